This is an optimization exercise on Yosys and OpenROAD, whose aim is small area, a short achievable clock period and few clock cycles, not a production implementation.
Only simulation tests tie the RTL to the original design; equivalence was not proved.
The runs stand in the order in which they began. Some may have run side by side, so a run need not build on the results above it, and the first need not be the original design.
The series may have gaps, and a smaller design here may also do less where the tests do not look.
Power figures rest on the tool's default switching activity, not on a simulated workload.

**run.sh**
```bash
#!/bin/bash
# synth_recipe.tcl (not shown) runs the flow's synth.tcl, then flattens the netlist and writes it again
# the make line also repeats each setting of config.mk as NAME=value (left out here)
make -C /OpenROAD-flow-scripts/flow DESIGN_CONFIG=/design/flow/config.mk WORK_HOME=/design/flow/orfs CLKGATE_MAP_FILE= SYNTH_SCRIPT=/design/flow/synth_recipe.tcl finish
```
**config.mk**
```make
export PLATFORM = sky130hd
export DESIGN_NAME = tgui_blit
export DESIGN_NICKNAME = tgui_blit
export VERILOG_FILES = /design/flow/design.v
export SDC_FILE = /design/flow/constraint.sdc
export NUM_CORES = 4
export LEC_CHECK = 0
export CAP_MARGIN = 20
export CORE_MARGIN = 2
export CORE_UTILIZATION = 40
export PLACE_DENSITY = 0.6
export SLEW_MARGIN = 20
```
**constraint.sdc**
```tcl
create_clock -name core_clock -period 12.0 [get_ports {clk}]
set_input_delay 2.4000 -clock core_clock [delete_from_list [all_inputs] [get_ports {clk}]]
set_output_delay 2.4000 -clock core_clock [all_outputs]
set_load 0.01 [all_outputs]
```
**design.v**
```verilog
module tgui_blit (
    input             clk,
    input             rst,
    input             cmd_valid,
    input      [7:0]  cmd_code,
    input      [7:0]  cmd_rop,
    input      [15:0] cmd_flags,
    input      [31:0] cmd_fg,
    input      [31:0] cmd_bg,
    input      [15:0] cmd_dst_x,
    input      [15:0] cmd_dst_y,
    input      [15:0] cmd_src_x,
    input      [15:0] cmd_src_y,
    input      [15:0] cmd_size_x,
    input      [15:0] cmd_size_y,
    input      [15:0] cmd_clip_left,
    input      [15:0] cmd_clip_top,
    input      [15:0] cmd_clip_right,
    input      [15:0] cmd_clip_bottom,
    input      [9:0]  cmd_rowoffset,
    input      [1:0]  cmd_bpp,
    input             pat_we,
    input      [5:0]  pat_addr,
    input      [7:0]  pat_data,
    output            busy,
    output            mem_req,
    output            mem_we,
    output     [19:0] mem_addr,
    output     [1:0]  mem_size,
    output     [31:0] mem_wdata,
    input             mem_ready,
    input             mem_rvalid,
    input      [31:0] mem_rdata
);
    localparam F_SRCPAT    = 1;
    localparam F_SRCDISP   = 2;
    localparam F_PATMONO   = 5;
    localparam F_SRCMONO   = 6;
    localparam F_YNEG      = 8;
    localparam F_XNEG      = 9;
    localparam F_YMAJ      = 10;
    localparam F_TRANSENA  = 12;
    localparam F_TRANSREV  = 13;
    localparam F_SOLIDFILL = 14;
    localparam S_IDLE     = 3'd0;
    localparam S_SRC_REQ  = 3'd1;
    localparam S_SRC_WAIT = 3'd2;
    localparam S_PIX      = 3'd3;
    localparam S_DST_REQ  = 3'd4;
    localparam S_DST_WAIT = 3'd5;
    localparam S_WR       = 3'd6;
    localparam S_ADV      = 3'd7;
    localparam M_BLT  = 2'd0;    
    localparam M_LINE = 2'd1;    
    localparam M_VEC  = 2'd2;    
    localparam SRC_DISP = 2'd0;
    localparam SRC_PAT  = 2'd1;
    localparam SRC_ZERO = 2'd2;
    reg [2:0] state;
    assign busy = (state != S_IDLE);
    reg [7:0] pat_mem [0:63];
    always @(posedge clk)
        if (pat_we)
            pat_mem[pat_addr] <= pat_data;
    reg [1:0]         mode;
    reg [1:0]         src_kind;
    reg               trans_en;     
    reg [7:0]         rop_s;
    reg [15:0]        flags_s;
    reg [31:0]        fg_s, bg_s;
    reg signed [31:0] size_x_s, size_y_s;
    reg signed [31:0] clip_l, clip_t, clip_r, clip_b;
    reg [31:0]        pitch_s;
    reg [1:0]         shift_s;
    reg signed [31:0] k1_s, k2_s;
    reg signed [31:0] x, y;
    reg signed [31:0] dx, dy, x0;
    reg [31:0]        src_off, dst_off, row_src, row_dst;
    reg signed [31:0] err;
    reg [31:0] src_v;
    reg [31:0] dst_v;
    wire [1:0]  in_shift = (cmd_bpp == 2'd0) ? 2'd0 : (cmd_bpp == 2'd1) ? 2'd1 : 2'd2;
    wire [31:0] in_pitch = {22'd0, cmd_rowoffset} << (2'd3 - in_shift);
    wire [31:0] in_dx    = {{16{cmd_dst_x[15]}}, cmd_dst_x};
    wire [31:0] in_dy    = {{16{cmd_dst_y[15]}}, cmd_dst_y};
    wire [31:0] in_sx    = {{16{cmd_src_x[15]}}, cmd_src_x};
    wire [31:0] in_sy    = {{16{cmd_src_y[15]}}, cmd_src_y};
    wire [31:0] in_src_off = in_sx + in_sy * in_pitch;
    wire [31:0] in_dst_off = in_dx + in_dy * in_pitch;
    wire        in_use_src = (((cmd_rop & 8'h33) ^ ((cmd_rop >> 2) & 8'h33)) != 8'h00);
    function [31:0] mix;
        input [7:0]  rop;
        input [31:0] d, p, s;
        integer i;
        begin
            for (i = 0; i < 32; i = i + 1)
                mix[i] = rop[{p[i], s[i], d[i]}];
        end
    endfunction
    wire [31:0] emask = (shift_s == 2'd0) ? 32'h000000ff :
                        (shift_s == 2'd1) ? 32'h0000ffff : 32'hffffffff;
    wire [2:0]  pat_px  = dx[2:0];
    wire [2:0]  pat_py  = dy[2:0];
    wire [7:0]  pat_row = pat_mem[{pat_py, 3'b000}];
    wire [7:0]  pat_byte = pat_mem[{pat_py, pat_px}];
    wire [31:0] pat_cur = flags_s[F_SOLIDFILL] ? fg_s :
                          flags_s[F_PATMONO]   ? (pat_row[3'd7 - pat_px] ? fg_s : bg_s) :
                                                 {24'd0, pat_byte};
    wire [31:0] zero_src = flags_s[F_SRCMONO] ? bg_s : 32'd0;
    wire [31:0] src_cur  = (mode != M_BLT)       ? fg_s :
                           (src_kind == SRC_DISP) ? src_v :
                           (src_kind == SRC_PAT)  ? pat_cur : zero_src;
    wire [31:0] pat_use  = (mode != M_BLT) ? fg_s : pat_cur;
    wire [31:0] line_off = dx + dy * pitch_s;
    wire [31:0] pix_off  = (mode == M_BLT) ? dst_off : line_off;
    wire clip_ok = (dx >= clip_l) && (dx <= clip_r) && (dy >= clip_t) && (dy <= clip_b);
    wire [31:0] trans_col = flags_s[F_TRANSREV] ? fg_s : bg_s;
    wire transparent = trans_en && flags_s[F_TRANSENA] &&
                       ((src_cur & emask) == (trans_col & emask));
    wire draw = clip_ok && !transparent;
    function [19:0] byte_addr;
        input [31:0] off;
        input [1:0]  sh;
        reg   [31:0] b;
        begin
            b = off << sh;
            byte_addr = b[19:0];
        end
    endfunction
    assign mem_req   = (state == S_SRC_REQ) || (state == S_DST_REQ) || (state == S_WR);
    assign mem_we    = (state == S_WR);
    assign mem_addr  = byte_addr((state == S_SRC_REQ) ? src_off : pix_off, shift_s);
    assign mem_size  = shift_s;
    assign mem_wdata = mix(rop_s, dst_v, pat_use, src_cur) & emask;
    wire signed [31:0] xdir = flags_s[F_XNEG] ? -32'sd1 : 32'sd1;
    wire signed [31:0] ydir = flags_s[F_YNEG] ? -32'sd1 : 32'sd1;
    wire [31:0] ypitch = flags_s[F_YNEG] ? (32'd0 - pitch_s) : pitch_s;
    reg signed [31:0] vsx, vsy;
    always @* begin
        case (flags_s[10:8])
            3'd0: begin vsx =  32'sd1; vsy =  32'sd0; end
            3'd1: begin vsx =  32'sd1; vsy = -32'sd1; end
            3'd2: begin vsx =  32'sd0; vsy = -32'sd1; end
            3'd3: begin vsx = -32'sd1; vsy = -32'sd1; end
            3'd4: begin vsx = -32'sd1; vsy =  32'sd0; end
            3'd5: begin vsx = -32'sd1; vsy =  32'sd1; end
            3'd6: begin vsx =  32'sd0; vsy =  32'sd1; end
            default: begin vsx = 32'sd1; vsy = 32'sd1; end
        endcase
    end
    always @(posedge clk) begin
        if (rst) begin
            state <= S_IDLE;
        end else begin
            case (state)
            S_IDLE: begin
                if (cmd_valid) begin
                    rop_s    <= cmd_rop;
                    flags_s  <= cmd_flags;
                    fg_s     <= cmd_fg;
                    bg_s     <= cmd_bg;
                    size_x_s <= {{16{cmd_size_x[15]}}, cmd_size_x};
                    size_y_s <= {{16{cmd_size_y[15]}}, cmd_size_y};
                    clip_l   <= {{16{cmd_clip_left[15]}},   cmd_clip_left};
                    clip_t   <= {{16{cmd_clip_top[15]}},    cmd_clip_top};
                    clip_r   <= {{16{cmd_clip_right[15]}},  cmd_clip_right};
                    clip_b   <= {{16{cmd_clip_bottom[15]}}, cmd_clip_bottom};
                    pitch_s  <= in_pitch;
                    shift_s  <= in_shift;
                    k1_s     <= in_sy;
                    k2_s     <= in_sx;
                    x        <= 32'sd0;
                    y        <= 32'sd0;
                    dx       <= in_dx;
                    dy       <= in_dy;
                    x0       <= in_dx;
                    err      <= {{16{cmd_size_x[15]}}, cmd_size_x};
                    src_off  <= in_src_off;
                    dst_off  <= in_dst_off;
                    row_src  <= in_src_off;
                    row_dst  <= in_dst_off;
                    trans_en <= 1'b0;
                    case (cmd_code)
                    8'h01: begin
                        mode     <= M_BLT;
                        trans_en <= 1'b1;
                        if (cmd_flags[F_SRCDISP]) begin
                            src_kind <= SRC_DISP;
                            state    <= S_SRC_REQ;
                        end else if (cmd_flags[F_SRCPAT]) begin
                            src_kind <= SRC_PAT;
                            state    <= S_PIX;
                        end else if (!in_use_src) begin
                            src_kind <= SRC_ZERO;
                            state    <= S_PIX;
                        end
                    end
                    8'h03: begin
                        mode     <= M_BLT;
                        size_y_s <= 32'sd0;
                        if (!cmd_flags[F_SRCDISP] && cmd_flags[F_SRCPAT]) begin
                            src_kind <= SRC_PAT;
                            state    <= S_PIX;
                        end else begin
                            src_kind <= SRC_DISP;
                            state    <= S_SRC_REQ;
                        end
                    end
                    8'h04: begin
                        mode  <= M_LINE;
                        state <= S_PIX;
                    end
                    8'h05, 8'h06: begin
                        mode  <= M_VEC;
                        state <= S_PIX;
                    end
                    default: ;
                    endcase
                end
            end
            S_SRC_REQ:
                if (mem_ready) state <= S_SRC_WAIT;
            S_SRC_WAIT:
                if (mem_rvalid) begin
                    src_v <= mem_rdata & emask;
                    state <= S_PIX;
                end
            S_PIX:
                state <= draw ? S_DST_REQ : S_ADV;
            S_DST_REQ:
                if (mem_ready) state <= S_DST_WAIT;
            S_DST_WAIT:
                if (mem_rvalid) begin
                    dst_v <= mem_rdata & emask;
                    state <= S_WR;
                end
            S_WR:
                if (mem_ready) state <= S_ADV;
            S_ADV: begin
                state <= (mode == M_BLT && src_kind == SRC_DISP) ? S_SRC_REQ : S_PIX;
                case (mode)
                M_BLT: begin
                    if (x + 32'sd1 > size_x_s) begin
                        x       <= 32'sd0;
                        y       <= y + 32'sd1;
                        row_src <= row_src + ypitch;
                        row_dst <= row_dst + ypitch;
                        src_off <= row_src + ypitch;
                        dst_off <= row_dst + ypitch;
                        dx      <= x0;
                        dy      <= dy + ydir;
                        if (y + 32'sd1 > size_y_s)
                            state <= S_IDLE;
                    end else begin
                        x       <= x + 32'sd1;
                        src_off <= src_off + xdir;
                        dst_off <= dst_off + xdir;
                        dx      <= dx + xdir;
                    end
                end
                M_LINE: begin
                    x <= x + 32'sd1;
                    if (x + 32'sd1 > size_y_s)
                        state <= S_IDLE;
                    if (err >= 0) begin
                        err <= err + k2_s;
                        dx  <= dx + xdir;
                        dy  <= dy + ydir;
                    end else begin
                        err <= err + k1_s;
                        if (flags_s[F_YMAJ]) dy <= dy + ydir;
                        else                 dx <= dx + xdir;
                    end
                end
                default: begin
                    x  <= x + 32'sd1;
                    dx <= dx + vsx;
                    dy <= dy + vsy;
                    if (x + 32'sd1 > size_y_s)
                        state <= S_IDLE;
                end
                endcase
            end
            endcase
        end
    end
endmodule
```
==> results of run 1 <==
==> final timing paths <==
kind	depth (start not counted)	startpoint	to	slack [ns]
hold reg to reg	2	state[1]	state[0]	0.64
setup reg to reg	19	x[2]	flip-flop	5.58
setup / recovery	26	pitch_s[3]	mem_addr[17]	0.56
hold / removal	2	state[1]	state[0]	0.64
==> timing repair <==
| action | CTS | global route |
|---|---|---|
| setup buffers | 0 | 0 |
| resized for setup | 0 | 1 |
| setup endpoints to repair | 0 | 1 |
==> state kept, by name, summed over array words and instances (netlist names), 13 cells and up, named ones only <==
signal,count
row_dst,20
src_off,20
dy,32
clip_t,16
clip_l,16
dst_off,20
dx,32
src_v,32
k2_s,16
row_src,20
size_y_s,16
y,32
size_x_s,16
clip_r,16
clip_b,16
x0,16
pat_mem,512
err,32
fg_s,32
dst_v,32
k1_s,16
pitch_s,13
bg_s,32
x,32
==> kinds of logic (layout without fill, tap and decap cells) <==
| logic type | after synthesis | after routing | synth area share [%] |
|---|---|---|---|
| adders and majority gates | 1077 | 1077 | 20.5 |
| buffers and inverters | 1052 | 1463 | 5.08 |
| muxes | 405 | 405 | 7.71 |
| and+or+nand+nor | 2059 | 2059 | 12.3 |
| other | 2 | 37 | 0.00926 |
| DFF | 1066 | 1066 | 39.4 |
| AOI/OAI and AO/OA | 1365 | 1365 | 10.9 |
| xor gates and xnor gates | 377 | 377 | 4.07 |
==> per-layer routing <==
| metal | wire length, µm | track usage, % | up-vias | part of all wire (%) |
|---|---|---|---|---|
| li1 | - | - | 27100 | - |
| met1 | 103000 | 31.6 | 29900 | 41 |
| met2 | 119000 | 39.6 | 2378 | 47 |
| met3 | 18400 | 4.01 | 510 | 7.3 |
| met4 | 11900 | 10.6 | 2 | 4.7 |
| met5 | 13 | 0 | - | 0.0052 |
==> worst register-to-register path, delay by kind of cell, from the launching register on <==
kind | cells | cell delay (ns)
simple gates | 11 | 3.46
buf+inv | 3 | 0.90
compound gates | 2 | 0.55
mux | 1 | 0.47
flops | 1 | 0.40
xor+xnor | 1 | 0.27
fa+ha+maj | 1 | 0.21
==> cell type report <==
class                   count  area [µm²]
well taps                2672        3340
flip-flops and latches   1066       32000
inverters                 730        2740
clock inverters            79         933
diodes                      6        15.0
multi-input cells        5314       45400
fillers                 18500      110000
repair buffers            502        4710
clock buffers             152        3360
==> cells in the mapped netlist (all sizes together), types with 39 or more instances <==
cell / instances
and2: 312
nand3: 126
nor3: 79
buf: 83
nand4: 80
a22oi: 66
o211ai: 39
a31oi: 67
o21ai: 336
or3: 44
o21a: 56
edfxtp: 1060
fa: 421
nor2b: 84
and3: 65
xnor2: 270
mux2: 41
nor2: 370
xor2: 107
a21o: 130
mux2i: 192
mux4: 172
a21oi: 330
ha: 656
nand2b: 63
inv: 728
clkbuf: 239
nand2: 739
==> report_power, final <==
part / internal (mW) / switching, mW
combinational: 4.37 / 5.79
clock: 2.24 / 1.74
sequential: 4.80 / 0.162
==> per-stage QoR <==
step / setup slack [ns] / total power [mW] / instances / area (µm²)
global placement: 1.24 / 15.0 / 10300 / 88000
CTS: 0.334 / 19.2 / 10500 / 92400
finish: 0.563 / 19.1 / 10500 / 92400
global route: 0.163 / 20.7 / 10500 / 92400
detailed placement: 1.23 / 15.2 / 10300 / 88100
floorplan: 2.46 / 12.6 / 7432 / 81200
==> cells in the final DEF (no fill, tap or decap), types with 130 or more instances in the layout <==
cell type        instances
mux4_2                 172
fa_1                   421
a21o_1                 130
buf_4                  131
ha_1                   656
a21oi_1                327
mux2i_1                191
nor2_1                 363
o21ai_0                325
clkdlybuf4s50_1        361
edfxtp_1              1060
xnor2_1                270
inv_1                  725
clkbuf_16              131
nand2_1                738
and2_1                 310
==> results_dict.tcl, run 1 <==
set metrics [dict create \
    insertion_delay_ns 0.82 \
    cp.required_ns 9.60 \
    crit_path_start_kind "flip-flop" \
    hp-class "flip-flop to flip-flop" \
    synth.top_cell.area_share_pct 39.2 \
    slew-limit-headroom_pct 18.2 \
    cts_tree "built" \
    ctsHoldBuffers 0 \
    wl_per_cell_um 24.0 \
    post-route-period-util_pct 95.3 \
    gp_routability_congestion 0.913 \
    finalMaxSlewViolations 0 \
    clockBufferDepth 3 \
    cp_top_family "adder cells" \
    critical_path_class "flip-flop to primary output" \
    timing.critical_path.buf_inv 8 \
    port-buffer-count 370 \
    grt_max_degree 79 \
    clock_skew_ns 0.0581 \
    rows 165 \
    die_w_um 454 \
    maxClockFrequency_ghz 0.0874 \
    wirelength_um 252000 \
    crit_fanout 14 \
    cts_buffers 130 \
    p_per_area_nw_per_um2 207 \
    synth_largest_area_cell "edfxtp_1" \
    syn2layout_area_growth_pct 13.9 \
    rsz0062_at_grt "false" \
    ir_drop_uv 369 \
    grt_pass1_wl_um 378000 \
    drc 0 \
    status "timing/DRC/antenna clean" \
    setup_violations 0 \
    layout.nets 9141 \
    cts_root_buffer "clkbuf_16" \
    finalHoldViolCount 0 \
    vias 60000 \
    drive_gt1_share_pct 7.98 \
    synth_flop_cell "edfxtp_1" \
    grt-ovfl-total 0 \
    final.min_clock_period_ns 11.44 \
    syn_inst 7403 \
    die-area_um2 206000 \
    drt_iter0_drc 5315 \
    netlist_area_um2 81100 \
    track_usage_pct 24.2 \
    coreArea_um2 202000 \
    maxCapViolations 0 \
    p_leak_nw 36.9 \
    setup_tns_ns 0 \
    synth-seq-cells 1066 \
    async_reset_ff_share_pct 0 \
    slowest_delay_ns 0.65 \
    worstMarginPinSlew_ns 1.20 \
    start_util_pct 40.2 \
    antenna_found_initial 21 \
    clock-sinks 1066 \
    yosysUniqueCellTypes 97 \
    synth_edf_count 1060 \
    dieHeight_um 454 \
    postSynthAreaPerCell_um2 11.0 \
    holdWs_ns 0.641 \
    synth_area_leaders "edfxtp_1 39%, fa_1 10%, ha_1 10%, mux4_2 4.8%, nand2_1 3.4%" \
    htreeDepth 4 \
    vias_per_cell 5.70 \
    drtPass1Iterations 8 \
    clkTransAtPathRegs_ns 0.06 \
    ios 377 \
    ys.warnings.count 1 \
    fin_util_pct 45.8 \
    place_hpwl_um 186000 \
    cp_slowest_cell "clkdlybuf4s50_1" \
    endpoint_kind "primary output" \
    seq_area_frac_synth_pct 39.4 \
    final_antenna_net_count 0 \
    grt_pass1_vias 60400 \
    cp.arrival_ns 9.04 \
]
Testbench counts, summed over its fixed seeds: cycles 1,063,818.
==> inputs of run 2 (changes only) <==
==> design.v (replaced) <==
module tgui_blit (
    input             clk,
    input             rst,
    input             cmd_valid,
    input      [7:0]  cmd_code,
    input      [7:0]  cmd_rop,
    input      [15:0] cmd_flags,
    input      [31:0] cmd_fg,
    input      [31:0] cmd_bg,
    input      [15:0] cmd_dst_x,
    input      [15:0] cmd_dst_y,
    input      [15:0] cmd_src_x,
    input      [15:0] cmd_src_y,
    input      [15:0] cmd_size_x,
    input      [15:0] cmd_size_y,
    input      [15:0] cmd_clip_left,
    input      [15:0] cmd_clip_top,
    input      [15:0] cmd_clip_right,
    input      [15:0] cmd_clip_bottom,
    input      [9:0]  cmd_rowoffset,
    input      [1:0]  cmd_bpp,
    input             pat_we,
    input      [5:0]  pat_addr,
    input      [7:0]  pat_data,
    output            busy,
    output            mem_req,
    output            mem_we,
    output     [19:0] mem_addr,
    output     [1:0]  mem_size,
    output     [31:0] mem_wdata,
    input             mem_ready,
    input             mem_rvalid,
    input      [31:0] mem_rdata
);
    localparam F_SRCPAT    = 1;
    localparam F_SRCDISP   = 2;
    localparam F_PATMONO   = 5;
    localparam F_SRCMONO   = 6;
    localparam F_YNEG      = 8;
    localparam F_XNEG      = 9;
    localparam F_YMAJ      = 10;
    localparam F_TRANSENA  = 12;
    localparam F_TRANSREV  = 13;
    localparam F_SOLIDFILL = 14;
    localparam P_IDLE  = 2'd0;
    localparam P_SETUP = 2'd1;
    localparam P_RUN   = 2'd2;
    localparam M_BLT  = 2'd0;    
    localparam M_LINE = 2'd1;    
    localparam M_VEC  = 2'd2;    
    localparam SRC_DISP  = 2'd0;
    localparam SRC_PAT   = 2'd1;    
    localparam SRC_CONST = 2'd2;    
    localparam E_FREE = 3'd0;
    localparam E_WS   = 3'd1;       
    localparam E_ND   = 3'd2;       
    localparam E_WD   = 3'd3;       
    localparam E_NW   = 3'd4;       
    reg [1:0] phase;
    reg [7:0] pat_mem [0:63];
    always @(posedge clk)
        if (pat_we)
            pat_mem[pat_addr] <= pat_data;
    reg [1:0]  mode;
    reg [1:0]  srcm;
    reg        usedst;
    reg        trans_on, transrev, solid, patmono, srcmono;
    reg        xneg, yneg, ymaj, vxen, vyen;
    reg [7:0]  rop_s;
    reg [31:0] fg_s, bg_s;
    reg [1:0]  sh;
    reg signed [15:0] clip_l, clip_t, clip_r, clip_b;
    reg [15:0] x0;
    reg [15:0] k1_s, k2_s;
    reg [19:0] stepA, stepB;
    reg [9:0]  ro_n;
    reg [3:0]  mcnt;
    reg        first_setup;
    reg signed [17:0] dx, dy;
    reg [14:0] xcnt, xrel, ycnt;
    reg signed [31:0] err;
    reg [19:0] dst_a, src_a;        
    reg [8:0]  e_st_v;
    reg [59:0] e_dst_v;
    reg [95:0] e_dat_v;
    reg [23:0] e_pb_v;
    reg [1:0] tq0, tq1, tq2;
    reg [1:0] tcnt;
    wire [1:0]  in_sh   = (cmd_bpp == 2'd0) ? 2'd0 : (cmd_bpp == 2'd1) ? 2'd1 : 2'd2;
    wire        in_use_src = (((cmd_rop & 8'h33) ^ ((cmd_rop >> 2) & 8'h33)) != 8'h00);
    wire        in_use_dst = (((cmd_rop ^ (cmd_rop >> 1)) & 8'h55) != 8'h00);
    wire        in_line = (cmd_code == 8'h04);
    wire        in_vec  = (cmd_code == 8'h05) || (cmd_code == 8'h06);
    wire [2:0]  in_dir  = cmd_flags[10:8];
    wire        in_xneg = in_vec ? (in_dir == 3'd3 || in_dir == 3'd4 || in_dir == 3'd5) : cmd_flags[F_XNEG];
    wire        in_yneg = in_vec ? (in_dir == 3'd1 || in_dir == 3'd2 || in_dir == 3'd3) : cmd_flags[F_YNEG];
    wire        in_vxen = !in_vec || !(in_dir == 3'd2 || in_dir == 3'd6);
    wire        in_vyen = !in_vec || !(in_dir == 3'd0 || in_dir == 3'd4);
    wire [19:0] in_xb   = {17'd0, in_sh == 2'd2, in_sh == 2'd1, in_sh == 2'd0};
    wire [19:0] in_xdb  = in_xneg ? (20'd0 - in_xb) : in_xb;
    wire [19:0] in_ro8  = {7'd0, cmd_rowoffset, 3'd0};
    wire [19:0] in_yb   = in_yneg ? (20'd0 - in_ro8) : in_ro8;
    wire [14:0] in_szx  = cmd_size_x[15] ? 15'd0 : cmd_size_x[14:0];
    wire [14:0] in_szy  = cmd_size_y[15] ? 15'd0 : cmd_size_y[14:0];
    wire [9:0] ro_a = (cmd_rowoffset[9:2] == 8'd0) ? {cmd_rowoffset[1:0], 8'd0} : cmd_rowoffset;
    wire [3:0] sh_a = (cmd_rowoffset[9:2] == 8'd0) ? 4'd8 : 4'd0;
    wire [9:0] ro_b = (ro_a[9:6] == 4'd0) ? {ro_a[5:0], 4'd0} : ro_a;
    wire [3:0] sh_b = sh_a + ((ro_a[9:6] == 4'd0) ? 4'd4 : 4'd0);
    wire [9:0] ro_c = (ro_b[9:8] == 2'd0) ? {ro_b[7:0], 2'd0} : ro_b;
    wire [3:0] sh_c = sh_b + ((ro_b[9:8] == 2'd0) ? 4'd2 : 4'd0);
    wire [9:0] ro_d = (ro_c[9] == 1'b0) ? {ro_c[8:0], 1'b0} : ro_c;
    wire [3:0] sh_d = sh_c + ((ro_c[9] == 1'b0) ? 4'd1 : 4'd0);
    wire [3:0] in_mcnt = (cmd_rowoffset == 10'd0) ? 4'd0 : (4'd10 - sh_d);
    function [31:0] mix;
        input [7:0]  rop;
        input [31:0] d, p, s;
        integer i;
        begin
            for (i = 0; i < 32; i = i + 1)
                mix[i] = rop[{p[i], s[i], d[i]}];
        end
    endfunction
    wire [31:0] emask = (sh == 2'd0) ? 32'h000000ff :
                        (sh == 2'd1) ? 32'h0000ffff : 32'hffffffff;
    function [31:0] patv;
        input [7:0] pb;
        input       sol, mono;
        input [31:0] fg, bg;
        begin
            patv = sol ? fg : mono ? (pb[0] ? fg : bg) : {24'd0, pb};
        end
    endfunction
    wire [31:0] sconst   = srcmono ? bg_s : 32'd0;
    wire [31:0] tcol_m   = (transrev ? fg_s : bg_s) & emask;
    wire [2:0]  pat_px   = dx[2:0];
    wire [2:0]  pat_py   = dy[2:0];
    wire [7:0]  pat_row  = pat_mem[{pat_py, 3'b000}];
    wire [7:0]  pat_byte = pat_mem[{pat_py, pat_px}];
    wire [7:0]  pb_cur   = patmono ? {7'd0, pat_row[3'd7 - pat_px]} : pat_byte;
    wire [31:0] pv_cur   = patv(pb_cur, solid, patmono, fg_s, bg_s);
    wire [31:0] sv_cur   = (srcm == SRC_PAT) ? pv_cur : sconst;
    wire signed [17:0] cl18 = {{2{clip_l[15]}}, clip_l};
    wire signed [17:0] cr18 = {{2{clip_r[15]}}, clip_r};
    wire signed [17:0] ct18 = {{2{clip_t[15]}}, clip_t};
    wire signed [17:0] cb18 = {{2{clip_b[15]}}, clip_b};
    wire clip_ok = (dx >= cl18) && (dx <= cr18) && (dy >= ct18) && (dy <= cb18);
    wire trans_cur = trans_on && (srcm != SRC_DISP) && ((sv_cur & emask) == tcol_m);
    wire pix_act   = clip_ok && !trans_cur;
    wire need_rd   = (srcm == SRC_DISP) || usedst;
    wire running   = (phase == P_RUN);
    reg  [2:0] e_val, e_nw, e_nd, e_hz;
    integer j;
    always @* begin
        for (j = 0; j < 3; j = j + 1) begin
            e_val[j] = (e_st_v[3*j +: 3] != E_FREE);
            e_nw[j]  = (e_st_v[3*j +: 3] == E_NW);
            e_nd[j]  = (e_st_v[3*j +: 3] == E_ND);
            e_hz[j]  = e_val[j] && ((e_dst_v[20*j +: 20] == dst_a) ||
                                    ((srcm == SRC_DISP) && (e_dst_v[20*j +: 20] == src_a)));
        end
    end
    wire       any_free = !(&e_val);
    wire [1:0] free_i   = !e_val[0] ? 2'd0 : !e_val[1] ? 2'd1 : 2'd2;
    wire       can_alloc = any_free && !(|e_hz);
    wire       slot_bus = (|e_nw) || (|e_nd);
    wire [1:0] sel_i    = (|e_nw) ? (e_nw[0] ? 2'd0 : e_nw[1] ? 2'd1 : 2'd2)
                                  : (e_nd[0] ? 2'd0 : e_nd[1] ? 2'd1 : 2'd2);
    wire       cur_rd   = running && pix_act && need_rd && can_alloc && !slot_bus;
    wire       adv      = running && (!pix_act || (can_alloc && (need_rd ? (!slot_bus && mem_ready) : 1'b1)));
    wire       alloc    = adv && pix_act;
    assign mem_req   = slot_bus || cur_rd;
    assign mem_we    = |e_nw;
    assign mem_addr  = slot_bus ? e_dst_v[20*sel_i +: 20] : (srcm == SRC_DISP) ? src_a : dst_a;
    assign mem_size  = sh;
    assign mem_wdata = e_dat_v[32*sel_i +: 32];
    assign busy = (phase != P_IDLE) || (|e_val);
    wire        rv     = mem_rvalid && (tcnt != 2'd0);
    wire [1:0]  rt     = tq0;
    wire        rt_ws  = (e_st_v[3*rt +: 3] == E_WS);
    wire [31:0] rdm    = mem_rdata & emask;
    wire [7:0]  m_pb   = rv ? e_pb_v[8*rt +: 8] : pb_cur;
    wire [31:0] m_p    = patv(m_pb, solid, patmono, fg_s, bg_s);
    wire [31:0] m_s    = (srcm == SRC_DISP) ? (rt_ws ? rdm : e_dat_v[32*rt +: 32]) :
                         (srcm == SRC_PAT)  ? m_p : sconst;
    wire [31:0] m_out  = mix(rop_s, rdm, m_p, m_s) & emask;
    wire        rt_tr  = trans_on && (rdm == tcol_m);
    wire rd_taken = mem_req && !mem_we && mem_ready;
    wire        row_end = (xcnt == 15'd0);
    wire        err_ge  = !err[31];
    wire        last    = (mode == M_BLT) ? (row_end && ycnt == 15'd0) : (ycnt == 15'd0);
    wire        use_b   = (mode == M_BLT) ? row_end : (mode == M_LINE) ? err_ge : 1'b1;
    wire        mvx     = (mode == M_BLT) ? !row_end : (mode == M_LINE) ? (err_ge || !ymaj) : vxen;
    wire        mvy     = (mode == M_BLT) ? row_end  : (mode == M_LINE) ? (err_ge || ymaj)  : vyen;
    wire signed [17:0] dx_n = dx + (xneg ? -18'sd1 : 18'sd1);
    wire signed [17:0] dy_n = dy + (yneg ? -18'sd1 : 18'sd1);
    wire        setup_fin = (mcnt == 4'd0);
    wire [19:0] y8   = {dy[16:0], 3'd0};
    wire [19:0] sy8  = {k1_s[15], k1_s, 3'd0};
    wire [19:0] xs   = {{2{dx[17]}}, dx} << sh;
    wire [19:0] sxs  = {{4{k2_s[15]}}, k2_s} << sh;
    wire [19:0] stp  = use_b ? stepB : stepA;
    wire [19:0] da_a = running ? dst_a : setup_fin ? dst_a : {dst_a[18:0], 1'b0};
    wire [19:0] da_b = running ? stp   : setup_fin ? xs    : (ro_n[9] ? y8 : 20'd0);
    wire [19:0] sa_a = running ? src_a : setup_fin ? src_a : {src_a[18:0], 1'b0};
    wire [19:0] sa_b = running ? stp   : setup_fin ? sxs   : (ro_n[9] ? sy8 : 20'd0);
    wire [19:0] da_n = da_a + da_b;
    wire [19:0] sa_n = sa_a + sa_b;
    wire [19:0] xrs  = {5'd0, xrel} << sh;
    wire [19:0] xdb  = xneg ? (20'd0 - {17'd0, sh == 2'd2, sh == 2'd1, sh == 2'd0})
                            : {17'd0, sh == 2'd2, sh == 2'd1, sh == 2'd0};
    wire [19:0] q2   = (mode == M_BLT) ? (xneg ? xrs : (20'd0 - xrs)) : vxen ? xdb : 20'd0;
    integer i;
    always @(posedge clk) begin
        if (rst) begin
            phase <= P_IDLE;
            e_st_v <= 9'd0;
            tcnt <= 2'd0;
        end else begin
            if (rv) begin
                tq0 <= tq1;
                tq1 <= tq2;
            end
            if (rd_taken) begin
                case (tcnt - (rv ? 2'd1 : 2'd0))
                2'd0: tq0 <= slot_bus ? sel_i : free_i;
                2'd1: tq1 <= slot_bus ? sel_i : free_i;
                default: tq2 <= slot_bus ? sel_i : free_i;
                endcase
            end
            tcnt <= tcnt + (rd_taken ? 2'd1 : 2'd0) - (rv ? 2'd1 : 2'd0);
            for (i = 0; i < 3; i = i + 1) begin
                if (slot_bus && mem_ready && sel_i == i)
                    e_st_v[3*i +: 3] <= mem_we ? E_FREE : E_WD;
                if (rv && rt == i) begin
                    if (rt_ws) begin
                        e_dat_v[32*i +: 32] <= usedst ? rdm : m_out;
                        e_st_v[3*i +: 3]    <= rt_tr ? E_FREE : usedst ? E_ND : E_NW;
                    end else begin
                        e_dat_v[32*i +: 32] <= m_out;
                        e_st_v[3*i +: 3]    <= E_NW;
                    end
                end
                if (alloc && free_i == i) begin
                    e_st_v[3*i +: 3]    <= (srcm == SRC_DISP) ? E_WS : usedst ? E_WD : E_NW;
                    e_dst_v[20*i +: 20] <= dst_a;
                    e_pb_v[8*i +: 8]    <= pb_cur;
                    e_dat_v[32*i +: 32] <= m_out;
                end
            end
            case (phase)
            P_IDLE: begin
                if (cmd_valid && !busy) begin
                    rop_s    <= cmd_rop;
                    fg_s     <= cmd_fg;
                    bg_s     <= cmd_bg;
                    sh       <= in_sh;
                    clip_l   <= cmd_clip_left;
                    clip_t   <= cmd_clip_top;
                    clip_r   <= cmd_clip_right;
                    clip_b   <= cmd_clip_bottom;
                    x0       <= cmd_dst_x;
                    dx       <= {{2{cmd_dst_x[15]}}, cmd_dst_x};
                    dy       <= {{2{cmd_dst_y[15]}}, cmd_dst_y};
                    k1_s     <= cmd_src_y;
                    k2_s     <= cmd_src_x;
                    err      <= {{16{cmd_size_x[15]}}, cmd_size_x};
                    xrel     <= in_szx;
                    xcnt     <= in_szx;
                    ycnt     <= (cmd_code == 8'h03) ? 15'd0 : in_szy;
                    usedst   <= in_use_dst;
                    transrev <= cmd_flags[F_TRANSREV];
                    srcmono  <= cmd_flags[F_SRCMONO];
                    patmono  <= cmd_flags[F_PATMONO];
                    solid    <= cmd_flags[F_SOLIDFILL] || in_line || in_vec;
                    trans_on <= (cmd_code == 8'h01) && cmd_flags[F_TRANSENA];
                    xneg     <= in_xneg;
                    yneg     <= in_yneg;
                    ymaj     <= cmd_flags[F_YMAJ];
                    vxen     <= in_vxen;
                    vyen     <= in_vyen;
                    stepA    <= (in_line && cmd_flags[F_YMAJ]) ? in_yb : in_xdb;
                    stepB    <= in_vyen ? in_yb : 20'd0;
                    ro_n     <= ro_d;
                    mcnt     <= in_mcnt;
                    first_setup <= 1'b1;
                    dst_a    <= 20'd0;
                    src_a    <= 20'd0;
                    mode     <= in_line ? M_LINE : in_vec ? M_VEC : M_BLT;
                    srcm     <= SRC_PAT;
                    case (cmd_code)
                    8'h01: begin
                        if (cmd_flags[F_SRCDISP]) begin
                            srcm  <= SRC_DISP;
                            phase <= P_SETUP;
                        end else if (cmd_flags[F_SRCPAT]) begin
                            phase <= P_SETUP;
                        end else if (!in_use_src) begin
                            srcm  <= SRC_CONST;
                            phase <= P_SETUP;
                        end
                    end
                    8'h03: begin
                        if (cmd_flags[F_SRCDISP] || !cmd_flags[F_SRCPAT])
                            srcm <= SRC_DISP;
                        phase <= P_SETUP;
                    end
                    8'h04, 8'h05, 8'h06:
                        phase <= P_SETUP;
                    default: ;
                    endcase
                end
            end
            P_SETUP: begin
                first_setup <= 1'b0;
                if (first_setup)
                    stepB <= stepB + q2;
                dst_a <= da_n;
                src_a <= sa_n;
                ro_n  <= {ro_n[8:0], 1'b0};
                mcnt  <= mcnt - 4'd1;
                if (setup_fin)
                    phase <= P_RUN;
            end
            P_RUN: begin
                if (adv) begin
                    dst_a <= da_n;
                    src_a <= sa_n;
                    if (mode == M_BLT) begin
                        xcnt <= row_end ? xrel : xcnt - 15'd1;
                        if (row_end) begin
                            dx <= {{2{x0[15]}}, x0};
                            ycnt <= ycnt - 15'd1;
                        end else
                            dx <= dx_n;
                        if (row_end) dy <= dy_n;
                    end else begin
                        ycnt <= ycnt - 15'd1;
                        if (mvx) dx <= dx_n;
                        if (mvy) dy <= dy_n;
                        if (mode == M_LINE)
                            err <= err + (err_ge ? {{16{k2_s[15]}}, k2_s} : {{16{k1_s[15]}}, k1_s});
                    end
                    if (last)
                        phase <= P_IDLE;
                end
            end
            default: ;
            endcase
        end
    end
endmodule
==> run 2 against run 1 <==
Effect of this change: still clean on timing, DRC and antenna; area after synthesis decreased by 19%; core utilization is 0.60 points higher; global-route usage grew 1.5 points; sequential power is 2% higher; die area shrank 19%; maximum frequency increased by 22%; register-to-register slack got worse by 0.49 ns; clock skew decreased by 0.00064 ns; critical path depth decreased by 11; critical path type unchanged.
==> results_dict.tcl, run 2 <==
set metrics [dict create \
    yosysUniqueCellTypes 104 \
    setup_tns_ns 0 \
    finalMaxSlewViolations 0 \
    final_cell_mix "1101 x edfxtp_1, 462 x nand2_1, 395 x nor2_1" \
    slew-limit-headroom_pct 22.5 \
    cts_buffers 131 \
    grt_pass1_wl_um 321000 \
    insertion_delay_ns 0.80 \
    drt_iter0_drc 5499 \
    port-buffer-count 370 \
    grt_max_degree 93 \
    async_reset_ff_share_pct 0 \
    clockBufferDepth 3 \
    cp_top_family "compound AO/OA/AOI/OAI gates" \
    maxCapViolations 0 \
    layout.nets 6329 \
    vias_per_cell 6.09 \
    finalHoldViolCount 0 \
    coreArea_um2 163000 \
    largestRegisters "pat_mem: 512 flops, e_dat_v: 96 flops, e_dst_v: 60 flops" \
    ctsResizeCount 0 \
    drive_gt1_share_pct 12.7 \
    netlist_area_um2 65600 \
    syn2layout_area_growth_pct 15.0 \
    cts_tree "built" \
    hold_path_depth 2 \
    post-place-ws_ns 3.44 \
    syn_inst 5585 \
    worstMarginPinSlew_ns 1.16 \
    endpoint_kind "primary output" \
    vias 49200 \
    die-area_um2 167000 \
    fillers 14600 \
    cp.required_ns 9.60 \
    synth_flop_cell "edfxtp_1" \
    wl_per_cell_um 27.3 \
    grt-ovfl-total 0 \
    place_hpwl_um 153000 \
    seq_area_frac_synth_pct 50.9 \
    track_usage_pct 25.7 \
    rr_worst_depth 16 \
    synth.top_cell.area_share_pct 50.4 \
    synth_edf_count 1101 \
    maxClockFrequency_ghz 0.107 \
    cp_slowest_cell "dfxtp_1" \
    final_antenna_net_count 0 \
    clkTransAtPathRegs_ns 0.06 \
    post-route-period-util_pct 78.2 \
    crit_fanout 22 \
    holdCritStartpoint "ro_n[4]" \
    grt_pass1_vias 47300 \
    synth_area_leaders "edfxtp_1 50%, mux4_2 7.1%, ha_1 3.9%, mux2i_1 3.6%, mux2_2 2.8%" \
    antenna_found_initial 14 \
    dieHeight_um 409 \
    critical_path_class "flip-flop to primary output" \
    ys.warnings.count 1 \
    rows 148 \
    htreeDepth 4 \
    crit_path_start_kind "flip-flop" \
    slowest_delay_ns 0.88 \
    worst-r2r-setup-slack_ns 5.09 \
    timing.critical_path.buf_inv 3 \
    largest-register "pat_mem" \
    synth_largest_area_cell "edfxtp_1" \
    layout_commonest_cell "edfxtp_1" \
    status "timing/DRC/antenna clean" \
    crit_chain "buf_4, mux4_2, mux2_2, a22oi_2, o2111ai_4, o21ai_2, buf_4, a21oi_1, a211oi_1, mux2i_1, nor4_1, o2111a_1, a2111oi_2, nand2b_1, clkdlybuf4s50_1" \
    p_per_area_nw_per_um2 175 \
    rsz0062_at_grt "false" \
    ctsHoldBuffers 0 \
    start_util_pct 40.3 \
    hp-class "flip-flop to flip-flop" \
    ys_top_cells_by_count "1101 x edfxtp_1, 462 x nand2_1, 405 x nor2_1" \
    final.min_clock_period_ns 9.38 \
    postSynthAreaPerCell_um2 11.8 \
    gp_routability_congestion 0.974 \
    drtPass1Iterations 6 \
    worst_slack_ns 2.62 \
    path_common_cell "buf_4" \
    min_to "ro_n[5]" \
    p_leak_nw 26.6 \
    cts_root_buffer "clkbuf_16" \
    clock-sinks 1117 \
    synth.most_common_cell "edfxtp_1" \
    cts_setup_buffers 0 \
    largest_register_ffs 512 \
    drc 0 \
    holdWs_ns 0.526 \
    die_w_um 409 \
    ios 377 \
    cp.arrival_ns 6.98 \
    ir_drop_uv 177 \
    clock_skew_ns 0.0575 \
    setup_violations 0 \
    synth-seq-cells 1117 \
    r2r-end "ycnt[2]" \
    wirelength_um 221000 \
]
==> run 2: cell count changes after synthesis, moves of 120 or more <==
cell | previous run | this run
mux2_2 | 41 | 161
xnor2_1 | 270 | 150
nand2_1 | 738 | 462
ha_1 | 656 | 206
fa_1 | 421 | 6
and2_1 | 310 | 77
inv_1 | 727 | 202
==> run 2: power breakdown <==
group          internal (mW)  leakage (nW)  switching, mW
Sequential              4.70          10.2          0.366
Clock                   2.17          2.02           1.73
Combinational           1.74          14.4           2.52
==> run 2: how the worst max path moves through the flow <==
| stage | slack (ns) | startpoint | cells after the start | to |
|---|---|---|---|---|
| detailed placement | 3.44 | flip-flop | 15 | mem_req |
| floorplan | 0.59 | sh[1] | 19 | dst_a[0] |
| global route | 2.32 | flip-flop | 15 | mem_req |
| CTS | 2.54 | flip-flop | 15 | mem_req |
| finish | 2.62 | flip-flop | 15 | mem_req |
| global placement | 3.44 | flip-flop | 15 | mem_req |
==> run 2: logic make-up (layout without fill, tap and decap cells) <==
kind of cell               after synthesis  after routing  share of synthesized area [%]
and+or+nand+nor                       1486           1486                           10.7
AOI/OAI and AO/OA                     1262           1262                           12.7
DFF                                   1117           1117                           50.9
muxes                                  633            633                           14.1
buffers and inverters                  595            914                           3.81
xor gates and xnor gates               280            280                           3.74
adders and majority gates              212            212                           4.11
other                                    0              2                              0
==> run 2: per-stage QoR <==
| step | cell area [µm²] | instances | util [%] | power, mW |
|---|---|---|---|---|
| after floorplan | 65600 | 5585 | - | 7.91 |
| after global placement | 71200 | 7838 | 43.8 | 9.26 |
| after detailed placement | 71300 | 7839 | 43.8 | 9.31 |
| after CTS | 75500 | 8079 | 46.4 | 13.2 |
| after global routing | 75500 | 8079 | 46.4 | 13.8 |
| final | 75500 | 8081 | 46.4 | 13.2 |
==> run 2: layout make-up <==
class	instances	area [µm²]	area share, %
sequential	1117	33400	44.2
multi-input combinational	3873	30000	39.7
timing repair buffer	467	4440	5.89
clock buffer	149	3350	4.43
tap	2175	2720	3.61
clock inverter	91	852	1.13
inverter	207	777	1.03
antenna	2	5.00	0.00663
==> run 2: worst reg2reg max path: stages, from the launching register on <==
cell and delay (ns):
dfxtp_1 0.88, buf_4 0.41, mux4_2 0.55, mux2_2 0.29, a22oi_2 0.23, o2111ai_4 0.31, o21ai_2 0.14, buf_4 0.33
a21oi_1 0.42, a211oi_1 0.40, mux2i_1 0.16, nor4_1 0.36, o2111a_1 0.58, a211oi_4 0.24, a211oi_1 0.33, buf_4 0.23
o21a_1 0.65
==> run 2: per-layer routing <==
| layer | vias to the layer above | share of wire, % | GRT usage, % |
|---|---|---|---|
| met5 | - | 0.053 | 0 |
| met4 | 18 | 3.3 | 8.47 |
| met3 | 414 | 9.2 | 4.98 |
| met2 | 2529 | 43 | 38.1 |
| met1 | 24500 | 44 | 37.8 |
| li1 | 21800 | - | - |
Testbench counts for the RTL of run 2, summed over its fixed seeds: cycles 326,234.
==> inputs of run 3 (changes only) <==
--- a/design.v
+++ b/design.v
@@ -57,4 +57,5 @@
     localparam E_WD   = 3'd3;       
     localparam E_NW   = 3'd4;       
+    localparam E_OW   = 3'd5;       
     reg [1:0] phase;
     reg [7:0] pat_mem [0:63];
@@ -70,5 +71,5 @@
     reg [31:0] fg_s, bg_s;
     reg [1:0]  sh;
-    reg signed [15:0] clip_l, clip_t, clip_r, clip_b;
+    reg [15:0] clip_l, clip_t, clip_r, clip_b;
     reg [15:0] x0;
     reg [15:0] k1_s, k2_s;
@@ -81,4 +82,7 @@
     reg signed [31:0] err;
     reg [19:0] dst_a, src_a;        
+    reg        p_val;
+    reg [19:0] p_dst, p_src;
+    reg [7:0]  p_pb;
     reg [8:0]  e_st_v;
     reg [59:0] e_dst_v;
@@ -87,4 +91,8 @@
     reg [1:0] tq0, tq1, tq2;
     reg [1:0] tcnt;
+    reg        o_req, o_we;
+    reg [1:0]  o_slot;
+    reg [19:0] o_addr;
+    reg [31:0] o_wdata;
     wire [1:0]  in_sh   = (cmd_bpp == 2'd0) ? 2'd0 : (cmd_bpp == 2'd1) ? 2'd1 : 2'd2;
     wire        in_use_src = (((cmd_rop & 8'h33) ^ ((cmd_rop >> 2) & 8'h33)) != 8'h00);
@@ -133,9 +141,10 @@
     wire [31:0] sconst   = srcmono ? bg_s : 32'd0;
     wire [31:0] tcol_m   = (transrev ? fg_s : bg_s) & emask;
+    wire        need_rd  = (srcm == SRC_DISP) || usedst;
+    wire        running  = (phase == P_RUN);
     wire [2:0]  pat_px   = dx[2:0];
     wire [2:0]  pat_py   = dy[2:0];
-    wire [7:0]  pat_row  = pat_mem[{pat_py, 3'b000}];
-    wire [7:0]  pat_byte = pat_mem[{pat_py, pat_px}];
-    wire [7:0]  pb_cur   = patmono ? {7'd0, pat_row[3'd7 - pat_px]} : pat_byte;
+    wire [7:0]  pat_byte = pat_mem[{pat_py, patmono ? 3'd0 : pat_px}];
+    wire [7:0]  pb_cur   = patmono ? {7'd0, pat_byte[3'd7 - pat_px]} : pat_byte;
     wire [31:0] pv_cur   = patv(pb_cur, solid, patmono, fg_s, bg_s);
     wire [31:0] sv_cur   = (srcm == SRC_PAT) ? pv_cur : sconst;
@@ -144,9 +153,7 @@
     wire signed [17:0] ct18 = {{2{clip_t[15]}}, clip_t};
     wire signed [17:0] cb18 = {{2{clip_b[15]}}, clip_b};
-    wire clip_ok = (dx >= cl18) && (dx <= cr18) && (dy >= ct18) && (dy <= cb18);
+    wire clip_ok   = (dx >= cl18) && (dx <= cr18) && (dy >= ct18) && (dy <= cb18);
     wire trans_cur = trans_on && (srcm != SRC_DISP) && ((sv_cur & emask) == tcol_m);
-    wire pix_act   = clip_ok && !trans_cur;
-    wire need_rd   = (srcm == SRC_DISP) || usedst;
-    wire running   = (phase == P_RUN);
+    wire w_act     = clip_ok && !trans_cur;
     reg  [2:0] e_val, e_nw, e_nd, e_hz;
     integer j;
@@ -156,40 +163,52 @@
             e_nw[j]  = (e_st_v[3*j +: 3] == E_NW);
             e_nd[j]  = (e_st_v[3*j +: 3] == E_ND);
-            e_hz[j]  = e_val[j] && ((e_dst_v[20*j +: 20] == dst_a) ||
-                                    ((srcm == SRC_DISP) && (e_dst_v[20*j +: 20] == src_a)));
+            e_hz[j]  = e_val[j] && !((e_st_v[3*j +: 3] == E_OW) && mem_ready) &&
+                       ((e_dst_v[20*j +: 20] == p_dst) ||
+                        ((srcm == SRC_DISP) && (e_dst_v[20*j +: 20] == p_src)));
         end
     end
-    wire       any_free = !(&e_val);
-    wire [1:0] free_i   = !e_val[0] ? 2'd0 : !e_val[1] ? 2'd1 : 2'd2;
-    wire       can_alloc = any_free && !(|e_hz);
-    wire       slot_bus = (|e_nw) || (|e_nd);
-    wire [1:0] sel_i    = (|e_nw) ? (e_nw[0] ? 2'd0 : e_nw[1] ? 2'd1 : 2'd2)
-                                  : (e_nd[0] ? 2'd0 : e_nd[1] ? 2'd1 : 2'd2);
-    wire       cur_rd   = running && pix_act && need_rd && can_alloc && !slot_bus;
-    wire       adv      = running && (!pix_act || (can_alloc && (need_rd ? (!slot_bus && mem_ready) : 1'b1)));
-    wire       alloc    = adv && pix_act;
-    assign mem_req   = slot_bus || cur_rd;
-    assign mem_we    = |e_nw;
-    assign mem_addr  = slot_bus ? e_dst_v[20*sel_i +: 20] : (srcm == SRC_DISP) ? src_a : dst_a;
-    assign mem_size  = sh;
-    assign mem_wdata = e_dat_v[32*sel_i +: 32];
-    assign busy = (phase != P_IDLE) || (|e_val);
+    wire       any_free  = !(&e_val);
+    wire [1:0] free_i    = !e_val[0] ? 2'd0 : !e_val[1] ? 2'd1 : 2'd2;
+    wire [1:0] nw_i      = e_nw[0] ? 2'd0 : e_nw[1] ? 2'd1 : 2'd2;
+    wire [1:0] nd_i      = e_nd[0] ? 2'd0 : e_nd[1] ? 2'd1 : 2'd2;
+    wire       p_ok      = p_val && any_free && !(|e_hz);
     wire        rv     = mem_rvalid && (tcnt != 2'd0);
     wire [1:0]  rt     = tq0;
-    wire        rt_ws  = (e_st_v[3*rt +: 3] == E_WS);
+    wire [2:0]  rt_st  = e_st_v[3*rt +: 3];
+    wire        rt_ws  = (rt_st == E_WS);
     wire [31:0] rdm    = mem_rdata & emask;
-    wire [7:0]  m_pb   = rv ? e_pb_v[8*rt +: 8] : pb_cur;
+    wire        rt_tr  = trans_on && (rdm == tcol_m);
+    wire        rv_w   = rv && (rt_ws ? (!usedst && !rt_tr) : 1'b1);
+    wire        rv_d   = rv && rt_ws && usedst && !rt_tr;
+    wire [7:0]  m_pb   = rv ? e_pb_v[8*rt +: 8] : p_pb;
     wire [31:0] m_p    = patv(m_pb, solid, patmono, fg_s, bg_s);
     wire [31:0] m_s    = (srcm == SRC_DISP) ? (rt_ws ? rdm : e_dat_v[32*rt +: 32]) :
                          (srcm == SRC_PAT)  ? m_p : sconst;
     wire [31:0] m_out  = mix(rop_s, rdm, m_p, m_s) & emask;
-    wire        rt_tr  = trans_on && (rdm == tcol_m);
-    wire rd_taken = mem_req && !mem_we && mem_ready;
+    wire hold     = o_req && !mem_ready;
+    wire sel_rvw  = !hold && rv_w;
+    wire sel_nw   = !hold && !rv_w && (|e_nw);
+    wire sel_rvd  = !hold && !rv_w && !(|e_nw) && rv_d;
+    wire sel_nd   = !hold && !rv_w && !(|e_nw) && !rv_d && (|e_nd);
+    wire sel_p    = !hold && !rv_w && !(|e_nw) && !rv_d && !(|e_nd) && p_ok && need_rd;
+    wire alloc_w  = p_ok && !need_rd;           
+    wire p_take   = sel_p || alloc_w;
+    wire p_free   = !p_val || p_take;
+    wire adv      = running && (!w_act || p_free);
+    wire p_load   = adv && w_act;
+    assign mem_req   = o_req;
+    assign mem_we    = o_we;
+    assign mem_addr  = o_addr;
+    assign mem_size  = sh;
+    assign mem_wdata = o_wdata;
+    assign busy = (phase != P_IDLE) || p_val || (|e_val);
+    wire taken    = o_req && mem_ready;
+    wire rd_taken = taken && !o_we;
     wire        row_end = (xcnt == 15'd0);
     wire        err_ge  = !err[31];
     wire        last    = (mode == M_BLT) ? (row_end && ycnt == 15'd0) : (ycnt == 15'd0);
     wire        use_b   = (mode == M_BLT) ? row_end : (mode == M_LINE) ? err_ge : 1'b1;
-    wire        mvx     = (mode == M_BLT) ? !row_end : (mode == M_LINE) ? (err_ge || !ymaj) : vxen;
-    wire        mvy     = (mode == M_BLT) ? row_end  : (mode == M_LINE) ? (err_ge || ymaj)  : vyen;
+    wire        mvx     = (mode == M_LINE) ? (err_ge || !ymaj) : vxen;
+    wire        mvy     = (mode == M_LINE) ? (err_ge || ymaj)  : vyen;
     wire signed [17:0] dx_n = dx + (xneg ? -18'sd1 : 18'sd1);
     wire signed [17:0] dy_n = dy + (yneg ? -18'sd1 : 18'sd1);
@@ -213,7 +232,9 @@
     always @(posedge clk) begin
         if (rst) begin
-            phase <= P_IDLE;
+            phase  <= P_IDLE;
             e_st_v <= 9'd0;
-            tcnt <= 2'd0;
+            tcnt   <= 2'd0;
+            p_val  <= 1'b0;
+            o_req  <= 1'b0;
         end else begin
             if (rv) begin
@@ -223,29 +244,59 @@
             if (rd_taken) begin
                 case (tcnt - (rv ? 2'd1 : 2'd0))
-                2'd0: tq0 <= slot_bus ? sel_i : free_i;
-                2'd1: tq1 <= slot_bus ? sel_i : free_i;
-                default: tq2 <= slot_bus ? sel_i : free_i;
+                2'd0: tq0 <= o_slot;
+                2'd1: tq1 <= o_slot;
+                default: tq2 <= o_slot;
                 endcase
             end
             tcnt <= tcnt + (rd_taken ? 2'd1 : 2'd0) - (rv ? 2'd1 : 2'd0);
+            if (!hold) begin
+                o_req <= sel_rvw || sel_nw || sel_rvd || sel_nd || sel_p;
+                o_we  <= sel_rvw || sel_nw;
+                if (sel_rvw || sel_rvd) begin
+                    o_slot <= rt;
+                    o_addr <= e_dst_v[20*rt +: 20];
+                end else if (sel_nw) begin
+                    o_slot <= nw_i;
+                    o_addr <= e_dst_v[20*nw_i +: 20];
+                end else if (sel_nd) begin
+                    o_slot <= nd_i;
+                    o_addr <= e_dst_v[20*nd_i +: 20];
+                end else begin
+                    o_slot <= free_i;
+                    o_addr <= (srcm == SRC_DISP) ? p_src : p_dst;
+                end
+                o_wdata <= sel_rvw ? m_out : e_dat_v[32*nw_i +: 32];
+            end
             for (i = 0; i < 3; i = i + 1) begin
-                if (slot_bus && mem_ready && sel_i == i)
-                    e_st_v[3*i +: 3] <= mem_we ? E_FREE : E_WD;
+                if (taken && o_we && o_slot == i)
+                    e_st_v[3*i +: 3] <= E_FREE;
+                if (sel_nw && nw_i == i)
+                    e_st_v[3*i +: 3] <= E_OW;
+                if (sel_nd && nd_i == i)
+                    e_st_v[3*i +: 3] <= E_WD;
                 if (rv && rt == i) begin
                     if (rt_ws) begin
                         e_dat_v[32*i +: 32] <= usedst ? rdm : m_out;
-                        e_st_v[3*i +: 3]    <= rt_tr ? E_FREE : usedst ? E_ND : E_NW;
+                        e_st_v[3*i +: 3]    <= rt_tr ? E_FREE : sel_rvw ? E_OW : sel_rvd ? E_WD :
+                                               usedst ? E_ND : E_NW;
                     end else begin
                         e_dat_v[32*i +: 32] <= m_out;
-                        e_st_v[3*i +: 3]    <= E_NW;
+                        e_st_v[3*i +: 3]    <= sel_rvw ? E_OW : E_NW;
                     end
                 end
-                if (alloc && free_i == i) begin
+                if (p_take && free_i == i) begin
                     e_st_v[3*i +: 3]    <= (srcm == SRC_DISP) ? E_WS : usedst ? E_WD : E_NW;
-                    e_dst_v[20*i +: 20] <= dst_a;
-                    e_pb_v[8*i +: 8]    <= pb_cur;
+                    e_dst_v[20*i +: 20] <= p_dst;
+                    e_pb_v[8*i +: 8]    <= p_pb;
                     e_dat_v[32*i +: 32] <= m_out;
                 end
             end
+            if (p_load) begin
+                p_val <= 1'b1;
+                p_dst <= dst_a;
+                p_src <= src_a;
+                p_pb  <= pb_cur;
+            end else if (p_take)
+                p_val <= 1'b0;
             case (phase)
             P_IDLE: begin
@@ -271,5 +322,5 @@
                     transrev <= cmd_flags[F_TRANSREV];
                     srcmono  <= cmd_flags[F_SRCMONO];
-                    patmono  <= cmd_flags[F_PATMONO];
+                    patmono  <= cmd_flags[F_PATMONO] && !(in_line || in_vec);
                     solid    <= cmd_flags[F_SOLIDFILL] || in_line || in_vec;
                     trans_on <= (cmd_code == 8'h01) && cmd_flags[F_TRANSENA];
@@ -329,9 +380,9 @@
                         xcnt <= row_end ? xrel : xcnt - 15'd1;
                         if (row_end) begin
-                            dx <= {{2{x0[15]}}, x0};
+                            dx   <= {{2{x0[15]}}, x0};
+                            dy   <= dy_n;
                             ycnt <= ycnt - 15'd1;
                         end else
                             dx <= dx_n;
-                        if (row_end) dy <= dy_n;
                     end else begin
                         ycnt <= ycnt - 15'd1;
==> run 3 against run 2 <==
Effect of this change: still clean on timing, DRC and antenna; non-clock buffer count up 35; sequential share of layout area up 0.93 points; final cell count up 10%.
==> results_dict.tcl, run 3 <==
set metrics [dict create \
    gp_routability_congestion 0.993 \
    ir_drop_uv 131 \
    cts_buffers 143 \
    track_usage_pct 25.9 \
    post_dp_cell_area_um2 76000 \
    rsz0062_at_grt "false" \
    die-area_um2 178000 \
    seq_area_frac_synth_pct 52.2 \
    dieHeight_um 422 \
    ys_top_cells_by_count "1204 x edfxtp_1, 592 x nand2_1, 464 x nor2_1" \
    drt_iter0_drc 6424 \
    drive_gt1_share_pct 10.6 \
    yosysUniqueCellTypes 101 \
    clkTransAtPathRegs_ns 0.06 \
    synth_area_leaders "edfxtp_1 52%, mux2i_1 5.5%, ha_1 3.7%, nand2_1 3.2%, a21oi_1 3.1%" \
    p_int_mw 10.4 \
    antenna_found_initial 11 \
    p_comb_share_pct 38.4 \
    setup_violations 0 \
    finalMaxSlewViolations 0 \
    cp.required_ns 12.47 \
    synth-seq-cells 1219 \
    rows 153 \
    crit_path_start_kind "flip-flop" \
    p_per_area_nw_per_um2 206 \
    hp-class "flip-flop to flip-flop" \
    ctsResizeCount 0 \
    critical_path_class "flip-flop to flip-flop" \
    grt_pass1_vias 51300 \
    layout_commonest_cell "edfxtp_1" \
    wl_met2_um 109000 \
    grt_pass1_wl_um 346000 \
    clockBufferDepth 3 \
    maxCapViolations 0 \
    insertion_delay_ns 0.80 \
    final.min_clock_period_ns 9.13 \
    clock_skew_ns 0.0367 \
    synth.top_cell.area_share_pct 51.8 \
    cts_setup_buffers 0 \
    final_antenna_net_count 0 \
    largestRegisters "pat_mem: 512 flops, e_dat_v: 96 flops, e_dst_v: 60 flops" \
    reg2reg_from "dx[0]" \
    worstSetupStartpoint "dx[0]" \
    endpoint_kind "flip-flop" \
    post-route-period-util_pct 76.1 \
    layout.nets 7015 \
    largest-register "pat_mem" \
    die_w_um 422 \
    wl_per_cell_um 26.7 \
    maxClockFrequency_ghz 0.110 \
    holdCritStartpoint "src_a[19]" \
    switching_share_pct 37.4 \
    start_util_pct 40.2 \
    worstMarginPinSlew_ns 1.21 \
    post-place-ws_ns 3.05 \
    ios 377 \
    clkPwrFrac_pct 26.4 \
    ctsHoldBuffers 0 \
    grt_max_degree 146 \
    largest_register_ffs 512 \
    ys.warnings.count 1 \
    wirelength_um 238000 \
    fin_util_pct 46.5 \
    coreArea_um2 174000 \
    worst_slack_ns 2.87 \
    synth_flop_cell "edfxtp_1" \
    place_hpwl_um 164000 \
    port-buffer-count 370 \
    setup_tns_ns 0 \
    htreeDepth 4 \
    grt-ovfl-total 0 \
    synth_edf_count 1204 \
    crit_fanout 26 \
    cts_root_buffer "clkbuf_16" \
    p_sw_mw 6.22 \
    clock-sinks 1219 \
    vias_per_cell 6.01 \
    synth_largest_area_cell "edfxtp_1" \
    drc 0 \
    met3_length_um 19800 \
    async_reset_ff_share_pct 0 \
    fillers 15800 \
    cp.arrival_ns 9.60 \
    slew-limit-headroom_pct 19.0 \
    drtPass1Iterations 6 \
    cts_tree "built" \
    p_leak_nw 28.4 \
    status "timing/DRC/antenna clean" \
    netlist_area_um2 69900 \
    vias 53700 \
    synth.most_common_cell "edfxtp_1" \
    finalHoldViolCount 0 \
    final_area_um2 80700 \
    postSynthAreaPerCell_um2 11.2 \
    top_layer "met5" \
    syn_inst 6249 \
    syn2layout_area_growth_pct 15.6 \
    wl_met1_um 100000 \
    seq_power_share_pct 35.2 \
    final_cell_mix "1204 x edfxtp_1, 592 x nand2_1, 451 x nor2_1" \
]
run 3: cell types whose count changed after synthesis, moves of 26 or more:
cell      before   now
and2_1        77    42
a22oi_1      119    63
nand2_1      462   592
xnor2_1      150   187
o211ai_1      32    58
mux2i_1      238   387
a211oi_1      66   107
a21oi_1      352   427
edfxtp_1    1101  1204
o21ai_0      220   394
nor2_1       405   464
buf_2         21    50
mux4_2       207    87
run 3: path summary, 6_finish.rpt:
kind	endpoint	slack (ns)	cells after the start
worst min register to register	p_src[19]	0.46	0
worst min-delay path	p_src[19]	0.46	0
worst max register to register	err[17]	2.87	17
worst max-delay path	err[17]	2.87	17
run 3: cell families (layout without fill, tap and decap cells):
logic type / count (synthesis) / count (layout) / share of synthesized area [%]
AO/OA/AOI/OAI: 1604 / 1604 / 14.7
XOR/XNOR: 294 / 294 / 3.69
adder cells (fa/ha/maj): 211 / 211 / 3.84
buffers and inverters: 600 / 949 / 3.43
flip-flops: 1219 / 1219 / 52.2
multiplexers: 623 / 623 / 10.8
other: 0 / 5 / 0
AND/OR/NAND/NOR: 1698 / 1698 / 11.4
run 3: area by class of cell:
| class | count | area (µm²) | share of cell area [%] |
|---|---|---|---|
| Inverter | 188 | 706 | 0.874 |
| Timing Repair Buffer | 502 | 4700 | 5.82 |
| Clock inverter | 82 | 925 | 1.15 |
| Antenna cell | 5 | 12.5 | 0.0155 |
| Multi-Input combinational cell | 4430 | 31200 | 38.7 |
| Sequential cell | 1219 | 36500 | 45.2 |
| Clock buffer | 177 | 3770 | 4.67 |
| Tap cell | 2325 | 2910 | 3.60 |
run 3: critical path: stages (launching register included):
cell and delay (ns):
edfxtp_1 0.82, buf_4 0.47, o21ba_2 0.63, buf_4 0.42, o221ai_1 0.15, o211ai_1 0.29
nand4_1 0.44, a2111oi_0 0.80, a211o_1 0.79, o31a_1 0.68, nand2_1 0.14, a221oi_1 0.50
nand4_1 0.15, nor4_1 0.37, nand3_2 0.25, a21oi_2 0.69, a21boi_4 0.80, buf_4 0.34
run 3: power groups by stage:
stage               clock [mW]  combinational, mW  sequential, mW
global placement             0               6.17            5.91
floorplan                    0               4.30            5.75
finish                    4.40               6.38            5.85
CTS                       4.47               6.30            5.84
global route              4.62               6.90            5.89
detailed placement           0               6.26            5.92
run 3: stage by stage:
step / cells / power (mW) / hold slack [ns]
global route: 8926 / 17.4 / 0.485
floorplan: 6249 / 10.1 / 0.426
global placement: 8663 / 12.1 / 0.442
detailed placement: 8664 / 12.2 / 0.447
finish: 8928 / 16.6 / 0.462
CTS: 8923 / 16.6 / 0.467
run 3: routing by layer:
metal,global-route usage [%],up-vias
met5,0,-
met4,10.1,8
met3,4.52,423
met2,40.7,2611
met1,35.6,26400
li1,-,24200
Testbench counts for the RTL of run 3, summed over its fixed seeds: cycles 328,608.
==> inputs of run 4 (changes only) <==
--- a/design.v
+++ b/design.v
@@ -82,7 +82,10 @@
     reg signed [31:0] err;
     reg [19:0] dst_a, src_a;        
-    reg        p_val;
-    reg [19:0] p_dst, p_src;
-    reg [7:0]  p_pb;
+    reg [1:0]  q_cnt;
+    reg        q_hd, q_tl;
+    reg [19:0] q_dst0, q_dst1, q_src0, q_src1;
+    reg [7:0]  q_pb0, q_pb1;
+    reg        q_tr0, q_tr1;
+    reg        skip_r, stop_r;
     reg [8:0]  e_st_v;
     reg [59:0] e_dst_v;
@@ -143,4 +146,5 @@
     wire        need_rd  = (srcm == SRC_DISP) || usedst;
     wire        running  = (phase == P_RUN);
+    wire        row_end = (xcnt == 15'd0);
     wire [2:0]  pat_px   = dx[2:0];
     wire [2:0]  pat_py   = dy[2:0];
@@ -153,7 +157,16 @@
     wire signed [17:0] ct18 = {{2{clip_t[15]}}, clip_t};
     wire signed [17:0] cb18 = {{2{clip_b[15]}}, clip_b};
-    wire clip_ok   = (dx >= cl18) && (dx <= cr18) && (dy >= ct18) && (dy <= cb18);
+    wire x_lo      = (dx < cl18);
+    wire x_hi      = (dx > cr18);
+    wire y_lo      = (dy < ct18);
+    wire y_hi      = (dy > cb18);
+    wire clip_ok   = !x_lo && !x_hi && !y_lo && !y_hi;
+    wire far_y     = (y_hi && (!yneg || !vyen)) || (y_lo && (yneg || !vyen));
+    wire far_x     = (x_hi && (!xneg || !vxen)) || (x_lo && (xneg || !vxen));
+    wire w_stop    = far_y || ((mode != M_BLT) && far_x);
+    wire w_skip    = (mode == M_BLT) && !row_end && (y_lo || y_hi || far_x);
+    wire stop_now  = stop_r;
+    wire skip_now  = skip_r && !row_end;
     wire trans_cur = trans_on && (srcm != SRC_DISP) && ((sv_cur & emask) == tcol_m);
-    wire w_act     = clip_ok && !trans_cur;
     reg  [2:0] e_val, e_nw, e_nd, e_hz;
     integer j;
@@ -172,5 +185,10 @@
     wire [1:0] nw_i      = e_nw[0] ? 2'd0 : e_nw[1] ? 2'd1 : 2'd2;
     wire [1:0] nd_i      = e_nd[0] ? 2'd0 : e_nd[1] ? 2'd1 : 2'd2;
-    wire       p_ok      = p_val && any_free && !(|e_hz);
+    wire       p_val     = (q_cnt != 2'd0);
+    wire [19:0] p_dst    = q_hd ? q_dst1 : q_dst0;
+    wire [19:0] p_src    = q_hd ? q_src1 : q_src0;
+    wire [7:0]  p_pb     = q_hd ? q_pb1  : q_pb0;
+    wire        p_tr     = q_hd ? q_tr1  : q_tr0;
+    wire       p_ok      = p_val && !p_tr && any_free && !(|e_hz);
     wire        rv     = mem_rvalid && (tcnt != 2'd0);
     wire [1:0]  rt     = tq0;
@@ -179,6 +197,7 @@
     wire [31:0] rdm    = mem_rdata & emask;
     wire        rt_tr  = trans_on && (rdm == tcol_m);
-    wire        rv_w   = rv && (rt_ws ? (!usedst && !rt_tr) : 1'b1);
-    wire        rv_d   = rv && rt_ws && usedst && !rt_tr;
+    wire        rv_w   = rv && (rt_ws ? !usedst : 1'b1);
+    wire        rv_d   = rv && rt_ws && usedst;
+    wire        rv_sq  = rt_ws && rt_tr;
     wire [7:0]  m_pb   = rv ? e_pb_v[8*rt +: 8] : p_pb;
     wire [31:0] m_p    = patv(m_pb, solid, patmono, fg_s, bg_s);
@@ -194,7 +213,7 @@
     wire alloc_w  = p_ok && !need_rd;           
     wire p_take   = sel_p || alloc_w;
-    wire p_free   = !p_val || p_take;
-    wire adv      = running && (!w_act || p_free);
-    wire p_load   = adv && w_act;
+    wire p_pop    = p_take || (p_val && p_tr);   
+    wire adv      = running && !stop_now && !skip_now && (q_cnt != 2'd2);
+    wire p_load   = adv && clip_ok;
     assign mem_req   = o_req;
     assign mem_we    = o_we;
@@ -205,5 +224,4 @@
     wire taken    = o_req && mem_ready;
     wire rd_taken = taken && !o_we;
-    wire        row_end = (xcnt == 15'd0);
     wire        err_ge  = !err[31];
     wire        last    = (mode == M_BLT) ? (row_end && ycnt == 15'd0) : (ycnt == 15'd0);
@@ -218,5 +236,6 @@
     wire [19:0] xs   = {{2{dx[17]}}, dx} << sh;
     wire [19:0] sxs  = {{4{k2_s[15]}}, k2_s} << sh;
-    wire [19:0] stp  = use_b ? stepB : stepA;
+    wire [19:0] xcs  = {5'd0, xcnt} << sh;
+    wire [19:0] stp  = skip_now ? (xneg ? (20'd0 - xcs) : xcs) : use_b ? stepB : stepA;
     wire [19:0] da_a = running ? dst_a : setup_fin ? dst_a : {dst_a[18:0], 1'b0};
     wire [19:0] da_b = running ? stp   : setup_fin ? xs    : (ro_n[9] ? y8 : 20'd0);
@@ -235,5 +254,7 @@
             e_st_v <= 9'd0;
             tcnt   <= 2'd0;
-            p_val  <= 1'b0;
+            q_cnt  <= 2'd0;
+            q_hd   <= 1'b0;
+            q_tl   <= 1'b0;
             o_req  <= 1'b0;
         end else begin
@@ -251,5 +272,5 @@
             tcnt <= tcnt + (rd_taken ? 2'd1 : 2'd0) - (rv ? 2'd1 : 2'd0);
             if (!hold) begin
-                o_req <= sel_rvw || sel_nw || sel_rvd || sel_nd || sel_p;
+                o_req <= ((sel_rvw || sel_rvd) && !rv_sq) || sel_nw || sel_nd || sel_p;
                 o_we  <= sel_rvw || sel_nw;
                 if (sel_rvw || sel_rvd) begin
@@ -293,10 +314,20 @@
             end
             if (p_load) begin
-                p_val <= 1'b1;
-                p_dst <= dst_a;
-                p_src <= src_a;
-                p_pb  <= pb_cur;
-            end else if (p_take)
-                p_val <= 1'b0;
+                if (q_tl) begin
+                    q_dst1 <= dst_a;
+                    q_src1 <= src_a;
+                    q_pb1  <= pb_cur;
+                    q_tr1  <= trans_cur;
+                end else begin
+                    q_dst0 <= dst_a;
+                    q_src0 <= src_a;
+                    q_pb0  <= pb_cur;
+                    q_tr0  <= trans_cur;
+                end
+                q_tl <= !q_tl;
+            end
+            if (p_pop)
+                q_hd <= !q_hd;
+            q_cnt <= q_cnt + (p_load ? 2'd1 : 2'd0) - (p_pop ? 2'd1 : 2'd0);
             case (phase)
             P_IDLE: begin
@@ -335,4 +366,6 @@
                     mcnt     <= in_mcnt;
                     first_setup <= 1'b1;
+                    skip_r   <= 1'b0;
+                    stop_r   <= 1'b0;
                     dst_a    <= 20'd0;
                     src_a    <= 20'd0;
@@ -374,5 +407,14 @@
             end
             P_RUN: begin
-                if (adv) begin
+                if (stop_now)
+                    phase <= P_IDLE;
+                else if (skip_now) begin
+                    dst_a  <= da_n;
+                    src_a  <= sa_n;
+                    xcnt   <= 15'd0;
+                    skip_r <= 1'b0;
+                end else if (adv) begin
+                    skip_r <= w_skip;
+                    stop_r <= w_stop;
                     dst_a <= da_n;
                     src_a <= sa_n;
--- a/config.mk
+++ b/config.mk
@@ -10,3 +10,4 @@
 export CORE_UTILIZATION = 40
 export PLACE_DENSITY = 0.6
+export SETUP_SLACK_MARGIN = 5
 export SLEW_MARGIN = 20
==> run 4 against run 3 <==
Effect of this change: wire length about the same; area after synthesis grew 3.6%; die area up 3.5%; non-clock buffer count fell by 10; critical path type unchanged; largest cell class unchanged.
==> results_dict.tcl, run 4 <==
set metrics [dict create \
    hp-class "flip-flop to flip-flop" \
    rr_worst_depth 15 \
    rsz0062_at_grt "true" \
    synth_edf_count 1256 \
    worst_slack_ns 5.08 \
    crit_fanout 34 \
    htreeDepth 4 \
    coreArea_um2 180000 \
    post-place-ws_ns 4.47 \
    grt-ovfl-total 0 \
    layout.nets 7154 \
    crit_path_start_kind "flip-flop" \
    clockBufferDepth 3 \
    endpoint "q_tr0" \
    cts_buffers 147 \
    slowest_delay_ns 0.88 \
    synth_flop_cell "edfxtp_1" \
    ys_top_cells_by_count "1256 x edfxtp_1, 598 x nand2_1, 483 x a21oi_1" \
    grt_pass1_wl_um 348000 \
    cp.required_ns 12.51 \
    drtPass1Iterations 6 \
    clkTransAtPathRegs_ns 0.06 \
    largest-register "pat_mem" \
    grt_max_degree 160 \
    worstSetupStartpoint "dx[1]" \
    setup_violations 0 \
    netlist_area_um2 72300 \
    dieHeight_um 429 \
    maxCapViolations 0 \
    final.min_clock_period_ns 6.92 \
    stdcell_count 9105 \
    clock-sinks 1274 \
    vias 54800 \
    synth-seq-cells 1274 \
    rows 156 \
    ys.warnings.count 1 \
    post-route-period-util_pct 57.7 \
    status "timing/DRC/antenna clean" \
    start_util_pct 40.2 \
    synth.top_cell.area_share_pct 52.1 \
    p_leak_nw 29.0 \
    maxClockFrequency_ghz 0.145 \
    synth_area_leaders "edfxtp_1 52%, mux2i_1 4.7%, ha_1 3.6%, mux4_2 3.5%, a21oi_1 3.3%" \
    cp_slowest_cell "nor2b_2" \
    setup_tns_ns 0 \
    reg2reg_from "dx[1]" \
    cp.arrival_ns 7.43 \
    die-area_um2 184000 \
    fillers 16300 \
    final_cell_mix "1256 x edfxtp_1, 597 x nand2_1, 479 x a21oi_1" \
    drc 0 \
    yosysUniqueCellTypes 104 \
    cp_top_family "simple AND/OR/NAND/NOR gates" \
    endpoint_kind "flip-flop" \
    seqCellArea_um2 38100 \
    die_w_um 429 \
    multi_input_area_um2 32000 \
    worstMarginPinSlew_ns 1.12 \
    syn_inst 6387 \
    ir_drop_uv 130 \
    postSynthAreaPerCell_um2 11.3 \
    finalMaxSlewViolations 0 \
    r2r-end "q_tr0" \
    seq_area_frac_synth_pct 52.6 \
    place_inst 8831 \
    ctsHoldBuffers 0 \
    insertion_delay_ns 0.82 \
    clock_skew_ns 0.0290 \
    grtUsageMet2_pct 39.2 \
    port-buffer-count 370 \
    drt_iter0_drc 5818 \
    async_reset_ff_share_pct 0 \
    track_usage_pct 25.1 \
    p_per_area_nw_per_um2 205 \
    top_usage_layer "met2" \
    wirelength_um 238000 \
    antenna_found_initial 11 \
    power.total_mw 17.1 \
    ios 377 \
    slew-limit-headroom_pct 24.7 \
    finalHoldViolCount 0 \
    drive_gt1_share_pct 11.2 \
    largestRegisters "pat_mem: 512 flops, e_dat_v: 96 flops, e_dst_v: 60 flops" \
    worst-r2r-setup-slack_ns 5.08 \
    crit_chain "buf_4, nor2b_2, nor2_1, o221a_2, o31ai_1, a22o_1, a2111oi_4, a2111oi_4, a21oi_2, nor2_2, a221oi_1, a211oi_1, nand4_1, or4_1, nor4b_2" \
    largest_register_ffs 512 \
    synth_largest_area_cell "edfxtp_1" \
    vias_per_cell 6.01 \
    path_common_cell "a2111oi_4" \
    use_met1_pct 34.9 \
    grt_pass1_vias 52300 \
    syn2layout_area_growth_pct 15.2 \
    place_hpwl_um 163000 \
    wl_per_cell_um 26.1 \
    final_antenna_net_count 0 \
    critical_path_class "flip-flop to flip-flop" \
    gp_routability_congestion 0.939 \
    use_met3_pct 3.75 \
    crit_cells 15 \
    layout_commonest_cell "edfxtp_1" \
    cts_tree "built" \
    synth.most_common_cell "edfxtp_1" \
    timing.critical_path.buf_inv 1 \
    fin_util_pct 46.2 \
    cts_root_buffer "clkbuf_16" \
]
## run 4: worst min path at each step
stage,slack [ns],start,depth (start not counted),end
global route,0.51,src_a[11],0,q_src1[11]
floorplan,0.44,dst_a[19],0,q_dst0[19]
CTS,0.49,src_a[11],0,q_src1[11]
detailed placement,0.48,src_a[19],0,q_src0[19]
finish,0.49,src_a[11],0,q_src0[11]
global placement,0.48,src_a[7],0,q_src0[7]
## run 4: repair_timing
action / 4_1_cts / 5_1_grt
setup endpoints to repair: 12 / 16
setup buffers: 1 / 9
pin swaps: 1 / 4
cloned: 1 / 0
gates resized for setup: 5 / 18
## run 4: area by class of cell
cell class	instances	area share, %
multi-input combinational	4495	38.4
clock buffer	189	4.73
timing repair buffer	492	5.57
clock inverter	69	1.02
antenna	5	0.0150
sequential	1274	45.7
tap	2370	3.56
inverter	211	0.963
## run 4: logic make-up (layout without fill, tap and decap cells)
group           after synthesis  count (layout)  synth area share [%]
other cells                   0               5                     0
xor+xnor                    306             306                  3.70
flops                      1274            1274                  52.6
fa+ha+maj                   213             213                  3.75
buf+inv                     619             961                  3.51
compound gates             1675            1676                  14.7
simple gates               1662            1662                  10.6
mux                         638             638                  11.1
## run 4: metrics by stage
stage,hold slack [ns],instance area [µm²]
after floorplan,0.444,72400
after global placement,0.475,78300
after detailed placement,0.484,78300
after CTS,0.487,83200
after global routing,0.511,83300
final,0.488,83300
## run 4: metal layers
layer	up-vias	wire [µm]	share of wire (%)
li1	24700	-	-
met1	27100	100000	42
met2	2538	109000	46
met3	434	18400	7.7
met4	8	10300	4.3
met5	-	46	0.019
## run 4: power by group
part | switching, mW | leakage, nW | internal [mW]
logic | 3.97 | 15.1 | 2.50
registers | 0.451 | 11.6 | 5.65
clock network | 1.90 | 2.33 | 2.62
Testbench counts for the RTL of run 4, summed over its fixed seeds: cycles 298,733.
==> inputs of run 5 (changes only) <==
--- a/design.v
+++ b/design.v
@@ -71,4 +71,7 @@
     reg [31:0] fg_s, bg_s;
     reg [1:0]  sh;
+    reg        em1, em2;                 
+    reg        tr_fg, tr_bg, tr_cst, thz;    
+    reg        xz;                       
     reg [15:0] clip_l, clip_t, clip_r, clip_b;
     reg [15:0] x0;
@@ -114,4 +117,10 @@
     wire [14:0] in_szx  = cmd_size_x[15] ? 15'd0 : cmd_size_x[14:0];
     wire [14:0] in_szy  = cmd_size_y[15] ? 15'd0 : cmd_size_y[14:0];
+    wire [31:0] in_em   = (in_sh == 2'd0) ? 32'h000000ff : (in_sh == 2'd1) ? 32'h0000ffff : 32'hffffffff;
+    wire [31:0] in_tcol = cmd_flags[F_TRANSREV] ? cmd_fg : cmd_bg;
+    wire        in_trfg = (((cmd_fg ^ in_tcol) & in_em) == 32'd0);
+    wire        in_trbg = (((cmd_bg ^ in_tcol) & in_em) == 32'd0);
+    wire        in_tz   = ((in_tcol & in_em) == 32'd0);
+    wire        in_thz  = ((in_tcol[31:8] & in_em[31:8]) == 24'd0);
     wire [9:0] ro_a = (cmd_rowoffset[9:2] == 8'd0) ? {cmd_rowoffset[1:0], 8'd0} : cmd_rowoffset;
     wire [3:0] sh_a = (cmd_rowoffset[9:2] == 8'd0) ? 4'd8 : 4'd0;
@@ -132,6 +141,5 @@
         end
     endfunction
-    wire [31:0] emask = (sh == 2'd0) ? 32'h000000ff :
-                        (sh == 2'd1) ? 32'h0000ffff : 32'hffffffff;
+    wire [31:0] emask = {{16{em2}}, {8{em1}}, 8'hff};
     function [31:0] patv;
         input [7:0] pb;
@@ -146,11 +154,11 @@
     wire        need_rd  = (srcm == SRC_DISP) || usedst;
     wire        running  = (phase == P_RUN);
-    wire        row_end = (xcnt == 15'd0);
+    wire        row_end = xz;
     wire [2:0]  pat_px   = dx[2:0];
     wire [2:0]  pat_py   = dy[2:0];
     wire [7:0]  pat_byte = pat_mem[{pat_py, patmono ? 3'd0 : pat_px}];
     wire [7:0]  pb_cur   = patmono ? {7'd0, pat_byte[3'd7 - pat_px]} : pat_byte;
-    wire [31:0] pv_cur   = patv(pb_cur, solid, patmono, fg_s, bg_s);
-    wire [31:0] sv_cur   = (srcm == SRC_PAT) ? pv_cur : sconst;
+    wire [7:0]  tcol8    = transrev ? fg_s[7:0] : bg_s[7:0];
+    wire        pat_tr   = solid ? tr_fg : patmono ? (pb_cur[0] ? tr_fg : tr_bg) : (thz && (pat_byte == tcol8));
     wire signed [17:0] cl18 = {{2{clip_l[15]}}, clip_l};
     wire signed [17:0] cr18 = {{2{clip_r[15]}}, clip_r};
@@ -168,5 +176,5 @@
     wire stop_now  = stop_r;
     wire skip_now  = skip_r && !row_end;
-    wire trans_cur = trans_on && (srcm != SRC_DISP) && ((sv_cur & emask) == tcol_m);
+    wire trans_cur = trans_on && (srcm != SRC_DISP) && ((srcm == SRC_PAT) ? pat_tr : tr_cst);
     reg  [2:0] e_val, e_nw, e_nd, e_hz;
     integer j;
@@ -237,15 +245,17 @@
     wire [19:0] sxs  = {{4{k2_s[15]}}, k2_s} << sh;
     wire [19:0] xcs  = {5'd0, xcnt} << sh;
-    wire [19:0] stp  = skip_now ? (xneg ? (20'd0 - xcs) : xcs) : use_b ? stepB : stepA;
+    wire        s_inv = skip_now && xneg;
+    wire [19:0] stp  = skip_now ? (xcs ^ {20{xneg}}) : use_b ? stepB : stepA;
     wire [19:0] da_a = running ? dst_a : setup_fin ? dst_a : {dst_a[18:0], 1'b0};
     wire [19:0] da_b = running ? stp   : setup_fin ? xs    : (ro_n[9] ? y8 : 20'd0);
     wire [19:0] sa_a = running ? src_a : setup_fin ? src_a : {src_a[18:0], 1'b0};
     wire [19:0] sa_b = running ? stp   : setup_fin ? sxs   : (ro_n[9] ? sy8 : 20'd0);
-    wire [19:0] da_n = da_a + da_b;
-    wire [19:0] sa_n = sa_a + sa_b;
+    wire [19:0] da_n = da_a + da_b + {19'd0, running && s_inv};
+    wire [19:0] sa_n = sa_a + sa_b + {19'd0, running && s_inv};
     wire [19:0] xrs  = {5'd0, xrel} << sh;
     wire [19:0] xdb  = xneg ? (20'd0 - {17'd0, sh == 2'd2, sh == 2'd1, sh == 2'd0})
                             : {17'd0, sh == 2'd2, sh == 2'd1, sh == 2'd0};
-    wire [19:0] q2   = (mode == M_BLT) ? (xneg ? xrs : (20'd0 - xrs)) : vxen ? xdb : 20'd0;
+    wire        q2_inv = (mode == M_BLT) && !xneg;
+    wire [19:0] q2   = (mode == M_BLT) ? (xrs ^ {20{q2_inv}}) : vxen ? xdb : 20'd0;
     integer i;
     always @(posedge clk) begin
@@ -313,5 +323,5 @@
                 end
             end
-            if (p_load) begin
+            if (adv) begin
                 if (q_tl) begin
                     q_dst1 <= dst_a;
@@ -325,6 +335,7 @@
                     q_tr0  <= trans_cur;
                 end
-                q_tl <= !q_tl;
             end
+            if (p_load)
+                q_tl <= !q_tl;
             if (p_pop)
                 q_hd <= !q_hd;
@@ -337,4 +348,11 @@
                     bg_s     <= cmd_bg;
                     sh       <= in_sh;
+                    em1      <= (in_sh != 2'd0);
+                    em2      <= (in_sh == 2'd2);
+                    tr_fg    <= in_trfg;
+                    tr_bg    <= in_trbg;
+                    tr_cst   <= cmd_flags[F_SRCMONO] ? in_trbg : in_tz;
+                    thz      <= in_thz;
+                    xz       <= (in_szx == 15'd0);
                     clip_l   <= cmd_clip_left;
                     clip_t   <= cmd_clip_top;
@@ -398,5 +416,5 @@
                 first_setup <= 1'b0;
                 if (first_setup)
-                    stepB <= stepB + q2;
+                    stepB <= stepB + q2 + {19'd0, q2_inv};
                 dst_a <= da_n;
                 src_a <= sa_n;
@@ -413,4 +431,5 @@
                     src_a  <= sa_n;
                     xcnt   <= 15'd0;
+                    xz     <= 1'b1;
                     skip_r <= 1'b0;
                 end else if (adv) begin
@@ -421,4 +440,5 @@
                     if (mode == M_BLT) begin
                         xcnt <= row_end ? xrel : xcnt - 15'd1;
+                        xz   <= row_end ? (xrel == 15'd0) : (xcnt == 15'd1);
                         if (row_end) begin
                             dx   <= {{2{x0[15]}}, x0};
==> run 5 against run 4 <==
Effect of this change: largest cell class unchanged; first-iteration DRC count grew 7.3%; sequential share of layout area grew 0.76 points; maximum frequency grew 16%; via count shrank 4.2%; clock-buffer cell count shrank 3; flip-flop and latch count grew 6; sequential power is essentially flat; worst hold slack gained 0.0029 ns.
==> results_dict.tcl, run 5 <==
set metrics [dict create \
    clock-sinks 1280 \
    seqCellArea_um2 38300 \
    crit_path_start_kind "flip-flop" \
    cts_setup_buffers 0 \
    worstMarginPinSlew_ns 1.18 \
    ios 377 \
    rsz0062_at_grt "false" \
    critical_path_class "flip-flop to flip-flop" \
    min_to "q_src1[0]" \
    synth.top_cell.area_share_pct 52.9 \
    cts_buffers 146 \
    gp_routability_congestion 0.929 \
    setup_violations 0 \
    clockBufferDepth 3 \
    holdCritStartpoint "src_a[0]" \
    port-buffer-count 370 \
    clkTransAtPathRegs_ns 0.06 \
    drt_iter0_drc 6242 \
    async_reset_ff_share_pct 0 \
    r2r-end "src_a[18]" \
    final_cell_mix "1262 x edfxtp_1, 516 x nand2_1, 463 x nor2_1" \
    track_usage_pct 24.4 \
    endpoint_kind "flip-flop" \
    htreeDepth 4 \
    cp.required_ns 12.51 \
    p_leak_nw 28.6 \
    fillers 16100 \
    status "timing/DRC/antenna clean" \
    crit_fanout 65 \
    cts_root_buffer "clkbuf_16" \
    slowest_delay_ns 0.80 \
    wirelength_um 227000 \
    grt_max_degree 113 \
    cts_tree "built" \
    layout_commonest_cell "edfxtp_1" \
    final_antenna_net_count 0 \
    rr_worst_depth 18 \
    drtPass1Iterations 6 \
    layout.nets 6887 \
    ys.warnings.count 1 \
    synth-seq-cells 1280 \
    path_common_cell "buf_4" \
    multi_input_area_um2 31200 \
    vias 52500 \
    largest_register_ffs 512 \
    netlist_area_um2 71600 \
    largestRegisters "pat_mem: 512 flops, e_dat_v: 96 flops, e_dst_v: 60 flops" \
    synth_largest_area_cell "edfxtp_1" \
    clock_skew_ns 0.0352 \
    drc 0 \
    p_per_area_nw_per_um2 202 \
    start_util_pct 40.2 \
    reg2reg_from "phase[0]" \
    synth_edf_count 1262 \
    finalHoldViolCount 0 \
    vias_per_cell 5.93 \
    hp-class "flip-flop to flip-flop" \
    maxClockFrequency_ghz 0.168 \
    post-route-period-util_pct 49.5 \
    maxCapViolations 0 \
    largest-register "pat_mem" \
    crit_chain "inv_1, ha_4, buf_4, inv_2, buf_4, nand3_1, o21ai_0, fa_1, a21o_1, a21oi_1, o211ai_1, nand2_1, o311a_1, a211oi_1, a41o_1, o41ai_1, xor2_1, nor2_1" \
    place_inst 8563 \
    syn2layout_area_growth_pct 15.0 \
    slew-limit-headroom_pct 20.9 \
    stdcell_count 8844 \
    synth.most_common_cell "edfxtp_1" \
    ctsHoldBuffers 0 \
    rows 155 \
    insertion_delay_ns 0.80 \
    antenna_found_initial 20 \
    finalMaxSlewViolations 0 \
    drive_gt1_share_pct 11.5 \
    seq_area_frac_synth_pct 53.4 \
    final.min_clock_period_ns 5.94 \
    dieHeight_um 427 \
    hold_path_depth 0 \
    syn_inst 6090 \
    cp_slowest_cell "o21ai_0" \
    postSynthAreaPerCell_um2 11.8 \
    synth_area_leaders "edfxtp_1 53%, mux2i_1 4.5%, ha_1 3.5%, mux2_2 3.3%, xnor2_1 2.9%" \
    ys_top_cells_by_count "1262 x edfxtp_1, 517 x nand2_1, 469 x nor2_1" \
    synth_flop_cell "edfxtp_1" \
    place_hpwl_um 158000 \
    worst-r2r-setup-slack_ns 6.06 \
    grt_pass1_wl_um 333000 \
    die_w_um 427 \
    coreArea_um2 178000 \
    yosysUniqueCellTypes 108 \
    die-area_um2 182000 \
    cp.arrival_ns 6.45 \
    grt-ovfl-total 0 \
    grt_pass1_vias 50300 \
    ctsResizeCount 0 \
    setup_tns_ns 0 \
    ir_drop_uv 174 \
    wl_per_cell_um 25.7 \
]
run 5: changes by cell type after synthesis, sizes merged, moves of 26 or more:
cell,change
a21oi,-96
nand2,-80
nand3,+76
clkbuf,-70
o21ai,-47
inv,-45
a221oi,+42
o22ai,-39
mux2,+37
xnor2,+35
buf,+30
nor4,+26
run 5: worst max-delay path by stage:
stage                    start     endpoint  slack [ns]  cells after the start
detailed placement  mem_rvalid  o_wdata[30]        5.92                     13
CTS                      sh[1]    src_a[18]        6.14                     20
global placement    mem_rvalid  o_wdata[30]        6.04                     13
finish                phase[0]    src_a[18]        6.06                     18
global route             sh[1]    src_a[18]        5.77                     20
floorplan            cmd_valid      bg_s[0]        2.97                      2
run 5: worst max-delay path: cells and delay by family (launching register included):
kind                     cells  cell delay (ns)
AO/OA/AOI/OAI                8             2.43
buffers and inverters        4             1.45
adder cells (fa/ha/maj)      2             0.73
AND/OR/NAND/NOR              3             0.40
flip-flops                   1             0.37
XOR/XNOR                     1             0.14
run 5: power breakdown:
group | switching [mW] | internal, mW | leakage [nW]
registers | 0.435 | 5.66 | 11.6
clock network | 1.86 | 2.63 | 2.31
logic | 3.72 | 2.36 | 14.7
total | 6.02 | 10.6 | 28.6
run 5: cell families (layout without fill, tap and decap cells):
family	Yosys count	in the layout	synth area share (%)
simple gates	1606	1606	10.3
other cells	0	17	0
xor+xnor	362	362	4.43
fa+ha+maj	211	211	3.78
compound gates	1434	1434	12.9
mux	665	665	11.8
flops	1280	1280	53.4
buf+inv	532	914	3.34
run 5: final cells by class:
cell class,instances,share of cell area (%)
clock inverters,78,1.02
inverters,164,0.748
multi-input cells,4278,37.8
repair buffers,486,5.56
flip-flops and latches,1280,46.5
well taps,2355,3.58
clock buffers,186,4.73
diodes,17,0.0517
run 5: through the flow:
| stage | util (%) | area (µm²) | worst slack [ns] | total power [mW] | hold WS, ns |
|---|---|---|---|---|---|
| 6_report | 46.2 | 82300 | 6.06 | 16.7 | 0.491 |
| 5_1_grt | 46.2 | 82300 | 5.77 | 17.5 | 0.508 |
| 4_1_cts | 46.2 | 82300 | 6.14 | 16.6 | 0.473 |
| 3_5_place_dp | 43.5 | 77600 | 5.92 | 12.2 | 0.487 |
| 3_3_place_gp | 43.5 | 77500 | 6.04 | 12.1 | 0.485 |
| 2_1_floorplan | - | 71600 | 2.97 | 10.2 | 0.444 |
run 5: per-layer routing:
layer  vias up  share of wire (%)  global-route usage (%)
met3       363                8.3                    4.59
met1     25900                 43                    34.0
li1      23800                  -                       -
met2      2459                 45                    37.4
met5         -             0.0031                       0
met4         2                3.9                    9.70
Testbench counts for the RTL of run 5, summed over its fixed seeds: cycles 298,733.
==> inputs of run 6 (changes only) <==
--- a/config.mk
+++ b/config.mk
@@ -8,6 +8,6 @@
 export CAP_MARGIN = 20
 export CORE_MARGIN = 2
-export CORE_UTILIZATION = 40
-export PLACE_DENSITY = 0.6
+export CORE_UTILIZATION = 55
+export PLACE_DENSITY = 0.7
 export SETUP_SLACK_MARGIN = 5
 export SLEW_MARGIN = 20
==> run 6 against run 5 <==
Effect of this change: still clean on timing, DRC and antenna; combinational power decreased by 0.8%; non-clock buffer count unchanged; cell area decreased by 1.1%; maximum frequency increased by 4.7%; global-route usage increased by 7.9 points; die area decreased by 27%; synthesized cell count unchanged; critical path depth decreased by 1; critical endpoint unchanged; highest routed layer unchanged.
==> results_dict.tcl, run 6 <==
set metrics [dict create \
    p_comb_share_pct 36.8 \
    ys.warnings.count 1 \
    cp_top_family "compound AO/OA/AOI/OAI gates" \
    final_antenna_net_count 0 \
    ir_drop_uv 159 \
    final.min_clock_period_ns 5.67 \
    largest_register_ffs 512 \
    insertion_delay_ns 0.80 \
    dieHeight_um 365 \
    clockBufferDepth 3 \
    slew-limit-headroom_pct 18.8 \
    gp_routability_congestion 0.955 \
    final_area_um2 81400 \
    syn2layout_area_growth_pct 13.7 \
    crit_fanout 25 \
    cts_buffers 139 \
    endpoint_kind "flip-flop" \
    synth_compound_area_share_pct 12.9 \
    wl_per_cell_um 26.4 \
    slowest_delay_ns 0.97 \
    yosys.area_share.simple_pct 10.3 \
    cp.required_ns 12.55 \
    ctsResizeCount 0 \
    crit_path_start_kind "flip-flop" \
    cp.arrival_ns 6.22 \
    synth_comb_area_leader "compound AO/OA/AOI/OAI gates" \
    finalMaxSlewViolations 0 \
    layout.nets 6880 \
    postSynthAreaPerCell_um2 11.8 \
    drtPass1Iterations 6 \
    ys_top_cells_by_count "1262 x edfxtp_1, 517 x nand2_1, 469 x nor2_1" \
    async_reset_ff_share_pct 0 \
    place_hpwl_um 146000 \
    wirelength_um 217000 \
    drc 0 \
    synth_xor_area_share_pct 4.43 \
    clock-sinks 1280 \
    p_int_mw 10.5 \
    p_sw_mw 5.93 \
    cts_setup_buffers 0 \
    vias 53500 \
    drt_iter0_drc 6774 \
    clkTransAtPathRegs_ns 0.06 \
    critical_path_class "flip-flop to flip-flop" \
    synthMuxAreaShare_pct 11.8 \
    synth.top_cell.area_share_pct 52.9 \
    rsz0062_at_grt "false" \
    ios 377 \
    syn_inst 6090 \
    start_util_pct 55.4 \
    drive_gt1_share_pct 11.5 \
    crit_chain "o21ai_0, and2_0, nand2_1, a31oi_1, a32o_1, fa_1, fa_1, a21o_1, a21oi_1, o211ai_1, nand2_1, o311a_1, a211oi_1, a41o_1, o41ai_1, xor2_1, nor2_1" \
    layout_commonest_cell "edfxtp_1" \
    setup_violations 0 \
    synth_largest_area_cell "edfxtp_1" \
    post-route-period-util_pct 47.3 \
    synth_edf_count 1262 \
    synth.most_common_cell "edfxtp_1" \
    clkPwrFrac_pct 26.3 \
    rows 132 \
    netlist_area_um2 71600 \
    synth_flop_cell "edfxtp_1" \
    post_dp_cell_area_um2 76700 \
    grt-ovfl-total 0 \
    synth-seq-cells 1280 \
    worstMarginPinSlew_ns 1.21 \
    status "timing/DRC/antenna clean" \
    htreeDepth 4 \
    cp_slowest_cell "edfxtp_1" \
    hp-class "flip-flop to flip-flop" \
    grt_pass1_vias 51200 \
    seq_power_share_pct 36.9 \
    ctsHoldBuffers 0 \
    yosysUniqueCellTypes 108 \
    die_w_um 365 \
    cts_tree "built" \
    setup_tns_ns 0 \
    p_per_area_nw_per_um2 202 \
    coreArea_um2 129000 \
    largestRegisters "pat_mem: 512 flops, e_dat_v: 96 flops, e_dst_v: 60 flops" \
    antenna_found_initial 11 \
    vias_per_cell 6.51 \
    maxClockFrequency_ghz 0.176 \
    grt_pass1_wl_um 322000 \
    final_cell_mix "1262 x edfxtp_1, 516 x nand2_1, 463 x nor2_1" \
    track_usage_pct 32.2 \
    synth_adder_area_share_pct 3.78 \
    synth_area_leaders "edfxtp_1 53%, mux2i_1 4.5%, ha_1 3.5%, mux2_2 3.3%, xnor2_1 2.9%" \
    power.total_mw 16.4 \
    maxCapViolations 0 \
    finalHoldViolCount 0 \
    port-buffer-count 370 \
    timing.critical_path.buf_inv 0 \
    clock_skew_ns 0.0364 \
    largest-register "pat_mem" \
    p_leak_nw 28.5 \
    seq_area_frac_synth_pct 53.4 \
    cts_root_buffer "clkbuf_16" \
    die-area_um2 133000 \
    switching_share_pct 36.1 \
    grt_max_degree 154 \
]
-- run 6: cell count changes in the layout (fill, tap and decap cells not counted), moves of 3 or more --
cell        previous run  this run
clkinvlp_4             4         9
clkinv_16              1         5
bufinv_16             15        12
clkbuf_1              35        23
diode_2               17         8
clkinv_2              22        25
clkbuf_16            150       141
inv_16                 1         4
-- run 6: cell type report --
cell class	instances	area, µm²
clock inverter	88	942
fill	10000	47900
tap	1742	2180
sequential	1280	38300
multi-input combinational	4278	31200
antenna	8	20.0
inverter	164	616
clock buffer	165	3630
timing repair buffer	486	4610
-- run 6: cell families (layout without fill, tap and decap cells) --
kind of cell | after synthesis | count (layout)
xor+xnor | 362 | 362
simple gates | 1606 | 1606
compound gates | 1434 | 1434
other cells | 0 | 8
flops | 1280 | 1280
fa+ha+maj | 211 | 211
mux | 665 | 665
buf+inv | 532 | 903
-- run 6: power groups by stage --
stage	combinational [mW]	sequential [mW]	clock (mW)
after detailed placement	5.89	6.13	0
after floorplan	4.17	6.02	0
after CTS	5.93	6.04	4.37
final	6.04	6.05	4.32
after global placement	5.79	6.11	0
after global routing	6.53	6.09	4.53
-- run 6: routing by layer --
metal	vias to the layer above	part of all wire [%]	global-route usage, %
li1	23700	-	-
met1	26100	41	45.5
met2	3190	45	49.5
met3	479	11	6.73
met4	6	3.3	11.3
met5	-	0.020	0
-- run 6: metrics by stage --
step           instances  hold WS [ns]  utilization, %  worst slack, ns
2_1_floorplan       6090         0.444               -             2.97
3_3_place_gp        7948         0.473            59.3             5.79
3_5_place_dp        7948         0.480            59.3             5.71
4_1_cts             8201         0.498            62.9             6.30
5_1_grt             8210         0.510            62.9             6.03
6_report            8211         0.496            62.9             6.33
-- run 6: path summary, 6_finish.rpt --
check             startpoint  slack [ns]          to  depth (start not counted)
setup / recovery          xz        6.33   src_a[18]                         17
hold / removal     src_a[11]        0.50  q_src0[11]                          0
setup reg to reg          xz        6.33   src_a[18]                         17
hold reg to reg    src_a[11]        0.50  q_src0[11]                          0
==> inputs of run 7 (changes only) <==
==> flow/run.sh (new file) <==
#!/bin/bash
set -euo pipefail
bash standard.sh SETUP_SLACK_MARGIN=7 finish > layout_make.log 2>&1
==> standard.sh (new file) <==
#!/bin/bash
# synth_recipe.tcl (not shown) runs the flow's synth.tcl, then flattens the netlist and writes it again
# the make line also repeats each setting of config.mk as NAME=value (left out here)
make -C /OpenROAD-flow-scripts/flow DESIGN_CONFIG=/design/flow/config.mk WORK_HOME=/design/flow/orfs CLKGATE_MAP_FILE= SYNTH_SCRIPT=/design/flow/synth_recipe.tcl "${@:-finish}"
removed: run.sh
==> run 7 against run 6 <==
Effect of this change: highest routed layer unchanged; area after synthesis stayed put; critical path type is now primary input to flip-flop; global-route usage is 0.32 points lower; clock-buffer cell count grew 4; cell area up 0.31%; register-to-register slack better by 0.76 ns; still clean; clock power is 1% higher; die area is the same; flip-flop and latch count unchanged; via count fell by 0.33%.
==> results_dict.tcl, run 7 <==
set metrics [dict create \
    layout_commonest_cell "edfxtp_1" \
    finalHoldViolCount 0 \
    finalMaxSlewViolations 0 \
    cp_slowest_cell "nor4_1" \
    wirelength_um 216000 \
    critical_path_class "primary input to flip-flop" \
    endpoint_kind "flip-flop" \
    syn_inst 6090 \
    hp-class "flip-flop to flip-flop" \
    place_hpwl_um 144000 \
    cts_buffers 139 \
    fin_util_pct 63.1 \
    seq_power_share_pct 36.5 \
    maxCapViolations 0 \
    cp.required_ns 12.65 \
    ys_top_cells_by_count "1262 x edfxtp_1, 517 x nand2_1, 469 x nor2_1" \
    postSynthAreaPerCell_um2 11.8 \
    ys.warnings.count 1 \
    cts_root_buffer "clkbuf_16" \
    clkPwrFrac_pct 26.6 \
    gp_routability_congestion 0.954 \
    largest_register_ffs 512 \
    synth_edf_count 1262 \
    rows 132 \
    power.total_mw 16.5 \
    ir_drop_uv 143 \
    rsz0062_at_grt "true" \
    grt_pass1_wl_um 319000 \
    setup_violations 0 \
    async_reset_ff_share_pct 0 \
    synth_xor_area_share_pct 4.43 \
    status "timing/DRC/antenna clean" \
    slew-limit-headroom_pct 23.7 \
    synth.most_common_cell "edfxtp_1" \
    ctsHoldBuffers 0 \
    final_area_um2 81700 \
    vias 53300 \
    grt_max_degree 186 \
    synth-seq-cells 1280 \
    setup_tns_ns 0 \
    antenna_found_initial 14 \
    p_comb_share_pct 37.0 \
    htreeDepth 4 \
    drc 0 \
    place_inst 7949 \
    drtPass1Iterations 9 \
    track_usage_pct 31.9 \
    clock_skew_ns 0.0373 \
    clockBufferDepth 3 \
    drt_iter0_drc 7107 \
    synth_area_leaders "edfxtp_1 53%, mux2i_1 4.5%, ha_1 3.5%, mux2_2 3.3%, xnor2_1 2.9%" \
    synth_largest_area_cell "edfxtp_1" \
    synth_adder_area_share_pct 3.78 \
    layout.nets 6884 \
    crit_chain "clkdlybuf4s50_1, xnor2_1, nor4_1, nand4b_1, a221oi_1, buf_4, o21ai_0, a221o_1, o21ai_1, a21oi_1" \
    dieHeight_um 365 \
    grt-ovfl-total 0 \
    p_per_area_nw_per_um2 202 \
    vias_per_cell 6.49 \
    p_int_mw 10.5 \
    synth.top_cell.area_share_pct 52.9 \
    switching_share_pct 36.1 \
    final_antenna_net_count 0 \
    p_leak_nw 28.6 \
    post-route-period-util_pct 41.4 \
    die-area_um2 133000 \
    ios 377 \
    synthMuxAreaShare_pct 11.8 \
    clkTransAtPathRegs_ns 0.06 \
    worstMarginPinSlew_ns 1.13 \
    post_dp_cell_area_um2 76800 \
    cp.arrival_ns 5.62 \
    seq_area_frac_synth_pct 53.4 \
    stdcell_count 8218 \
    clock-sinks 1280 \
    final.min_clock_period_ns 4.97 \
    wl_per_cell_um 26.3 \
    slowest_delay_ns 0.72 \
    synth_flop_cell "edfxtp_1" \
    crit_fanout 7 \
    synth_comb_area_leader "compound AO/OA/AOI/OAI gates" \
    p_sw_mw 5.95 \
    die_w_um 365 \
    syn2layout_area_growth_pct 14.0 \
    start_util_pct 55.4 \
    synth_compound_area_share_pct 12.9 \
    largest-register "pat_mem" \
    coreArea_um2 129000 \
    fillers 9900 \
    yosys.area_share.simple_pct 10.3 \
    yosysUniqueCellTypes 108 \
    drive_gt1_share_pct 11.8 \
    port-buffer-count 370 \
    grt_pass1_vias 50500 \
    maxClockFrequency_ghz 0.201 \
    final_cell_mix "1262 x edfxtp_1, 515 x nand2_1, 462 x nor2_1" \
    netlist_area_um2 71600 \
    cts_tree "built" \
    insertion_delay_ns 0.80 \
    crit_path_start_kind "primary input" \
    largestRegisters "pat_mem: 512 flops, e_dat_v: 96 flops, e_dst_v: 60 flops" \
]
==> run 7: kinds of logic (layout without fill, tap and decap cells) <==
group                      count (synthesis)  count (layout)
and+or+nand+nor                         1606            1606
xor gates and xnor gates                 362             362
muxes                                    665             665
DFF                                     1280            1280
buffers and inverters                    532             908
adders and majority gates                211             211
AOI/OAI and AO/OA                       1434            1434
other                                      0              10
==> run 7: timing repair <==
action	CTS	global route
endpoints found under the setup margin	201	60
gates resized for setup	18	22
cloned	1	0
pin swaps	2	0
setup buffers	2	2
==> run 7: path summary, 6_finish.rpt <==
kind | start | end | slack (ns) | depth (start not counted)
worst min register to register | dst_a[14] | q_dst1[14] | 0.49 | 0
worst min-delay path | dst_a[14] | q_dst1[14] | 0.49 | 0
worst max-delay path | mem_rdata[6] | e_st_v[8] | 7.03 | 10
worst max register to register | dx[2] | q_tr0 | 7.09 | 12
==> run 7: power by group through the flow <==
| stage | Sequential, mW | Clock, mW | Combinational, mW |
|---|---|---|---|
| finish | 6.02 | 4.38 | 6.10 |
| CTS | 6.01 | 4.42 | 5.97 |
| global route | 6.06 | 4.59 | 6.58 |
| detailed placement | 6.10 | 0 | 5.89 |
| floorplan | 6.02 | 0 | 4.17 |
| global placement | 6.09 | 0 | 5.79 |
==> run 7: cell type report <==
class                           count  area, µm²  area share, %
Clock buffer                      169       3640           4.46
Clock inverter                     85       1000           1.23
Sequential cell                  1280      38300           46.9
Timing Repair Buffer              490       4700           5.75
Tap cell                         1742       2180           2.67
Antenna cell                       10       25.0         0.0306
Inverter                          164        619          0.758
Multi-Input combinational cell   4278      31200           38.2
==> run 7: per-layer routing <==
metal	global-route usage (%)	up-vias	part of all wire, %
met1	45.4	25900	41
met3	7.33	474	12
met4	10.9	10	3.4
met2	48.4	3154	44
li1	-	23800	-
met5	0	-	0.023
==> run 7: through the flow <==
stage | hold WS, ns | worst slack [ns]
3_3_place_gp | 0.477 | 5.86
3_5_place_dp | 0.481 | 5.81
2_1_floorplan | 0.444 | 2.97
4_1_cts | 0.493 | 7.01
6_report | 0.495 | 7.03
5_1_grt | 0.517 | 6.93
==> run 7: critical path, delay by kind of cell <==
kind / cells / cell delay, ns
compound gates: 5 / 1.20
buf+inv: 2 / 0.94
simple gates: 2 / 0.90
xor+xnor: 1 / 0.17
==> inputs of run 8 (changes only) <==
--- a/design.v
+++ b/design.v
@@ -208,5 +208,5 @@
     wire        rv_d   = rv && rt_ws && usedst;
     wire        rv_sq  = rt_ws && rt_tr;
-    wire [7:0]  m_pb   = rv ? e_pb_v[8*rt +: 8] : p_pb;
+    wire [7:0]  m_pb   = need_rd ? e_pb_v[8*rt +: 8] : p_pb;
     wire [31:0] m_p    = patv(m_pb, solid, patmono, fg_s, bg_s);
     wire [31:0] m_s    = (srcm == SRC_DISP) ? (rt_ws ? rdm : e_dat_v[32*rt +: 32]) :
@@ -229,5 +229,6 @@
     assign mem_size  = sh;
     assign mem_wdata = o_wdata;
-    assign busy = (phase != P_IDLE) || p_val || (|e_val);
+    reg  [2:0] ev;                       
+    assign busy = (phase != P_IDLE) || p_val || (|ev);
     wire taken    = o_req && mem_ready;
     wire rd_taken = taken && !o_we;
@@ -258,4 +259,26 @@
     wire        q2_inv = (mode == M_BLT) && !xneg;
     wire [19:0] q2   = (mode == M_BLT) ? (xrs ^ {20{q2_inv}}) : vxen ? xdb : 20'd0;
+    reg [8:0] e_st_n;
+    integer k;
+    always @* begin
+        e_st_n = e_st_v;
+        for (k = 0; k < 3; k = k + 1) begin
+            if (taken && o_we && o_slot == k)
+                e_st_n[3*k +: 3] = E_FREE;
+            if (sel_nw && nw_i == k)
+                e_st_n[3*k +: 3] = E_OW;
+            if (sel_nd && nd_i == k)
+                e_st_n[3*k +: 3] = E_WD;
+            if (rv && rt == k) begin
+                if (rt_ws)
+                    e_st_n[3*k +: 3] = rt_tr ? E_FREE : sel_rvw ? E_OW : sel_rvd ? E_WD :
+                                       usedst ? E_ND : E_NW;
+                else
+                    e_st_n[3*k +: 3] = sel_rvw ? E_OW : E_NW;
+            end
+            if (p_take && free_i == k)
+                e_st_n[3*k +: 3] = (srcm == SRC_DISP) ? E_WS : usedst ? E_WD : E_NW;
+        end
+    end
     integer i;
     always @(posedge clk) begin
@@ -263,4 +286,5 @@
             phase  <= P_IDLE;
             e_st_v <= 9'd0;
+            ev     <= 3'd0;
             tcnt   <= 2'd0;
             q_cnt  <= 2'd0;
@@ -299,23 +323,10 @@
                 o_wdata <= sel_rvw ? m_out : e_dat_v[32*nw_i +: 32];
             end
+            e_st_v <= e_st_n;
             for (i = 0; i < 3; i = i + 1) begin
-                if (taken && o_we && o_slot == i)
-                    e_st_v[3*i +: 3] <= E_FREE;
-                if (sel_nw && nw_i == i)
-                    e_st_v[3*i +: 3] <= E_OW;
-                if (sel_nd && nd_i == i)
-                    e_st_v[3*i +: 3] <= E_WD;
-                if (rv && rt == i) begin
-                    if (rt_ws) begin
-                        e_dat_v[32*i +: 32] <= usedst ? rdm : m_out;
-                        e_st_v[3*i +: 3]    <= rt_tr ? E_FREE : sel_rvw ? E_OW : sel_rvd ? E_WD :
-                                               usedst ? E_ND : E_NW;
-                    end else begin
-                        e_dat_v[32*i +: 32] <= m_out;
-                        e_st_v[3*i +: 3]    <= sel_rvw ? E_OW : E_NW;
-                    end
-                end
+                ev[i] <= (e_st_n[3*i +: 3] != E_FREE);
+                if (rv && rt == i)
+                    e_dat_v[32*i +: 32] <= (rt_ws && usedst) ? rdm : m_out;
                 if (p_take && free_i == i) begin
-                    e_st_v[3*i +: 3]    <= (srcm == SRC_DISP) ? E_WS : usedst ? E_WD : E_NW;
                     e_dst_v[20*i +: 20] <= p_dst;
                     e_pb_v[8*i +: 8]    <= p_pb;
==> flow/run.sh (replaced) <==
#!/bin/bash
set -euo pipefail
bash standard.sh SETUP_SLACK_MARGIN=8 finish > layout_make.log 2>&1
==> run 8 against run 7 <==
Effect of this change: clock-buffer cell count rose by 14; core utilization rose by 3.8 points; critical endpoint is now dst_a[18]; worst hold slack got worse by 0.0077 ns; still clean.
==> results_dict.tcl, run 8 <==
set metrics [dict create \
    cts_tree "built" \
    crit_path_start_kind "flip-flop" \
    post_dp_cell_area_um2 77100 \
    drt_iter0_drc 6906 \
    postSynthAreaPerCell_um2 11.8 \
    place_inst 7932 \
    worst-r2r-setup-slack_ns 7.39 \
    holdWs_ns 0.487 \
    stdcell_count 8415 \
    final_area_um2 86600 \
    final_antenna_net_count 0 \
    seq_area_frac_synth_pct 53.5 \
    fillers 9394 \
    largest_register_ffs 512 \
    hp-class "flip-flop to flip-flop" \
    layout_commonest_cell "edfxtp_1" \
    syn2layout_area_growth_pct 20.9 \
    wirelength_um 226000 \
    synth_edf_count 1262 \
    maxCapViolations 0 \
    final_cell_mix "1262 x edfxtp_1, 466 x nand2_1, 431 x mux2i_1" \
    clockBufferDepth 3 \
    r2r-end "dst_a[18]" \
    post-place-ws_ns 5.94 \
    port-buffer-count 370 \
    cp_slowest_cell "edfxtp_1" \
    p_leak_nw 31.4 \
    grt_pass1_vias 51800 \
    holdCritStartpoint "src_a[19]" \
    die-area_um2 133000 \
    ctsHoldBuffers 0 \
    finalHoldViolCount 0 \
    yosysUniqueCellTypes 91 \
    slowest_delay_ns 0.51 \
    slew-limit-headroom_pct 19.1 \
    clock-sinks 1283 \
    place_hpwl_um 141000 \
    vias_per_cell 6.54 \
    drc 0 \
    vias 55000 \
    hold_path_depth 0 \
    antenna_found_initial 6 \
    worstMarginPinSlew_ns 1.21 \
    cp.arrival_ns 5.14 \
    wl_per_cell_um 26.9 \
    grt-ovfl-total 0 \
    gp_routability_congestion 0.926 \
    reg2reg_from "sh[1]" \
    ys_top_cells_by_count "1262 x edfxtp_1, 508 x nand2_1, 470 x mux2i_1" \
    synth-seq-cells 1283 \
    track_usage_pct 32.7 \
    largestRegisters "pat_mem: 512 flops, e_dat_v: 96 flops, e_dst_v: 60 flops" \
    syn_inst 6093 \
    ir_drop_uv 170 \
    grt_max_degree 145 \
    setup_tns_ns 0 \
    synth_largest_area_cell "edfxtp_1" \
    grt_pass1_wl_um 327000 \
    htreeDepth 4 \
    critical_path_class "flip-flop to flip-flop" \
    async_reset_ff_share_pct 0 \
    coreArea_um2 129000 \
    layout.nets 7090 \
    crit_fanout 6 \
    insertion_delay_ns 0.81 \
    netlist_area_um2 71700 \
    power.total_mw 16.9 \
    setup_violations 0 \
    min_to "q_src0[19]" \
    largest-register "pat_mem" \
    drive_gt1_share_pct 18.9 \
    worst_slack_ns 7.39 \
    ys.warnings.count 1 \
    maxClockFrequency_ghz 0.217 \
    rows 132 \
    synth_flop_cell "edfxtp_1" \
    cts_root_buffer "clkbuf_16" \
    synth_area_leaders "edfxtp_1 53%, mux2i_1 6.6%, ha_1 3.5%, mux2_2 3.0%, nand2_1 2.7%" \
    seqCellArea_um2 38300 \
    ios 377 \
    multi_input_area_um2 33600 \
    fin_util_pct 66.9 \
    final.min_clock_period_ns 4.61 \
    status "timing/DRC/antenna clean" \
    synth.top_cell.area_share_pct 52.9 \
    clock_skew_ns 0.0526 \
    clkTransAtPathRegs_ns 0.06 \
    crit_chain "buf_12, buf_16, nor2_4, nand2_2, xnor2_1, nor2_1, a31oi_2, a22o_1, fa_2, fa_2, a21o_1, a21oi_2, o21bai_2, a2111oi_4, o31ai_2, nor4_2, o31ai_2, o41ai_2, xor2_1, nor2_1" \
    die_w_um 365 \
    drtPass1Iterations 7 \
    rsz0062_at_grt "true" \
    finalMaxSlewViolations 0 \
    cp.required_ns 12.52 \
    dieHeight_um 365 \
    rr_worst_depth 20 \
    cts_buffers 143 \
    start_util_pct 55.4 \
    post-route-period-util_pct 38.4 \
    synth.most_common_cell "edfxtp_1" \
    p_per_area_nw_per_um2 195 \
    endpoint_kind "flip-flop" \
]
-- run 8: cell count changes after synthesis, moves of 57 or more --
| cell | before | now |
|---|---|---|
| a22oi_1 | 53 | 113 |
| nor2_1 | 469 | 395 |
| mux2i_1 | 323 | 470 |
| o21ai_1 | 120 | 46 |
| o21ai_0 | 245 | 302 |
-- run 8: critical path: cells and delay by family, from the launching register on --
kind                     cells  cell delay, ns
AO/OA/AOI/OAI                9            1.77
adder cells (fa/ha/maj)      2            0.71
XOR/XNOR                     2            0.31
buffers and inverters        2            0.32
flip-flops                   1            0.51
AND/OR/NAND/NOR              5            0.71
-- run 8: logic make-up (layout without fill, tap and decap cells) --
family | Yosys count | after routing | share of synthesized area [%]
AO/OA/AOI/OAI | 1412 | 1415 | 12.7
XOR/XNOR | 350 | 350 | 4.28
adder cells (fa/ha/maj) | 211 | 211 | 3.78
buffers and inverters | 552 | 1119 | 3.09
flip-flops | 1283 | 1283 | 53.5
multiplexers | 777 | 777 | 12.8
other | 0 | 4 | 0
AND/OR/NAND/NOR | 1508 | 1514 | 9.90
-- run 8: worst max-delay path by stage --
stage | start | end | slack (ns) | cells after the start
after CTS | sh[1] | dst_a[18] | 7.54 | 20
after floorplan | rst | bg_s[0] | 5.43 | 3
after detailed placement | sh[0] | dst_a[19] | 5.94 | 18
after global placement | sh[0] | dst_a[19] | 6.04 | 18
after global routing | sh[1] | dst_a[18] | 7.22 | 20
final | sh[1] | dst_a[18] | 7.39 | 20
-- run 8: layer usage --
metal | vias to the layer above | GRT usage [%] | part of all wire (%)
met5 | - | 0 | 0.0053
li1 | 24200 | - | -
met4 | 2 | 12.4 | 4.1
met1 | 26800 | 46.1 | 40
met2 | 3487 | 49.8 | 44
met3 | 562 | 6.91 | 12
-- run 8: repair_timing --
item | 4_1_cts | 5_1_grt
gates cloned | 25 | 12
setup buffers | 100 | 87
gates resized for setup | 550 | 270
endpoints found under the setup margin | 1238 | 681
pin swaps | 119 | 106
-- run 8: area by class of cell --
cell class | instances | area share (%)
multi-input combinational | 4267 | 38.8
inverter | 173 | 0.784
clock inverter | 72 | 1.03
timing repair buffer | 691 | 8.34
tap | 1742 | 2.52
antenna | 4 | 0.0116
clock buffer | 183 | 4.30
sequential | 1283 | 44.2
-- run 8: report_power, final --
part | internal (mW) | leakage [nW] | switching (mW)
clock network | 2.47 | 2.22 | 1.89
logic | 2.71 | 17.5 | 3.90
registers | 5.62 | 11.6 | 0.346
Testbench counts for the RTL of run 8, summed over its fixed seeds: cycles 298,733.
==> inputs of run 9 (changes only) <==
--- a/config.mk
+++ b/config.mk
@@ -6,4 +6,5 @@
 export NUM_CORES = 4
 export LEC_CHECK = 0
+export ABC_AREA = 1
 export CAP_MARGIN = 20
 export CORE_MARGIN = 2
==> run 9 against run 8 <==
Effect of this change: synthesized cell count up 35%; wire length is 12% higher; via count increased by 18%; die area grew 1.8%; cell area rose by 0.69%; combinational power decreased by 15%; clock skew fell by 0.0021 ns; register-to-register slack better by 0.50 ns; first-iteration DRC count increased by 35%; core utilization decreased by 0.64 points; global-route usage grew 3.1 points; setup slack improved by 0.48 ns.
==> results_dict.tcl, run 9 <==
set metrics [dict create \
    status "timing/DRC/antenna clean" \
    yosys.area_share.simple_pct 21.0 \
    clkPwrFrac_pct 27.1 \
    vias_per_cell 6.16 \
    seq_area_frac_synth_pct 52.5 \
    drt_iter0_drc 9338 \
    finalMaxSlewViolations 0 \
    final_cell_mix "2151 x nand2_1, 1262 x edfxtp_1, 722 x nand3_1" \
    grt_pass1_wl_um 368000 \
    post-route-period-util_pct 34.4 \
    antenna_found_initial 10 \
    netlist_area_um2 72900 \
    cts_tree "built" \
    grt_pass1_vias 59200 \
    synth_xor_area_share_pct 2.50 \
    synth_adder_area_share_pct 3.71 \
    synth_flop_cell "edfxtp_1" \
    worst-r2r-setup-slack_ns 7.89 \
    start_util_pct 55.4 \
    synth.most_common_cell "nand2_1" \
    wl_per_cell_um 24.0 \
    ys_top_cells_by_count "2199 x nand2_1, 1262 x edfxtp_1, 736 x nand3_1" \
    p_leak_nw 34.3 \
    clockBufferDepth 3 \
    port-buffer-count 370 \
    hp-class "flip-flop to flip-flop" \
    critical_path_class "flip-flop to primary output" \
    p_comb_share_pct 36.0 \
    p_sw_mw 5.88 \
    synth_compound_area_share_pct 14.1 \
    synth_area_leaders "edfxtp_1 52%, nand2_1 11%, nand3_1 5.0%, o21ai_0 4.4%, ha_1 3.5%" \
    cp.arrival_ns 1.73 \
    rows 133 \
    grt_max_degree 89 \
    insertion_delay_ns 0.80 \
    cts_buffers 141 \
    rsz0062_at_grt "true" \
    setup_tns_ns 0 \
    ys.warnings.count 1 \
    ir_drop_uv 168 \
    synth_largest_area_cell "edfxtp_1" \
    synthMuxAreaShare_pct 0.120 \
    synth-seq-cells 1283 \
    die-area_um2 136000 \
    synth_comb_area_leader "simple AND/OR/NAND/NOR gates" \
    place_hpwl_um 162000 \
    drtPass1Iterations 7 \
    track_usage_pct 35.8 \
    clkTransAtPathRegs_ns 0.06 \
    maxCapViolations 0 \
    dieHeight_um 368 \
    ios 377 \
    clock-sinks 1283 \
    synth.top_cell.area_share_pct 51.9 \
    post-place-ws_ns 5.26 \
    setup_violations 0 \
    slew-limit-headroom_pct 10.6 \
    crit_fanout 3 \
    cts_root_buffer "clkbuf_16" \
    layout.nets 9195 \
    p_int_mw 9.62 \
    syn_inst 8216 \
    ctsHoldBuffers 0 \
    die_w_um 368 \
    yosysUniqueCellTypes 72 \
    postSynthAreaPerCell_um2 8.88 \
    clock_skew_ns 0.0505 \
    holdWs_ns 0.482 \
    largestRegisters "pat_mem: 512 flops, e_dat_v: 96 flops, e_dst_v: 60 flops" \
    htreeDepth 4 \
    largest-register "pat_mem" \
    synth_edf_count 1262 \
    cp.required_ns 9.60 \
    drc 0 \
    grt-ovfl-total 0 \
    final_antenna_net_count 0 \
    worstMarginPinSlew_ns 1.34 \
    coreArea_um2 132000 \
    p_per_area_nw_per_um2 178 \
    seq_power_share_pct 36.9 \
    finalHoldViolCount 0 \
    crit_path_start_kind "flip-flop" \
    final.min_clock_period_ns 4.13 \
    switching_share_pct 37.9 \
    maxClockFrequency_ghz 0.242 \
    layout_commonest_cell "nand2_1" \
    endpoint_kind "primary output" \
    gp_routability_congestion 0.981 \
    worst_slack_ns 7.87 \
    syn2layout_area_growth_pct 19.6 \
    wirelength_um 253000 \
    largest_register_ffs 512 \
    drive_gt1_share_pct 11.7 \
    vias 64900 \
    async_reset_ff_share_pct 0 \
]
==> run 9: cell count changes after synthesis, moves of 63 or more <==
cell / before / now
a21oi_1: 348 / 438
a22oi_1: 113 / 6
buf_2: 39 / 106
inv_1: 166 / 657
mux2_2: 190 / 0
mux2i_1: 470 / 6
mux4_2: 63 / 0
nand2_1: 508 / 2199
nand3_1: 132 / 736
nor2b_1: 71 / 0
o21ai_0: 302 / 648
o21ai_1: 46 / 112
o22ai_1: 28 / 106
xnor2_1: 213 / 41
==> run 9: power by group through the flow <==
stage,clock (mW),sequential [mW],combinational (mW)
after floorplan,0,5.80,3.07
after global placement,0,5.80,4.65
after detailed placement,0,5.82,4.74
after CTS,4.22,5.71,5.14
after global routing,4.38,5.74,5.97
final,4.20,5.71,5.59
==> run 9: repair_timing <==
item,4_1_cts,5_1_grt
gates cloned,31,14
endpoints found under the setup margin,1308,568
resized for setup,486,275
pin swaps,68,102
setup buffers,121,69
==> run 9: metal layers <==
layer | track usage (%) | vias up | wire length, µm
li1 | - | 29700 | -
met1 | 50.5 | 30500 | 100000
met2 | 53.5 | 4026 | 111000
met3 | 7.61 | 707 | 29700
met4 | 15.3 | 6 | 12200
met5 | 0 | - | 47
==> run 9: path summary, 6_finish.rpt <==
path / startpoint / endpoint / cells past startpoint
worst max-delay path: phase[0] / busy / 6
worst max register to register: mode[1] / dst_a[14] / 26
worst min-delay path: src_a[19] / q_src1[19] / 0
worst min register to register: src_a[19] / q_src1[19] / 0
==> run 9: area by class of cell <==
cell class | instances | area [µm²]
fill | 10400 | 44400
sequential | 1283 | 38300
multi-input combinational | 5827 | 32200
timing repair buffer | 683 | 7160
clock buffer | 175 | 3690
inverter | 721 | 2920
tap | 1755 | 2200
clock inverter | 77 | 729
timing repair inverter | 7 | 45.0
antenna | 7 | 17.5
==> run 9: critical path: stages, from the launching register on <==
cell	delay, ns
dfxtp_2	0.32
inv_2	0.08
ha_4	0.16
inv_6	0.04
nor2_4	0.10
nand3_4	0.11
buf_6	0.15
==> run 9: metrics by stage <==
stage	util, %	cells	power (mW)	cell area (µm²)
floorplan	-	8216	8.87	73000
global placement	59.2	10000	10.4	77900
detailed placement	59.3	10000	10.6	78000
CTS	64.9	10400	15.1	85400
global route	66.3	10500	16.1	87200
finish	66.3	10500	15.5	87200
==> run 9: kinds of logic (layout without fill, tap and decap cells) <==
family | count (synthesis) | after routing
AND/OR/NAND/NOR | 3624 | 3635
AO/OA/AOI/OAI | 1765 | 1765
flip-flops | 1283 | 1283
buffers and inverters | 1117 | 1663
adder cells (fa/ha/maj) | 211 | 211
XOR/XNOR | 208 | 208
multiplexers | 8 | 8
other | 0 | 7
==> inputs of run 10 (changes only) <==
==> flow/run.sh (replaced) <==
#!/bin/bash
set -euo pipefail
bash standard.sh SETUP_SLACK_MARGIN=8 "BUFFER_PORTS_ARGS=-buffer_cell sky130_fd_sc_hd__buf_2" finish > layout_make.log 2>&1
--- a/config.mk
+++ b/config.mk
@@ -6,5 +6,4 @@
 export NUM_CORES = 4
 export LEC_CHECK = 0
-export ABC_AREA = 1
 export CAP_MARGIN = 20
 export CORE_MARGIN = 2
==> run 10 against run 9 <==
Effect of this change: sequential power is 4.6% higher; critical endpoint unchanged; area after synthesis down 1.7%; global-route usage fell by 3.6 points; worst hold slack lost 0.0021 ns; still clean; combinational power rose by 14%; clock power is 5.7% higher; largest power group is now combinational logic; power rose by 8.3%; setup slack worse by 0.25 ns; sequential share of layout area is 1.7 points higher.
==> results_dict.tcl, run 10 <==
set metrics [dict create \
    postSynthAreaPerCell_um2 11.8 \
    grt-ovfl-total 0 \
    worstMarginPinSlew_ns 1.08 \
    layout_commonest_cell "edfxtp_1" \
    rr_worst_depth 20 \
    holdWs_ns 0.480 \
    gp_routability_congestion 0.944 \
    p_per_area_nw_per_um2 200 \
    cp_slowest_cell "dfxtp_2" \
    clock_skew_ns 0.0457 \
    slowest_delay_ns 0.35 \
    synth_comb_area_leader "multiplexers" \
    syn2layout_area_growth_pct 17.2 \
    drtPass1Iterations 9 \
    status "timing/DRC/antenna clean" \
    cp.required_ns 9.60 \
    drive_gt1_share_pct 21.8 \
    largest-register "pat_mem" \
    vias 54500 \
    seq_power_share_pct 35.6 \
    place_hpwl_um 141000 \
    ir_drop_uv 153 \
    ys.warnings.count 1 \
    synth-seq-cells 1283 \
    crit_fanout 7 \
    dieHeight_um 365 \
    synth_xor_area_share_pct 4.28 \
    maxClockFrequency_ghz 0.228 \
    ys_top_cells_by_count "1262 x edfxtp_1, 508 x nand2_1, 470 x mux2i_1" \
    grt_max_degree 145 \
    holdCritStartpoint "src_a[19]" \
    crit_cells 4 \
    yosysUniqueCellTypes 91 \
    post-route-period-util_pct 36.5 \
    drc 0 \
    r2r-end "dst_a[18]" \
    grt_pass1_vias 51000 \
    reg2reg_from "sh[1]" \
    async_reset_ff_share_pct 0 \
    coreArea_um2 129000 \
    synth_flop_cell "edfxtp_1" \
    cts_tree "built" \
    seq_area_frac_synth_pct 53.5 \
    slew-limit-headroom_pct 27.8 \
    synth.top_cell.area_share_pct 52.9 \
    power.total_mw 16.8 \
    clockBufferDepth 3 \
    cts_root_buffer "clkbuf_16" \
    endpoint_kind "primary output" \
    setup_violations 0 \
    p_leak_nw 30.8 \
    wirelength_um 223000 \
    final_cell_mix "1262 x edfxtp_1, 492 x nand2_1, 418 x mux2i_1" \
    switching_share_pct 36.1 \
    insertion_delay_ns 0.80 \
    layout.nets 7031 \
    synth_largest_area_cell "edfxtp_1" \
    cp_top_family "flip-flops" \
    seqCellArea_um2 38300 \
    clkTransAtPathRegs_ns 0.06 \
    drt_iter0_drc 7340 \
    critical_path_class "flip-flop to primary output" \
    fin_util_pct 64.9 \
    finalHoldViolCount 0 \
    hp-class "flip-flop to flip-flop" \
    p_comb_share_pct 38.0 \
    largest_register_ffs 512 \
    port-buffer-count 370 \
    finalMaxSlewViolations 0 \
    clkPwrFrac_pct 26.4 \
    timing.critical_path.buf_inv 2 \
    synth.most_common_cell "edfxtp_1" \
    clock-sinks 1283 \
    crit_path_start_kind "flip-flop" \
    synth_adder_area_share_pct 3.78 \
    ios 377 \
    rsz0062_at_grt "true" \
    rows 132 \
    final.min_clock_period_ns 4.39 \
    start_util_pct 55.4 \
    worst-r2r-setup-slack_ns 7.62 \
    vias_per_cell 6.52 \
    maxCapViolations 0 \
    syn_inst 6093 \
    cp.arrival_ns 1.99 \
    min_to "q_src0[19]" \
    p_int_mw 10.7 \
    largestRegisters "pat_mem: 512 flops, e_dat_v: 96 flops, e_dst_v: 60 flops" \
    multi_input_area_um2 33100 \
    antenna_found_initial 15 \
    final_antenna_net_count 0 \
    htreeDepth 4 \
    synthMuxAreaShare_pct 12.8 \
    die-area_um2 133000 \
    synth_edf_count 1262 \
    netlist_area_um2 71700 \
    grt_pass1_wl_um 322000 \
    setup_tns_ns 0 \
    cts_buffers 138 \
    wl_per_cell_um 26.6 \
    hold_path_depth 0 \
    die_w_um 365 \
    track_usage_pct 32.1 \
    synth_compound_area_share_pct 12.7 \
    crit_chain "inv_1, ha_4, nand3b_1, buf_2" \
    synth_area_leaders "edfxtp_1 53%, mux2i_1 6.6%, ha_1 3.5%, mux2_2 3.0%, nand2_1 2.7%" \
    yosys.area_share.simple_pct 9.90 \
    fillers 9700 \
    p_sw_mw 6.06 \
]
## run 10: cell count changes after synthesis, sizes merged, moves of 71 or more
cell,previous run,this run
nor2b,0,71
a21oi,449,349
mux2,0,227
o21ai,787,348
o22ai,106,28
mux4,0,79
mux2i,8,471
xnor2,41,213
inv,695,170
a22oi,6,113
nand2,2215,508
nand3,758,132
## run 10: power groups by stage
stage | Sequential [mW] | Clock, mW | Combinational [mW]
floorplan | 5.95 | 0 | 3.93
global placement | 6.03 | 0 | 5.33
detailed placement | 6.04 | 0 | 5.44
CTS | 5.95 | 4.47 | 5.89
global route | 6.01 | 4.64 | 6.82
finish | 5.97 | 4.44 | 6.38
## run 10: cells by family after synthesis
| group | count (synthesis) |
|---|---|
| and+or+nand+nor | 1508 |
| AOI/OAI and AO/OA | 1412 |
| DFF | 1283 |
| muxes | 777 |
| buffers and inverters | 552 |
| xor gates and xnor gates | 350 |
| adders and majority gates | 211 |
## run 10: worst max path at each step
stage | start | endpoint | slack [ns]
floorplan | rst | bg_s[0] | 5.43
global placement | phase[0] | dst_a[19] | 6.09
detailed placement | phase[0] | dst_a[19] | 5.96
CTS | q_cnt[0] | busy | 7.59
global route | sh[1] | dst_a[18] | 7.48
finish | phase[1] | busy | 7.61
## run 10: through the flow
stage / area, µm² / std cells / setup slack, ns
2_1_floorplan: 71900 / 6093 / 5.43
3_5_place_dp: 75400 / 7934 / 5.96
3_3_place_gp: 75300 / 7929 / 6.09
4_1_cts: 82400 / 8284 / 7.59
5_1_grt: 84000 / 8363 / 7.48
6_report: 84000 / 8366 / 7.61
## run 10: layer usage
layer	vias to the layer above	part of all wire, %	global-route usage, %
met2	3291	44	48.4
met1	26700	41	46.5
li1	24100	-	-
met3	484	11	6.24
met5	-	0.022	0
met4	8	3.6	11.7
## run 10: layout make-up
type	count	area share [%]
tap	1742	2.59
sequential	1283	45.6
inverter	173	0.809
multi-input combinational	4265	39.4
clock buffer	164	4.24
clock inverter	90	1.34
timing repair buffer	639	5.98
antenna	10	0.0298
## run 10: timing repair
item | CTS | global route
gates cloned | 20 | 10
setup buffers | 76 | 62
hold buffers | 0 | 0
pin swaps | 49 | 88
gates resized for setup | 276 | 204
hold endpoints to repair | 0 | 0
endpoints found under the setup margin | 711 | 549
==> inputs of run 11 (changes only) <==
--- a/design.v
+++ b/design.v
@@ -100,5 +100,5 @@
     reg [1:0]  o_slot;
     reg [19:0] o_addr;
-    reg [31:0] o_wdata;
+    reg [1:0]  o_size;
     wire [1:0]  in_sh   = (cmd_bpp == 2'd0) ? 2'd0 : (cmd_bpp == 2'd1) ? 2'd1 : 2'd2;
     wire        in_use_src = (((cmd_rop & 8'h33) ^ ((cmd_rop >> 2) & 8'h33)) != 8'h00);
@@ -117,4 +117,6 @@
     wire [14:0] in_szx  = cmd_size_x[15] ? 15'd0 : cmd_size_x[14:0];
     wire [14:0] in_szy  = cmd_size_y[15] ? 15'd0 : cmd_size_y[14:0];
+    wire [19:0] in_xrs  = {5'd0, in_szx} << in_sh;
+    wire [19:0] in_q2   = in_vec ? (in_vxen ? in_xdb : 20'd0) : (in_xrs ^ {20{!in_xneg}});
     wire [31:0] in_em   = (in_sh == 2'd0) ? 32'h000000ff : (in_sh == 2'd1) ? 32'h0000ffff : 32'hffffffff;
     wire [31:0] in_tcol = cmd_flags[F_TRANSREV] ? cmd_fg : cmd_bg;
@@ -227,6 +229,6 @@
     assign mem_we    = o_we;
     assign mem_addr  = o_addr;
-    assign mem_size  = sh;
-    assign mem_wdata = o_wdata;
+    assign mem_size  = o_size;
+    assign mem_wdata = e_dat_v[32*o_slot +: 32];
     reg  [2:0] ev;                       
     assign busy = (phase != P_IDLE) || p_val || (|ev);
@@ -254,9 +256,8 @@
     wire [19:0] da_n = da_a + da_b + {19'd0, running && s_inv};
     wire [19:0] sa_n = sa_a + sa_b + {19'd0, running && s_inv};
-    wire [19:0] xrs  = {5'd0, xrel} << sh;
     wire [19:0] xdb  = xneg ? (20'd0 - {17'd0, sh == 2'd2, sh == 2'd1, sh == 2'd0})
                             : {17'd0, sh == 2'd2, sh == 2'd1, sh == 2'd0};
     wire        q2_inv = (mode == M_BLT) && !xneg;
-    wire [19:0] q2   = (mode == M_BLT) ? (xrs ^ {20{q2_inv}}) : vxen ? xdb : 20'd0;
+    wire [19:0] q2   = (mode == M_LINE) ? xdb : err[19:0];
     reg [8:0] e_st_n;
     integer k;
@@ -321,5 +322,4 @@
                     o_addr <= (srcm == SRC_DISP) ? p_src : p_dst;
                 end
-                o_wdata <= sel_rvw ? m_out : e_dat_v[32*nw_i +: 32];
             end
             e_st_v <= e_st_n;
@@ -359,4 +359,5 @@
                     bg_s     <= cmd_bg;
                     sh       <= in_sh;
+                    o_size   <= in_sh;
                     em1      <= (in_sh != 2'd0);
                     em2      <= (in_sh == 2'd2);
@@ -375,5 +376,5 @@
                     k1_s     <= cmd_src_y;
                     k2_s     <= cmd_src_x;
-                    err      <= {{16{cmd_size_x[15]}}, cmd_size_x};
+                    err      <= in_line ? {{16{cmd_size_x[15]}}, cmd_size_x} : {12'd0, in_q2};
                     xrel     <= in_szx;
                     xcnt     <= in_szx;
--- a/config.mk
+++ b/config.mk
@@ -6,4 +6,5 @@
 export NUM_CORES = 4
 export LEC_CHECK = 0
+export ABC_AREA = 1
 export CAP_MARGIN = 20
 export CORE_MARGIN = 2
==> run 11 against run 10 <==
Effect of this change: still clean on timing, DRC and antenna; first-iteration DRC count is 27% higher; final cell count is 25% higher; register-to-register slack better by 0.14 ns; wire length is 14% higher; sequential power is 8.0% lower; critical path type unchanged.
==> results_dict.tcl, run 11 <==
set metrics [dict create \
    clkPwrFrac_pct 28.4 \
    power.total_mw 15.1 \
    maxClockFrequency_ghz 0.208 \
    final.min_clock_period_ns 4.82 \
    fin_util_pct 64.9 \
    clkTransAtPathRegs_ns 0.07 \
    cp_top_family "buffers and inverters" \
    synth.most_common_cell "nand2_1" \
    largest-register "pat_mem" \
    wirelength_um 254000 \
    rsz0062_at_grt "true" \
    clock_skew_ns 0.0558 \
    reg2reg_from "err[31]" \
    seq_power_share_pct 36.4 \
    holdWs_ns 0.482 \
    cts_root_buffer "clkbuf_16" \
    crit_chain "inv_2, nor2_4, buf_12, clkinvlp_4, buf_12, o211ai_1, buf_2" \
    postSynthAreaPerCell_um2 8.77 \
    finalHoldViolCount 0 \
    p_leak_nw 33.6 \
    start_util_pct 55.4 \
    grt_max_degree 168 \
    hold_path_depth 0 \
    yosysUniqueCellTypes 72 \
    rows 132 \
    clockBufferDepth 3 \
    vias 64900 \
    async_reset_ff_share_pct 0 \
    track_usage_pct 36.6 \
    ios 377 \
    ctsHoldBuffers 0 \
    slew-limit-headroom_pct 22.6 \
    min_to "q_src1[0]" \
    rr_worst_depth 27 \
    maxCapViolations 0 \
    holdCritStartpoint "src_a[0]" \
    path_common_cell "buf_12" \
    drt_iter0_drc 9348 \
    synth_largest_area_cell "edfxtp_1" \
    cp_slowest_cell "edfxtp_1" \
    cts_tree "built" \
    top_usage_layer "met2" \
    p_sw_mw 5.70 \
    multi_input_area_um2 31500 \
    grtUsageMet2_pct 55.6 \
    fillers 10500 \
    timing.critical_path.buf_inv 5 \
    finalMaxSlewViolations 0 \
    die_w_um 365 \
    port-buffer-count 370 \
    seqCellArea_um2 37400 \
    place_hpwl_um 164000 \
    die-area_um2 133000 \
    drive_gt1_share_pct 14.2 \
    synth.top_cell.area_share_pct 51.6 \
    ir_drop_uv 159 \
    synth_edf_count 1230 \
    crit_fanout 12 \
    synth_flop_cell "edfxtp_1" \
    cp.required_ns 9.60 \
    p_per_area_nw_per_um2 179 \
    coreArea_um2 129000 \
    layout_commonest_cell "nand2_1" \
    post-route-period-util_pct 40.1 \
    syn2layout_area_growth_pct 17.3 \
    p_comb_share_pct 35.2 \
    dieHeight_um 365 \
    setup_violations 0 \
    grt_pass1_vias 58600 \
    critical_path_class "flip-flop to primary output" \
    use_met1_pct 50.3 \
    ys_top_cells_by_count "2075 x nand2_1, 1230 x edfxtp_1, 754 x o21ai_0" \
    final_antenna_net_count 0 \
    netlist_area_um2 71600 \
    status "timing/DRC/antenna clean" \
    r2r-end "src_a[14]" \
    synth-seq-cells 1251 \
    switching_share_pct 37.8 \
    synth_area_leaders "edfxtp_1 52%, nand2_1 11%, o21ai_0 5.3%, nand3_1 5.3%, inv_1 3.6%" \
    drtPass1Iterations 12 \
    worstMarginPinSlew_ns 1.16 \
    insertion_delay_ns 0.82 \
    setup_tns_ns 0 \
    cts_buffers 137 \
    layout.nets 9149 \
    htreeDepth 4 \
    worst-r2r-setup-slack_ns 7.76 \
    endpoint_kind "primary output" \
    gp_routability_congestion 0.963 \
    antenna_found_initial 20 \
    seq_area_frac_synth_pct 52.2 \
    hp-class "flip-flop to flip-flop" \
    vias_per_cell 6.19 \
    largestRegisters "pat_mem: 512 flops, e_dat_v: 96 flops, e_dst_v: 60 flops" \
    clock-sinks 1251 \
    slowest_delay_ns 0.51 \
    p_int_mw 9.36 \
    ys.warnings.count 1 \
    crit_path_start_kind "flip-flop" \
    syn_inst 8161 \
    wl_per_cell_um 24.2 \
    cp.arrival_ns 2.42 \
    largest_register_ffs 512 \
    use_met3_pct 8.92 \
    grt_pass1_wl_um 365000 \
    final_cell_mix "2040 x nand2_1, 1230 x edfxtp_1, 736 x nand3_1" \
    drc 0 \
    grt-ovfl-total 0 \
]
-- run 11: changes by cell type after synthesis, moves of 92 or more --
cell,before,now
nand2_1,508,2075
nand3_1,132,752
inv_1,166,690
mux2i_1,470,10
o21ai_0,302,754
mux2_2,190,0
xnor2_1,213,41
a21oi_1,348,480
a22oi_1,113,19
nor2_1,395,488
o22ai_1,28,120
-- run 11: through the flow --
stage	setup WS [ns]	instance area, µm²	cells
after floorplan	5.46	71600	8161
after global placement	5.70	74900	9980
after detailed placement	5.61	74900	9981
after CTS	7.21	82300	10400
after global routing	7.18	84000	10500
final	7.18	84000	10500
-- run 11: cell type report --
| cell class | count | area share, % |
|---|---|---|
| timing repair inverter | 8 | 0.0685 |
| tap | 1742 | 2.60 |
| multi-input combinational | 5816 | 37.5 |
| clock inverter | 90 | 1.21 |
| inverter | 719 | 3.46 |
| timing repair buffer | 685 | 6.49 |
| antenna | 8 | 0.0238 |
| clock buffer | 156 | 4.18 |
| sequential | 1251 | 44.5 |
-- run 11: worst reg2reg max path, stage by stage, from the launching register on --
cell        delay [ns]
edfxtp_1          0.44
buf_12            0.18
clkinvlp_4        0.12
nor2_4            0.05
nor2_4            0.16
clkinvlp_4        0.14
buf_6             0.13
nand2_2           0.05
nand3_2           0.05
o211ai_1          0.18
a21oi_2           0.13
fa_2              0.43
fa_2              0.40
nand3_2           0.08
nand2_2           0.06
nand2_1           0.06
nand2_1           0.07
a21oi_2           0.17
nor2_1            0.07
nor2_1            0.13
o21bai_2          0.12
nand2_1           0.08
nand2_1           0.06
a21oi_2           0.18
o21ai_2           0.09
a21boi_2          0.16
nand2_1           0.07
nor3b_1           0.13
-- run 11: power groups by stage --
| stage | Clock, mW | Sequential, mW | Combinational, mW |
|---|---|---|---|
| after global placement | 0 | 5.56 | 4.18 |
| after global routing | 4.45 | 5.51 | 5.65 |
| after floorplan | 0 | 5.52 | 2.89 |
| final | 4.27 | 5.49 | 5.30 |
| after CTS | 4.29 | 5.48 | 4.84 |
| after detailed placement | 0 | 5.57 | 4.27 |
-- run 11: worst max-delay path by stage --
stage / cells after the start / to / slack (ns) / start
detailed placement: 11 / e_dst_v[46] / 5.61 / mem_rvalid
finish: 7 / mem_wdata[11] / 7.18 / o_slot[1]
global route: 7 / mem_wdata[22] / 7.18 / o_slot[0]
global placement: 11 / e_dst_v[46] / 5.70 / mem_rvalid
CTS: 7 / mem_wdata[1] / 7.21 / o_slot[0]
floorplan: 3 / bg_s[0] / 5.46 / rst
-- run 11: timing repair --
action / CTS / global route
gates resized for setup: 333 / 210
setup buffers: 114 / 77
gates cloned: 38 / 11
setup endpoints to repair: 791 / 595
pin swaps: 62 / 104
endpoints found under the hold margin: 0 / 0
-- run 11: logic make-up (layout without fill, tap and decap cells) --
logic type	after synthesis	after routing	share of synthesized area [%]
simple gates	3535	3551	20.6
compound gates	1833	1833	14.5
flops	1251	1251	52.2
buf+inv	1110	1658	6.12
fa+ha+maj	211	211	3.78
xor+xnor	211	211	2.58
mux	10	10	0.140
other cells	0	8	0
-- run 11: per-layer routing --
layer  vias up  wire length, µm
met1     30400            97900
met2      4230           112000
met3       741            32100
met4        16            11800
li1      29500                -
met5         -              112
Testbench counts for the RTL of run 11, summed over its fixed seeds: cycles 298,733.
==> inputs of run 12 (changes only) <==
--- a/config.mk
+++ b/config.mk
@@ -10,4 +10,5 @@
 export CORE_MARGIN = 2
 export CORE_UTILIZATION = 55
+export CTS_BUF_LIST = sky130_fd_sc_hd__clkbuf_8
 export PLACE_DENSITY = 0.7
 export SETUP_SLACK_MARGIN = 5
==> run 12 against run 11 <==
Effect of this change: still clean; area after synthesis is the same; final cell count grew 1.5%; register-to-register slack gained 0.06 ns; non-clock buffer count grew 28; sequential share of layout area grew 0.051 points; die area is the same; largest cell class unchanged.
==> results_dict.tcl, run 12 <==
set metrics [dict create \
    maxCapViolations 0 \
    layout.nets 9248 \
    layout_commonest_cell "nand2_1" \
    yosysUniqueCellTypes 72 \
    insertion_delay_ns 1.00 \
    synth_comb_area_leader "simple AND/OR/NAND/NOR gates" \
    clock_skew_ns 0.0650 \
    start_util_pct 55.4 \
    gp_routability_congestion 0.963 \
    finalMaxSlewViolations 0 \
    synth.top_cell.area_share_pct 51.6 \
    cts_buffers 210 \
    clkTransAtPathRegs_ns 0.07 \
    min_to "q_dst0[19]" \
    setup_tns_ns 0 \
    synth_adder_area_share_pct 3.78 \
    synth_area_leaders "edfxtp_1 52%, nand2_1 11%, o21ai_0 5.3%, nand3_1 5.3%, inv_1 3.6%" \
    grt_max_degree 168 \
    rr_worst_depth 26 \
    clockBufferDepth 3 \
    dieHeight_um 365 \
    synth_edf_count 1230 \
    largestRegisters "pat_mem: 512 flops, e_dat_v: 96 flops, e_dst_v: 60 flops" \
    vias 65300 \
    post-place-ws_ns 5.61 \
    track_usage_pct 36.6 \
    htreeDepth 4 \
    ys.warnings.count 1 \
    postSynthAreaPerCell_um2 8.77 \
    holdCritStartpoint "dst_a[19]" \
    ys_top_cells_by_count "2075 x nand2_1, 1230 x edfxtp_1, 754 x o21ai_0" \
    async_reset_ff_share_pct 0 \
    clock-sinks 1251 \
    vias_per_cell 6.14 \
    wl_per_cell_um 23.9 \
    cts_tree "built" \
    worst_slack_ns 7.01 \
    syn_inst 8161 \
    antenna_found_initial 22 \
    endpoint_kind "primary output" \
    die-area_um2 133000 \
    crit_path_start_kind "flip-flop" \
    rows 132 \
    maxClockFrequency_ghz 0.200 \
    synth.most_common_cell "nand2_1" \
    ir_drop_uv 130 \
    status "timing/DRC/antenna clean" \
    syn2layout_area_growth_pct 17.2 \
    seq_area_frac_synth_pct 52.2 \
    grt_pass1_vias 59200 \
    worstMarginPinSlew_ns 1.40 \
    synthMuxAreaShare_pct 0.140 \
    reg2reg_from "phase[0]" \
    synth_largest_area_cell "edfxtp_1" \
    cp.required_ns 9.60 \
    finalHoldViolCount 0 \
    largest-register "pat_mem" \
    grt-ovfl-total 0 \
    rsz0062_at_grt "true" \
    slew-limit-headroom_pct 6.24 \
    critical_path_class "flip-flop to primary output" \
    crit_fanout 12 \
    drive_gt1_share_pct 15.1 \
    netlist_area_um2 71600 \
    setup_violations 0 \
    grt_pass1_wl_um 365000 \
    coreArea_um2 129000 \
    wirelength_um 254000 \
    final_antenna_net_count 0 \
    post-route-period-util_pct 41.6 \
    worst-r2r-setup-slack_ns 7.82 \
    cts_root_buffer "clkbuf_8" \
    largest_register_ffs 512 \
    synth_flop_cell "edfxtp_1" \
    r2r-end "src_a[14]" \
    drt_iter0_drc 9476 \
    final_cell_mix "2044 x nand2_1, 1230 x edfxtp_1, 741 x nand3_1" \
    hp-class "flip-flop to flip-flop" \
    synth-seq-cells 1251 \
    p_per_area_nw_per_um2 173 \
    synth_compound_area_share_pct 14.5 \
    port-buffer-count 370 \
    cp.arrival_ns 2.59 \
    final.min_clock_period_ns 4.99 \
    drtPass1Iterations 7 \
    p_leak_nw 33.9 \
    hold_path_depth 0 \
    die_w_um 365 \
    yosys.area_share.simple_pct 20.6 \
    ios 377 \
    place_hpwl_um 164000 \
    synth_xor_area_share_pct 2.58 \
    drc 0 \
]
run 12: changes by cell type in the layout (fill, tap and decap cells not counted), moves of 15 or more:
cell and delta:
a21oi_1 -15, a21oi_2 +17, buf_4 +28, clkbuf_1 -18, clkbuf_16 -136, clkbuf_8 +212
clkinv_1 +17, inv_1 +67
run 12: layer usage:
metal	vias up	share of wire (%)	global-route usage (%)
met5	-	0.064	0
met4	16	4.9	15.8
met3	816	13	8.60
met2	4380	44	55.1
met1	30400	39	50.6
li1	29700	-	-
run 12: worst max-delay path by stage:
stage / from / endpoint / slack (ns) / cells after the start
after global routing: o_slot[1] / mem_wdata[11] / 6.97 / 7
after global placement: mem_rvalid / e_dst_v[46] / 5.70 / 11
after detailed placement: mem_rvalid / e_dst_v[46] / 5.61 / 11
after floorplan: rst / bg_s[0] / 5.46 / 3
final: o_slot[1] / mem_wdata[22] / 7.01 / 7
after CTS: o_slot[0] / mem_wdata[1] / 7.00 / 7
run 12: cells by family (layout without fill, tap and decap cells):
kind of cell / Yosys count / in the layout
AO/OA/AOI/OAI: 1833 / 1833
flip-flops: 1251 / 1251
multiplexers: 10 / 10
other: 0 / 9
buffers and inverters: 1110 / 1818
XOR/XNOR: 211 / 211
adder cells (fa/ha/maj): 211 / 211
AND/OR/NAND/NOR: 3535 / 3549
run 12: where the power goes:
part | internal (mW) | leakage (nW) | switching (mW)
clock | 1.86 | 2.29 | 1.88
sequential | 5.29 | 11.3 | 0.197
combinational | 1.71 | 20.3 | 3.59
run 12: cell type report:
cell class	count	area, µm²
inverters	719	2910
diodes	9	22.5
flip-flops and latches	1251	37400
clock inverters	164	1110
well taps	1742	2180
repair inverters	8	57.6
multi-input cells	5814	31500
repair buffers	713	5760
fillers	10700	45400
clock buffers	214	2950
run 12: what timing repair did:
action                                  CTS  global route
setup buffers                           109           103
hold buffers                              0             0
gates cloned                             41            13
gates resized for setup                 320           243
hold endpoints to repair                  0             0
pin swaps                                50           121
endpoints found under the setup margin  771           449
run 12: worst max-delay path, cell delays in order (launching register included):
cell and delay, ns:
edfxtp_1 0.52, inv_2 0.12, nor2_4 0.12, buf_12 0.13, clkinvlp_4 0.10, buf_12 0.17, o211ai_1 0.25, buf_2 0.19
run 12: through the flow:
stage	cells	util [%]	hold WS, ns	total power [mW]	cell area [µm²]
after global routing	10600	64.9	0.515	15.1	83900
after detailed placement	9981	57.9	0.462	9.84	74900
after global placement	9980	57.9	0.454	9.74	74900
after floorplan	8161	-	0.444	8.41	71600
final	10600	64.9	0.485	14.5	83900
after CTS	10500	63.3	0.482	14.1	81900
==> inputs of run 13 (changes only) <==
--- a/design.v
+++ b/design.v
@@ -101,4 +101,5 @@
     reg [19:0] o_addr;
     reg [1:0]  o_size;
+    reg [31:0] o_wdata;
     wire [1:0]  in_sh   = (cmd_bpp == 2'd0) ? 2'd0 : (cmd_bpp == 2'd1) ? 2'd1 : 2'd2;
     wire        in_use_src = (((cmd_rop & 8'h33) ^ ((cmd_rop >> 2) & 8'h33)) != 8'h00);
@@ -230,7 +231,7 @@
     assign mem_addr  = o_addr;
     assign mem_size  = o_size;
-    assign mem_wdata = e_dat_v[32*o_slot +: 32];
-    reg  [2:0] ev;                       
-    assign busy = (phase != P_IDLE) || p_val || (|ev);
+    assign mem_wdata = o_wdata;
+    reg        busy_r;
+    assign busy = busy_r;
     wire taken    = o_req && mem_ready;
     wire rd_taken = taken && !o_we;
@@ -282,4 +283,10 @@
         end
     end
+    wire in_start = ((cmd_code == 8'h01) && (cmd_flags[F_SRCDISP] || cmd_flags[F_SRCPAT] || !in_use_src)) ||
+                    (cmd_code == 8'h03) || in_line || in_vec;
+    wire [1:0] q_cnt_n = q_cnt + (p_load ? 2'd1 : 2'd0) - (p_pop ? 2'd1 : 2'd0);
+    wire walk_n = (phase == P_IDLE)  ? (cmd_valid && !busy && in_start) :
+                  (phase == P_RUN)   ? !(stop_now || (!skip_now && adv && last)) : 1'b1;
+    wire busy_n = walk_n || (q_cnt_n != 2'd0) || (e_st_n != 9'd0);
     integer i;
     always @(posedge clk) begin
@@ -287,5 +294,5 @@
             phase  <= P_IDLE;
             e_st_v <= 9'd0;
-            ev     <= 3'd0;
+            busy_r <= 1'b0;
             tcnt   <= 2'd0;
             q_cnt  <= 2'd0;
@@ -307,4 +314,5 @@
             tcnt <= tcnt + (rd_taken ? 2'd1 : 2'd0) - (rv ? 2'd1 : 2'd0);
             if (!hold) begin
+                o_wdata <= sel_rvw ? m_out : e_dat_v[32*nw_i +: 32];
                 o_req <= ((sel_rvw || sel_rvd) && !rv_sq) || sel_nw || sel_nd || sel_p;
                 o_we  <= sel_rvw || sel_nw;
@@ -324,6 +332,6 @@
             end
             e_st_v <= e_st_n;
+            busy_r <= busy_n;
             for (i = 0; i < 3; i = i + 1) begin
-                ev[i] <= (e_st_n[3*i +: 3] != E_FREE);
                 if (rv && rt == i)
                     e_dat_v[32*i +: 32] <= (rt_ws && usedst) ? rdm : m_out;
@@ -351,5 +359,5 @@
             if (p_pop)
                 q_hd <= !q_hd;
-            q_cnt <= q_cnt + (p_load ? 2'd1 : 2'd0) - (p_pop ? 2'd1 : 2'd0);
+            q_cnt <= q_cnt_n;
             case (phase)
             P_IDLE: begin
--- a/config.mk
+++ b/config.mk
@@ -10,5 +10,4 @@
 export CORE_MARGIN = 2
 export CORE_UTILIZATION = 55
-export CTS_BUF_LIST = sky130_fd_sc_hd__clkbuf_8
 export PLACE_DENSITY = 0.7
 export SETUP_SLACK_MARGIN = 5
==> run 13 against run 12 <==
Effect of this change: combinational power rose by 3%; critical path depth rose by 5; still clean; wire length fell by 1.7%; sequential share of layout area fell by 0.23 points.
==> results_dict.tcl, run 13 <==
set metrics [dict create \
    post-route-period-util_pct 36.4 \
    maxCapViolations 0 \
    insertion_delay_ns 0.79 \
    cts_buffers 141 \
    hp-class "flip-flop to flip-flop" \
    cp.required_ns 12.42 \
    cp_slowest_cell "nand3_4" \
    ys_top_cells_by_count "2107 x nand2_1, 1262 x edfxtp_1, 1018 x inv_1" \
    rr_worst_depth 27 \
    antenna_found_initial 29 \
    syn2layout_area_growth_pct 16.8 \
    p_leak_nw 35.9 \
    clock-sinks 1281 \
    drt_iter0_drc 8312 \
    synth.most_common_cell "nand2_1" \
    setup_violations 0 \
    cp_top_family "simple AND/OR/NAND/NOR gates" \
    ios 377 \
    clock_skew_ns 0.0368 \
    maxClockFrequency_ghz 0.229 \
    gp_routability_congestion 0.970 \
    grt_pass1_vias 60000 \
    wl_per_cell_um 23.0 \
    post-place-ws_ns 5.59 \
    cts_tree "built" \
    synth_area_leaders "edfxtp_1 51%, nand2_1 11%, inv_1 5.2%, o21ai_0 5.1%, nand3_1 3.6%" \
    layout.nets 9491 \
    die_w_um 371 \
    ctsHoldBuffers 0 \
    stdcell_count 10900 \
    timing.critical_path.buf_inv 4 \
    synth_edf_count 1262 \
    synth.top_cell.area_share_pct 51.2 \
    grt_max_degree 184 \
    track_usage_pct 35.0 \
    crit_cells 12 \
    seqCellArea_um2 38300 \
    finalHoldViolCount 0 \
    seq_area_frac_synth_pct 51.7 \
    syn_inst 8508 \
    worstMarginPinSlew_ns 1.18 \
    start_util_pct 55.4 \
    rsz0062_at_grt "true" \
    critical_path_class "primary input to flip-flop" \
    ir_drop_uv 188 \
    crit_chain "buf_6, o21ai_4, clkinv_4, nand2_4, nand3_4, a21oi_4, nand2_4, nand2_8, buf_12, nand3_4, a21oi_4, buf_4" \
    synth_flop_cell "edfxtp_1" \
    die-area_um2 137000 \
    largestRegisters "pat_mem: 512 flops, e_dat_v: 96 flops, e_dst_v: 60 flops" \
    synth_largest_area_cell "edfxtp_1" \
    postSynthAreaPerCell_um2 8.70 \
    p_comb_share_pct 35.4 \
    grt_pass1_wl_um 364000 \
    largest_register_ffs 512 \
    wirelength_um 249000 \
    fin_util_pct 64.7 \
    final.min_clock_period_ns 4.36 \
    drive_gt1_share_pct 14.5 \
    htreeDepth 4 \
    vias_per_cell 6.02 \
    coreArea_um2 133000 \
    synth-seq-cells 1281 \
    finalMaxSlewViolations 0 \
    drc 0 \
    endpoint_kind "flip-flop" \
    slew-limit-headroom_pct 21.1 \
    final_antenna_net_count 0 \
    p_int_mw 9.64 \
    clockBufferDepth 3 \
    ys.warnings.count 1 \
    hold_path_depth 0 \
    vias 65300 \
    largest-register "pat_mem" \
    port-buffer-count 370 \
    place_inst 10300 \
    dieHeight_um 371 \
    worst_slack_ns 7.64 \
    clkPwrFrac_pct 27.7 \
    seq_power_share_pct 36.9 \
    setup_tns_ns 0 \
    crit_path_start_kind "primary input" \
    grt-ovfl-total 0 \
    place_hpwl_um 165000 \
    layout_commonest_cell "nand2_1" \
    fillers 10800 \
    cp.arrival_ns 4.78 \
    slowest_delay_ns 0.56 \
    p_per_area_nw_per_um2 178 \
    async_reset_ff_share_pct 0 \
    switching_share_pct 37.4 \
    netlist_area_um2 74000 \
    clkTransAtPathRegs_ns 0.06 \
    yosysUniqueCellTypes 69 \
    drtPass1Iterations 6 \
    multi_input_area_um2 32000 \
    p_sw_mw 5.77 \
    status "timing/DRC/antenna clean" \
    crit_fanout 64 \
    rows 134 \
    final_cell_mix "2063 x nand2_1, 1262 x edfxtp_1, 989 x inv_1" \
    cts_root_buffer "clkbuf_16" \
]
## run 13: metrics by stage
stage               hold WS (ns)  power, mW  cell area [µm²]
CTS                        0.482       15.0            84600
global route               0.490       16.1            86400
global placement           0.453       10.3            77400
floorplan                  0.445       8.84            74100
detailed placement         0.461       10.4            77400
finish                     0.483       15.4            86400
## run 13: cell type report
type                       instances  area share, %
timing repair buffer             702           6.09
sequential                      1281           44.3
antenna                           11         0.0319
multi-input combinational       5778           37.0
clock inverter                    81          0.917
timing repair inverter             6         0.0463
tap                             1768           2.56
inverter                        1050           4.75
clock buffer                     173           4.31
## run 13: repair_timing
item / CTS / global route
endpoints found under the setup margin: 925 / 565
cloned: 22 / 5
hold endpoints to repair: 0 / 0
setup buffers: 128 / 86
gates resized for setup: 310 / 226
pin swaps: 74 / 102
## run 13: worst register-to-register path, delay by kind of cell (launching register included)
kind | cells | cell delay, ns
AO/OA/AOI/OAI | 5 | 0.89
XOR/XNOR | 3 | 0.41
adder cells (fa/ha/maj) | 3 | 0.72
buffers and inverters | 4 | 0.27
flip-flops | 1 | 0.51
AND/OR/NAND/NOR | 12 | 1.38
## run 13: worst paths after layout
| check | slack, ns | endpoint | from |
|---|---|---|---|
| hold reg to reg | 0.48 | q_dst1[18] | dst_a[18] |
| hold / removal | 0.48 | q_dst1[18] | dst_a[18] |
| setup reg to reg | 7.71 | busy_r | clip_r[5] |
| setup / recovery | 7.64 | e_dat_v[10] | mem_rvalid |
## run 13: layer usage
layer / track usage [%] / part of all wire [%] / vias up / routed length [µm]
li1: - / - / 30200 / -
met1: 48.7 / 40 / 30600 / 99700
met2: 52.7 / 44 / 3716 / 109000
met3: 7.92 / 11 / 705 / 28400
met4: 15.1 / 4.8 / 34 / 12000
met5: 0 / 0.081 / - / 201
## run 13: cells by family (layout without fill, tap and decap cells)
| group | Yosys count | count (layout) | synth area share, % |
|---|---|---|---|
| simple gates | 3408 | 3412 | 19.1 |
| compound gates | 1918 | 1918 | 15.1 |
| buf+inv | 1453 | 2012 | 7.56 |
| flops | 1281 | 1281 | 51.7 |
| xor+xnor | 224 | 224 | 2.65 |
| fa+ha+maj | 211 | 211 | 3.66 |
| mux | 13 | 13 | 0.176 |
| other cells | 0 | 11 | 0 |
## run 13: power groups by stage
| stage | clock network [mW] | registers, mW | logic, mW |
|---|---|---|---|
| after global placement | 0 | 5.78 | 4.51 |
| final | 4.26 | 5.69 | 5.46 |
| after global routing | 4.46 | 5.71 | 5.90 |
| after detailed placement | 0 | 5.78 | 4.59 |
| after floorplan | 0 | 5.75 | 3.08 |
| after CTS | 4.29 | 5.68 | 5.05 |
Testbench counts for the RTL of run 13, summed over its fixed seeds: cycles 298,733.
==> inputs of run 14 (changes only) <==
--- a/config.mk
+++ b/config.mk
@@ -9,6 +9,6 @@
 export CAP_MARGIN = 20
 export CORE_MARGIN = 2
-export CORE_UTILIZATION = 55
-export PLACE_DENSITY = 0.7
+export CORE_UTILIZATION = 65
+export PLACE_DENSITY = 0.8
 export SETUP_SLACK_MARGIN = 5
 export SLEW_MARGIN = 20
==> run 14 against run 13 <==
Effect of this change: clock power grew 2%; register-to-register slack lost 0.13 ns; largest cell class unchanged; cell area grew 0.40%; area after synthesis is the same; first-iteration DRC count grew 29%; flip-flop and latch count did not move; critical path type is now flip-flop to flip-flop; still clean on timing, DRC and antenna; maximum frequency down 1.3%; via count increased by 5.6%.
==> results_dict.tcl, run 14 <==
set metrics [dict create \
    track_usage_pct 42.1 \
    rows 123 \
    drc 0 \
    drive_gt1_share_pct 14.9 \
    maxClockFrequency_ghz 0.226 \
    drt_iter0_drc 10700 \
    grt_max_degree 86 \
    wl_per_cell_um 24.5 \
    worst_slack_ns 7.58 \
    yosys.area_share.simple_pct 19.1 \
    synth_area_leaders "edfxtp_1 51%, nand2_1 11%, inv_1 5.2%, o21ai_0 5.1%, nand3_1 3.6%" \
    p_per_area_nw_per_um2 181 \
    drtPass1Iterations 13 \
    post_dp_cell_area_um2 77100 \
    place_hpwl_um 161000 \
    wirelength_um 260000 \
    clockBufferDepth 3 \
    cts_buffers 139 \
    dieHeight_um 341 \
    clock-sinks 1281 \
    slowest_delay_ns 1.13 \
    synth_flop_cell "edfxtp_1" \
    gp_routability_congestion 1.03 \
    synth_compound_area_share_pct 15.1 \
    post-place-ws_ns 5.52 \
    crit_chain "nor2_1, nand2_1, buf_4, inv_1, nor2_4, clkinv_1, buf_4, o22ai_1, o311ai_0, o21ai_0" \
    endpoint_kind "flip-flop" \
    final_cell_mix "2062 x nand2_1, 1262 x edfxtp_1, 982 x inv_1" \
    crit_path_start_kind "flip-flop" \
    seq_area_frac_synth_pct 51.7 \
    stdcell_count 10600 \
    rsz0062_at_grt "true" \
    grt_pass1_wl_um 373000 \
    synth_adder_area_share_pct 3.66 \
    maxCapViolations 0 \
    die-area_um2 117000 \
    synth_comb_area_leader "simple AND/OR/NAND/NOR gates" \
    synth-seq-cells 1281 \
    async_reset_ff_share_pct 0 \
    final_antenna_net_count 0 \
    power.total_mw 15.7 \
    vias_per_cell 6.50 \
    ys.warnings.count 1 \
    cp_top_family "buffers and inverters" \
    hp-class "flip-flop to flip-flop" \
    largest_register_ffs 512 \
    p_sw_mw 5.98 \
    timing.critical_path.buf_inv 4 \
    p_int_mw 9.71 \
    worstMarginPinSlew_ns 1.27 \
    finalMaxSlewViolations 0 \
    port-buffer-count 370 \
    crit_fanout 40 \
    layout_commonest_cell "nand2_1" \
    largestRegisters "pat_mem: 512 flops, e_dat_v: 96 flops, e_dst_v: 60 flops" \
    cp.required_ns 12.55 \
    grt_pass1_vias 62800 \
    clock_skew_ns 0.0510 \
    finalHoldViolCount 0 \
    syn_inst 8508 \
    synth.top_cell.area_share_pct 51.2 \
    coreArea_um2 113000 \
    place_inst 10100 \
    ys_top_cells_by_count "2107 x nand2_1, 1262 x edfxtp_1, 1018 x inv_1" \
    slew-limit-headroom_pct 15.0 \
    synth_edf_count 1262 \
    die_w_um 341 \
    final_area_um2 86800 \
    syn2layout_area_growth_pct 17.2 \
    cp_slowest_cell "nor2_4" \
    ios 377 \
    setup_tns_ns 0 \
    clkPwrFrac_pct 27.7 \
    cp.arrival_ns 4.97 \
    synthMuxAreaShare_pct 0.176 \
    yosysUniqueCellTypes 69 \
    post-route-period-util_pct 36.8 \
    clkTransAtPathRegs_ns 0.06 \
    setup_violations 0 \
    p_comb_share_pct 36.1 \
    critical_path_class "flip-flop to flip-flop" \
    ctsHoldBuffers 0 \
    synth.most_common_cell "nand2_1" \
    holdWs_ns 0.504 \
    fin_util_pct 77.0 \
    largest-register "pat_mem" \
    ir_drop_uv 167 \
    synth_xor_area_share_pct 2.65 \
    antenna_found_initial 23 \
    insertion_delay_ns 0.79 \
    final.min_clock_period_ns 4.42 \
    cts_root_buffer "clkbuf_16" \
    grt-ovfl-total 0 \
    seq_power_share_pct 36.2 \
    vias 69000 \
    start_util_pct 65.7 \
    p_leak_nw 36.1 \
    cts_tree "built" \
    postSynthAreaPerCell_um2 8.70 \
    path_common_cell "buf_4" \
    layout.nets 9523 \
    switching_share_pct 38.1 \
    netlist_area_um2 74000 \
    htreeDepth 4 \
    status "timing/DRC/antenna clean" \
    synth_largest_area_cell "edfxtp_1" \
]
## run 14: cell counts after synthesis
Identical to the previous run, type by type.
## run 14: cells by family after synthesis
| group | after synthesis |
|---|---|
| mux | 13 |
| fa+ha+maj | 211 |
| buf+inv | 1453 |
| compound gates | 1918 |
| xor+xnor | 224 |
| flops | 1281 |
| simple gates | 3408 |
## run 14: power by group through the flow
stage               Sequential, mW  Combinational [mW]  Clock [mW]
global route                  5.71                5.98        4.50
CTS                           5.67                5.12        4.31
finish                        5.68                5.66        4.35
global placement              5.77                4.43           0
detailed placement            5.78                4.55           0
floorplan                     5.75                3.08           0
## run 14: repair_timing
| item | CTS | global route |
|---|---|---|
| gates cloned | 37 | 10 |
| pin swaps | 82 | 109 |
| setup buffers | 137 | 92 |
| endpoints found under the setup margin | 889 | 628 |
| resized for setup | 346 | 241 |
## run 14: layout make-up
cell class                 instances  area [µm²]
sequential                      1281       38300
multi-input combinational       5784       32100
fill                            7441       25900
timing repair buffer             724        5720
inverter                        1050        4140
clock buffer                     168        3610
tap                             1500        1880
clock inverter                    78         936
timing repair inverter            12        83.8
antenna                            9        22.5
## run 14: worst paths after layout
path	startpoint	end	slack [ns]	depth (start not counted)
worst max-delay path	e_st_v[0]	o_addr[7]	7.58	10
worst min-delay path	dst_a[18]	q_dst0[18]	0.50	0
worst max register to register	e_st_v[0]	o_addr[7]	7.58	10
worst min register to register	dst_a[18]	q_dst0[18]	0.50	0
## run 14: per-layer routing
metal | share of wire (%) | track usage, %
met1 | 34 | 55.3
met2 | 43 | 63.6
met3 | 15 | 11.9
met4 | 7.0 | 22.7
met5 | 0.089 | 0
==> inputs of run 15 (changes only) <==
--- a/config.mk
+++ b/config.mk
@@ -9,6 +9,7 @@
 export CAP_MARGIN = 20
 export CORE_MARGIN = 2
-export CORE_UTILIZATION = 65
-export PLACE_DENSITY = 0.8
+export CORE_UTILIZATION = 55
+export PLACE_DENSITY = 0.7
 export SETUP_SLACK_MARGIN = 5
 export SLEW_MARGIN = 20
+export TNS_END_PERCENT = 0
==> run 15 against run 14 <==
Effect of this change: critical path depth grew 8; maximum frequency grew 1.4%; power shrank 3.6%; register-to-register slack gained 0.06 ns; first-iteration DRC count shrank 23%; synthesized cell count is the same; worst hold slack lost 0.0034 ns; critical path type unchanged; area after synthesis is the same.
==> results_dict.tcl, run 15 <==
set metrics [dict create \
    insertion_delay_ns 0.78 \
    synth-seq-cells 1281 \
    p_leak_nw 34.9 \
    finalHoldViolCount 0 \
    worstSetupStartpoint "patmono" \
    fillers 11200 \
    dieHeight_um 371 \
    worst_slack_ns 7.64 \
    port-buffer-count 370 \
    synth_comb_area_leader "simple AND/OR/NAND/NOR gates" \
    syn_inst 8508 \
    slew-limit-headroom_pct 23.9 \
    largestRegisters "pat_mem: 512 flops, e_dat_v: 96 flops, e_dst_v: 60 flops" \
    final.min_clock_period_ns 4.36 \
    holdCritStartpoint "dst_a[18]" \
    synth.most_common_cell "nand2_1" \
    grt_pass1_wl_um 361000 \
    worstMarginPinSlew_ns 1.14 \
    crit_path_start_kind "flip-flop" \
    place_hpwl_um 167000 \
    maxClockFrequency_ghz 0.229 \
    ctsHoldBuffers 0 \
    drt_iter0_drc 8214 \
    gp_routability_congestion 0.969 \
    layout_commonest_cell "nand2_1" \
    cts_root_buffer "clkbuf_16" \
    cts_buffers 143 \
    p_sw_mw 5.60 \
    status "timing/DRC/antenna clean" \
    clkTransAtPathRegs_ns 0.06 \
    synth_largest_area_cell "edfxtp_1" \
    setup_violations 0 \
    antenna_found_initial 22 \
    post-place-ws_ns 5.65 \
    grt_max_degree 124 \
    crit_fanout 48 \
    finalMaxSlewViolations 0 \
    clockBufferDepth 3 \
    synth_adder_area_share_pct 3.66 \
    synth_flop_cell "edfxtp_1" \
    vias 64400 \
    clkPwrFrac_pct 29.1 \
    reg2reg_from "patmono" \
    clock_skew_ns 0.0345 \
    seq_power_share_pct 37.6 \
    clock-sinks 1281 \
    drc 0 \
    ys_top_cells_by_count "2107 x nand2_1, 1262 x edfxtp_1, 1018 x inv_1" \
    vias_per_cell 6.01 \
    die-area_um2 137000 \
    grt-ovfl-total 0 \
    die_w_um 371 \
    ios 377 \
    rows 134 \
    switching_share_pct 37.0 \
    synth_edf_count 1262 \
    seq_area_frac_synth_pct 51.7 \
    p_per_area_nw_per_um2 180 \
    synth_area_leaders "edfxtp_1 51%, nand2_1 11%, inv_1 5.2%, o21ai_0 5.1%, nand3_1 3.6%" \
    cts_tree "built" \
    p_comb_share_pct 33.3 \
    p_int_mw 9.52 \
    layout.nets 9348 \
    critical_path_class "flip-flop to flip-flop" \
    syn2layout_area_growth_pct 13.4 \
    final_antenna_net_count 0 \
    yosysUniqueCellTypes 69 \
    hp-class "flip-flop to flip-flop" \
    synth_compound_area_share_pct 15.1 \
    synth.top_cell.area_share_pct 51.2 \
    setup_tns_ns 0 \
    grt_pass1_vias 59100 \
    coreArea_um2 133000 \
    wirelength_um 245000 \
    rsz0062_at_grt "true" \
    async_reset_ff_share_pct 0 \
    postSynthAreaPerCell_um2 8.70 \
    synth_xor_area_share_pct 2.65 \
    yosys.area_share.simple_pct 19.1 \
    synthMuxAreaShare_pct 0.176 \
    maxCapViolations 0 \
    fin_util_pct 62.9 \
    track_usage_pct 34.7 \
    netlist_area_um2 74000 \
    drive_gt1_share_pct 11.8 \
    final_cell_mix "2086 x nand2_1, 1262 x edfxtp_1, 1000 x inv_1" \
    endpoint_kind "flip-flop" \
    largest-register "pat_mem" \
    start_util_pct 55.4 \
    ys.warnings.count 1 \
    cp.required_ns 12.55 \
    cp.arrival_ns 4.91 \
    holdWs_ns 0.500 \
    ir_drop_uv 145 \
    largest_register_ffs 512 \
    wl_per_cell_um 22.9 \
    post-route-period-util_pct 36.3 \
    drtPass1Iterations 8 \
    htreeDepth 4 \
]
[run 15: logic make-up after synthesis]
kind of cell	Yosys count
XOR/XNOR	224
buffers and inverters	1453
AO/OA/AOI/OAI	1918
multiplexers	13
flip-flops	1281
adder cells (fa/ha/maj)	211
AND/OR/NAND/NOR	3408
[run 15: layer usage]
metal,global-route usage [%],routed length [µm],up-vias
met3,7.55,28100,576
met2,52.8,107000,3660
li1,-,-,29900
met5,0,197,-
met1,48.9,99000,30200
met4,13.2,9910,34
[run 15: final cells by class]
class	count	area, µm²	share of cell area, %
Sequential cell	1281	38300	45.6
Multi-Input combinational cell	5777	30900	36.9
Inverter	1050	4080	4.86
Clock buffer	172	3710	4.42
Timing Repair Buffer	557	3690	4.39
Tap cell	1768	2210	2.64
Clock inverter	86	957	1.14
Timing Repair inverter	7	35.0	0.0418
Antenna cell	3	7.51	0.00895
[run 15: power by group through the flow]
| stage | Combinational (mW) | Clock, mW | Sequential (mW) |
|---|---|---|---|
| 2_1_floorplan | 3.05 | 0 | 5.76 |
| 3_3_place_gp | 4.51 | 0 | 5.78 |
| 3_5_place_dp | 4.59 | 0 | 5.79 |
| 4_1_cts | 4.88 | 4.43 | 5.68 |
| 5_1_grt | 5.48 | 4.61 | 5.72 |
| 6_report | 5.04 | 4.40 | 5.69 |
[run 15: worst paths after layout]
kind / depth (start not counted) / slack (ns) / to
min: 0 / 0.50 / q_dst1[18]
max: 18 / 7.64 / q_tr0
min reg2reg: 0 / 0.50 / q_dst1[18]
max reg2reg: 18 / 7.64 / q_tr0
[run 15: critical path: stages (launching register included)]
cell,delay (ns)
edfxtp_1,0.33
buf_4,0.31
clkinvlp_4,0.31
nand2_8,0.28
buf_12,0.29
buf_8,0.36
o211ai_1,0.15
nand3_1,0.15
nand3_1,0.09
nand3_1,0.13
nand3_1,0.32
nand2_1,0.22
xor2_1,0.18
nand3_1,0.09
nor2_1,0.09
nand3_1,0.08
a21oi_1,0.15
nand2_1,0.12
a21oi_1,0.37
[run 15: what timing repair did]
item	4_1_cts	5_1_grt
gates resized for setup	219	37
pin swaps	35	10
setup buffers	64	3
cloned	18	1
endpoints found under the setup margin	861	707
[run 15: metrics by stage]
stage / area (µm²) / total power [mW] / instances
after floorplan: 74000 / 8.80 / 8508
after global placement: 77400 / 10.3 / 10400
after detailed placement: 77400 / 10.4 / 10400
after CTS: 83700 / 15.0 / 10700
after global routing: 83900 / 15.8 / 10700
final: 83900 / 15.1 / 10700
==> inputs of run 16 (changes only) <==
==> design.v: back to that of run 8 <==
==> flow/run.sh (replaced) <==
#!/bin/bash
set -euo pipefail
bash standard.sh SETUP_SLACK_MARGIN=8 finish > layout_make.log 2>&1
==> run 16 against run 15 <==
Effect of this change: critical endpoint is now pat_mem[17][0]; synthesized cell count fell by 3.4%; worst hold slack got worse by 0.020 ns; largest power group unchanged; global-route usage rose by 0.68 points; non-clock buffer count rose by 9; critical path type is now primary input to flip-flop; maximum frequency fell by 1.5%; core utilization rose by 1.7 points.
==> results_dict.tcl, run 16 <==
set metrics [dict create \
    status "timing/DRC/antenna clean" \
    synth_largest_area_cell "edfxtp_1" \
    grt-ovfl-total 0 \
    clkTransAtPathRegs_ns 0.06 \
    grt_pass1_wl_um 365000 \
    syn_inst 8216 \
    port-buffer-count 370 \
    final_cell_mix "2185 x nand2_1, 1262 x edfxtp_1, 732 x nand3_1" \
    wl_per_cell_um 23.7 \
    post-route-period-util_pct 36.9 \
    synth.most_common_cell "nand2_1" \
    start_util_pct 55.4 \
    hp-class "flip-flop to flip-flop" \
    setup_tns_ns 0 \
    maxClockFrequency_ghz 0.226 \
    clock-sinks 1283 \
    synth_edf_count 1262 \
    clkPwrFrac_pct 28.9 \
    p_int_mw 9.70 \
    cts_tree "built" \
    ys.warnings.count 1 \
    synthMuxAreaShare_pct 0.120 \
    track_usage_pct 35.4 \
    cts_buffers 142 \
    rows 133 \
    vias_per_cell 6.14 \
    drive_gt1_share_pct 8.55 \
    yosys.area_share.simple_pct 21.0 \
    synth_adder_area_share_pct 3.71 \
    antenna_found_initial 4 \
    synth-seq-cells 1283 \
    vias 63900 \
    cts_root_buffer "clkbuf_16" \
    grt_pass1_vias 59200 \
    ir_drop_uv 140 \
    htreeDepth 4 \
    clockBufferDepth 3 \
    dieHeight_um 368 \
    cp.required_ns 12.41 \
    async_reset_ff_share_pct 0 \
    gp_routability_congestion 0.994 \
    synth_area_leaders "edfxtp_1 52%, nand2_1 11%, nand3_1 5.0%, o21ai_0 4.4%, ha_1 3.5%" \
    maxCapViolations 0 \
    crit_path_start_kind "primary input" \
    p_comb_share_pct 34.0 \
    clock_skew_ns 0.0398 \
    syn2layout_area_growth_pct 16.4 \
    layout.nets 9073 \
    switching_share_pct 37.1 \
    place_hpwl_um 162000 \
    largestRegisters "pat_mem: 512 flops, e_dat_v: 96 flops, e_dst_v: 60 flops" \
    coreArea_um2 132000 \
    finalMaxSlewViolations 0 \
    synth_xor_area_share_pct 2.50 \
    place_inst 10000 \
    p_sw_mw 5.71 \
    yosysUniqueCellTypes 72 \
    worstMarginPinSlew_ns 1.06 \
    slew-limit-headroom_pct 28.8 \
    drc 0 \
    p_per_area_nw_per_um2 181 \
    drt_iter0_drc 9128 \
    synth.top_cell.area_share_pct 51.9 \
    ios 377 \
    postSynthAreaPerCell_um2 8.88 \
    cp.arrival_ns 4.84 \
    wirelength_um 247000 \
    setup_violations 0 \
    critical_path_class "primary input to flip-flop" \
    die_w_um 368 \
    crit_fanout 8 \
    netlist_area_um2 72900 \
    finalHoldViolCount 0 \
    drtPass1Iterations 8 \
    largest_register_ffs 512 \
    p_leak_nw 33.4 \
    synth_compound_area_share_pct 14.1 \
    final_antenna_net_count 0 \
    endpoint_kind "flip-flop" \
    stdcell_count 10400 \
    insertion_delay_ns 0.79 \
    seq_area_frac_synth_pct 52.5 \
    synth_comb_area_leader "simple AND/OR/NAND/NOR gates" \
    rsz0062_at_grt "true" \
    synth_flop_cell "edfxtp_1" \
    seq_power_share_pct 37.1 \
    ys_top_cells_by_count "2199 x nand2_1, 1262 x edfxtp_1, 736 x nand3_1" \
    grt_max_degree 151 \
    largest-register "pat_mem" \
    holdWs_ns 0.481 \
    fin_util_pct 64.5 \
    layout_commonest_cell "nand2_1" \
    die-area_um2 136000 \
    final.min_clock_period_ns 4.43 \
]
==> run 16: cell types whose count changed after synthesis, sizes merged, moves of 24 or more <==
cell / before / now
o21ai: 847 / 787
o22ai: 82 / 106
or2: 63 / 27
nand3: 543 / 758
nand2: 2112 / 2215
inv: 1030 / 695
buf: 116 / 159
o221ai: 66 / 21
nor2: 491 / 427
clkbuf: 287 / 237
a21oi: 499 / 449
==> run 16: kinds of logic (layout without fill, tap and decap cells) <==
| logic type | after synthesis | after routing |
|---|---|---|
| and+or+nand+nor | 3624 | 3631 |
| AOI/OAI and AO/OA | 1765 | 1765 |
| DFF | 1283 | 1283 |
| buffers and inverters | 1117 | 1551 |
| adders and majority gates | 211 | 211 |
| xor gates and xnor gates | 208 | 208 |
| muxes | 8 | 8 |
| other | 0 | 1 |
==> run 16: critical path, stage by stage <==
cell and delay, ns:
clkdlybuf4s50_1 0.57, inv_1 0.26, nand4_1 0.71, nor2_1 0.90
==> run 16: path summary, 6_finish.rpt <==
check              start             end  slack [ns]  cells past startpoint
max          pat_addr[1]  pat_mem[17][0]        7.57                      4
min            src_a[15]      q_src1[15]        0.48                      0
max reg2reg       tq0[1]      o_wdata[4]        7.70                     16
min reg2reg    src_a[15]      q_src1[15]        0.48                      0
==> run 16: cell type report <==
class | count | area (µm²)
timing repair inverter | 5 | 32.5
tap | 1755 | 2200
timing repair buffer | 566 | 5800
sequential | 1283 | 38300
clock buffer | 170 | 3710
multi-input combinational | 5823 | 31000
fill | 10800 | 46700
clock inverter | 89 | 1030
inverter | 721 | 2810
antenna | 1 | 2.50
==> run 16: per-stage QoR <==
step / power, mW / setup slack, ns / area (µm²)
final: 15.4 / 7.57 / 84900
after global routing: 16.0 / 7.49 / 84900
after CTS: 15.2 / 7.73 / 84400
after detailed placement: 10.5 / 5.58 / 78000
after global placement: 10.5 / 5.62 / 78000
after floorplan: 8.87 / 5.43 / 73000
==> run 16: routing by layer <==
layer | vias to the layer above | GRT usage [%] | wire, µm
met1 | 30100 | 50.0 | 98800
met2 | 3840 | 53.8 | 110000
met4 | 2 | 14.1 | 10100
li1 | 29400 | - | -
met3 | 591 | 7.07 | 28300
met5 | - | 0 | 10
==> run 16: power groups by stage <==
stage	combinational [mW]	clock [mW]	sequential, mW
detailed placement	4.73	0	5.81
global route	5.63	4.66	5.75
finish	5.24	4.45	5.72
CTS	5.00	4.48	5.72
global placement	4.66	0	5.80
floorplan	3.07	0	5.80
==> run 16: repair_timing <==
action,4_1_cts,5_1_grt
endpoints found under the setup margin,1437,1268
cloned,22,3
pin swaps,22,28
hold buffers,0,0
setup buffers,54,30
resized for setup,217,78
Testbench counts for the RTL of run 16, summed over its fixed seeds: cycles 298,733.
==> inputs of run 17 (changes only) <==
==> design.v: back to that of run 13 <==
==> flow/run.sh (replaced) <==
#!/bin/bash
set -euo pipefail
bash standard.sh SETUP_SLACK_MARGIN=9 "BUFFER_PORTS_ARGS=-buffer_cell sky130_fd_sc_hd__buf_2" finish > layout_make.log 2>&1
==> run 17 against run 16 <==
Effect of this change: cell area is 1.2% lower; critical path depth is 14 higher; first-iteration DRC count is 10% lower; die area is 1.4% higher; power is 1.9% lower; global-route usage is 0.68 points lower; final cell count is 2.8% higher; non-clock buffer count is 9 lower; worst hold slack better by 0.020 ns; flip-flop and latch count is 2 lower.
==> results_dict.tcl, run 17 <==
set metrics [dict create \
    status "timing/DRC/antenna clean" \
    track_usage_pct 34.7 \
    r2r-end "q_tr0" \
    layout.nets 9348 \
    grt_max_degree 124 \
    gp_routability_congestion 0.969 \
    ios 377 \
    drt_iter0_drc 8214 \
    coreArea_um2 133000 \
    netlist_area_um2 74000 \
    cts_buffers 143 \
    drive_gt1_share_pct 11.8 \
    rows 134 \
    maxClockFrequency_ghz 0.229 \
    slew-limit-headroom_pct 23.9 \
    reg2reg_from "patmono" \
    stdcell_count 10700 \
    largestRegisters "pat_mem: 512 flops, e_dat_v: 96 flops, e_dst_v: 60 flops" \
    finalMaxSlewViolations 0 \
    final.min_clock_period_ns 4.36 \
    wl_met2_um 107000 \
    final_antenna_net_count 0 \
    clkTransAtPathRegs_ns 0.06 \
    cts_tree "built" \
    drtPass1Iterations 8 \
    crit_fanout 48 \
    endpoint_kind "flip-flop" \
    crit_path_start_kind "flip-flop" \
    rr_worst_depth 18 \
    layout_commonest_cell "nand2_1" \
    endpoint "q_tr0" \
    p_leak_nw 34.9 \
    vias 64400 \
    ys.warnings.count 1 \
    clock_skew_ns 0.0345 \
    seq_area_frac_synth_pct 51.7 \
    hold_path_depth 0 \
    place_inst 10400 \
    synth_area_leaders "edfxtp_1 51%, nand2_1 11%, inv_1 5.2%, o21ai_0 5.1%, nand3_1 3.6%" \
    cp.required_ns 12.55 \
    cts_root_buffer "clkbuf_16" \
    vias_per_cell 6.01 \
    top_layer "met5" \
    wl_per_cell_um 22.9 \
    wirelength_um 245000 \
    critical_path_class "flip-flop to flip-flop" \
    worst-r2r-setup-slack_ns 7.64 \
    setup_violations 0 \
    largest_register_ffs 512 \
    die_w_um 371 \
    power.total_mw 15.1 \
    post-route-period-util_pct 36.3 \
    ir_drop_uv 145 \
    met3_length_um 28100 \
    grt_pass1_vias 59100 \
    wl_met1_um 99000 \
    ys_top_cells_by_count "2107 x nand2_1, 1262 x edfxtp_1, 1018 x inv_1" \
    ctsHoldBuffers 0 \
    worstSetupStartpoint "patmono" \
    final_area_um2 83900 \
    maxCapViolations 0 \
    worstMarginPinSlew_ns 1.14 \
    start_util_pct 55.4 \
    synth_flop_cell "edfxtp_1" \
    syn2layout_area_growth_pct 13.4 \
    async_reset_ff_share_pct 0 \
    die-area_um2 137000 \
    yosysUniqueCellTypes 69 \
    final_cell_mix "2086 x nand2_1, 1262 x edfxtp_1, 1000 x inv_1" \
    holdWs_ns 0.500 \
    syn_inst 8508 \
    worst_slack_ns 7.64 \
    hp-class "flip-flop to flip-flop" \
    port-buffer-count 370 \
    grt-ovfl-total 0 \
    place_hpwl_um 167000 \
    post_dp_cell_area_um2 77400 \
    grt_pass1_wl_um 361000 \
    fin_util_pct 62.9 \
    finalHoldViolCount 0 \
    synth.top_cell.area_share_pct 51.2 \
    clockBufferDepth 3 \
    clock-sinks 1281 \
    dieHeight_um 371 \
    insertion_delay_ns 0.78 \
    cp.arrival_ns 4.91 \
    setup_tns_ns 0 \
    postSynthAreaPerCell_um2 8.70 \
    post-place-ws_ns 5.65 \
    synth-seq-cells 1281 \
    p_per_area_nw_per_um2 180 \
    htreeDepth 4 \
    synth_largest_area_cell "edfxtp_1" \
    rsz0062_at_grt "true" \
    synth_edf_count 1262 \
    synth.most_common_cell "nand2_1" \
    antenna_found_initial 22 \
    drc 0 \
    largest-register "pat_mem" \
]
==> run 17: cell count changes after synthesis, sizes merged, moves of 60 or more <==
cell	previous run	this run
inv	695	1030
nand2	2215	2112
nand3	758	543
nor2	427	491
o21ai	787	847
==> run 17: worst min path at each step <==
| stage | start | endpoint |
|---|---|---|
| after floorplan | dst_a[0] | q_dst0[0] |
| after global placement | dst_a[18] | q_dst1[18] |
| after detailed placement | dst_a[18] | q_dst1[18] |
| after CTS | dst_a[18] | q_dst1[18] |
| after global routing | src_a[7] | q_src0[7] |
| final | dst_a[18] | q_dst1[18] |
==> run 17: cell families (layout without fill, tap and decap cells) <==
family / after synthesis / after routing / share of synthesized area [%]
AO/OA/AOI/OAI: 1918 / 1918 / 15.1
XOR/XNOR: 224 / 224 / 2.65
adder cells (fa/ha/maj): 211 / 211 / 3.66
buffers and inverters: 1453 / 1872 / 7.56
flip-flops: 1281 / 1281 / 51.7
multiplexers: 13 / 13 / 0.176
other: 0 / 3 / 0
AND/OR/NAND/NOR: 3408 / 3411 / 19.1
==> run 17: repair_timing <==
item                       in CTS  in global routing
pin swaps                      35                 10
cloned                         18                  1
gates resized for setup       219                 37
setup endpoints to repair    1630               1646
setup buffers                  64                  3
==> run 17: layout make-up <==
type	count	area [µm²]
Timing Repair Buffer	557	3690
Clock buffer	172	3710
Antenna cell	3	7.51
Tap cell	1768	2210
Inverter	1050	4080
Sequential cell	1281	38300
Clock inverter	86	957
Multi-Input combinational cell	5777	30900
Timing Repair inverter	7	35.0
Fill cell	11200	49500
==> run 17: critical path: stages, from the launching register on <==
cell and delay [ns]:
edfxtp_1 0.33, buf_4 0.31, clkinvlp_4 0.31, nand2_8 0.28, buf_12 0.29, buf_8 0.36, o211ai_1 0.15, nand3_1 0.15
nand3_1 0.09, nand3_1 0.13, nand3_1 0.32, nand2_1 0.22, xor2_1 0.18, nand3_1 0.09, nor2_1 0.09, nand3_1 0.08
a21oi_1 0.15, nand2_1 0.12, a21oi_1 0.37
==> run 17: layer usage <==
layer,GRT usage [%],vias up
li1,-,29900
met1,48.9,30200
met2,52.8,3660
met3,7.55,576
met4,13.2,34
met5,0,-
==> run 17: where the power goes <==
group          internal, mW  switching (mW)
registers              5.48           0.210
clock network          2.51            1.89
logic                  1.54            3.50
Testbench counts for the RTL of run 17, summed over its fixed seeds: cycles 298,733.
==> inputs of run 18 (changes only) <==
==> flow/run.sh (replaced) <==
#!/bin/bash
set -euo pipefail
bash standard.sh SETUP_SLACK_MARGIN=8 finish > layout_make.log 2>&1
--- a/config.mk
+++ b/config.mk
@@ -13,3 +13,2 @@
 export SETUP_SLACK_MARGIN = 5
 export SLEW_MARGIN = 20
-export TNS_END_PERCENT = 0
==> run 18 against run 17 <==
Effect of this change: non-clock buffer count is 197 higher; first-iteration DRC count grew 17%; power is 4.1% higher; clock skew up 0.0036 ns; sequential share of layout area shrank 2.9 points; maximum frequency grew 2.5%; core utilization up 4.2 points; clock power down 0.9%; flip-flop and latch count unchanged; setup slack improved by 0.11 ns; final cell count increased by 1.9%; critical endpoint is now busy.
==> results_dict.tcl, run 18 <==
set metrics [dict create \
    wl_per_cell_um 23.6 \
    p_int_mw 9.82 \
    setup_tns_ns 0 \
    slowest_delay_ns 0.59 \
    final_cell_mix "2039 x nand2_1, 1262 x edfxtp_1, 975 x inv_1" \
    start_util_pct 55.4 \
    syn_inst 8508 \
    synth.most_common_cell "nand2_1" \
    ios 377 \
    synth_edf_count 1262 \
    largest-register "pat_mem" \
    clock-sinks 1281 \
    coreArea_um2 133000 \
    final.min_clock_period_ns 4.25 \
    synth.top_cell.area_share_pct 51.2 \
    async_reset_ff_share_pct 0 \
    drive_gt1_share_pct 12.5 \
    htreeDepth 4 \
    worstMarginPinSlew_ns 1.21 \
    layout_commonest_cell "nand2_1" \
    die-area_um2 137000 \
    crit_path_start_kind "flip-flop" \
    synth_area_leaders "edfxtp_1 51%, nand2_1 11%, inv_1 5.2%, o21ai_0 5.1%, nand3_1 3.6%" \
    ctsHoldBuffers 0 \
    hp-class "flip-flop to flip-flop" \
    crit_fanout 2 \
    cts_tree "built" \
    layout.nets 9555 \
    track_usage_pct 35.6 \
    met3_length_um 32100 \
    port-buffer-count 370 \
    drc 0 \
    clockBufferDepth 3 \
    crit_chain "clkdlybuf4s50_1" \
    largestRegisters "pat_mem: 512 flops, e_dat_v: 96 flops, e_dst_v: 60 flops" \
    stdcell_count 10900 \
    rr_worst_depth 24 \
    insertion_delay_ns 0.81 \
    final_antenna_net_count 0 \
    ys_top_cells_by_count "2107 x nand2_1, 1262 x edfxtp_1, 1018 x inv_1" \
    synth-seq-cells 1281 \
    clkTransAtPathRegs_ns 0.06 \
    wl_met1_um 99100 \
    netlist_area_um2 74000 \
    drtPass1Iterations 8 \
    cts_root_buffer "clkbuf_16" \
    largest_register_ffs 512 \
    status "timing/DRC/antenna clean" \
    antenna_found_initial 13 \
    endpoint_kind "primary output" \
    syn2layout_area_growth_pct 21.0 \
    post-route-period-util_pct 35.4 \
    cp_top_family "buffers and inverters" \
    switching_share_pct 37.7 \
    rsz0062_at_grt "true" \
    clkPwrFrac_pct 27.7 \
    worst-r2r-setup-slack_ns 7.79 \
    cp_slowest_cell "clkdlybuf4s50_1" \
    clock_skew_ns 0.0382 \
    place_hpwl_um 165000 \
    maxCapViolations 0 \
    vias_per_cell 6.10 \
    ys.warnings.count 1 \
    p_per_area_nw_per_um2 176 \
    cp.required_ns 9.60 \
    vias 66600 \
    p_sw_mw 5.94 \
    maxClockFrequency_ghz 0.235 \
    cp.arrival_ns 1.85 \
    ir_drop_uv 141 \
    hold_path_depth 0 \
    seq_power_share_pct 36.1 \
    dieHeight_um 371 \
    synth_largest_area_cell "edfxtp_1" \
    postSynthAreaPerCell_um2 8.70 \
    grt_max_degree 121 \
    top_layer "met5" \
    grt_pass1_vias 60700 \
    wirelength_um 257000 \
    timing.critical_path.buf_inv 1 \
    die_w_um 371 \
    grt-ovfl-total 0 \
    p_comb_share_pct 36.2 \
    finalHoldViolCount 0 \
    cts_buffers 142 \
    finalMaxSlewViolations 0 \
    reg2reg_from "q_hd" \
    slew-limit-headroom_pct 19.4 \
    synth_flop_cell "edfxtp_1" \
    drt_iter0_drc 9605 \
    min_to "q_dst0[18]" \
    critical_path_class "flip-flop to primary output" \
    holdCritStartpoint "dst_a[18]" \
    p_leak_nw 36.6 \
    setup_violations 0 \
    yosysUniqueCellTypes 69 \
    r2r-end "busy_r" \
    gp_routability_congestion 1.02 \
    place_inst 10300 \
    rows 134 \
    seq_area_frac_synth_pct 51.7 \
    grt_pass1_wl_um 370000 \
    wl_met2_um 112000 \
]
[run 18: cell types whose count changed in the layout (fill, tap and decap cells not counted), sizes merged, moves of 3 or more]
| cell | change |
|---|---|
| clkdlybuf4s50 | +274 |
| dlymetal6s2s | +19 |
| nand3 | +5 |
| bufinv | -3 |
| dlygate4sd2 | +63 |
| buf | -173 |
| bufbuf | +5 |
| clkbuf | +6 |
[run 18: how the worst max path moves through the flow]
stage             start       to  slack (ns)  depth (start not counted)
2_1_floorplan       rst  bg_s[0]        3.43                          2
3_3_place_gp   phase[0]   busy_r        5.79                         22
3_5_place_dp   phase[0]   busy_r        5.65                         22
4_1_cts           dx[9]   busy_r        7.62                         20
5_1_grt           dx[9]   busy_r        7.61                         24
6_report         busy_r     busy        7.75                          1
[run 18: through the flow]
step / util (%) / hold slack [ns] / setup WS (ns) / instance area, µm² / power (mW)
after CTS: 65.4 / 0.474 / 7.62 / 87200 / 15.2
after global routing: 67.1 / 0.497 / 7.61 / 89500 / 16.4
after global placement: 59.4 / 0.457 / 5.79 / 79200 / 10.4
after floorplan: - / 0.445 / 3.43 / 74100 / 8.84
final: 67.1 / 0.476 / 7.75 / 89500 / 15.8
after detailed placement: 59.4 / 0.460 / 5.65 / 79300 / 10.5
[run 18: metal layers]
metal	GRT usage, %	vias up
met1	49.2	31300
met3	8.67	777
li1	-	30400
met4	15.8	18
met5	0	-
met2	53.4	4132
[run 18: kinds of logic after synthesis]
kind of cell,Yosys count,synth area share [%]
XOR/XNOR,224,2.65
AND/OR/NAND/NOR,3408,19.1
multiplexers,13,0.176
flip-flops,1281,51.7
adder cells (fa/ha/maj),211,3.66
buffers and inverters,1453,7.56
AO/OA/AOI/OAI,1918,15.1
[run 18: power by group through the flow]
| stage | combinational [mW] | clock, mW | sequential, mW |
|---|---|---|---|
| floorplan | 3.08 | 0 | 5.75 |
| global placement | 4.62 | 0 | 5.78 |
| detailed placement | 4.72 | 0 | 5.79 |
| CTS | 5.18 | 4.39 | 5.68 |
| global route | 6.11 | 4.56 | 5.71 |
| finish | 5.70 | 4.36 | 5.69 |
[run 18: final cells by class]
| class | count | area [µm²] |
|---|---|---|
| inverter | 1050 | 4110 |
| clock buffer | 169 | 3700 |
| antenna | 4 | 10.0 |
| tap | 1768 | 2210 |
| fill | 10600 | 43900 |
| timing repair inverter | 9 | 61.3 |
| clock inverter | 85 | 902 |
| multi-input combinational | 5786 | 32500 |
| sequential | 1281 | 38300 |
| timing repair buffer | 754 | 7750 |
[run 18: repair_timing]
action,CTS,global route
endpoints found under the setup margin,1432,901
setup buffers,162,96
pin swaps,99,133
cloned,29,18
resized for setup,470,366
==> inputs of run 19 (changes only) <==
==> design.v: back to that of run 8 <==
==> flow/run.sh (replaced) <==
#!/bin/bash
set -euo pipefail
bash standard.sh SETUP_SLACK_MARGIN=8 "BUFFER_PORTS_ARGS=-buffer_cell sky130_fd_sc_hd__buf_2" finish > layout_make.log 2>&1
==> run 19 against run 18 <==
Effect of this change: worst hold slack gained 0.00082 ns; via count shrank 2.7%; core utilization shrank 2.7 points; power shrank 2.1%; critical endpoint is now src_a[14]; setup slack gained 0.078 ns; final cell count shrank 3.8%; critical path type is now flip-flop to flip-flop; area after synthesis shrank 1.4%.
==> results_dict.tcl, run 19 <==
set metrics [dict create \
    cp.required_ns 12.53 \
    synth.most_common_cell "nand2_1" \
    fillers 10700 \
    crit_fanout 14 \
    gp_routability_congestion 0.994 \
    layout_commonest_cell "nand2_1" \
    final_area_um2 84800 \
    endpoint_kind "flip-flop" \
    die_w_um 368 \
    finalMaxSlewViolations 0 \
    post_dp_cell_area_um2 76200 \
    crit_path_start_kind "flip-flop" \
    switching_share_pct 37.5 \
    track_usage_pct 35.1 \
    hp-class "flip-flop to flip-flop" \
    critical_path_class "flip-flop to flip-flop" \
    drc 0 \
    largest_register_ffs 512 \
    maxCapViolations 0 \
    final_antenna_net_count 0 \
    setup_violations 0 \
    ys_top_cells_by_count "2199 x nand2_1, 1262 x edfxtp_1, 736 x nand3_1" \
    worstMarginPinSlew_ns 1.07 \
    final.min_clock_period_ns 4.17 \
    cts_tree "built" \
    synth-seq-cells 1283 \
    final_cell_mix "2167 x nand2_1, 1262 x edfxtp_1, 713 x nand3_1" \
    drive_gt1_share_pct 14.3 \
    synth_edf_count 1262 \
    die-area_um2 136000 \
    vias_per_cell 6.17 \
    p_per_area_nw_per_um2 182 \
    seq_power_share_pct 37.1 \
    clock-sinks 1283 \
    setup_tns_ns 0 \
    syn2layout_area_growth_pct 16.2 \
    netlist_area_um2 72900 \
    seqCellArea_um2 38300 \
    seq_area_frac_synth_pct 52.5 \
    drtPass1Iterations 9 \
    vias 64800 \
    p_int_mw 9.64 \
    p_sw_mw 5.78 \
    synth_largest_area_cell "edfxtp_1" \
    p_comb_share_pct 34.6 \
    maxClockFrequency_ghz 0.240 \
    dieHeight_um 368 \
    drt_iter0_drc 9529 \
    post-route-period-util_pct 34.8 \
    yosysUniqueCellTypes 72 \
    insertion_delay_ns 0.82 \
    clkPwrFrac_pct 28.3 \
    largest-register "pat_mem" \
    ys.warnings.count 1 \
    status "timing/DRC/antenna clean" \
    wl_per_cell_um 23.8 \
    wirelength_um 249000 \
    htreeDepth 4 \
    slew-limit-headroom_pct 28.3 \
    async_reset_ff_share_pct 0 \
    grt-ovfl-total 0 \
    layout.nets 9147 \
    syn_inst 8216 \
    grt_pass1_wl_um 361000 \
    rsz0062_at_grt "true" \
    multi_input_area_um2 31700 \
    grt_pass1_vias 58700 \
    p_leak_nw 34.0 \
    antenna_found_initial 10 \
    synth_area_leaders "edfxtp_1 52%, nand2_1 11%, nand3_1 5.0%, o21ai_0 4.4%, ha_1 3.5%" \
    rows 133 \
    ir_drop_uv 168 \
    grt_max_degree 96 \
    postSynthAreaPerCell_um2 8.88 \
    clkTransAtPathRegs_ns 0.06 \
    coreArea_um2 132000 \
    clockBufferDepth 3 \
    largestRegisters "pat_mem: 512 flops, e_dat_v: 96 flops, e_dst_v: 60 flops" \
    clock_skew_ns 0.0476 \
    finalHoldViolCount 0 \
    cts_buffers 142 \
    synth.top_cell.area_share_pct 51.9 \
    cp.arrival_ns 4.70 \
    cts_root_buffer "clkbuf_16" \
    start_util_pct 55.4 \
    place_hpwl_um 160000 \
    port-buffer-count 370 \
    ios 377 \
    synth_flop_cell "edfxtp_1" \
]
[run 19: timing repair]
action                                  CTS  global route
endpoints found under the setup margin  696           293
cloned                                   30            12
pin swaps                                54            77
hold buffers                              0             0
gates resized for setup                 298           197
hold endpoints to repair                  0             0
setup buffers                            81            61
[run 19: cells by family (layout without fill, tap and decap cells)]
logic type,count (synthesis),in the layout,share of synthesized area (%)
AND/OR/NAND/NOR,3624,3635,21.0
AO/OA/AOI/OAI,1765,1765,14.1
flip-flops,1283,1283,52.5
buffers and inverters,1117,1619,6.09
adder cells (fa/ha/maj),211,211,3.71
XOR/XNOR,208,208,2.50
multiplexers,8,8,0.120
other,0,5,0
[run 19: cell type report]
cell class	count	area share (%)
sequential	1283	45.2
tap	1755	2.59
clock inverter	75	1.02
antenna	5	0.0148
timing repair inverter	7	0.0590
timing repair buffer	634	5.86
clock buffer	182	4.43
inverter	721	3.36
multi-input combinational	5827	37.5
[run 19: power groups by stage]
stage	Combinational (mW)	Sequential (mW)	Clock, mW
after floorplan	3.07	5.80	0
after global placement	4.49	5.80	0
after detailed placement	4.57	5.81	0
after CTS	4.96	5.72	4.38
after global routing	5.71	5.75	4.56
final	5.34	5.72	4.36
[run 19: worst paths after layout]
kind / slack, ns / cells past startpoint / startpoint / endpoint
min reg2reg: 0.48 / 0 / src_a[15] / q_src0[15]
max: 7.83 / 24 / sh[0] / src_a[14]
min: 0.48 / 0 / src_a[15] / q_src0[15]
max reg2reg: 7.83 / 24 / sh[0] / src_a[14]
[run 19: metrics by stage]
| stage | instances | setup slack [ns] | hold slack [ns] | util (%) | total power [mW] |
|---|---|---|---|---|---|
| 2_1_floorplan | 8216 | 5.43 | 0.445 | - | 8.87 |
| 3_3_place_gp | 10000 | 5.98 | 0.450 | 57.9 | 10.3 |
| 3_5_place_dp | 10000 | 5.95 | 0.463 | 57.9 | 10.4 |
| 4_1_cts | 10400 | 7.78 | 0.477 | 63.2 | 15.1 |
| 5_1_grt | 10500 | 7.57 | 0.508 | 64.4 | 16.0 |
| 6_report | 10500 | 7.83 | 0.476 | 64.4 | 15.4 |
[run 19: worst max-delay path, cell delays in order (launching register included)]
cell	delay (ns)
edfxtp_1	0.46
buf_6	0.15
bufbuf_16	0.29
nand2_1	0.08
nand3_1	0.10
o21ai_1	0.09
or2_2	0.31
a31oi_4	0.24
nor3_2	0.11
ha_1	0.37
a21oi_1	0.23
nand2_2	0.10
nand2_1	0.06
nand2_1	0.06
a21oi_2	0.16
nor2_1	0.06
nor2_1	0.13
o21bai_2	0.10
nand2_1	0.08
nand2_2	0.07
a21oi_4	0.17
o21ai_2	0.08
a21boi_1	0.21
nand2_1	0.07
nor3b_1	0.13
[run 19: routing by layer]
layer | track usage [%] | part of all wire (%)
met5 | 0 | 0.037
met4 | 14.0 | 4.4
met3 | 8.12 | 13
met2 | 53.2 | 44
met1 | 48.7 | 39
Testbench counts for the RTL of run 19, summed over its fixed seeds: cycles 298,733.
==> inputs of run 20 (changes only) <==
==> flow/run.sh (replaced) <==
#!/bin/bash
set -euo pipefail
bash standard.sh SETUP_SLACK_MARGIN=8.5 "BUFFER_PORTS_ARGS=-buffer_cell sky130_fd_sc_hd__buf_2" finish > layout_make.log 2>&1
==> run 20 against run 19 <==
Effect of this change: now fails the layout checks on max-capacitance violations, max-slew violations; worst hold slack gained 0.00097 ns; critical endpoint is now dst_a[14]; via count grew 6.7%; largest power group is now combinational logic; clock power is essentially flat; final cell count grew 3.0%.
==> results_dict.tcl, run 20 <==
set metrics [dict create \
    largest_register_ffs 512 \
    synth_adder_area_share_pct 3.71 \
    wl_met1_um 101000 \
    syn_inst 8216 \
    maxClockFrequency_ghz 0.226 \
    final_area_um2 91800 \
    die-area_um2 136000 \
    fillers 9600 \
    grt-ovfl-total 0 \
    wl_met2_um 122000 \
    worstSetupStartpoint "mode[1]" \
    p_sw_mw 6.63 \
    synth_largest_area_cell "edfxtp_1" \
    synth_xor_area_share_pct 2.50 \
    coreArea_um2 132000 \
    grt_pass1_vias 61100 \
    seq_area_frac_synth_pct 52.5 \
    ys_top_cells_by_count "2199 x nand2_1, 1262 x edfxtp_1, 736 x nand3_1" \
    yosysUniqueCellTypes 72 \
    drt_iter0_drc 10900 \
    so.violations "max-capacitance violations, max-slew violations" \
    grt_pass1_wl_um 379000 \
    wl_per_cell_um 25.8 \
    yosys.area_share.simple_pct 21.0 \
    gp_routability_congestion 0.994 \
    track_usage_pct 37.0 \
    top_layer "met5" \
    layout_commonest_cell "nand2_1" \
    stdcell_count 10800 \
    cp.arrival_ns 4.95 \
    critical_path_class "flip-flop to flip-flop" \
    synth_compound_area_share_pct 14.1 \
    syn2layout_area_growth_pct 25.8 \
    p_leak_nw 36.6 \
    setup_tns_ns 0 \
    postSynthAreaPerCell_um2 8.88 \
    synth_comb_area_leader "simple AND/OR/NAND/NOR gates" \
    synth_edf_count 1262 \
    netlist_area_um2 72900 \
    synthMuxAreaShare_pct 0.120 \
    synth-seq-cells 1283 \
    ir_drop_uv 171 \
    vias_per_cell 6.39 \
    htreeDepth 4 \
    drtPass1Iterations 11 \
    hp-class "flip-flop to flip-flop" \
    slowest_delay_ns 0.50 \
    insertion_delay_ns 0.83 \
    grt_max_degree 96 \
    seq_power_share_pct 33.8 \
    final.min_clock_period_ns 4.42 \
    drive_gt1_share_pct 22.6 \
    vias 69100 \
    port-buffer-count 370 \
    async_reset_ff_share_pct 0 \
    switching_share_pct 39.0 \
    synth.top_cell.area_share_pct 51.9 \
    holdCritStartpoint "src_a[15]" \
    cts_tree "built" \
    ys.warnings.count 1 \
    clock_skew_ns 0.0525 \
    met3_length_um 37400 \
    status "finished with violations" \
    start_util_pct 55.4 \
    drc 0 \
    p_int_mw 10.4 \
    antenna_found_initial 12 \
    place_hpwl_um 160000 \
    ios 377 \
    clock-sinks 1283 \
    place_inst 10000 \
    cp.required_ns 12.53 \
    die_w_um 368 \
    final_cell_mix "2030 x nand2_1, 1262 x edfxtp_1, 662 x nand3_1" \
    clkTransAtPathRegs_ns 0.07 \
    clockBufferDepth 3 \
    synth_area_leaders "edfxtp_1 52%, nand2_1 11%, nand3_1 5.0%, o21ai_0 4.4%, ha_1 3.5%" \
    slew-limit-headroom_pct -35.1 \
    p_comb_share_pct 40.4 \
    synth_flop_cell "edfxtp_1" \
    cts_root_buffer "clkbuf_16" \
    finalMaxSlewViolations 11 \
    crit_path_start_kind "flip-flop" \
    crit_fanout 4 \
    rows 133 \
    rsz0062_at_grt "true" \
    worstMarginPinSlew_ns 2.02 \
    cp_slowest_cell "edfxtp_1" \
    wirelength_um 279000 \
    largest-register "pat_mem" \
    dieHeight_um 368 \
    layout.nets 9466 \
    p_per_area_nw_per_um2 185 \
    post-route-period-util_pct 36.8 \
    synth.most_common_cell "nand2_1" \
    cts_buffers 142 \
    finalHoldViolCount 0 \
    final_antenna_net_count 0 \
    maxCapViolations 1 \
    largestRegisters "pat_mem: 512 flops, e_dat_v: 96 flops, e_dst_v: 60 flops" \
    clkPwrFrac_pct 25.8 \
    endpoint_kind "flip-flop" \
    reg2reg_from "mode[1]" \
    post_dp_cell_area_um2 76200 \
    setup_violations 0 \
]
-- run 20: cell counts after synthesis --
No cell type changed its count.
-- run 20: power by group through the flow --
stage	combinational [mW]	sequential, mW	clock (mW)
after detailed placement	4.57	5.81	0
after global routing	7.16	5.76	4.57
after floorplan	3.07	5.80	0
after global placement	4.49	5.80	0
final	6.87	5.74	4.39
after CTS	5.52	5.71	4.38
-- run 20: timing repair --
item | 4_1_cts | 5_1_grt
setup endpoints to repair | 1354 | 817
hold buffers | 0 | 0
gates cloned | 60 | 51
gates resized for setup | 812 | 677
setup buffers | 237 | 155
pin swaps | 137 | 280
-- run 20: stage by stage --
step	setup WS (ns)	utilization [%]	total power, mW	hold WS, ns
after floorplan	5.43	-	8.87	0.445
after global placement	5.98	57.9	10.3	0.450
after detailed placement	5.95	57.9	10.4	0.463
after CTS	7.77	66.3	15.6	0.477
after global routing	7.44	69.7	17.5	0.508
final	7.58	69.7	17.0	0.477
-- run 20: cell type report --
class | instances | area, µm² | share of cell area [%]
antenna | 5 | 12.5 | 0.0136
clock buffer | 182 | 3760 | 4.09
clock inverter | 75 | 863 | 0.940
inverter | 721 | 2980 | 3.25
multi-input combinational | 5847 | 34900 | 38.0
sequential | 1283 | 38300 | 41.8
tap | 1755 | 2200 | 2.39
timing repair buffer | 924 | 8640 | 9.42
timing repair inverter | 16 | 156 | 0.170
-- run 20: logic make-up (layout without fill, tap and decap cells) --
group | after synthesis | count (layout)
AND/OR/NAND/NOR | 3624 | 3655
AO/OA/AOI/OAI | 1765 | 1765
flip-flops | 1283 | 1283
buffers and inverters | 1117 | 1918
adder cells (fa/ha/maj) | 211 | 211
XOR/XNOR | 208 | 208
multiplexers | 8 | 8
other | 0 | 5
-- run 20: worst max-delay path: cells and delay by family, from the launching register on --
kind | cells | cell delay (ns)
simple gates | 13 | 1.29
fa+ha+maj | 1 | 0.28
flops | 1 | 0.50
compound gates | 7 | 1.20
buf+inv | 7 | 0.86
-- run 20: worst paths after layout --
check	end	slack (ns)	depth (start not counted)
setup / recovery	dst_a[14]	7.58	28
hold / removal	q_src0[15]	0.48	0
setup reg to reg	dst_a[14]	7.58	28
hold reg to reg	q_src0[15]	0.48	0
-- run 20: per-layer routing --
metal | vias up | track usage (%)
met5 | - | 0
met4 | 17 | 17.2
met3 | 1259 | 8.84
met2 | 5387 | 56.1
met1 | 32200 | 50.2
li1 | 30300 | -
==> inputs of run 21 (changes only) <==
==> flow/run.sh (replaced) <==
#!/bin/bash
set -euo pipefail
bash standard.sh SETUP_SLACK_MARGIN=8 "BUFFER_PORTS_ARGS=-buffer_cell sky130_fd_sc_hd__buf_2" finish > layout_make.log 2>&1
--- a/config.mk
+++ b/config.mk
@@ -9,6 +9,6 @@
 export CAP_MARGIN = 20
 export CORE_MARGIN = 2
-export CORE_UTILIZATION = 55
-export PLACE_DENSITY = 0.7
+export CORE_UTILIZATION = 45
+export PLACE_DENSITY = 0.65
 export SETUP_SLACK_MARGIN = 5
 export SLEW_MARGIN = 20
==> run 21 against run 20 <==
Effect of this change: the run now finishes clean; non-clock buffer count decreased by 257; via count shrank 6.4%; sequential power is essentially flat.
==> results_dict.tcl, run 21 <==
set metrics [dict create \
    clock_skew_ns 0.0580 \
    drc 0 \
    ys.warnings.count 1 \
    rows 147 \
    insertion_delay_ns 0.84 \
    synth_area_leaders "edfxtp_1 52%, nand2_1 11%, nand3_1 5.0%, o21ai_0 4.4%, ha_1 3.5%" \
    clockBufferDepth 3 \
    finalHoldViolCount 0 \
    start_util_pct 45.4 \
    syn2layout_area_growth_pct 18.0 \
    grt_pass1_vias 59900 \
    postSynthAreaPerCell_um2 8.88 \
    switching_share_pct 37.9 \
    r2r-end "dst_a[19]" \
    yosysUniqueCellTypes 72 \
    ys_top_cells_by_count "2199 x nand2_1, 1262 x edfxtp_1, 736 x nand3_1" \
    final.min_clock_period_ns 4.36 \
    die_w_um 407 \
    port-buffer-count 370 \
    largestRegisters "pat_mem: 512 flops, e_dat_v: 96 flops, e_dst_v: 60 flops" \
    cts_tree "built" \
    crit_fanout 2 \
    clock-sinks 1283 \
    synth_edf_count 1262 \
    die-area_um2 165000 \
    min_to "q_src0[1]" \
    final_cell_mix "2159 x nand2_1, 1262 x edfxtp_1, 718 x nand3_1" \
    status "timing/DRC/antenna clean" \
    stdcell_count 10900 \
    ios 377 \
    synth.top_cell.area_share_pct 51.9 \
    dieHeight_um 407 \
    wl_per_cell_um 24.0 \
    p_sw_mw 5.96 \
    p_per_area_nw_per_um2 183 \
    seq_area_frac_synth_pct 52.5 \
    setup_tns_ns 0 \
    syn_inst 8216 \
    layout_commonest_cell "nand2_1" \
    hp-class "flip-flop to flip-flop" \
    drt_iter0_drc 8617 \
    crit_path_start_kind "flip-flop" \
    hold_path_depth 0 \
    seq_power_share_pct 36.4 \
    place_inst 10500 \
    vias 64700 \
    synth-seq-cells 1283 \
    p_leak_nw 34.2 \
    gp_routability_congestion 0.968 \
    critical_path_class "flip-flop to primary output" \
    slew-limit-headroom_pct 25.7 \
    maxClockFrequency_ghz 0.229 \
    finalMaxSlewViolations 0 \
    rr_worst_depth 29 \
    cts_buffers 145 \
    drive_gt1_share_pct 15.3 \
    reg2reg_from "err[31]" \
    drtPass1Iterations 7 \
    p_comb_share_pct 35.2 \
    final_antenna_net_count 0 \
    cts_root_buffer "clkbuf_16" \
    post-route-period-util_pct 36.3 \
    netlist_area_um2 72900 \
    vias_per_cell 5.92 \
    worstMarginPinSlew_ns 1.11 \
    p_int_mw 9.76 \
    grt_max_degree 99 \
    clkPwrFrac_pct 28.4 \
    grt-ovfl-total 0 \
    antenna_found_initial 18 \
    htreeDepth 4 \
    endpoint_kind "primary output" \
    rsz0062_at_grt "true" \
    cp.arrival_ns 1.96 \
    place_hpwl_um 170000 \
    synth.most_common_cell "nand2_1" \
    coreArea_um2 161000 \
    maxCapViolations 0 \
    wirelength_um 263000 \
    cp.required_ns 9.60 \
    ctsHoldBuffers 0 \
    synth_largest_area_cell "edfxtp_1" \
    grt_pass1_wl_um 379000 \
    synth_flop_cell "edfxtp_1" \
    largest_register_ffs 512 \
    layout.nets 9185 \
    fillers 14200 \
    setup_violations 0 \
    ir_drop_uv 176 \
    async_reset_ff_share_pct 0 \
    holdCritStartpoint "src_a[1]" \
    largest-register "pat_mem" \
    worst-r2r-setup-slack_ns 7.80 \
    track_usage_pct 30.6 \
    clkTransAtPathRegs_ns 0.06 \
]
-- run 21: final cells by class --
cell class	instances	area (µm²)	area share, %
Sequential cell	1283	38300	44.5
Multi-Input combinational cell	5828	32000	37.2
Timing Repair Buffer	667	5310	6.17
Clock buffer	176	3780	4.39
Inverter	721	2900	3.37
Tap cell	2160	2700	3.14
Clock inverter	89	981	1.14
Timing Repair inverter	8	60.1	0.0698
Antenna cell	2	5.00	0.00582
-- run 21: power by group through the flow --
stage	registers (mW)	clock network, mW	logic, mW
6_report	5.72	4.47	5.53
2_1_floorplan	5.80	0	3.07
3_5_place_dp	5.81	0	4.66
5_1_grt	5.75	4.68	5.93
3_3_place_gp	5.80	0	4.58
4_1_cts	5.72	4.51	5.12
-- run 21: routing by layer --
layer  vias to the layer above  GRT usage (%)  part of all wire (%)
li1                      29700              -                     -
met1                     30600           42.9                    41
met2                      3744           45.8                    43
met3                       660           6.97                    11
met4                        20           12.7                   4.5
met5                         -              0                 0.042
-- run 21: worst max-delay path: stages, from the launching register on --
cell        delay (ns)
dfxtp_2           0.33
inv_2             0.08
ha_4              0.16
clkinvlp_4        0.14
nor2_4            0.15
nand3_4           0.12
buf_6             0.16
-- run 21: worst max path at each step --
| stage | end | depth (start not counted) | from |
|---|---|---|---|
| floorplan | bg_s[0] | 3 | rst |
| global placement | e_dst_v[30] | 15 | tq0[1] |
| finish | busy | 6 | phase[1] |
| detailed placement | e_dst_v[30] | 15 | tq0[1] |
| global route | busy | 6 | phase[0] |
| CTS | busy | 6 | phase[1] |
-- run 21: kinds of logic (layout without fill, tap and decap cells) --
family                     Yosys count  in the layout  share of synthesized area (%)
and+or+nand+nor                   3624           3636                           21.0
AOI/OAI and AO/OA                 1765           1765                           14.1
DFF                               1283           1283                           52.5
buffers and inverters             1117           1661                           6.09
adders and majority gates          211            211                           3.71
xor gates and xnor gates           208            208                           2.50
muxes                                8              8                          0.120
other                                0              2                              0
-- run 21: what timing repair did --
action                                  4_1_cts  5_1_grt
cloned                                       33       11
resized for setup                           320      255
endpoints found under the setup margin      716      658
setup buffers                               120       48
pin swaps                                    78      116
-- run 21: through the flow --
stage          worst slack [ns]  instance area, µm²  hold slack, ns  total power, mW  utilization, %
6_report                   7.64               86000           0.466             15.7            53.5
5_1_grt                    7.60               86000           0.491             16.4            53.5
4_1_cts                    7.61               84500           0.472             15.3            52.5
3_5_place_dp               5.70               76800           0.458             10.5            47.8
3_3_place_gp               5.72               76800           0.454             10.4            47.7
2_1_floorplan              5.43               73000           0.445             8.87               -
==> inputs of run 22 (changes only) <==
--- a/config.mk
+++ b/config.mk
@@ -9,6 +9,7 @@
 export CAP_MARGIN = 20
 export CORE_MARGIN = 2
-export CORE_UTILIZATION = 45
-export PLACE_DENSITY = 0.65
+export CORE_UTILIZATION = 55
+export GPL_TIMING_DRIVEN = 0
+export PLACE_DENSITY = 0.7
 export SETUP_SLACK_MARGIN = 5
 export SLEW_MARGIN = 20
==> run 22 against run 21 <==
Effect of this change: synthesized cell count stayed put; largest power group unchanged; sequential share of layout area is 0.31 points higher; non-clock buffer count is 269 higher; clock-buffer cell count is 10 lower; cell area is 0.71% lower; worst hold slack better by 0.027 ns; maximum frequency is 0.67% higher; register-to-register slack worse by 0.12 ns; still clean; clock skew is 0.023 ns higher; setup slack better by 0.029 ns.
==> results_dict.tcl, run 22 <==
set metrics [dict create \
    synth.most_common_cell "nand2_1" \
    synth_flop_cell "edfxtp_1" \
    holdWs_ns 0.493 \
    syn_inst 8216 \
    final_cell_mix "2169 x nand2_1, 1262 x edfxtp_1, 716 x nand3_1" \
    async_reset_ff_share_pct 0 \
    layout.nets 9430 \
    insertion_delay_ns 0.82 \
    worstSetupStartpoint "phase[0]" \
    r2r-end "dst_a[14]" \
    drtPass1Iterations 7 \
    cts_buffers 141 \
    track_usage_pct 41.8 \
    clock_skew_ns 0.0811 \
    cts_tree "built" \
    largest_register_ffs 512 \
    worstMarginPinSlew_ns 1.24 \
    clock-sinks 1283 \
    ys_top_cells_by_count "2199 x nand2_1, 1262 x edfxtp_1, 736 x nand3_1" \
    synth.top_cell.area_share_pct 51.9 \
    seq_area_frac_synth_pct 52.5 \
    port-buffer-count 363 \
    crit_path_start_kind "flip-flop" \
    seqCellArea_um2 38300 \
    postSynthAreaPerCell_um2 8.88 \
    stdcell_count 10800 \
    ir_drop_uv 160 \
    vias 68500 \
    rows 133 \
    multi_input_area_um2 31600 \
    cp.arrival_ns 1.93 \
    synth_area_leaders "edfxtp_1 52%, nand2_1 11%, nand3_1 5.0%, o21ai_0 4.4%, ha_1 3.5%" \
    largestRegisters "pat_mem: 512 flops, e_dat_v: 96 flops, e_dst_v: 60 flops" \
    drc 0 \
    synth_largest_area_cell "edfxtp_1" \
    drt_iter0_drc 10500 \
    die-area_um2 136000 \
    grt-ovfl-total 0 \
    cts_root_buffer "clkbuf_16" \
    die_w_um 368 \
    hold_path_depth 0 \
    layout_commonest_cell "nand2_1" \
    wl_per_cell_um 27.2 \
    place_hpwl_um 216000 \
    maxClockFrequency_ghz 0.231 \
    netlist_area_um2 72900 \
    htreeDepth 4 \
    status "timing/DRC/antenna clean" \
    crit_fanout 3 \
    reg2reg_from "sh[1]" \
    drive_gt1_share_pct 15.8 \
    endpoint "busy" \
    vias_per_cell 6.36 \
    place_inst 10400 \
    maxCapViolations 0 \
    yosysUniqueCellTypes 72 \
    hp-class "flip-flop to flip-flop" \
    grt_pass1_vias 63100 \
    gp_routability_congestion 1.07 \
    clkTransAtPathRegs_ns 0.06 \
    synth_edf_count 1262 \
    setup_violations 0 \
    dieHeight_um 368 \
    rr_worst_depth 25 \
    fin_util_pct 64.9 \
    cp.required_ns 9.60 \
    p_leak_nw 34.4 \
    ios 377 \
    rsz0062_at_grt "true" \
    finalMaxSlewViolations 0 \
    antenna_found_initial 11 \
    critical_path_class "flip-flop to primary output" \
    endpoint_kind "primary output" \
    synth-seq-cells 1283 \
    finalHoldViolCount 0 \
    wirelength_um 293000 \
    final.min_clock_period_ns 4.33 \
    fillers 10900 \
    coreArea_um2 132000 \
    setup_tns_ns 0 \
    p_per_area_nw_per_um2 184 \
    post-route-period-util_pct 36.1 \
    grt_pass1_wl_um 415000 \
    grt_max_degree 65 \
    worst-r2r-setup-slack_ns 7.68 \
    largest-register "pat_mem" \
    final_antenna_net_count 0 \
    slew-limit-headroom_pct 17.7 \
    clockBufferDepth 3 \
    syn2layout_area_growth_pct 17.1 \
    ys.warnings.count 1 \
    start_util_pct 55.4 \
]
[run 22: power by group]
part | internal, mW | switching [mW] | total (mW)
Clock | 2.41 | 1.95 | 4.36
Combinational | 1.66 | 3.97 | 5.63
Sequential | 5.51 | 0.237 | 5.75
[run 22: routing by layer]
metal	routed length (µm)	track usage (%)	share of wire (%)	vias to the layer above
met2	126000	62.3	43	5166
met4	19700	23.8	6.7	8
li1	-	-	-	30100
met5	53	0	0.018	-
met3	38900	10.1	13	1078
met1	108000	55.8	37	32100
[run 22: logic make-up (layout without fill, tap and decap cells)]
family	after synthesis	after routing	synth area share, %
simple gates	3624	3624	21.0
compound gates	1765	1765	14.1
flops	1283	1283	52.5
buf+inv	1117	1910	6.09
fa+ha+maj	211	211	3.71
xor+xnor	208	208	2.50
mux	8	8	0.120
other cells	0	4	0
[run 22: worst min path at each step]
stage / from / to / slack [ns]
after floorplan: dst_a[0] / q_dst0[0] / 0.45
after global placement: src_a[18] / q_src0[18] / 0.46
after detailed placement: tcnt[1] / tcnt[1] / 0.49
after CTS: src_a[11] / q_src1[11] / 0.49
after global routing: src_a[18] / q_src1[18] / 0.51
final: src_a[11] / q_src1[11] / 0.49
[run 22: through the flow]
step,power [mW],instance area (µm²),setup WS (ns)
floorplan,8.87,73000,5.43
global placement,10.8,77000,3.54
finish,15.7,85400,7.67
detailed placement,10.9,77900,5.80
global route,16.2,85400,7.54
CTS,15.3,84000,7.63
[run 22: repair_timing]
item                                    CTS  global route
pin swaps                                34            99
setup buffers                            67            66
hold endpoints to repair                  0             0
hold buffers                              0             0
gates resized for setup                 315           348
endpoints found under the setup margin  363           358
[run 22: critical path, stage by stage, from the launching register on]
cell and delay, ns:
dfxtp_2 0.34, inv_4 0.08, ha_4 0.16, clkinvlp_4 0.15, nor2_4 0.14, nand3_4 0.11, buf_6 0.15
[run 22: final cells by class]
class                   count  area share [%]
flip-flops and latches   1283            44.8
multi-input cells        5816            37.0
repair buffers            540            4.29
clock buffers             166            4.26
inverters                 721            3.24
plain buffers             396            2.67
well taps                1755            2.57
clock inverters            87            1.13
diodes                      4          0.0117
==> inputs of run 23 (changes only) <==
==> flow/run.sh (replaced) <==
#!/bin/bash
set -euo pipefail
bash standard.sh SETUP_SLACK_MARGIN=7.5 "BUFFER_PORTS_ARGS=-buffer_cell sky130_fd_sc_hd__buf_2" finish > layout_make.log 2>&1
--- a/config.mk
+++ b/config.mk
@@ -10,5 +10,4 @@
 export CORE_MARGIN = 2
 export CORE_UTILIZATION = 55
-export GPL_TIMING_DRIVEN = 0
 export PLACE_DENSITY = 0.7
 export SETUP_SLACK_MARGIN = 5
==> run 23 against run 22 <==
Effect of this change: still clean; combinational power is 11% lower; clock power barely moved; worst hold slack worse by 0.020 ns; critical endpoint unchanged.
==> results_dict.tcl, run 23 <==
set metrics [dict create \
    slowest_delay_ns 0.37 \
    critical_path_class "flip-flop to primary output" \
    clock-sinks 1283 \
    drive_gt1_share_pct 11.7 \
    synth.most_common_cell "nand2_1" \
    port-buffer-count 370 \
    post-route-period-util_pct 37.2 \
    ys.warnings.count 1 \
    status "timing/DRC/antenna clean" \
    rsz0062_at_grt "true" \
    async_reset_ff_share_pct 0 \
    syn2layout_area_growth_pct 12.8 \
    hp-class "flip-flop to flip-flop" \
    crit_chain "inv_2, ha_4, clkinvlp_4, nor2_2, nand3_2, buf_6" \
    clock_skew_ns 0.0633 \
    p_per_area_nw_per_um2 183 \
    final.min_clock_period_ns 4.46 \
    cts_tree "built" \
    netlist_area_um2 72900 \
    min_to "q_src1[15]" \
    reg2reg_from "mode[1]" \
    clockBufferDepth 3 \
    drt_iter0_drc 8874 \
    synth_largest_area_cell "edfxtp_1" \
    maxClockFrequency_ghz 0.224 \
    holdCritStartpoint "src_a[15]" \
    endpoint_kind "primary output" \
    setup_tns_ns 0 \
    vias 63400 \
    ir_drop_uv 142 \
    dieHeight_um 368 \
    place_inst 10000 \
    seq_area_frac_synth_pct 52.5 \
    yosysUniqueCellTypes 72 \
    die_w_um 368 \
    clkTransAtPathRegs_ns 0.07 \
    hold_path_depth 0 \
    post_dp_cell_area_um2 76200 \
    antenna_found_initial 13 \
    vias_per_cell 6.11 \
    final_area_um2 82300 \
    worstMarginPinSlew_ns 1.07 \
    place_hpwl_um 162000 \
    cts_root_buffer "clkbuf_16" \
    cp.arrival_ns 2.06 \
    synth-seq-cells 1283 \
    stdcell_count 10400 \
    postSynthAreaPerCell_um2 8.88 \
    cp_top_family "buffers and inverters" \
    largestRegisters "pat_mem: 512 flops, e_dat_v: 96 flops, e_dst_v: 60 flops" \
    layout.nets 9036 \
    grt-ovfl-total 0 \
    synth_area_leaders "edfxtp_1 52%, nand2_1 11%, nand3_1 5.0%, o21ai_0 4.4%, ha_1 3.5%" \
    drc 0 \
    synth_edf_count 1262 \
    rr_worst_depth 25 \
    crit_fanout 3 \
    final_antenna_net_count 0 \
    timing.critical_path.buf_inv 3 \
    ys_top_cells_by_count "2199 x nand2_1, 1262 x edfxtp_1, 736 x nand3_1" \
    fin_util_pct 62.5 \
    syn_inst 8216 \
    grt_pass1_vias 57800 \
    gp_routability_congestion 1.01 \
    track_usage_pct 34.3 \
    holdWs_ns 0.472 \
    post-place-ws_ns 5.83 \
    power.total_mw 15.1 \
    layout_commonest_cell "nand2_1" \
    worst_slack_ns 7.54 \
    synth_flop_cell "edfxtp_1" \
    r2r-end "src_a[19]" \
    cts_buffers 141 \
    rows 133 \
    start_util_pct 55.4 \
    largest-register "pat_mem" \
    finalMaxSlewViolations 0 \
    worst-r2r-setup-slack_ns 7.62 \
    final_cell_mix "2192 x nand2_1, 1262 x edfxtp_1, 735 x nand3_1" \
    ctsHoldBuffers 0 \
    grt_pass1_wl_um 354000 \
    slew-limit-headroom_pct 28.9 \
    htreeDepth 4 \
    cp.required_ns 9.60 \
    ios 377 \
    p_leak_nw 33.0 \
    wl_per_cell_um 23.4 \
    wirelength_um 242000 \
    crit_path_start_kind "flip-flop" \
    finalHoldViolCount 0 \
    insertion_delay_ns 0.80 \
    cp_slowest_cell "dfxtp_1" \
    largest_register_ffs 512 \
    die-area_um2 136000 \
    synth.top_cell.area_share_pct 51.9 \
    setup_violations 0 \
    grt_max_degree 199 \
    maxCapViolations 0 \
    drtPass1Iterations 9 \
    num_antenna_cells 0 \
    fillers 10900 \
    coreArea_um2 132000 \
]
[run 23: worst max-delay path by stage]
stage,from,to,slack [ns],depth (start not counted)
final,phase[1],busy,7.54,6
after global routing,mcnt[0],src_a[19],7.35,28
after CTS,mode[1],src_a[19],7.41,28
after detailed placement,xz,src_a[19],5.83,25
after global placement,xz,dst_a[19],5.84,25
after floorplan,rst,bg_s[0],5.43,3
[run 23: layout make-up]
type                    count  area [µm²]  area share, %
repair buffers            530        3530           4.29
inverters                 721        2810           3.41
clock buffers             158        3640           4.43
multi-input cells        5823       30800           37.4
flip-flops and latches   1283       38300           46.6
well taps                1755        2200           2.67
clock inverters            93         975           1.18
repair inverters            5        32.5         0.0395
[run 23: power breakdown]
part	total, mW	leakage, nW	internal, mW	switching (mW)
Combinational	5.00	19.1	1.45	3.54
Clock	4.36	2.24	2.47	1.89
Sequential	5.72	11.6	5.51	0.208
Total	15.1	33.0	9.44	5.64
[run 23: cells by family after synthesis]
family / share of synthesized area, %
simple gates: 21.0
compound gates: 14.1
flops: 52.5
buf+inv: 6.09
fa+ha+maj: 3.71
xor+xnor: 2.50
mux: 0.120
[run 23: metal layers]
layer | vias to the layer above | global-route usage, % | wire (µm)
met2 | 3758 | 52.2 | 108000
li1 | 29300 | - | -
met4 | 16 | 12.2 | 9100
met5 | - | 0 | 98
met3 | 554 | 6.60 | 27700
met1 | 29700 | 49.1 | 97800
[run 23: timing repair]
item	in CTS	in global routing
cloned	9	10
gates resized for setup	117	81
pin swaps	10	22
endpoints found under the setup margin	427	395
setup buffers	23	32
==> inputs of run 24 (changes only) <==
==> flow/run.sh (replaced) <==
#!/bin/bash
set -euo pipefail
bash standard.sh SETUP_SLACK_MARGIN=8 "BUFFER_PORTS_ARGS=-buffer_cell sky130_fd_sc_hd__buf_2" finish > layout_make.log 2>&1
--- a/config.mk
+++ b/config.mk
@@ -7,8 +7,8 @@
 export LEC_CHECK = 0
 export ABC_AREA = 1
-export CAP_MARGIN = 20
+export CAP_MARGIN = 10
 export CORE_MARGIN = 2
 export CORE_UTILIZATION = 55
 export PLACE_DENSITY = 0.7
 export SETUP_SLACK_MARGIN = 5
-export SLEW_MARGIN = 20
+export SLEW_MARGIN = 10
==> run 24 against run 23 <==
Effect of this change: core utilization grew 1.7 points; final cell count increased by 1.2%; clock-buffer cell count increased by 30; area after synthesis stayed put; setup slack better by 0.25 ns; critical path depth is the same; via count grew 2.1%; cell area rose by 2.7%; worst hold slack better by 0.0040 ns; critical path type unchanged; largest cell class unchanged.
==> results_dict.tcl, run 24 <==
set metrics [dict create \
    status "timing/DRC/antenna clean" \
    syn_inst 8216 \
    vias_per_cell 6.16 \
    final_cell_mix "2170 x nand2_1, 1262 x edfxtp_1, 716 x nand3_1" \
    post-route-period-util_pct 35.1 \
    postSynthAreaPerCell_um2 8.88 \
    netlist_area_um2 72900 \
    layout_commonest_cell "nand2_1" \
    maxClockFrequency_ghz 0.237 \
    largest_register_ffs 512 \
    dieHeight_um 368 \
    track_usage_pct 35.0 \
    crit_fanout 3 \
    cp.required_ns 9.60 \
    place_hpwl_um 160000 \
    slowest_delay_ns 0.35 \
    final_antenna_net_count 0 \
    rows 133 \
    grt_max_degree 96 \
    clock_skew_ns 0.0803 \
    clock-sinks 1283 \
    crit_path_start_kind "flip-flop" \
    port-buffer-count 370 \
    p_leak_nw 33.8 \
    fin_util_pct 64.2 \
    die_w_um 368 \
    maxCapViolations 0 \
    ys.warnings.count 1 \
    crit_chain "inv_4, ha_4, inv_8, nor2_4, nand3_4, buf_6" \
    drc 0 \
    finalHoldViolCount 0 \
    synth-seq-cells 1283 \
    syn2layout_area_growth_pct 15.9 \
    cts_tree "built" \
    setup_violations 0 \
    rsz0062_at_grt "true" \
    htreeDepth 4 \
    timing.critical_path.buf_inv 3 \
    worstMarginPinSlew_ns 1.26 \
    post_dp_cell_area_um2 76200 \
    grt-ovfl-total 0 \
    synth.top_cell.area_share_pct 51.9 \
    cts_buffers 142 \
    cts_root_buffer "clkbuf_16" \
    fillers 10800 \
    ys_top_cells_by_count "2199 x nand2_1, 1262 x edfxtp_1, 736 x nand3_1" \
    finalMaxSlewViolations 0 \
    async_reset_ff_share_pct 0 \
    drtPass1Iterations 9 \
    layout.nets 9147 \
    vias 64700 \
    cp_slowest_cell "dfxtp_4" \
    largestRegisters "pat_mem: 512 flops, e_dat_v: 96 flops, e_dst_v: 60 flops" \
    synth.most_common_cell "nand2_1" \
    gp_routability_congestion 0.994 \
    drt_iter0_drc 9430 \
    final.min_clock_period_ns 4.21 \
    largest-register "pat_mem" \
    slew-limit-headroom_pct 15.8 \
    synth_flop_cell "edfxtp_1" \
    final_area_um2 84500 \
    synth_largest_area_cell "edfxtp_1" \
    cp.arrival_ns 1.81 \
    grt_pass1_vias 58700 \
    hp-class "flip-flop to flip-flop" \
    ios 377 \
    grt_pass1_wl_um 360000 \
    synth_edf_count 1262 \
    yosysUniqueCellTypes 72 \
    clkTransAtPathRegs_ns 0.06 \
    clockBufferDepth 3 \
    wl_per_cell_um 23.6 \
    seq_area_frac_synth_pct 52.5 \
    setup_tns_ns 0 \
    synth_area_leaders "edfxtp_1 52%, nand2_1 11%, nand3_1 5.0%, o21ai_0 4.4%, ha_1 3.5%" \
    critical_path_class "flip-flop to primary output" \
    ir_drop_uv 147 \
    antenna_found_initial 9 \
    die-area_um2 136000 \
    p_per_area_nw_per_um2 182 \
    drive_gt1_share_pct 14.1 \
    insertion_delay_ns 0.83 \
    endpoint_kind "primary output" \
    coreArea_um2 132000 \
    start_util_pct 55.4 \
    wirelength_um 248000 \
    cp_top_family "flip-flops" \
]
run 24: layer usage:
layer  routed length, µm  GRT usage [%]  vias to the layer above
met3               30500           7.72                      665
li1                    -              -                    29600
met1               97400           49.4                    30300
met4               10500           14.1                        8
met2              109000           52.5                     4122
met5                  40              0                        -
run 24: logic make-up after synthesis:
family	after synthesis	share of synthesized area [%]
xor+xnor	208	2.50
mux	8	0.120
flops	1283	52.5
simple gates	3624	21.0
compound gates	1765	14.1
fa+ha+maj	211	3.71
buf+inv	1117	6.09
run 24: final timing paths:
kind	start	end	slack [ns]	depth (start not counted)
setup reg to reg	mode[1]	src_a[4]	7.81	30
hold / removal	src_a[15]	q_src0[15]	0.48	0
setup / recovery	phase[0]	busy	7.79	6
hold reg to reg	src_a[15]	q_src0[15]	0.48	0
run 24: stage by stage:
step           hold WS (ns)  worst slack, ns  power, mW  cells
3_5_place_dp          0.463             5.98       10.4  10000
4_1_cts               0.477             7.76       15.0  10400
5_1_grt               0.506             7.62       16.0  10500
2_1_floorplan         0.445             5.43       8.87   8216
3_3_place_gp          0.450             5.98       10.3  10000
6_report              0.477             7.79       15.4  10500
run 24: power breakdown:
group / internal, mW / switching, mW / leakage, nW
sequential: 5.51 / 0.211 / 11.6
clock: 2.40 / 1.91 / 2.18
combinational: 1.65 / 3.70 / 20.0
total: 9.56 / 5.82 / 33.8
run 24: cell type report:
cell class              count  area (µm²)  area share (%)
well taps                1755        2200            2.60
clock buffers             188        3770            4.46
flip-flops and latches   1283       38300            45.3
multi-input cells        5827       31700            37.5
repair inverters            8        56.3          0.0666
repair buffers            633        4850            5.74
diodes                      4        10.0          0.0118
clock inverters            71         802           0.949
inverters                 721        2840            3.36
run 24: repair_timing:
action / in CTS / in global routing
pin swaps: 50 / 82
setup buffers: 88 / 59
setup endpoints to repair: 714 / 346
resized for setup: 286 / 189
cloned: 29 / 8
hold buffers: 0 / 0
run 24: worst register-to-register path: cells and delay by family, from the launching register on:
| kind | cells | cell delay, ns |
|---|---|---|
| DFF | 1 | 0.49 |
| and+or+nand+nor | 9 | 0.77 |
| AOI/OAI and AO/OA | 3 | 0.33 |
| buffers and inverters | 16 | 1.63 |
| adders and majority gates | 2 | 0.79 |

==> port drivers added, routing unchanged <==
Ports are ideal in the flow. The routed layouts listed here were re-timed in OpenROAD.
Step 1: set_driving_cell puts a clkbuf_16 on clk and a buf_2 on each other input, an assumption about the parent block.
Step 2, shift: input delay + t, output delay - t, t = (earliest + latest rising clock arrival at the registers) / 2. This alone moves slack from input paths to output paths.
Three values: ideal ports, drivers, drivers and shift; two values: the first two.
| run | shift t [ns] | slack for setup (ns) | latest minus earliest clock arrival (ns) | worst data-port slew with drivers (ns) |
|---|---|---|---|---|
| run 1 | 0.876 | 0.563 / 0.475 / 1.351 | 0.058 / 0.058 | 0.15 |
| run 2 | 0.867 | 2.618 / 2.526 / 3.393 | 0.058 / 0.058 | 0.18 |
| run 3 | 0.869 | 2.870 / 2.870 / 2.870 | 0.036 / 0.036 | 0.18 |
| run 4 | 0.879 | 5.081 / 5.081 / 5.081 | 0.037 / 0.037 | 0.17 |
| run 5 | 0.877 | 6.060 / 6.060 / 5.874 | 0.043 / 0.043 | 0.13 |
| run 6 | 0.871 | 6.328 / 6.328 / 5.665 | 0.044 / 0.043 | 0.16 |
| run 7 | 0.869 | 7.031 / 7.029 / 6.214 | 0.045 / 0.045 | 0.33 |
| run 8 | 0.869 | 7.388 / 7.388 / 6.990 | 0.054 / 0.053 | 0.11 |
| run 9 | 0.855 | 7.867 / 7.783 / 7.154 | 0.051 / 0.052 | 0.16 |
| run 10 | 0.865 | 7.615 / 7.531 / 7.108 | 0.046 / 0.046 | 0.13 |
| run 11 | 0.873 | 7.182 / 7.102 / 7.116 | 0.064 / 0.064 | 0.28 |
| run 12 | 1.052 | 7.009 / 6.929 / 7.054 | 0.072 / 0.072 | 0.29 |
| run 13 | 0.859 | 7.638 / 7.679 / 6.819 | 0.043 / 0.043 | 0.18 |
| run 14 | 0.846 | 7.579 / 7.579 / 6.909 | 0.054 / 0.054 | 0.20 |
| run 15 | 0.857 | 7.639 / 7.639 / 6.833 | 0.043 / 0.043 | 0.19 |
| run 16 | 0.851 | 7.570 / 7.618 / 6.774 | 0.047 / 0.047 | 0.16 |
| run 17 | 0.857 | 7.639 / 7.639 / 6.833 | 0.043 / 0.043 | 0.19 |
| run 18 | 0.871 | 7.747 / 7.661 / 6.937 | 0.048 / 0.047 | 0.21 |
| run 19 | 0.879 | 7.825 / 7.746 / 7.147 | 0.053 / 0.053 | 0.17 |
| run 20 | 0.891 | 7.580 / 7.580 / 7.152 | 0.058 / 0.057 | 0.16 |
| run 21 | 0.889 | 7.641 / 7.551 / 7.024 | 0.077 / 0.077 | 0.19 |
| run 22 | 0.871 | 7.670 / 7.580 / 7.072 | 0.081 / 0.081 | 0.14 |
| run 23 | 0.858 | 7.538 / 7.451 / 6.918 | 0.065 / 0.066 | 0.19 |
| run 24 | 0.873 | 7.786 / 7.703 / 7.080 | 0.084 / 0.083 | 0.17 |
The setup slack of run 13, which loses most, moves by +0.041 ns with the drivers and by -0.819 ns with both steps.
